Context: an optimization exercise on an open-source flow, tuned for small area. The choices shown serve that exercise and are no tape-out recipe.
Where RTL was checked, it was by simulation tests only, not by an equivalence proof against the original.
The runs stand in the order in which they began. Some may have run side by side, so a run need not build on the results above it, and the first need not be the original design.
Not every run is shown, and edits may drop behaviour that the tests do not exercise.
No functional check of the RTL was part of runs 3, 4, 13, 17 and 24.

==> design.v <==
module msf60_decoder (
    input  wire        clk,
    input  wire        rst,
    input  wire [15:0] cfg_padding_ms,           
    input  wire        cfg_carrier_off_level,
    input  wire        edge_valid,
    input  wire        edge_level,
    input  wire [31:0] edge_time_ms,
    output wire        edge_ready,
    output reg         time_available,
    output reg  [2:0]  parity_outcome,
    output reg  [7:0]  frame_length_seconds,
    output reg  [1:0]  leap_second_indicator,
    output reg  [7:0]  lf_minute_bcd,
    output reg  [7:0]  lf_hour_bcd,
    output reg  [7:0]  lf_weekday_bcd,
    output reg  [7:0]  lf_date_bcd,
    output reg  [7:0]  lf_month_bcd,
    output reg  [7:0]  lf_year_bcd,
    output reg         lf_dst_active,
    output reg         lf_dst_imminent,
    output reg  [15:0] lf_dut1_positive_ms,
    output reg  [15:0] lf_dut1_negative_ms,
    output reg  [1:0]  lf_leap_second_indicator,
    output reg  [7:0]  lf_frame_length_seconds,
    output reg  [63:0] lf_epoch_seconds
);
    localparam [1:0] S_IDLE  = 2'd0,    
                     S_CHECK = 2'd1,    
                     S_EPOCH = 2'd2;    
    reg [1:0]  state;
    reg [15:0] padding_ms;
    reg        carrier_off_level;
    reg [63:0] chan_a;
    reg [63:0] chan_b;
    reg [5:0]  bit_pointer;
    reg [31:0] last_pulse_start;
    reg [31:0] pending_pulse_start;
    reg        b_only;
    reg        frame_ready;
    assign edge_ready = (state == S_IDLE);
    wire        is_start    = (edge_level == carrier_off_level);
    wire [31:0] since_last  = edge_time_ms - last_pulse_start;         
    wire [31:0] measured_ms = edge_time_ms - pending_pulse_start;      
    wire signed [33:0] padded_ms = $signed({2'b00, measured_ms}) +
                                   $signed({{18{padding_ms[15]}}, padding_ms});
    reg [2:0] length_code;
    always @(*) begin
        if      (padded_ms < 34'sd100) length_code = 3'd0;
        else if (padded_ms < 34'sd200) length_code = 3'd1;
        else if (padded_ms < 34'sd300) length_code = 3'd2;
        else if (padded_ms < 34'sd400) length_code = 3'd3;
        else if (padded_ms < 34'sd500) length_code = 3'd4;
        else if (padded_ms < 34'sd600) length_code = 3'd5;
        else                           length_code = 3'd6;
    end
    wire       sym_data = (length_code == 3'd1) || (length_code == 3'd2) || (length_code == 3'd3);
    wire       bit_a    = (length_code != 3'd1);                       
    wire       bit_b    = (length_code == 3'd3) || (length_code == 3'd1 && b_only);
    wire [6:0] next_ptr = b_only ? {1'b0, bit_pointer} : {1'b0, bit_pointer} + 7'd1;
    wire [5:0] wr_index = 6'd63 - next_ptr[5:0];                       
    wire [63:0] tail_a = chan_a >> (6'd63 - bit_pointer);
    wire [63:0] tail_b = chan_b >> (6'd63 - bit_pointer);
    wire marker_match = (tail_a[7:0] == 8'h7E);
    wire [7:0] f_year    = tail_a[42:35];
    wire [4:0] f_month   = tail_a[34:30];
    wire [5:0] f_date    = tail_a[29:24];
    wire [2:0] f_weekday = tail_a[23:21];
    wire [5:0] f_hour    = tail_a[20:15];
    wire [6:0] f_minute  = tail_a[14:8];
    wire year_fail    = ^{f_year, tail_b[5]};
    wire month_fail   = ^{f_month, f_date, tail_b[4]};
    wire weekday_fail = ^{f_weekday, tail_b[3]};
    wire hour_fail    = ^{f_hour, f_minute, tail_b[2]};
    reg [2:0] parity_code;
    always @(*) begin
        if      (year_fail)    parity_code = 3'd1;
        else if (month_fail)   parity_code = 3'd2;
        else if (weekday_fail) parity_code = 3'd3;
        else if (hour_fail)    parity_code = 3'd4;
        else                   parity_code = 3'd0;
    end
    reg [1:0] leap_code;
    always @(*) begin
        case (bit_pointer)
            6'd58:   leap_code = 2'b11;    
            6'd60:   leap_code = 2'b01;    
            default: leap_code = 2'b00;
        endcase
    end
    wire [7:0] dut1_pos_bits = chan_b[62:55];
    wire [7:0] dut1_neg_bits = chan_b[54:47];
    wire [3:0] dut1_pos_count = dut1_pos_bits[0] + dut1_pos_bits[1] + dut1_pos_bits[2] +
                                dut1_pos_bits[3] + dut1_pos_bits[4] + dut1_pos_bits[5] +
                                dut1_pos_bits[6] + dut1_pos_bits[7];
    wire [3:0] dut1_neg_count = dut1_neg_bits[0] + dut1_neg_bits[1] + dut1_neg_bits[2] +
                                dut1_neg_bits[3] + dut1_neg_bits[4] + dut1_neg_bits[5] +
                                dut1_neg_bits[6] + dut1_neg_bits[7];
    wire [7:0] dec_year   = lf_year_bcd[7:4]   * 8'd10 + lf_year_bcd[3:0];
    wire [7:0] dec_month  = lf_month_bcd[7:4]  * 8'd10 + lf_month_bcd[3:0];
    wire [7:0] dec_date   = lf_date_bcd[7:4]   * 8'd10 + lf_date_bcd[3:0];
    wire [7:0] dec_hour   = lf_hour_bcd[7:4]   * 8'd10 + lf_hour_bcd[3:0];
    wire [7:0] dec_minute = lf_minute_bcd[7:4] * 8'd10 + lf_minute_bcd[3:0];
    wire [7:0] offset_year = (dec_year <= 8'd99) ? dec_year + 8'd30 : dec_year;
    wire       year_is_leap = (offset_year[1:0] == 2'd2) && (offset_year != 8'd130);
    wire [7:0] leaps_before = ((offset_year + 8'd1) >> 2) - ((offset_year > 8'd130) ? 8'd1 : 8'd0);
    reg [8:0] month_days_before;
    always @(*) begin
        case (dec_month)
            8'd1:    month_days_before = 9'd0;
            8'd2:    month_days_before = 9'd31;
            8'd3:    month_days_before = 9'd59;
            8'd4:    month_days_before = 9'd90;
            8'd5:    month_days_before = 9'd120;
            8'd6:    month_days_before = 9'd151;
            8'd7:    month_days_before = 9'd181;
            8'd8:    month_days_before = 9'd212;
            8'd9:    month_days_before = 9'd243;
            8'd10:   month_days_before = 9'd273;
            8'd11:   month_days_before = 9'd304;
            8'd12:   month_days_before = 9'd334;
            default: month_days_before = 9'd0;      
        endcase
    end
    wire [63:0] epoch_days = offset_year * 64'd365
                           + leaps_before
                           + month_days_before
                           + ((year_is_leap && dec_month > 8'd2) ? 64'd1 : 64'd0)
                           + dec_date - 64'd1;
    wire [63:0] epoch_seconds = epoch_days * 64'd86400
                              + dec_hour * 64'd3600
                              + dec_minute * 64'd60;
    always @(posedge clk) begin
        if (rst) begin
            state                    <= S_IDLE;
            padding_ms               <= cfg_padding_ms;
            carrier_off_level        <= cfg_carrier_off_level;
            chan_a                   <= {64{1'b1}};
            chan_b                   <= 64'd0;
            bit_pointer              <= 6'd0;
            last_pulse_start         <= 32'd0;
            pending_pulse_start      <= 32'd0;
            b_only                   <= 1'b0;
            frame_ready              <= 1'b0;
            time_available           <= 1'b0;
            parity_outcome           <= 3'd0;
            frame_length_seconds     <= 8'd0;
            leap_second_indicator    <= 2'd0;
            lf_minute_bcd            <= 8'd0;
            lf_hour_bcd              <= 8'd0;
            lf_weekday_bcd           <= 8'd0;
            lf_date_bcd              <= 8'd0;
            lf_month_bcd             <= 8'd0;
            lf_year_bcd              <= 8'd0;
            lf_dst_active            <= 1'b0;
            lf_dst_imminent          <= 1'b0;
            lf_dut1_positive_ms      <= 16'd0;
            lf_dut1_negative_ms      <= 16'd0;
            lf_leap_second_indicator <= 2'd0;
            lf_frame_length_seconds  <= 8'd0;
            lf_epoch_seconds         <= 64'd0;
        end else begin
            case (state)
                S_IDLE: begin
                    if (edge_valid) begin
                        if (is_start) begin
                            b_only              <= (since_last < 32'd300);
                            pending_pulse_start <= edge_time_ms;
                        end else begin
                            time_available <= 1'b0;
                            if (length_code == 3'd5) begin
                                last_pulse_start <= pending_pulse_start;
                                if (frame_ready) begin
                                    time_available <= 1'b1;
                                    frame_ready    <= 1'b0;
                                end
                                bit_pointer <= 6'd0;
                                chan_a      <= {64{1'b1}};
                                chan_b      <= 64'd0;
                            end else if (sym_data) begin
                                last_pulse_start <= pending_pulse_start;
                                if (next_ptr[6]) begin
                                    bit_pointer <= 6'd0;
                                    chan_a      <= {64{1'b1}};
                                    chan_b      <= 64'd0;
                                end else begin
                                    bit_pointer        <= next_ptr[5:0];
                                    chan_a[wr_index]   <= bit_a;
                                    chan_b[wr_index]   <= bit_b;
                                    if (next_ptr[5:0] >= 6'd58 && next_ptr[5:0] <= 6'd61)
                                        state <= S_CHECK;
                                end
                            end
                        end
                    end
                end
                S_CHECK: begin
                    state <= S_IDLE;
                    if (marker_match) begin
                        frame_length_seconds  <= {2'b00, bit_pointer};
                        leap_second_indicator <= leap_code;
                        parity_outcome        <= parity_code;
                        if (parity_code != 3'd0) begin
                            frame_ready <= 1'b0;
                        end else begin
                            frame_ready              <= 1'b1;
                            lf_year_bcd              <= {f_year};
                            lf_month_bcd             <= {3'b000, f_month};
                            lf_date_bcd              <= {2'b00, f_date};
                            lf_weekday_bcd           <= {5'b00000, f_weekday};
                            lf_hour_bcd              <= {2'b00, f_hour};
                            lf_minute_bcd            <= {1'b0, f_minute};
                            lf_dst_active            <= tail_b[1];
                            lf_dst_imminent          <= tail_b[6];
                            lf_dut1_positive_ms      <= dut1_pos_count * 16'd100;
                            lf_dut1_negative_ms      <= dut1_neg_count * 16'd100;
                            lf_leap_second_indicator <= leap_code;
                            lf_frame_length_seconds  <= {2'b00, bit_pointer};
                            state                    <= S_EPOCH;
                        end
                    end
                end
                S_EPOCH: begin
                    lf_epoch_seconds <= epoch_seconds;
                    state            <= S_IDLE;
                end
                default: state <= S_IDLE;
            endcase
        end
    end
endmodule
==> run.sh <==
#!/bin/bash
# synth_recipe.tcl (not shown) runs the flow's synth.tcl, then flattens the netlist and writes it again
# the make line also repeats each setting of config.mk as NAME=value (left out here)
make -C /OpenROAD-flow-scripts/flow DESIGN_CONFIG=/design/flow/config.mk WORK_HOME=/design/flow/orfs CLKGATE_MAP_FILE= SYNTH_SCRIPT=/design/flow/synth_recipe.tcl finish
==> config.mk <==
export PLATFORM = sky130hd
export DESIGN_NAME = msf60_decoder
export DESIGN_NICKNAME = msf60_decoder
export VERILOG_FILES = /design/flow/design.v
export SDC_FILE = /design/flow/constraint.sdc
export NUM_CORES = 4
export LEC_CHECK = 0
export CAP_MARGIN = 20
export CORE_MARGIN = 2
export CORE_UTILIZATION = 40
export SLEW_MARGIN = 20
==> constraint.sdc <==
create_clock -name core_clock -period 15.0 [get_ports {clk}]
set_input_delay 3.0000 -clock core_clock [delete_from_list [all_inputs] [get_ports {clk}]]
set_output_delay 3.0000 -clock core_clock [all_outputs]
set_load 0.01 [all_outputs]
==> results.toml, run 1 <==
[die]
coreArea_um2 = 93470
fp.dieH_um = 311.4
fp.dieW_um = 311.4
die-area_um2 = 96990
ios = 224
initial_utilization = 0.4045
rows = 112

[layout]
fin_cells = 5776
final_layout_size_suffix_gt1_frac = 0.08230
final.fill_count = 9184
fin_area_um2 = 42210
final_nets = 5063
syn2layout_area_growth_pct = 11.65

[timing]
finClkSkew_ns = 0.04402
holdWs_ns = 0.4444
slew_violations = 0
finalHoldViolCount = 0
period_minus_slack_ns = 14.13
finalSetupViolations = 0
fin_tns_setup_ns = 0
timing.fmax_mhz = 70.75
relSlewSlack = 0.2882
finalCritPeriodShare = 0.9423
worst_slew_pin_slew_ns = 1.063

[placed_design]
hpwl_mm = 92.42
finalWeightedCongestion = 0.9607
numPlacedInstances = 5688
placed_cell_area_um2 = 40390
io_buffers = 190

[synth]
avgSynthCellArea_um2 = 8.555
synth_edf_count = 17
async_flop_share = 0
yosysUniqueCellTypes = 109
synth_top_cell_by_area = "dfxtp_1"
synth_top_area_share = 0.1790
synth_common_cells = "nand2_1, inv_1, ha_1"
syn_area_um2 = 37810
synth-seq-cells = 355
synth.most_common_cell = "nand2_1"
netlist_top_cells_area = "dfxtp_1, ha_1, fa_1, mux4_2, nand2_1"
yosysWarnings = 1
synthFlopType = "dfxtp_1"
synth-seq-area-share = 0.1925
syn_inst = 4419

[drt]
vias_per_cell = 5.794
antenna_left = 0
firstDrtPassIters = 6
vias = 33470
drc = 0
drt_wl_total_mm = 119.8
drt_iter0_markers = 2791
detail_route.wl_per_cell_um = 20.73

[critical_path]
cp-start-kind = "flip-flop"
crit_path_max_fanout = 12
reg2reg_depth = 60
crit_required_ns = 15.52
end_kind = "flip-flop"
path_class = "flip-flop to flip-flop"
cp_slowest_cell = "fa_1"
crit_path_frequent_cell = "ha_1"
slowest_delay_ns = 0.55
arrival_ns = 14.66

[clock_tree]
cts.path.max_buffers = 3
clkSlewWorstSetupHoldPaths_ns = 0.06
ctsHoldBuffers = 0
cts_inserted_buffers = 46
cts.sinks = 355
worstSkewPairLatency_ns = 0.66
cts_tree = "done"
htreeDepth = 2
root_buffer = "clkbuf_16"

[grt]
track_usage = 0.2421
grt_pass1_wl_mm = 188.4
antenna_found_initial = 2
gr-total-overflow = 0
grt_max_degree = 77
grt_pass1_vias = 32170

[hold_path]
hold_class = "flip-flop to flip-flop"
worstHoldPathCells = 2

[status]
status = "complete, no violations"

[job]
max_cap_viol_count = 0
metrics by stage:
stage | utilization | worst slack (ns)
after floorplan | - | 1.404
after global placement | 0.4321 | 0.4585
after detailed placement | 0.4321 | 0.1945
after CTS | 0.4503 | 0.1143
after global routing | 0.4515 | -0.05198
final | 0.4516 | 0.8662
area by class of cell:
class	instances	area (um2)	share of cell area
sequential	355	7293	0.1728
clock buffer	59	1313	0.03110
inverter	423	1588	0.03762
multi-input combinational	3408	27660	0.6553
tap	1254	1569	0.03717
clock inverter	25	390.4	0.009249
antenna	2	5.005	0.0001186
timing repair buffer	250	2390	0.05662
worst max-delay path, delay by kind of cell (launching register included):
kind,cells,cell delay [ns]
fa+ha+maj,19,6.69
flops,1,0.49
buf+inv,9,0.74
xor+xnor,3,0.56
compound gates,15,2.86
mux,1,0.14
simple gates,13,2.53
per-layer routing:
metal / routed length [um] / part of all wire / track usage / vias up
met1: 52470 / 0.44 / 0.3280 / 16110
met2: 54140 / 0.45 / 0.3860 / 1178
met4: 4687 / 0.039 / 0.09464 / 0
met5: 0 / 0 / 0 / -
li1: - / - / - / 15920
met3: 8463 / 0.071 / 0.03760 / 253
kinds of logic (layout without fill, tap and decap cells):
family          count (synthesis)  after routing  share of synthesized area
simple gates                 1215           1215                     0.1503
compound gates               1079           1079                     0.1927
buf+inv                       688            757                    0.08211
fa+ha+maj                     526            526                     0.2027
flops                         355            355                     0.1925
mux                           324            324                     0.1248
xor+xnor                      231            231                    0.05481
other cells                     1             35                 0.00009919
path summary, 6_finish.rpt:
kind | start | to | slack (ns)
worst min register to register | lf_epoch_seconds[48]$_SDFFE_PP0N_ | lf_epoch_seconds[48]$_SDFFE_PP0N_ | 0.44
worst max-delay path | lf_year_bcd[7]$_SDFFE_PP0P_ | lf_epoch_seconds[61]$_SDFFE_PP0N_ | 0.87
worst min-delay path | lf_epoch_seconds[48]$_SDFFE_PP0N_ | lf_epoch_seconds[48]$_SDFFE_PP0N_ | 0.44
worst max register to register | lf_year_bcd[7]$_SDFFE_PP0P_ | lf_epoch_seconds[61]$_SDFFE_PP0N_ | 0.87
flip-flops by register name (all words and copies together) (netlist names), 2 cells and up:
register and cells:
lf_year_bcd 8, lf_minute_bcd 7, last_pulse_start 32, bit_pointer 6, lf_dut1_positive_ms 9, chan_b 63
padding_ms 16, lf_weekday_bcd 3, leap_second_indicator 2, lf_leap_second_indicator 2, lf_hour_bcd 6, state 2
lf_dut1_negative_ms 9, pending_pulse_start 32, frame_length_seconds 6, lf_epoch_seconds 62, lf_date_bcd 6, parity_outcome 3
lf_month_bcd 5, lf_frame_length_seconds 6, chan_a 64
repair_timing:
action,4_1_cts,5_1_grt
endpoints found under the setup margin,0,31
setup buffers,0,1
resized for setup,0,18
hold endpoints to repair,0,0
cell usage in the layout (no fill, tap or decap), types with 26 or more instances in the layout:
master / Yosys / routed
a21o_1: 84 / 82
o21ai_1: 28 / 29
xor2_1: 71 / 71
o22ai_1: 61 / 61
nand2b_1: 27 / 27
inv_1: 417 / 417
mux2i_1: 176 / 176
nand2_1: 478 / 478
ha_1: 382 / 382
o21bai_1: 28 / 28
and3_1: 30 / 30
nor2b_1: 38 / 36
clkbuf_16: 0 / 48
nor2_1: 302 / 299
nand3_1: 78 / 77
nand4_1: 59 / 59
a211oi_1: 53 / 51
conb_1: 1 / 33
fa_1: 144 / 144
o21ai_0: 173 / 169
a221o_1: 40 / 40
dfxtp_1: 338 / 333
o211ai_1: 33 / 33
xnor2_1: 156 / 155
a31oi_1: 29 / 28
or3_1: 26 / 26
clkdlybuf4s50_1: 0 / 189
nor3_1: 70 / 69
mux4_2: 114 / 114
buf_4: 57 / 57
mux2_2: 29 / 29
a21oi_1: 280 / 278
Power of run 1 is not shown: the default activity estimate is doubtful for this run.
==> run 2, diff against run 1 <==
==> design.v (replaced) <==
module msf60_decoder (
    input  wire        clk,
    input  wire        rst,
    input  wire [15:0] cfg_padding_ms,           
    input  wire        cfg_carrier_off_level,
    input  wire        edge_valid,
    input  wire        edge_level,
    input  wire [31:0] edge_time_ms,
    output wire        edge_ready,
    output reg         time_available,
    output reg  [2:0]  parity_outcome,
    output wire [7:0]  frame_length_seconds,
    output wire [1:0]  leap_second_indicator,
    output wire [7:0]  lf_minute_bcd,
    output wire [7:0]  lf_hour_bcd,
    output wire [7:0]  lf_weekday_bcd,
    output wire [7:0]  lf_date_bcd,
    output wire [7:0]  lf_month_bcd,
    output wire [7:0]  lf_year_bcd,
    output reg         lf_dst_active,
    output reg         lf_dst_imminent,
    output wire [15:0] lf_dut1_positive_ms,
    output wire [15:0] lf_dut1_negative_ms,
    output wire [1:0]  lf_leap_second_indicator,
    output wire [7:0]  lf_frame_length_seconds,
    output wire [63:0] lf_epoch_seconds
);
    localparam [1:0] S_IDLE  = 2'd0,    
                     S_CHECK = 2'd1,    
                     S_EPOCH = 2'd2;    
    reg [1:0]  state;
    reg [15:0] padding_ms;
    reg        carrier_off_level;
    reg [31:0] last_pulse_start;
    reg [31:0] pending_pulse_start;
    reg        b_only;
    reg        frame_ready;
    reg [5:0]  bit_pointer;
    reg [42:0] wa;
    reg [6:0]  wb;
    reg [3:0]  dut1_pos_run;
    reg [3:0]  dut1_neg_run;
    reg        fl_v, fl_d1, fl_d0;
    reg        lfl_v, lfl_d1, lfl_d0;
    reg [7:0]  yr;
    reg [4:0]  mo;
    reg [5:0]  dt;
    reg [2:0]  wd;
    reg [5:0]  hr;
    reg [6:0]  mi;
    reg [3:0]  dut1_pos;
    reg [3:0]  dut1_neg;
    reg [32:0] epoch;
    reg [4:0]  pass;
    reg [5:0]  bitc;
    reg [1:0]  carry;
    reg [6:1]  dly;
    assign edge_ready = (state == S_IDLE);
    wire        is_start = (edge_level == carrier_off_level);
    wire [31:0] opnd     = is_start ? last_pulse_start : pending_pulse_start;
    wire [31:0] diff     = edge_time_ms - opnd;                   
    wire        diff_hi  = |diff[31:16];
    wire signed [17:0] padded = $signed({2'b00, diff[15:0]}) +
                                $signed({{2{padding_ms[15]}}, padding_ms});
    wire ge100 = padded >= 18'sd100;
    wire ge200 = padded >= 18'sd200;
    wire ge300 = padded >= 18'sd300;
    wire ge400 = padded >= 18'sd400;
    wire ge500 = padded >= 18'sd500;
    wire ge600 = padded >= 18'sd600;
    wire sym1 = !diff_hi && ge100 && !ge200;
    wire sym2 = !diff_hi && ge200 && !ge300;
    wire sym3 = !diff_hi && ge300 && !ge400;
    wire sym5 = !diff_hi && ge500 && !ge600;
    wire sym_data = sym1 || sym2 || sym3;
    wire near_last = !diff_hi && (diff[15:0] < 16'd300);
    wire bit_a = !sym1;
    wire bit_b = sym3 || (sym1 && b_only);
    wire       ptr_last = (bit_pointer == 6'd63);
    wire [5:0] next_ptr = bit_pointer + {5'd0, !b_only};
    wire marker_match = (wa[7:0] == 8'h7E);
    wire year_fail    = ^{wa[42:35], wb[5]};
    wire month_fail   = ^{wa[34:24], wb[4]};
    wire weekday_fail = ^{wa[23:21], wb[3]};
    wire hour_fail    = ^{wa[20:8],  wb[2]};
    reg [2:0] parity_code;
    always @(*) begin
        if      (year_fail)    parity_code = 3'd1;
        else if (month_fail)   parity_code = 3'd2;
        else if (weekday_fail) parity_code = 3'd3;
        else if (hour_fail)    parity_code = 3'd4;
        else                   parity_code = 3'd0;
    end
    assign frame_length_seconds    = {2'b00, fl_v, fl_v, fl_v, fl_d1, fl_v & !fl_d1, fl_d0};
    assign leap_second_indicator   = {fl_v & !fl_d1 & !fl_d0, fl_v & !fl_d0};
    assign lf_frame_length_seconds = {2'b00, lfl_v, lfl_v, lfl_v, lfl_d1, lfl_v & !lfl_d1, lfl_d0};
    assign lf_leap_second_indicator = {lfl_v & !lfl_d1 & !lfl_d0, lfl_v & !lfl_d0};
    assign lf_year_bcd    = yr;
    assign lf_month_bcd   = {3'b000, mo};
    assign lf_date_bcd    = {2'b00, dt};
    assign lf_weekday_bcd = {5'b00000, wd};
    assign lf_hour_bcd    = {2'b00, hr};
    assign lf_minute_bcd  = {1'b0, mi};
    assign lf_dut1_positive_ms = dut1_pos * 16'd100;
    assign lf_dut1_negative_ms = dut1_neg * 16'd100;
    assign lf_epoch_seconds    = {31'd0, epoch};
    wire [3:0] yt = yr[7:4];
    wire [3:0] yu = yr[3:0];
    wire       y2d   = (yt < 4'd9) || (yt == 4'd9 && yu <= 4'd9);
    wire       gt130 = (yt >= 4'd14) || (yt == 4'd13 && yu != 4'd0) || (yt == 4'd12 && yu >= 4'd11);
    wire       eq130 = (yt == 4'd13 && yu == 4'd0) || (yt == 4'd12 && yu == 4'd10);
    wire [5:0] u     = {1'b0, yt, 1'b0} + {2'b00, yu} + {4'd0, y2d, 1'b0};
    wire [5:0] u1    = u + 6'd1;
    wire [3:0] g     = u1[5:2];
    wire       is_leap = (u[1:0] == 2'd2) && !eq130;
    wire       adj   = is_leap && (mo[4] || mo[3:0] > 4'd2);
    reg [8:0] mdb;
    always @(*) begin
        case (mo)
            5'h01:   mdb = 9'd0;
            5'h02:   mdb = 9'd31;
            5'h03:   mdb = 9'd59;
            5'h04:   mdb = 9'd90;
            5'h05:   mdb = 9'd120;
            5'h06:   mdb = 9'd151;
            5'h07:   mdb = 9'd181;
            5'h08:   mdb = 9'd212;
            5'h09:   mdb = 9'd243;
            5'h0A:   mdb = 9'd273;
            5'h0B:   mdb = 9'd304;
            5'h0C:   mdb = 9'd334;
            5'h10:   mdb = 9'd273;
            5'h11:   mdb = 9'd304;
            5'h12:   mdb = 9'd334;
            default: mdb = 9'd0;      
        endcase
    end
    wire [32:0] kconst = y2d ? (33'd10956 + {32'd0, adj}) : ({32'd0, adj} - 33'd1 - {32'd0, gt130});
    wire       r  = epoch[0];
    wire [5:0] i  = bitc;
    reg        addend;
    reg        e0, e1, e2, e3, e6;
    always @(*) begin
        addend = 1'b0;
        e0 = 1'b0; e1 = 1'b0; e2 = 1'b0; e3 = 1'b0; e6 = 1'b0;
        case (pass)
            5'd0:  begin addend = (i < 6'd4) && yt[i[1:0]]; end
            5'd1:  begin e3 = 1'b1; e1 = 1'b1; addend = (i < 6'd4) && yu[i[1:0]]; end
            5'd2:  begin e2 = 1'b1; e0 = 1'b1; end
            5'd3:  begin e6 = 1'b1; e3 = 1'b1; e0 = 1'b1;
                         addend = (i >= 6'd1) && (i <= 6'd4) && yt[i[1:0] - 2'd1]; end
            5'd4:  begin e0 = 1'b1; addend = kconst[i]; end
            5'd5:  begin e0 = 1'b1; addend = (i < 6'd9) && mdb[i[3:0]]; end
            5'd6:  begin e0 = 1'b1; addend = (i < 6'd4) && g[i[1:0]]; end
            5'd7:  begin e0 = 1'b1; addend = (i == 6'd3 && dt[4]) || (i == 6'd4 && dt[5]); end
            5'd8:  begin e0 = 1'b1; addend = (i == 6'd1 && dt[4]) || (i == 6'd2 && dt[5]); end
            5'd9:  begin e0 = 1'b1; addend = (i < 6'd4) && dt[i[1:0]]; end
            5'd10: begin e1 = 1'b1; e0 = 1'b1; addend = (i < 6'd2) && hr[4 + i[0]]; end
            5'd11: begin e2 = 1'b1; addend = (i < 6'd2) && hr[4 + i[0]]; end
            5'd12: begin e1 = 1'b1; addend = (i < 6'd4) && hr[i[1:0]]; end
            5'd13: begin e2 = 1'b1; e1 = 1'b1; addend = (i < 6'd3) && mi[4 + i[1:0]]; end
            5'd14: begin e2 = 1'b1; e0 = 1'b1; end
            5'd15: begin e1 = 1'b1; addend = (i < 6'd4) && mi[i[1:0]]; end
            5'd16: begin e3 = 1'b1; e2 = 1'b1; end
            5'd17: begin e2 = 1'b1; e0 = 1'b1; end
            default: ;
        endcase
    end
    wire [2:0] ssum = {2'b00, e0 & r} + {2'b00, e1 & dly[1]} + {2'b00, e2 & dly[2]} +
                      {2'b00, e3 & dly[3]} + {2'b00, e6 & dly[6]} + {2'b00, addend} +
                      {1'b0, carry};
    wire pass_end = (bitc == 6'd32);
    always @(posedge clk) begin
        if (rst) begin
            state               <= S_IDLE;
            padding_ms          <= cfg_padding_ms;
            carrier_off_level   <= cfg_carrier_off_level;
            bit_pointer         <= 6'd0;
            last_pulse_start    <= 32'd0;
            pending_pulse_start <= 32'd0;
            b_only              <= 1'b0;
            frame_ready         <= 1'b0;
            time_available      <= 1'b0;
            parity_outcome      <= 3'd0;
            fl_v                <= 1'b0;
            fl_d1               <= 1'b0;
            fl_d0               <= 1'b0;
            lfl_v               <= 1'b0;
            lfl_d1              <= 1'b0;
            lfl_d0              <= 1'b0;
            yr                  <= 8'd0;
            mo                  <= 5'd0;
            dt                  <= 6'd0;
            wd                  <= 3'd0;
            hr                  <= 6'd0;
            mi                  <= 7'd0;
            lf_dst_active       <= 1'b0;
            lf_dst_imminent     <= 1'b0;
            dut1_pos            <= 4'd0;
            dut1_neg            <= 4'd0;
            epoch               <= 33'd0;
        end else begin
            case (state)
                S_IDLE: begin
                    if (edge_valid) begin
                        if (is_start) begin
                            b_only              <= near_last;
                            pending_pulse_start <= edge_time_ms;
                        end else begin
                            time_available <= 1'b0;
                            if (sym5) begin
                                last_pulse_start <= pending_pulse_start;
                                if (frame_ready) begin
                                    time_available <= 1'b1;
                                    frame_ready    <= 1'b0;
                                end
                                bit_pointer <= 6'd0;
                            end else if (sym_data) begin
                                last_pulse_start <= pending_pulse_start;
                                if (ptr_last && !b_only) begin
                                    bit_pointer <= 6'd0;
                                end else begin
                                    bit_pointer <= next_ptr;
                                    if (b_only) begin
                                        wa[0] <= bit_a;
                                        wb[0] <= bit_b;
                                    end else begin
                                        wa <= {wa[41:0], bit_a};
                                        wb <= {wb[5:0], bit_b};
                                        if (bit_pointer == 6'd1)
                                            dut1_pos_run <= {3'd0, wb[0]};
                                        else if (bit_pointer >= 6'd2 && bit_pointer <= 6'd8)
                                            dut1_pos_run <= dut1_pos_run + {3'd0, wb[0]};
                                        if (bit_pointer == 6'd9)
                                            dut1_neg_run <= {3'd0, wb[0]};
                                        else if (bit_pointer >= 6'd10 && bit_pointer <= 6'd16)
                                            dut1_neg_run <= dut1_neg_run + {3'd0, wb[0]};
                                    end
                                    if (next_ptr >= 6'd58 && next_ptr <= 6'd61)
                                        state <= S_CHECK;
                                end
                            end
                        end
                    end
                end
                S_CHECK: begin
                    state <= S_IDLE;
                    if (marker_match) begin
                        fl_v           <= 1'b1;
                        fl_d1          <= bit_pointer[2];
                        fl_d0          <= bit_pointer[0];
                        parity_outcome <= parity_code;
                        if (parity_code != 3'd0) begin
                            frame_ready <= 1'b0;
                        end else begin
                            frame_ready     <= 1'b1;
                            yr              <= wa[42:35];
                            mo              <= wa[34:30];
                            dt              <= wa[29:24];
                            wd              <= wa[23:21];
                            hr              <= wa[20:15];
                            mi              <= wa[14:8];
                            lf_dst_active   <= wb[1];
                            lf_dst_imminent <= wb[6];
                            dut1_pos        <= dut1_pos_run;
                            dut1_neg        <= dut1_neg_run;
                            lfl_v           <= 1'b1;
                            lfl_d1          <= bit_pointer[2];
                            lfl_d0          <= bit_pointer[0];
                            state           <= S_EPOCH;
                        end
                    end
                end
                S_EPOCH: begin
                    epoch <= {ssum[0], epoch[32:1]};
                    if (pass_end && pass == 5'd17)
                        state <= S_IDLE;
                end
                default: state <= S_IDLE;
            endcase
        end
    end
    always @(posedge clk) begin
        if (state == S_EPOCH && !pass_end) begin
            bitc  <= bitc + 6'd1;
            carry <= ssum[2:1];
            dly   <= {dly[5:1], r};
        end else begin
            bitc  <= 6'd0;
            carry <= 2'd0;
            dly   <= 6'd0;
        end
        if (state != S_EPOCH)
            pass <= 5'd0;
        else if (pass_end)
            pass <= pass + 5'd1;
    end
endmodule
==> run 2 against run 1 <==
Die area decreased by 57%. Global-route usage decreased by 5.6 points. Sequential share of layout area increased by 15 points. Count of clock-buffer cells in the layout decreased by 18. Non-clock buffer count decreased by 78. Synthesized cell count decreased by 60%. Critical endpoint is now wa[10]$_DFFE_PP_. Highest routed layer unchanged.
==> results.toml, run 2 <==
[drt]
antenna_left = 0
wl_met1_mm = 17.52
met2_length_mm = 18.67
drt_iter0_markers = 710
vias = 12710
drc = 0
detail_route.wl_per_cell_um = 16.09
drt_wl_total_mm = 38.71
firstDrtPassIters = 5
vias_per_cell = 5.282
wl_met3_mm = 1.557
top_layer = "met4"

[grt]
gr-total-overflow = 0
grt_pass1_wl_mm = 63.42
grt_max_degree = 92
grt_pass1_vias = 12250
antenna_found_initial = 0
track_usage = 0.1859

[synth]
yosysUniqueCellTypes = 88
synth_common_cells = "nand2_1, dfxtp_1, nor2_1"
synth-seq-cells = 265
synth_edf_count = 75
yosysWarnings = 1
netlist_top_cells_area = "dfxtp_1, edfxtp_1, ha_1, mux2i_1, nand2_1"
synthFlopType = "dfxtp_1"
synth_top_area_share = 0.2398
synth-seq-area-share = 0.3819
synth.most_common_cell = "nand2_1"
async_flop_share = 0
avgSynthCellArea_um2 = 8.995
syn_inst = 1763
synth_top_cell_by_area = "dfxtp_1"
syn_area_um2 = 15860

[clock_tree]
htreeDepth = 1
cts_tree = "done"
post_cts_resized = 0
cts.path.max_buffers = 3
clkSlewWorstSetupHoldPaths_ns = 0.06
cts_setup_buffers = 0
cts_inserted_buffers = 30
root_buffer = "clkbuf_16"
worstSkewPairLatency_ns = 0.56
cts.sinks = 265
ctsHoldBuffers = 0

[die]
coreArea_um2 = 38920
initial_utilization = 0.4075
ios = 224
fp.dieH_um = 203.1
fp.dieW_um = 203.1
rows = 72
die-area_um2 = 41260

[layout]
top_regs = "wa (43), epoch (33)"
fin_util = 0.4749
final_layout_size_suffix_gt1_frac = 0.04767
regMostFlops = "wa"
largest_reg_flops = 43
diodes = 0
final_nets = 2027
final_common_cell = "nand2_1"
layout_common_cells = "nand2_1, dfxtp_1, nor2_1"
final.fill_count = 3825
syn2layout_area_growth_pct = 16.53
regArea_um2 = 6056
multi_input_area_um2 = 8964

[job]
max_cap_viol_count = 0

[timing]
finalSetupViolations = 0
slew_violations = 0
worst_slew_pin_slew_ns = 0.8796
finalCritPeriodShare = 0.6341
relSlewSlack = 0.4086
fin_ws_ns = 5.488
finClkSkew_ns = 0.01269
period_minus_slack_ns = 9.512
fin_tns_setup_ns = 0
timing.fmax_mhz = 105.1
rsz0062_at_grt = "false"
finalHoldViolCount = 0

[placed_design]
preCtsSetupSlack_ns = 4.872
finalWeightedCongestion = 0.8899
io_buffers = 161
hpwl_mm = 28.96

[critical_path]
crit_required_ns = 15.22
path_class = "primary input to flip-flop"
arrival_ns = 9.73
slowest_delay_ns = 0.58
crit_path_max_fanout = 36
crit_path_frequent_cell = "a21oi_1"
end_kind = "flip-flop"
cp_slowest_cell = "nor2_4"
cp-start-kind = "primary input"

[status]
status = "complete, no violations"

[hold_path]
hold_class = "flip-flop to flip-flop"
==> run 2: worst max-delay path, delay by kind of cell <==
| kind | cells | cell delay, ns |
|---|---|---|
| xor+xnor | 3 | 0.44 |
| compound gates | 9 | 2.26 |
| simple gates | 5 | 1.34 |
| mux | 1 | 0.28 |
| fa+ha+maj | 3 | 0.89 |
| buf+inv | 4 | 1.50 |
==> run 2: final timing paths <==
check	from	end	slack [ns]	cells after the start
max	edge_level	wa[10]$_DFFE_PP_	5.49	25
min	dly[5]$_SDFF_PN0_	dly[6]$_SDFF_PN0_	0.43	1
max reg2reg	carrier_off_level$_DFFE_PP_	wa[10]$_DFFE_PP_	7.98	24
min reg2reg	dly[5]$_SDFF_PN0_	dly[6]$_SDFF_PN0_	0.43	1
==> run 2: routing by layer <==
| metal | vias to the layer above | global-route usage |
|---|---|---|
| li1 | 6338 | - |
| met1 | 6028 | 0.2420 |
| met2 | 279 | 0.3201 |
| met3 | 64 | 0.02071 |
| met4 | 0 | 0.06361 |
| met5 | - | 0 |
==> run 2: cell families (layout without fill, tap and decap cells) <==
family | after synthesis | in the layout | share of synthesized area
AO/OA/AOI/OAI | 356 | 356 | 0.1440
buffers and inverters | 205 | 269 | 0.06895
AND/OR/NAND/NOR | 599 | 599 | 0.1736
multiplexers | 134 | 134 | 0.08781
flip-flops | 265 | 265 | 0.3819
adder cells (fa/ha/maj) | 109 | 109 | 0.09073
other | 1 | 62 | 0.0002365
XOR/XNOR | 94 | 94 | 0.05278
==> run 2: cell type report <==
class,count,area share
Inverter,42,0.008531
Sequential cell,265,0.3277
Tap cell,518,0.03507
Timing Repair Buffer,172,0.09174
Multi-Input combinational cell,1354,0.4850
Clock buffer,41,0.04509
Clock inverter,14,0.006838
==> run 2: metrics by stage <==
step                      hold slack, ns  instances  cell area [um2]
final                             0.4280       2406            18480
after global routing              0.4458       2406            18480
after CTS                         0.4308       2406            18480
after detailed placement          0.4134       2351            17520
after global placement            0.4158       2351            17520
after floorplan                   0.4057       1824            16090
Power of run 2 is not shown: the default activity estimate is doubtful for this run.
==> run 3, diff against run 2 <==
--- a/design.v
+++ b/design.v
@@ -25,10 +25,13 @@
     output wire [7:0]  lf_frame_length_seconds,
     output wire [63:0] lf_epoch_seconds
 );
-    localparam [1:0] S_IDLE  = 2'd0,    
-                     S_CHECK = 2'd1,    
-                     S_EPOCH = 2'd2;    
-    reg [1:0]  state;
+    localparam [2:0] S_IDLE  = 3'd0,    
+                     S_CHECK = 3'd1,    
+                     S_PAR   = 3'd2,    
+                     S_LOAD  = 3'd3,    
+                     S_EPOCH = 3'd4,    
+                     S_INIT  = 3'd5;    
+    reg [2:0]  state;
     reg [15:0] padding_ms;
     reg        carrier_off_level;
     reg [31:0] last_pulse_start;
@@ -42,12 +45,7 @@
     reg [3:0]  dut1_neg_run;
     reg        fl_v, fl_d1, fl_d0;
     reg        lfl_v, lfl_d1, lfl_d0;
-    reg [7:0]  yr;
-    reg [4:0]  mo;
-    reg [5:0]  dt;
-    reg [2:0]  wd;
-    reg [5:0]  hr;
-    reg [6:0]  mi;
+    reg [34:0] fields;
     reg [3:0]  dut1_pos;
     reg [3:0]  dut1_neg;
     reg [32:0] epoch;
@@ -55,13 +53,35 @@
     reg [5:0]  bitc;
     reg [1:0]  carry;
     reg [6:1]  dly;
+    reg        pacc;
     assign edge_ready = (state == S_IDLE);
+    wire [7:0] yr = fields[34:27];
+    wire [4:0] mo = fields[26:22];
+    wire [5:0] dt = fields[21:16];
+    wire [2:0] wd = fields[15:13];
+    wire [5:0] hr = fields[12:7];
+    wire [6:0] mi = fields[6:0];
     wire        is_start = (edge_level == carrier_off_level);
     wire [31:0] opnd     = is_start ? last_pulse_start : pending_pulse_start;
-    wire [31:0] diff     = edge_time_ms - opnd;                   
+    wire [32:0] bw;
+    wire [31:0] diff;
+    assign bw[0] = 1'b0;
+    genvar k;
+    generate for (k = 0; k < 32; k = k + 1) begin : g_sub
+        assign diff[k]  = edge_time_ms[k] ^ opnd[k] ^ bw[k];
+        assign bw[k+1]  = (!edge_time_ms[k] & opnd[k]) | (!(edge_time_ms[k] ^ opnd[k]) & bw[k]);
+    end endgenerate
     wire        diff_hi  = |diff[31:16];
-    wire signed [17:0] padded = $signed({2'b00, diff[15:0]}) +
-                                $signed({{2{padding_ms[15]}}, padding_ms});
+    wire [17:0] pa = {2'b00, diff[15:0]};
+    wire [17:0] pb = {{2{padding_ms[15]}}, padding_ms};
+    wire [18:0] pc;
+    wire [17:0] psum;
+    assign pc[0] = 1'b0;
+    generate for (k = 0; k < 18; k = k + 1) begin : g_pad
+        assign psum[k]  = pa[k] ^ pb[k] ^ pc[k];
+        assign pc[k+1]  = (pa[k] & pb[k]) | ((pa[k] ^ pb[k]) & pc[k]);
+    end endgenerate
+    wire signed [17:0] padded = psum;
     wire ge100 = padded >= 18'sd100;
     wire ge200 = padded >= 18'sd200;
     wire ge300 = padded >= 18'sd300;
@@ -78,19 +98,26 @@
     wire bit_b = sym3 || (sym1 && b_only);
     wire       ptr_last = (bit_pointer == 6'd63);
     wire [5:0] next_ptr = bit_pointer + {5'd0, !b_only};
-    wire marker_match = (wa[7:0] == 8'h7E);
-    wire year_fail    = ^{wa[42:35], wb[5]};
-    wire month_fail   = ^{wa[34:24], wb[4]};
-    wire weekday_fail = ^{wa[23:21], wb[3]};
-    wire hour_fail    = ^{wa[20:8],  wb[2]};
-    reg [2:0] parity_code;
+    wire       marker_match = (wa[7:0] == 8'h7E);
+    wire       s_bit        = wa[42];
+    wire [5:0] j            = bitc;
+    wire       grp_start    = (j == 6'd0) || (j == 6'd8) || (j == 6'd19) || (j == 6'd22);
+    reg        grp_end;
+    reg        grp_par;
+    reg  [2:0] grp_code;
     always @(*) begin
-        if      (year_fail)    parity_code = 3'd1;
-        else if (month_fail)   parity_code = 3'd2;
-        else if (weekday_fail) parity_code = 3'd3;
-        else if (hour_fail)    parity_code = 3'd4;
-        else                   parity_code = 3'd0;
+        grp_end = 1'b1;
+        case (j)
+            6'd7:    begin grp_par = wb[5]; grp_code = 3'd1; end
+            6'd18:   begin grp_par = wb[4]; grp_code = 3'd2; end
+            6'd21:   begin grp_par = wb[3]; grp_code = 3'd3; end
+            6'd34:   begin grp_par = wb[2]; grp_code = 3'd4; end
+            default: begin grp_par = 1'b0;  grp_code = 3'd0; grp_end = 1'b0; end
+        endcase
     end
+    wire pacc_next = (grp_start ? 1'b0 : pacc) ^ s_bit;
+    wire grp_fail  = grp_end && (pacc_next ^ grp_par);
+    wire rot_end   = (bitc == 6'd42);
     assign frame_length_seconds    = {2'b00, fl_v, fl_v, fl_v, fl_d1, fl_v & !fl_d1, fl_d0};
     assign leap_second_indicator   = {fl_v & !fl_d1 & !fl_d0, fl_v & !fl_d0};
     assign lf_frame_length_seconds = {2'b00, lfl_v, lfl_v, lfl_v, lfl_d1, lfl_v & !lfl_d1, lfl_d0};
@@ -101,9 +128,14 @@
     assign lf_weekday_bcd = {5'b00000, wd};
     assign lf_hour_bcd    = {2'b00, hr};
     assign lf_minute_bcd  = {1'b0, mi};
-    assign lf_dut1_positive_ms = dut1_pos * 16'd100;
-    assign lf_dut1_negative_ms = dut1_neg * 16'd100;
-    assign lf_epoch_seconds    = {31'd0, epoch};
+    assign lf_epoch_seconds = {31'd0, epoch};
+    function [15:0] x100(input [3:0] c);
+        x100 = (c == 4'd0) ? 16'd0   : (c == 4'd1) ? 16'd100 : (c == 4'd2) ? 16'd200 :
+               (c == 4'd3) ? 16'd300 : (c == 4'd4) ? 16'd400 : (c == 4'd5) ? 16'd500 :
+               (c == 4'd6) ? 16'd600 : (c == 4'd7) ? 16'd700 : 16'd800;
+    endfunction
+    assign lf_dut1_positive_ms = x100(dut1_pos);
+    assign lf_dut1_negative_ms = x100(dut1_neg);
     wire [3:0] yt = yr[7:4];
     wire [3:0] yu = yr[3:0];
     wire       y2d   = (yt < 4'd9) || (yt == 4'd9 && yu <= 4'd9);
@@ -114,27 +146,13 @@
     wire [3:0] g     = u1[5:2];
     wire       is_leap = (u[1:0] == 2'd2) && !eq130;
     wire       adj   = is_leap && (mo[4] || mo[3:0] > 4'd2);
-    reg [8:0] mdb;
-    always @(*) begin
-        case (mo)
-            5'h01:   mdb = 9'd0;
-            5'h02:   mdb = 9'd31;
-            5'h03:   mdb = 9'd59;
-            5'h04:   mdb = 9'd90;
-            5'h05:   mdb = 9'd120;
-            5'h06:   mdb = 9'd151;
-            5'h07:   mdb = 9'd181;
-            5'h08:   mdb = 9'd212;
-            5'h09:   mdb = 9'd243;
-            5'h0A:   mdb = 9'd273;
-            5'h0B:   mdb = 9'd304;
-            5'h0C:   mdb = 9'd334;
-            5'h10:   mdb = 9'd273;
-            5'h11:   mdb = 9'd304;
-            5'h12:   mdb = 9'd334;
-            default: mdb = 9'd0;      
-        endcase
-    end
+    wire [8:0] mdb =
+        (mo == 5'h02) ? 9'd31  : (mo == 5'h03) ? 9'd59  : (mo == 5'h04) ? 9'd90  :
+        (mo == 5'h05) ? 9'd120 : (mo == 5'h06) ? 9'd151 : (mo == 5'h07) ? 9'd181 :
+        (mo == 5'h08) ? 9'd212 : (mo == 5'h09) ? 9'd243 :
+        (mo == 5'h0A || mo == 5'h10) ? 9'd273 :
+        (mo == 5'h0B || mo == 5'h11) ? 9'd304 :
+        (mo == 5'h0C || mo == 5'h12) ? 9'd334 : 9'd0;    
     wire [32:0] kconst = y2d ? (33'd10956 + {32'd0, adj}) : ({32'd0, adj} - 33'd1 - {32'd0, gt130});
     wire       r  = epoch[0];
     wire [5:0] i  = bitc;
@@ -170,9 +188,13 @@
                       {2'b00, e3 & dly[3]} + {2'b00, e6 & dly[6]} + {2'b00, addend} +
                       {1'b0, carry};
     wire pass_end = (bitc == 6'd32);
+    wire in_epoch = (state == S_EPOCH);
+    wire in_rot   = (state == S_PAR) || (state == S_LOAD);
+    wire counting = in_rot || in_epoch || (state == S_INIT);
+    wire cnt_end  = in_epoch ? pass_end : rot_end;
     always @(posedge clk) begin
         if (rst) begin
-            state               <= S_IDLE;
+            state               <= S_INIT;
             padding_ms          <= cfg_padding_ms;
             carrier_off_level   <= cfg_carrier_off_level;
             bit_pointer         <= 6'd0;
@@ -188,17 +210,10 @@
             lfl_v               <= 1'b0;
             lfl_d1              <= 1'b0;
             lfl_d0              <= 1'b0;
-            yr                  <= 8'd0;
-            mo                  <= 5'd0;
-            dt                  <= 6'd0;
-            wd                  <= 3'd0;
-            hr                  <= 6'd0;
-            mi                  <= 7'd0;
             lf_dst_active       <= 1'b0;
             lf_dst_imminent     <= 1'b0;
             dut1_pos            <= 4'd0;
             dut1_neg            <= 4'd0;
-            epoch               <= 33'd0;
         end else begin
             case (state)
                 S_IDLE: begin
@@ -249,50 +264,72 @@
                         fl_v           <= 1'b1;
                         fl_d1          <= bit_pointer[2];
                         fl_d0          <= bit_pointer[0];
-                        parity_outcome <= parity_code;
-                        if (parity_code != 3'd0) begin
-                            frame_ready <= 1'b0;
+                        parity_outcome <= 3'd0;
+                        state          <= S_PAR;
+                    end
+                end
+                S_PAR: begin
+                    wa <= {wa[41:0], wa[42]};
+                    if (grp_fail && parity_outcome == 3'd0)
+                        parity_outcome <= grp_code;
+                    if (rot_end) begin
+                        if (parity_outcome == 3'd0) begin
+                            frame_ready <= 1'b1;
+                            state       <= S_LOAD;
                         end else begin
-                            frame_ready     <= 1'b1;
-                            yr              <= wa[42:35];
-                            mo              <= wa[34:30];
-                            dt              <= wa[29:24];
-                            wd              <= wa[23:21];
-                            hr              <= wa[20:15];
-                            mi              <= wa[14:8];
-                            lf_dst_active   <= wb[1];
-                            lf_dst_imminent <= wb[6];
-                            dut1_pos        <= dut1_pos_run;
-                            dut1_neg        <= dut1_neg_run;
-                            lfl_v           <= 1'b1;
-                            lfl_d1          <= bit_pointer[2];
-                            lfl_d0          <= bit_pointer[0];
-                            state           <= S_EPOCH;
+                            frame_ready <= 1'b0;
+                            state       <= S_IDLE;
                         end
                     end
                 end
+                S_LOAD: begin
+                    wa <= {wa[41:0], wa[42]};
+                    if (rot_end) begin
+                        lf_dst_active   <= wb[1];
+                        lf_dst_imminent <= wb[6];
+                        dut1_pos        <= dut1_pos_run;
+                        dut1_neg        <= dut1_neg_run;
+                        lfl_v           <= 1'b1;
+                        lfl_d1          <= bit_pointer[2];
+                        lfl_d0          <= bit_pointer[0];
+                        state           <= S_EPOCH;
+                    end
+                end
                 S_EPOCH: begin
-                    epoch <= {ssum[0], epoch[32:1]};
                     if (pass_end && pass == 5'd17)
                         state <= S_IDLE;
                 end
+                S_INIT: begin
+                    if (rot_end)
+                        state <= S_IDLE;
+                end
                 default: state <= S_IDLE;
             endcase
         end
     end
     always @(posedge clk) begin
-        if (state == S_EPOCH && !pass_end) begin
-            bitc  <= bitc + 6'd1;
+        if ((state == S_LOAD && bitc <= 6'd34) || state == S_INIT)
+            fields <= {fields[33:0], (state == S_LOAD) & wa[42]};
+        if (in_epoch || state == S_INIT)
+            epoch <= {in_epoch & ssum[0], epoch[32:1]};
+    end
+    always @(posedge clk) begin
+        if (counting && !cnt_end && !rst)
+            bitc <= bitc + 6'd1;
+        else
+            bitc <= 6'd0;
+        if (in_epoch && !pass_end) begin
             carry <= ssum[2:1];
             dly   <= {dly[5:1], r};
         end else begin
-            bitc  <= 6'd0;
             carry <= 2'd0;
             dly   <= 6'd0;
         end
-        if (state != S_EPOCH)
+        if (!in_epoch)
             pass <= 5'd0;
         else if (pass_end)
             pass <= pass + 5'd1;
+        if (state == S_PAR)
+            pacc <= pacc_next;
     end
 endmodule
==> run 3 against run 2 <==
Still clean on timing, DRC and antenna. First-iteration DRC count down 18%. Die area down 17%. Via count down 28%. Critical endpoint is now frame_ready$_SDFFE_PP0P_. Largest cell class is now registers.
==> results.toml, run 3 <==
[status]
status = "complete, no violations"

[critical_path]
crit_path_frequent_cell = "fa_1"
end_kind = "flip-flop"
cp-start-kind = "primary input"
crit_required_ns = 15.43
arrival_ns = 14.56
crit_path_max_fanout = 5
crit_path_start = "edge_level"
path_class = "primary input to flip-flop"
r2r_slack_ns = 3.00
cp_slowest_cell = "nor4_1"
r2r-start = "carrier_off_level$_DFFE_PP_"
slowest_delay_ns = 0.52

[drt]
antenna_left = 0
drt_wl_total_mm = 27.95
drc = 0
drt_iter0_markers = 580
detail_route.wl_per_cell_um = 15.10
firstDrtPassIters = 5
vias_per_cell = 4.949
vias = 9161

[layout]
final_nets = 1516
multi_input_area_um2 = 5817
regMostFlops = "wa"
diodes = 0
layout_common_cells = "nand2_1, clkdlybuf4s50_1, edfxtp_1"
final_layout_size_suffix_gt1_frac = 0.07168
largest_reg_flops = 43
top_regs = "wa (43), fields (35), epoch (33)"
final.fill_count = 2986
final_common_cell = "nand2_1"
syn2layout_area_growth_pct = 21.50
regArea_um2 = 6606

[grt]
grt_pass1_vias = 8737
track_usage = 0.1603
grt_max_degree = 93
gr-total-overflow = 0
antenna_found_initial = 0
grt_pass1_wl_mm = 45.08

[clock_tree]
cts.sinks = 258
cts_inserted_buffers = 28
cts.path.max_buffers = 3
cts_tree = "done"
htreeDepth = 1
root_buffer = "clkbuf_16"
worstSkewPairLatency_ns = 0.55
clkSlewWorstSetupHoldPaths_ns = 0.06

[timing]
slew_violations = 0
timing.fmax_mhz = 70.80
finalHoldViolCount = 0
worst_slew_pin_slew_ns = 1.031
finalSetupViolations = 0
finClkSkew_ns = 0.01215
period_minus_slack_ns = 14.12
finalCritPeriodShare = 0.9416
rsz0062_at_grt = "false"
holdWs_ns = 0.4082
relSlewSlack = 0.3128

[die]
fp.dieH_um = 185.2
coreArea_um2 = 32450
initial_utilization = 0.4048
fp.dieW_um = 185.2
ios = 224
die-area_um2 = 34310
rows = 66

[placed_design]
finalWeightedCongestion = 0.8231
hpwl_mm = 19.46
io_buffers = 159

[job]
max_cap_viol_count = 0

[hold_path]
min_from = "wa[14]$_DFFE_PP_"
hold_class = "flip-flop to flip-flop"

[synth]
async_flop_share = 0
synth_edf_count = 144
synth_top_cell_by_area = "edfxtp_1"
syn_area_um2 = 13140
synthFlopType = "edfxtp_1"
yosysWarnings = 1
synth_top_area_share = 0.3291
synth.most_common_cell = "nand2_1"
avgSynthCellArea_um2 = 10.55
yosysUniqueCellTypes = 74
syn_inst = 1245
synth-seq-area-share = 0.5029
synth-seq-cells = 258
netlist_top_cells_area = "edfxtp_1, dfxtp_1, fa_1, nand2_1, buf_4"
synth_common_cells = "nand2_1, edfxtp_1, dfxtp_1"
==> run 3: cell families after synthesis <==
kind of cell / synth area share
AO/OA/AOI/OAI: 0.09143
XOR/XNOR: 0.01991
adder cells (fa/ha/maj): 0.1015
buffers and inverters: 0.07714
flip-flops: 0.5029
multiplexers: 0.04562
other: 0.0002854
AND/OR/NAND/NOR: 0.1612
==> run 3: worst paths after layout <==
path	end	cells after the start
setup / recovery	frame_ready$_SDFFE_PP0P_	46
hold / removal	wa[15]$_DFFE_PP_	0
setup reg to reg	frame_ready$_SDFFE_PP0P_	45
hold reg to reg	wa[15]$_DFFE_PP_	0
==> run 3: cell type report <==
type / count / area share
clock inverters: 19 / 0.01482
flip-flops and latches: 258 / 0.4139
repair buffers: 179 / 0.1115
well taps: 442 / 0.03465
inverters: 61 / 0.01442
clock buffers: 33 / 0.04633
multi-input cells: 859 / 0.3644
==> run 3: through the flow <==
step                      cells  worst slack (ns)  utilization  area (um2)  TNS (ns)
after floorplan            1308            0.1036            -       13400         0
after global placement     1798          -0.02242       0.4607       14950  -0.08956
after detailed placement   1798           -0.1399       0.4607       14950    -1.959
after CTS                  1850            0.4133       0.4908       15930         0
after global routing       1851            0.1986       0.4918       15960         0
final                      1851            0.8754       0.4918       15960         0
==> run 3: critical path, delay by kind of cell <==
family / cells / cell delay (ns)
compound gates: 1 / 0.04
simple gates: 6 / 0.93
xor+xnor: 1 / 0.18
mux: 1 / 0.15
buf+inv: 6 / 0.91
fa+ha+maj: 31 / 9.33
==> run 3: timing repair <==
| item | 4_1_cts | 5_1_grt |
|---|---|---|
| resized for setup | 0 | 5 |
| setup buffers | 0 | 1 |
| hold buffers | 0 | 0 |
| endpoints found under the setup margin | 0 | 97 |
==> run 3: routing by layer <==
| layer | track usage | vias up | wire, um |
|---|---|---|---|
| li1 | - | 4511 | - |
| met1 | 0.2249 | 4369 | 13140 |
| met2 | 0.2588 | 241 | 12820 |
| met3 | 0.02477 | 40 | 1449 |
| met4 | 0.04159 | 0 | 537 |
| met5 | 0 | - | 0 |
Power of run 3 is not shown: the default activity estimate is doubtful for this run.
==> run 4, diff against run 3 <==
--- a/config.mk
+++ b/config.mk
@@ -8,4 +8,7 @@
 export CAP_MARGIN = 20
 export CORE_MARGIN = 2
 export CORE_UTILIZATION = 40
+export CTS_BUF_LIST = sky130_fd_sc_hd__clkbuf_8
+export CTS_CLUSTER_DIAMETER = 60
+export CTS_CLUSTER_SIZE = 20
 export SLEW_MARGIN = 20
==> run 4 against run 3 <==
Still clean. Final cell count down 0.38%. Utilization down 1.1 points. Count of clock-buffer cells in the layout down 8. Sequential share of layout area up 0.99 points. Critical path depth down 1. Worst setup slack better by 0.062 ns. Die area unchanged. Maximum frequency up 0.44%. Global-route usage down 0.19 points. Final area down 2.3%. Synthesized cell count unchanged. First-iteration DRC count down 13%. Largest cell class unchanged. Highest routed layer unchanged.
==> results.toml, run 4 <==
[layout]
final_nets = 1513
final.fill_count = 3031
regMostFlops = "wa"
final_common_cell = "nand2_1"
multi_input_area_um2 = 5823
final_layout_size_suffix_gt1_frac = 0.07061
fin_util = 0.4804
diodes = 0
regArea_um2 = 6606
largest_reg_flops = 43
top_regs = "wa (43), fields (35), epoch (33)"
layout_common_cells = "nand2_1, clkdlybuf4s50_1, edfxtp_1"
syn2layout_area_growth_pct = 18.67

[critical_path]
arrival_ns = 14.53
r2r-start = "carrier_off_level$_DFFE_PP_"
slowest_delay_ns = 0.40
cp_slowest_cell = "fa_1"
crit_path_frequent_cell = "fa_1"
cp.depth = 45
crit_path_max_fanout = 5
path_class = "primary input to flip-flop"
end_kind = "flip-flop"
worst-path-buf-inv = 5
cp-start-kind = "primary input"
reg2reg_depth = 44
crit_required_ns = 15.46
crit_path_start = "edge_level"
crit_family = "adder cells"

[clock_tree]
clkSlewWorstSetupHoldPaths_ns = 0.11
cts.sinks = 258
cts_inserted_buffers = 25
cts_tree = "done"
root_buffer = "clkbuf_8"
cts.path.max_buffers = 3
htreeDepth = 1
worstSkewPairLatency_ns = 0.57

[drt]
vias = 9123
antenna_left = 0
vias_per_cell = 4.947
drt_wl_total_mm = 27.68
firstDrtPassIters = 5
drt_iter0_markers = 502
detail_route.wl_per_cell_um = 15.01
drc = 0

[synth]
netlist_top_cells_area = "edfxtp_1, dfxtp_1, fa_1, nand2_1, buf_4"
synth_top_area_share = 0.3291
synth-seq-cells = 258
synth-seq-area-share = 0.5029
synth_common_cells = "nand2_1, edfxtp_1, dfxtp_1"
avgSynthCellArea_um2 = 10.55
yosysWarnings = 1
synth_top_cell_by_area = "edfxtp_1"
syn_area_um2 = 13140
synth_edf_count = 144
yosysUniqueCellTypes = 74
synth.most_common_cell = "nand2_1"
async_flop_share = 0
synthFlopType = "edfxtp_1"
syn_inst = 1245

[grt]
gr-total-overflow = 0
track_usage = 0.1584
grt_pass1_wl_mm = 44.53
grt_max_degree = 93
antenna_found_initial = 0
grt_pass1_vias = 8631

[die]
initial_utilization = 0.4048
ios = 224
rows = 66
fp.dieH_um = 185.2
fp.dieW_um = 185.2
coreArea_um2 = 32450
die-area_um2 = 34310

[timing]
relSlewSlack = 0.3012
period_minus_slack_ns = 14.06
finalHoldViolCount = 0
rsz0062_at_grt = "false"
worst_slew_pin_slew_ns = 1.048
slew_violations = 0
finalCritPeriodShare = 0.9375
timing.fmax_mhz = 71.11
finClkSkew_ns = 0.02610
finalSetupViolations = 0

[hold_path]
worstHoldPathCells = 0
hold_class = "flip-flop to flip-flop"
min_from = "wa[22]$_DFFE_PP_"

[status]
status = "complete, no violations"

[placed_design]
finalWeightedCongestion = 0.8231
io_buffers = 159
hpwl_mm = 19.46

[job]
max_cap_viol_count = 0
-- run 4: cell counts after synthesis --
Identical to the previous run, type by type.
-- run 4: cell families (layout without fill, tap and decap cells) --
family	Yosys count	in the layout	share of synthesized area
buffers and inverters	191	285	0.07714
adder cells (fa/ha/maj)	76	76	0.1015
other	1	64	0.0002854
AO/OA/AOI/OAI	181	181	0.09143
AND/OR/NAND/NOR	451	451	0.1612
multiplexers	58	58	0.04562
flip-flops	258	258	0.5029
XOR/XNOR	29	29	0.01991
-- run 4: final cells by class --
class	count	area share
well taps	442	0.03547
multi-input cells	859	0.3735
inverters	61	0.01501
flip-flops and latches	258	0.4238
clock inverters	20	0.01605
repair buffers	179	0.1141
clock buffers	25	0.02207
-- run 4: path summary, 6_finish.rpt --
| check | endpoint | slack [ns] |
|---|---|---|
| max | bit_pointer[2]$_SDFFE_PP0P_ | 0.94 |
| min | wa[23]$_DFFE_PP_ | 0.42 |
| max reg2reg | bit_pointer[2]$_SDFFE_PP0P_ | 3.02 |
| min reg2reg | wa[23]$_DFFE_PP_ | 0.42 |
-- run 4: routing by layer --
layer,GRT usage,share of wire,vias to the layer above
met1,0.2215,0.47,4362
met2,0.2582,0.46,225
li1,-,-,4490
met5,0,0,-
met4,0.03714,0.021,0
met3,0.02477,0.049,46
-- run 4: repair_timing --
item / in CTS / in global routing
setup endpoints to repair: 0 / 96
resized for setup: 0 / 7
hold buffers: 0 / 0
hold endpoints to repair: 0 / 0
setup buffers: 0 / 1
-- run 4: worst register-to-register path: cells and delay by family (launching register included) --
| family | cells | cell delay, ns |
|---|---|---|
| buf+inv | 4 | 0.60 |
| flops | 1 | 0.47 |
| xor+xnor | 1 | 0.23 |
| compound gates | 2 | 0.57 |
| simple gates | 6 | 0.70 |
| fa+ha+maj | 31 | 9.33 |
-- run 4: through the flow --
stage / hold slack (ns) / worst slack [ns] / cell area (um2) / std cells / TNS [ns]
finish: 0.4174 / 0.9379 / 15590 / 1844 / 0
global route: 0.4131 / 0.2653 / 15590 / 1844 / 0
CTS: 0.4209 / 0.4730 / 15550 / 1843 / 0
detailed placement: 0.4045 / -0.1399 / 14950 / 1798 / -1.959
global placement: 0.4045 / -0.02242 / 14950 / 1798 / -0.08956
floorplan: 0.4003 / 0.1036 / 13400 / 1308 / 0
Power of run 4 is not shown: the default activity estimate is doubtful for this run.
==> run 5, diff against run 4 <==
--- a/design.v
+++ b/design.v
@@ -153,7 +153,9 @@
         (mo == 5'h0A || mo == 5'h10) ? 9'd273 :
         (mo == 5'h0B || mo == 5'h11) ? 9'd304 :
         (mo == 5'h0C || mo == 5'h12) ? 9'd334 : 9'd0;    
-    wire [32:0] kconst = y2d ? (33'd10956 + {32'd0, adj}) : ({32'd0, adj} - 33'd1 - {32'd0, gt130});
+    localparam [63:0] K10956 = 64'd10956;
+    wire kconst_bit = y2d ? (K10956[i] ^ (i == 6'd0 && adj)) :
+                      (i == 6'd0) ? !(adj ^ gt130) : (!adj || gt130);
     wire       r  = epoch[0];
     wire [5:0] i  = bitc;
     reg        addend;
@@ -167,7 +169,7 @@
             5'd2:  begin e2 = 1'b1; e0 = 1'b1; end
             5'd3:  begin e6 = 1'b1; e3 = 1'b1; e0 = 1'b1;
                          addend = (i >= 6'd1) && (i <= 6'd4) && yt[i[1:0] - 2'd1]; end
-            5'd4:  begin e0 = 1'b1; addend = kconst[i]; end
+            5'd4:  begin e0 = 1'b1; addend = kconst_bit; end
             5'd5:  begin e0 = 1'b1; addend = (i < 6'd9) && mdb[i[3:0]]; end
             5'd6:  begin e0 = 1'b1; addend = (i < 6'd4) && g[i[1:0]]; end
             5'd7:  begin e0 = 1'b1; addend = (i == 6'd3 && dt[4]) || (i == 6'd4 && dt[5]); end
==> run 5 against run 4 <==
Still clean. Worst setup slack worse by 0.39 ns. Synthesized cell count grew 4.3%. Global-route usage increased by 0.49 points. Flip-flop and latch count unchanged. Via count is 3.9% higher. Maximum frequency is 2.7% lower. Non-clock buffer count rose by 3. Utilization is essentially flat. Final area rose by 0.30%. Critical path depth shrank 4. Synthesized area is 0.35% higher. Die area rose by 0.35%.
==> results.toml, run 5 <==
[status]
status = "complete, no violations"

[timing]
fin_tns_setup_ns = 0
finalSetupViolations = 0
finalCritPeriodShare = 0.9635
finalHoldViolCount = 0
timing.fmax_mhz = 69.19
fin_ws_ns = 0.5480
slew_violations = 0
finClkSkew_ns = 0.02624
rsz0062_at_grt = "false"
period_minus_slack_ns = 14.45
worst_slew_pin_slew_ns = 0.9356
relSlewSlack = 0.3747

[synth]
synth_top_area_share = 0.3280
synth_edf_count = 144
synthFlopType = "edfxtp_1"
synth-seq-cells = 258
synth.most_common_cell = "nand2_1"
synth_top_cell_by_area = "edfxtp_1"
yosysWarnings = 1
syn_inst = 1298
async_flop_share = 0
synth-seq-area-share = 0.5011
netlist_top_cells_area = "edfxtp_1, dfxtp_1, fa_1, nand2_1, buf_4"
synth_common_cells = "nand2_1, edfxtp_1, dfxtp_1"
yosysUniqueCellTypes = 72
avgSynthCellArea_um2 = 10.16
syn_area_um2 = 13180

[layout]
fin_area_um2 = 15640
final_nets = 1560
final_layout_size_suffix_gt1_frac = 0.06483
final_common_cell = "nand2_1"
fin_util = 0.4806
largest_reg_flops = 43
top_regs = "wa (43), fields (35), epoch (33)"
layout_common_cells = "nand2_1, clkdlybuf4s50_1, edfxtp_1"
syn2layout_area_growth_pct = 18.60
regMostFlops = "wa"
regArea_um2 = 6606
multi_input_area_um2 = 5844
diodes = 0
final.fill_count = 3116

[clock_tree]
cts.sinks = 258
cts.path.max_buffers = 3
worstSkewPairLatency_ns = 0.59
clkSlewWorstSetupHoldPaths_ns = 0.11
root_buffer = "clkbuf_8"
cts_setup_buffers = 0
cts_inserted_buffers = 25
cts_tree = "done"
htreeDepth = 1

[critical_path]
r2r_slack_ns = 2.67
cp-start-kind = "primary input"
crit_required_ns = 15.32
arrival_ns = 14.77
crit_path_max_fanout = 4
cp_slowest_cell = "or4_1"
crit_path_start = "edge_time_ms[0]"
crit_path_end = "dut1_neg_run[1]$_SDFFCE_PP0P_"
worst-path-buf-inv = 4
r2r-end = "dut1_neg_run[1]$_SDFFCE_PP0P_"
crit_path_frequent_cell = "fa_1"
path_class = "primary input to flip-flop"
reg2reg_depth = 42
cp.depth = 41
r2r-start = "carrier_off_level$_DFFE_PP_"
slowest_delay_ns = 0.57
crit_family = "adder cells"
end_kind = "flip-flop"

[drt]
detail_route.wl_per_cell_um = 15.23
top_layer = "met4"
vias_per_cell = 5.010
met2_length_mm = 13.65
vias = 9479
antenna_left = 0
wl_met3_mm = 1.517
drt_iter0_markers = 646
wl_met1_mm = 13.00
firstDrtPassIters = 5
drt_wl_total_mm = 28.82
drc = 0

[grt]
grt_pass1_wl_mm = 45.88
gr-total-overflow = 0
grt_max_degree = 80
antenna_found_initial = 0
track_usage = 0.1633
grt_pass1_vias = 9089

[die]
fp.dieH_um = 185.6
ios = 224
fp.dieW_um = 185.6
rows = 66
die-area_um2 = 34430
coreArea_um2 = 32540
initial_utilization = 0.4052

[placed_design]
io_buffers = 159
finalWeightedCongestion = 0.8076
placed_cell_area_um2 = 15000
hpwl_mm = 20.26
preCtsSetupSlack_ns = -0.3574

[job]
max_cap_viol_count = 0

[hold_path]
hold_class = "flip-flop to flip-flop"
[run 5: cells by family (layout without fill, tap and decap cells)]
logic type,count (synthesis),after routing,share of synthesized area
AO/OA/AOI/OAI,207,207,0.09747
XOR/XNOR,30,30,0.01993
adder cells (fa/ha/maj),76,76,0.1012
buffers and inverters,196,285,0.07877
flip-flops,258,258,0.5011
multiplexers,35,35,0.02771
other,1,64,0.0002844
AND/OR/NAND/NOR,495,495,0.1736
[run 5: layer usage]
metal | vias up | GRT usage
li1 | 4609 | -
met1 | 4589 | 0.2157
met2 | 239 | 0.2797
met3 | 42 | 0.02739
met4 | 0 | 0.04000
met5 | - | 0
[run 5: how the worst min path moves through the flow]
| stage | to | slack (ns) | cells after the start | startpoint |
|---|---|---|---|---|
| 6_report | dly[5]$_SDFF_PN0_ | 0.41 | 1 | dly[4]$_SDFF_PN0_ |
| 5_1_grt | dly[5]$_SDFF_PN0_ | 0.43 | 1 | dly[4]$_SDFF_PN0_ |
| 4_1_cts | dly[5]$_SDFF_PN0_ | 0.42 | 1 | dly[4]$_SDFF_PN0_ |
| 3_5_place_dp | wa[37]$_DFFE_PP_ | 0.41 | 0 | wa[36]$_DFFE_PP_ |
| 3_3_place_gp | wa[20]$_DFFE_PP_ | 0.41 | 0 | wa[19]$_DFFE_PP_ |
| 2_1_floorplan | wa[10]$_DFFE_PP_ | 0.40 | 0 | wa[9]$_DFFE_PP_ |
[run 5: per-stage QoR]
| step | hold WS, ns | std cells |
|---|---|---|
| 3_3_place_gp | 0.4062 | 1845 |
| 3_5_place_dp | 0.4052 | 1845 |
| 6_report | 0.4149 | 1892 |
| 4_1_cts | 0.4157 | 1891 |
| 2_1_floorplan | 0.4003 | 1361 |
| 5_1_grt | 0.4262 | 1892 |
[run 5: area by class of cell]
| type | instances | area share |
|---|---|---|
| Clock buffer | 25 | 0.02201 |
| Timing Repair Buffer | 182 | 0.1160 |
| Clock inverter | 21 | 0.01664 |
| Tap cell | 442 | 0.03537 |
| Inverter | 57 | 0.01368 |
| Sequential cell | 258 | 0.4225 |
| Multi-Input combinational cell | 907 | 0.3738 |
[run 5: timing repair]
action,CTS,global route
hold endpoints to repair,0,0
hold buffers,0,0
resized for setup,0,2
setup endpoints to repair,0,14
Power of run 5 is not shown: the default activity estimate is doubtful for this run.
==> run 6, diff against run 5 <==
==> flow/run.sh (new file) <==
#!/bin/bash
# Own layout flow: the standard flow (standard synthesis unchanged), with
# - port buffers of the smallest buffer cell instead of the buffer_ports default;
# - a clock tree of clkbuf_8 sink-cluster buffers without dummy load cells.
# The make output goes to flow_make.log in the folder this runs in.
set -euo pipefail
export BUFFER_PORTS_ARGS="-buffer_cell sky130_fd_sc_hd__buf_1"
export CTS_ARGS="-sink_clustering_enable -repair_clock_nets -buf_list sky130_fd_sc_hd__clkbuf_8 -sink_clustering_size 20 -sink_clustering_max_diameter 60 -dont_use_dummy_load"
bash standard.sh > flow_make.log 2>&1
==> standard.sh (new file) <==
#!/bin/bash
# synth_recipe.tcl (not shown) runs the flow's synth.tcl, then flattens the netlist and writes it again
# the make line also repeats each setting of config.mk as NAME=value (left out here)
make -C /OpenROAD-flow-scripts/flow DESIGN_CONFIG=/design/flow/config.mk WORK_HOME=/design/flow/orfs CLKGATE_MAP_FILE= SYNTH_SCRIPT=/design/flow/synth_recipe.tcl "${@:-finish}"
--- a/config.mk
+++ b/config.mk
@@ -8,7 +8,4 @@
 export CAP_MARGIN = 20
 export CORE_MARGIN = 2
 export CORE_UTILIZATION = 40
-export CTS_BUF_LIST = sky130_fd_sc_hd__clkbuf_8
-export CTS_CLUSTER_DIAMETER = 60
-export CTS_CLUSTER_SIZE = 20
 export SLEW_MARGIN = 20
removed: run.sh
==> run 6 against run 5 <==
Register-to-register slack hardly changed. Sequential share of layout area up 4.1 points. Die area unchanged. Synthesized cell count unchanged. Final area fell by 8.8%. Non-clock buffer count fell by 9. Count of clock-buffer cells in the layout down 1.
==> results.toml, run 6 <==
[grt]
grt_pass1_vias = 8723
use_met3 = 0.02387
antenna_found_initial = 0
use_met2 = 0.2660
track_usage = 0.1599
gr-total-overflow = 0
met1_usage = 0.2229
grt_pass1_wl_mm = 44.86
grt_max_degree = 60
top_usage_layer = "met2"

[clock_tree]
cts_tree = "done"
root_buffer = "clkbuf_8"
cts.path.max_buffers = 3
cts.sinks = 258
clkSlewWorstSetupHoldPaths_ns = 0.12
worstSkewPairLatency_ns = 0.57
post_cts_resized = 0
ctsHoldBuffers = 0
htreeDepth = 1
cts_inserted_buffers = 24
cts_setup_buffers = 0

[timing]
finalHoldViolCount = 0
timing.fmax_mhz = 69.57
relSlewSlack = 0.3247
finClkSkew_ns = 0.04477
worst_slew_pin_slew_ns = 1.011
slew_violations = 0
period_minus_slack_ns = 14.37
finalSetupViolations = 0
fin_ws_ns = 0.6250
rsz0062_at_grt = "false"
finalCritPeriodShare = 0.9583

[layout]
final_layout_size_suffix_gt1_frac = 0.04581
fin_area_um2 = 14270
top_regs = "wa (43), fields (35), epoch (33)"
largest_reg_flops = 43
layout_common_cells = "nand2_1, buf_1, edfxtp_1"
syn2layout_area_growth_pct = 8.209
regMostFlops = "wa"
final_nets = 1550
diodes = 0
final_common_cell = "nand2_1"

[die]
die-area_um2 = 34430
ios = 224
fp.dieW_um = 185.6
fp.dieH_um = 185.6
coreArea_um2 = 32540
rows = 66
initial_utilization = 0.4052

[synth]
synth.most_common_cell = "nand2_1"
synth-seq-area-share = 0.5011
synth_edf_count = 144
yosysWarnings = 1
async_flop_share = 0
synth_top_cell_by_area = "edfxtp_1"
syn_area_um2 = 13180
syn_inst = 1298
avgSynthCellArea_um2 = 10.16
synth_common_cells = "nand2_1, edfxtp_1, dfxtp_1"
synth-seq-cells = 258
synth_top_area_share = 0.3280
netlist_top_cells_area = "edfxtp_1, dfxtp_1, fa_1, nand2_1, buf_4"
synthFlopType = "edfxtp_1"
yosysUniqueCellTypes = 72

[placed_design]
placed_cell_area_um2 = 13930
finalWeightedCongestion = 0.8179
io_buffers = 159
hpwl_mm = 19.68
preCtsSetupSlack_ns = -0.004739

[critical_path]
path_class = "primary input to flip-flop"
crit_required_ns = 15.31
cp-start-kind = "primary input"
crit_path_start = "edge_level"
slowest_delay_ns = 0.56
worst-path-buf-inv = 3
cp.depth = 43
end_kind = "flip-flop"
crit_path_end = "dut1_neg_run[3]$_SDFFCE_PP0P_"
r2r-start = "carrier_off_level$_DFFE_PP_"
r2r-end = "dut1_neg_run[3]$_SDFFCE_PP0P_"
r2r_slack_ns = 2.67
cp_slowest_cell = "or4_1"
reg2reg_depth = 42
crit_path_max_fanout = 4
arrival_ns = 14.68
crit_family = "adder cells"
crit_path_frequent_cell = "fa_1"

[drt]
vias_per_cell = 5.016
drt_iter0_markers = 649
drc = 0
firstDrtPassIters = 5
antenna_left = 0
drt_wl_total_mm = 28.02
vias = 9334
detail_route.wl_per_cell_um = 15.05

[status]
status = "complete, no violations"

[hold_path]
hold_class = "flip-flop to flip-flop"

[job]
max_cap_viol_count = 0
[run 6: cell types whose count changed in the layout (fill, tap and decap cells not counted), sizes merged, moves of 2 or more]
cell / delta
clkinv: -2
clkinvlp: -3
buf: +147
inv: -14
clkdlybuf4s50: -157
bufinv: -2
[run 6: metrics by stage]
stage / util / setup TNS, ns / hold WS (ns) / std cells
finish: 0.4385 / 0 / 0.4096 / 1861
floorplan: - / 0 / 0.4003 / 1361
global route: 0.4385 / 0 / 0.4254 / 1861
global placement: 0.4283 / 0 / 0.4043 / 1837
CTS: 0.4384 / 0 / 0.4188 / 1861
detailed placement: 0.4283 / -0.01865 / 0.4045 / 1837
[run 6: layout make-up]
class / count / area [um2]
Timing Repair Buffer: 173 / 719.4
Multi-Input combinational cell: 907 / 5843
Sequential cell: 258 / 6606
Inverter: 57 / 214.0
Clock buffer: 24 / 330.3
Fill cell: 3200 / 18270
Tap cell: 442 / 553.0
[run 6: per-layer routing]
metal / vias to the layer above / share of wire
li1: 4563 / -
met1: 4492 / 0.47
met2: 240 / 0.46
met3: 39 / 0.048
met4: 0 / 0.016
met5: - / 0
[run 6: kinds of logic (layout without fill, tap and decap cells)]
family / Yosys count / in the layout / synth area share
AND/OR/NAND/NOR: 495 / 495 / 0.1736
flip-flops: 258 / 258 / 0.5011
AO/OA/AOI/OAI: 207 / 207 / 0.09747
buffers and inverters: 196 / 254 / 0.07877
adder cells (fa/ha/maj): 76 / 76 / 0.1012
multiplexers: 35 / 35 / 0.02771
XOR/XNOR: 30 / 30 / 0.01993
other: 1 / 64 / 0.0002844
[run 6: how the worst min path moves through the flow]
stage                                    from                  end  slack [ns]  cells past startpoint
after floorplan               wa[9]$_DFFE_PP_     wa[10]$_DFFE_PP_        0.40                      0
after global placement       wa[36]$_DFFE_PP_     wa[37]$_DFFE_PP_        0.40                      0
after detailed placement     wa[35]$_DFFE_PP_     wa[36]$_DFFE_PP_        0.40                      0
after CTS                 epoch[13]$_DFFE_PP_  epoch[12]$_DFFE_PP_        0.42                      0
after global routing      epoch[13]$_DFFE_PP_  epoch[12]$_DFFE_PP_        0.43                      0
final                     epoch[13]$_DFFE_PP_  epoch[12]$_DFFE_PP_        0.41                      0
[run 6: worst register-to-register path, delay by kind of cell, from the launching register on]
kind	cells	cell delay, ns
adders and majority gates	31	9.36
and+or+nand+nor	8	1.76
DFF	1	0.50
xor gates and xnor gates	1	0.23
buffers and inverters	2	0.23
Power of run 6 is not shown: the default activity estimate is doubtful for this run.
==> run 7, diff against run 6 <==
--- a/design.v
+++ b/design.v
@@ -36,6 +36,8 @@
     reg        carrier_off_level;
     reg [31:0] last_pulse_start;
     reg [31:0] pending_pulse_start;
+    reg        last_zero;                
+    reg        pending_zero;             
     reg        b_only;
     reg        frame_ready;
     reg [5:0]  bit_pointer;
@@ -62,7 +64,9 @@
     wire [5:0] hr = fields[12:7];
     wire [6:0] mi = fields[6:0];
     wire        is_start = (edge_level == carrier_off_level);
-    wire [31:0] opnd     = is_start ? last_pulse_start : pending_pulse_start;
+    wire        sel_last = is_start && !last_zero;
+    wire        sel_pend = !is_start && !pending_zero;
+    wire [31:0] opnd     = ({32{sel_last}} & last_pulse_start) | ({32{sel_pend}} & pending_pulse_start);
     wire [32:0] bw;
     wire [31:0] diff;
     assign bw[0] = 1'b0;
@@ -200,8 +204,8 @@
             padding_ms          <= cfg_padding_ms;
             carrier_off_level   <= cfg_carrier_off_level;
             bit_pointer         <= 6'd0;
-            last_pulse_start    <= 32'd0;
-            pending_pulse_start <= 32'd0;
+            last_zero           <= 1'b1;
+            pending_zero        <= 1'b1;
             b_only              <= 1'b0;
             frame_ready         <= 1'b0;
             time_available      <= 1'b0;
@@ -223,10 +227,12 @@
                         if (is_start) begin
                             b_only              <= near_last;
                             pending_pulse_start <= edge_time_ms;
+                            pending_zero        <= 1'b0;
                         end else begin
                             time_available <= 1'b0;
                             if (sym5) begin
                                 last_pulse_start <= pending_pulse_start;
+                                last_zero        <= pending_zero;
                                 if (frame_ready) begin
                                     time_available <= 1'b1;
                                     frame_ready    <= 1'b0;
@@ -234,6 +240,7 @@
                                 bit_pointer <= 6'd0;
                             end else if (sym_data) begin
                                 last_pulse_start <= pending_pulse_start;
+                                last_zero        <= pending_zero;
                                 if (ptr_last && !b_only) begin
                                     bit_pointer <= 6'd0;
                                 end else begin
==> run 7 against run 6 <==
Still clean on timing, DRC and antenna. Via count shrank 8.6%. Flip-flop and latch count grew 2. Register-to-register slack is essentially flat. Die area grew 0.63%. Count of clock-buffer cells in the layout is the same. Critical endpoint is now dut1_pos_run[3]$_SDFFCE_PN0P_.
==> results.toml, run 7 <==
[synth]
synth-seq-area-share = 0.5492
synth-seq-cells = 260
syn_area_um2 = 13270
synth_top_area_share = 0.4707
netlist_top_cells_area = "edfxtp_1, dfxtp_1, fa_1, buf_4, nor2_1"
avgSynthCellArea_um2 = 12.24
yosysWarnings = 1
yosysUniqueCellTypes = 89
synth_common_cells = "edfxtp_1, nor2_1, buf_4"
syn_inst = 1084
synth.most_common_cell = "edfxtp_1"
synthFlopType = "edfxtp_1"
async_flop_share = 0
synth_edf_count = 208
synth_top_cell_by_area = "edfxtp_1"

[drt]
drc = 0
firstDrtPassIters = 5
drt_wl_total_mm = 27.30
detail_route.wl_per_cell_um = 16.41
vias_per_cell = 5.124
vias = 8527
drt_iter0_markers = 641
antenna_left = 0

[critical_path]
r2r_slack_ns = 2.67
slowest_delay_ns = 0.47
cp.depth = 43
reg2reg_depth = 42
crit_required_ns = 15.29
crit_family = "adder cells"
path_class = "primary input to flip-flop"
worst-path-buf-inv = 4
r2r-start = "carrier_off_level$_DFFE_PP_"
crit_path_start = "edge_level"
cp-start-kind = "primary input"
cp_slowest_cell = "fa_1"
crit_path_frequent_cell = "fa_1"
crit_path_end = "dut1_pos_run[3]$_SDFFCE_PN0P_"
r2r-end = "dut1_pos_run[3]$_SDFFCE_PN0P_"
end_kind = "flip-flop"
arrival_ns = 14.69
crit_path_max_fanout = 7

[die]
rows = 66
fp.dieW_um = 186.1
initial_utilization = 0.4068
die-area_um2 = 34650
fp.dieH_um = 186.1
ios = 224
coreArea_um2 = 32620

[layout]
final_layout_size_suffix_gt1_frac = 0.06301
layout_common_cells = "edfxtp_1, buf_1, nor2_1"
fin_util = 0.4422
diodes = 0
final_nets = 1353
final_common_cell = "edfxtp_1"
syn2layout_area_growth_pct = 8.694
largest_reg_flops = 43
regMostFlops = "wa"
top_regs = "wa (43), fields (35), epoch (33)"

[timing]
finalCritPeriodShare = 0.9600
finalSetupViolations = 0
rsz0062_at_grt = "false"
fin_ws_ns = 0.6003
relSlewSlack = 0.3203
slew_violations = 0
period_minus_slack_ns = 14.40
finClkSkew_ns = 0.06179
holdWs_ns = 0.3926
worst_slew_pin_slew_ns = 1.017
timing.fmax_mhz = 69.45
finalHoldViolCount = 0

[hold_path]
hold_class = "flip-flop to flip-flop"

[job]
max_cap_viol_count = 0

[grt]
grt_max_degree = 69
grt_pass1_vias = 8136
track_usage = 0.1562
gr-total-overflow = 0
antenna_found_initial = 0
top_usage_layer = "met2"
use_met3 = 0.03388
met1_usage = 0.2253
grt_pass1_wl_mm = 43.33
use_met2 = 0.2388

[status]
status = "complete, no violations"

[clock_tree]
root_buffer = "clkbuf_8"
cts.path.max_buffers = 3
clkSlewWorstSetupHoldPaths_ns = 0.11
cts_inserted_buffers = 24
htreeDepth = 1
cts.sinks = 260
cts_tree = "done"
worstSkewPairLatency_ns = 0.60
ctsHoldBuffers = 0

[placed_design]
finalWeightedCongestion = 0.8694
hpwl_mm = 19.63
preCtsSetupSlack_ns = -0.04264
io_buffers = 159
==> run 7: kinds of logic after synthesis <==
family,Yosys count,synth area share
buffers and inverters,187,0.07496
and+or+nand+nor,311,0.1256
muxes,31,0.02499
adders and majority gates,76,0.1005
AOI/OAI and AO/OA,186,0.1034
DFF,260,0.5492
other,1,0.0002826
xor gates and xnor gates,32,0.02112
==> run 7: worst register-to-register path: cells and delay by family, from the launching register on <==
| kind | cells | cell delay, ns |
|---|---|---|
| adders and majority gates | 31 | 9.63 |
| and+or+nand+nor | 5 | 0.89 |
| DFF | 1 | 0.45 |
| buffers and inverters | 3 | 0.41 |
| AOI/OAI and AO/OA | 2 | 0.36 |
| xor gates and xnor gates | 1 | 0.29 |
==> run 7: worst min-delay path by stage <==
stage                           from               end  slack [ns]  depth (start not counted)
floorplan            wa[9]$_DFFE_PP_  wa[10]$_DFFE_PP_        0.40                          0
global placement    wa[38]$_DFFE_PP_  wa[39]$_DFFE_PP_        0.40                          0
detailed placement  wa[11]$_DFFE_PP_  wa[12]$_DFFE_PP_        0.40                          0
CTS                 wa[33]$_DFFE_PP_  wa[34]$_DFFE_PP_        0.38                          0
global route        wa[17]$_DFFE_PP_  wa[18]$_DFFE_PP_        0.39                          0
finish              wa[35]$_DFFE_PP_  wa[36]$_DFFE_PP_        0.39                          0
==> run 7: metrics by stage <==
stage	setup TNS, ns	std cells	area [um2]
finish	0	1664	14420
global route	0	1664	14420
floorplan	0	1147	13530
CTS	0	1664	14420
global placement	0	1640	14080
detailed placement	-0.1705	1640	14080
==> run 7: area by class of cell <==
type / instances / area (um2)
fillers: 3060 / 18200
flip-flops and latches: 260 / 7287
multi-input cells: 700 / 5269
repair buffers: 176 / 750.7
well taps: 442 / 553.0
clock buffers: 24 / 330.3
inverters: 62 / 232.7
==> run 7: routing by layer <==
layer / wire length [um] / up-vias
li1: - / 4073
met1: 12830 / 4116
met2: 11950 / 295
met3: 1871 / 43
met4: 648 / 0
met5: 0 / -
==> run 7: repair_timing <==
action                                  in CTS  in global routing
setup buffers                                0                  0
endpoints found under the setup margin       0                  4
hold endpoints to repair                     0                  0
resized for setup                            0                  1
Power of run 7 is not shown: the default activity estimate is doubtful for this run.
==> run 8, diff against run 7 <==
--- a/design.v
+++ b/design.v
@@ -105,7 +105,6 @@
     wire       marker_match = (wa[7:0] == 8'h7E);
     wire       s_bit        = wa[42];
     wire [5:0] j            = bitc;
-    wire       grp_start    = (j == 6'd0) || (j == 6'd8) || (j == 6'd19) || (j == 6'd22);
     reg        grp_end;
     reg        grp_par;
     reg  [2:0] grp_code;
@@ -119,8 +118,7 @@
             default: begin grp_par = 1'b0;  grp_code = 3'd0; grp_end = 1'b0; end
         endcase
     end
-    wire pacc_next = (grp_start ? 1'b0 : pacc) ^ s_bit;
-    wire grp_fail  = grp_end && (pacc_next ^ grp_par);
+    wire grp_fail  = grp_end && (pacc ^ s_bit ^ grp_par);
     wire rot_end   = (bitc == 6'd42);
     assign frame_length_seconds    = {2'b00, fl_v, fl_v, fl_v, fl_d1, fl_v & !fl_d1, fl_d0};
     assign leap_second_indicator   = {fl_v & !fl_d1 & !fl_d0, fl_v & !fl_d0};
@@ -162,34 +160,38 @@
                       (i == 6'd0) ? !(adj ^ gt130) : (!adj || gt130);
     wire       r  = epoch[0];
     wire [5:0] i  = bitc;
-    reg        addend;
     reg        e0, e1, e2, e3, e6;
+    reg  [3:0] dsel;
+    reg  [1:0] doff;
+    reg        use_k, use_m;
     always @(*) begin
-        addend = 1'b0;
         e0 = 1'b0; e1 = 1'b0; e2 = 1'b0; e3 = 1'b0; e6 = 1'b0;
+        dsel = 4'd0; doff = 2'd0; use_k = 1'b0; use_m = 1'b0;
         case (pass)
-            5'd0:  begin addend = (i < 6'd4) && yt[i[1:0]]; end
-            5'd1:  begin e3 = 1'b1; e1 = 1'b1; addend = (i < 6'd4) && yu[i[1:0]]; end
+            5'd0:  begin dsel = yt; end
+            5'd1:  begin e3 = 1'b1; e1 = 1'b1; dsel = yu; end
             5'd2:  begin e2 = 1'b1; e0 = 1'b1; end
-            5'd3:  begin e6 = 1'b1; e3 = 1'b1; e0 = 1'b1;
-                         addend = (i >= 6'd1) && (i <= 6'd4) && yt[i[1:0] - 2'd1]; end
-            5'd4:  begin e0 = 1'b1; addend = kconst_bit; end
-            5'd5:  begin e0 = 1'b1; addend = (i < 6'd9) && mdb[i[3:0]]; end
-            5'd6:  begin e0 = 1'b1; addend = (i < 6'd4) && g[i[1:0]]; end
-            5'd7:  begin e0 = 1'b1; addend = (i == 6'd3 && dt[4]) || (i == 6'd4 && dt[5]); end
-            5'd8:  begin e0 = 1'b1; addend = (i == 6'd1 && dt[4]) || (i == 6'd2 && dt[5]); end
-            5'd9:  begin e0 = 1'b1; addend = (i < 6'd4) && dt[i[1:0]]; end
-            5'd10: begin e1 = 1'b1; e0 = 1'b1; addend = (i < 6'd2) && hr[4 + i[0]]; end
-            5'd11: begin e2 = 1'b1; addend = (i < 6'd2) && hr[4 + i[0]]; end
-            5'd12: begin e1 = 1'b1; addend = (i < 6'd4) && hr[i[1:0]]; end
-            5'd13: begin e2 = 1'b1; e1 = 1'b1; addend = (i < 6'd3) && mi[4 + i[1:0]]; end
+            5'd3:  begin e6 = 1'b1; e3 = 1'b1; e0 = 1'b1; dsel = yt; doff = 2'd1; end
+            5'd4:  begin e0 = 1'b1; use_k = 1'b1; end
+            5'd5:  begin e0 = 1'b1; use_m = 1'b1; end
+            5'd6:  begin e0 = 1'b1; dsel = g; end
+            5'd7:  begin e0 = 1'b1; dsel = {2'b00, dt[5:4]}; doff = 2'd3; end
+            5'd8:  begin e0 = 1'b1; dsel = {2'b00, dt[5:4]}; doff = 2'd1; end
+            5'd9:  begin e0 = 1'b1; dsel = dt[3:0]; end
+            5'd10: begin e1 = 1'b1; e0 = 1'b1; dsel = {2'b00, hr[5:4]}; end
+            5'd11: begin e2 = 1'b1; dsel = {2'b00, hr[5:4]}; end
+            5'd12: begin e1 = 1'b1; dsel = hr[3:0]; end
+            5'd13: begin e2 = 1'b1; e1 = 1'b1; dsel = {1'b0, mi[6:4]}; end
             5'd14: begin e2 = 1'b1; e0 = 1'b1; end
-            5'd15: begin e1 = 1'b1; addend = (i < 6'd4) && mi[i[1:0]]; end
+            5'd15: begin e1 = 1'b1; dsel = mi[3:0]; end
             5'd16: begin e3 = 1'b1; e2 = 1'b1; end
             5'd17: begin e2 = 1'b1; e0 = 1'b1; end
             default: ;
         endcase
     end
+    wire [5:0] di     = i - {4'd0, doff};
+    wire       dbit   = (di < 6'd4) && dsel[di[1:0]];
+    wire       addend = use_k ? kconst_bit : use_m ? ((i < 6'd9) && mdb[i[3:0]]) : dbit;
     wire [2:0] ssum = {2'b00, e0 & r} + {2'b00, e1 & dly[1]} + {2'b00, e2 & dly[2]} +
                       {2'b00, e3 & dly[3]} + {2'b00, e6 & dly[6]} + {2'b00, addend} +
                       {1'b0, carry};
@@ -338,7 +340,6 @@
             pass <= 5'd0;
         else if (pass_end)
             pass <= pass + 5'd1;
-        if (state == S_PAR)
-            pacc <= pacc_next;
+        pacc <= (state == S_PAR) && !grp_end && (pacc ^ s_bit);
     end
 endmodule
==> flow/run.sh (replaced) <==
#!/bin/bash
set -euo pipefail
export BUFFER_PORTS_ARGS="-buffer_cell sky130_fd_sc_hd__buf_1"
export CTS_ARGS="-sink_clustering_enable -repair_clock_nets -buf_list sky130_fd_sc_hd__clkbuf_16 -sink_clustering_size 30 -sink_clustering_max_diameter 50 -dont_use_dummy_load"
bash standard.sh > flow_make.log 2>&1
==> run 8 against run 7 <==
Synthesized cell count is 5.2% lower. Clock skew shrank 0.017 ns. Sequential share of layout area down 0.14 points. Hold slack worse by 0.0045 ns.
==> results.toml, run 8 <==
[grt]
grt_pass1_wl_mm = 41.25
track_usage = 0.1508
grt_max_degree = 58
grt_pass1_vias = 7837
antenna_found_initial = 0
gr-total-overflow = 0

[synth]
async_flop_share = 0
syn_inst = 1028
synth.most_common_cell = "edfxtp_1"
synthFlopType = "edfxtp_1"
yosysWarnings = 1
syn_area_um2 = 12860
yosysUniqueCellTypes = 74
synth_top_cell_by_area = "edfxtp_1"
synth_top_area_share = 0.4833
avgSynthCellArea_um2 = 12.51
synth_common_cells = "edfxtp_1, nor2_1, buf_4"
netlist_top_cells_area = "edfxtp_1, dfxtp_1, fa_1, buf_4, ha_1"
synth-seq-cells = 260
synth-seq-area-share = 0.5658
synth_edf_count = 207

[drt]
detail_route.wl_per_cell_um = 16.22
antenna_left = 0
drt_iter0_markers = 466
vias = 8113
drt_wl_total_mm = 25.81
drc = 0
vias_per_cell = 5.099
firstDrtPassIters = 5

[timing]
finClkSkew_ns = 0.04501
finalHoldViolCount = 0
worst_slew_pin_slew_ns = 1.004
relSlewSlack = 0.3290
slew_violations = 0
timing.fmax_mhz = 68.98
rsz0062_at_grt = "false"
fin_tns_setup_ns = 0
finalSetupViolations = 0
finalCritPeriodShare = 0.9665
fin_ws_ns = 0.5032
period_minus_slack_ns = 14.50

[placed_design]
hpwl_mm = 18.37
finalWeightedCongestion = 0.8056
numPlacedInstances = 1561
io_buffers = 159
preCtsSetupSlack_ns = -0.1389

[die]
fp.dieH_um = 183.3
coreArea_um2 = 31640
ios = 224
initial_utilization = 0.4065
die-area_um2 = 33600
fp.dieW_um = 183.3
rows = 65

[layout]
final_nets = 1323
fin_cells = 1591
final_common_cell = "edfxtp_1"
layout_common_cells = "edfxtp_1, buf_1, nor2_1"
largest_reg_flops = 43
regMostFlops = "wa"
top_regs = "wa (43), fields (35), epoch (33)"
syn2layout_area_growth_pct = 12.30
final_layout_size_suffix_gt1_frac = 0.06476
diodes = 0

[hold_path]
worstHoldPathCells = 0
hold_class = "flip-flop to flip-flop"
min_from = "wa[23]$_DFFE_PP_"
holdPathEnd = "wa[24]$_DFFE_PP_"

[clock_tree]
cts.sinks = 260
worstSkewPairLatency_ns = 0.55
cts_inserted_buffers = 30
htreeDepth = 1
cts_tree = "done"
cts.path.max_buffers = 3
root_buffer = "clkbuf_16"
clkSlewWorstSetupHoldPaths_ns = 0.07

[critical_path]
r2r-end = "dut1_neg_run[0]$_DFFE_PP_"
crit_family = "adder cells"
end_kind = "flip-flop"
crit_path_frequent_cell = "fa_1"
slowest_delay_ns = 0.50
worst-path-buf-inv = 3
path_class = "primary input to flip-flop"
crit_path_max_fanout = 6
cp-start-kind = "primary input"
crit_required_ns = 15.26
r2r_slack_ns = 2.59
reg2reg_depth = 41
cp_slowest_cell = "or4_4"
r2r-start = "carrier_off_level$_DFFE_PP_"
arrival_ns = 14.75

[status]
status = "complete, no violations"

[job]
max_cap_viol_count = 0
run 8: cell types whose count changed after synthesis, moves of 7 or more:
cell,before,now
nand4_1,19,11
inv_1,62,55
nor3_1,24,16
clkbuf_1,42,28
nand3_1,24,31
nand2_1,51,36
run 8: how the worst max path moves through the flow:
| stage | endpoint | slack [ns] | depth (start not counted) | from |
|---|---|---|---|---|
| 2_1_floorplan | wa[10]$_DFFE_PP_ | 0.06 | 41 | edge_level |
| 3_3_place_gp | dut1_neg_run[1]$_SDFFCE_PP0P_ | 0.08 | 42 | edge_level |
| 3_5_place_dp | dut1_neg_run[0]$_DFFE_PP_ | -0.14 | 42 | edge_level |
| 4_1_cts | dut1_neg_run[0]$_DFFE_PP_ | 0.39 | 42 | edge_level |
| 5_1_grt | dut1_neg_run[1]$_SDFFCE_PP0P_ | 0.05 | 42 | edge_level |
| 6_report | dut1_neg_run[0]$_DFFE_PP_ | 0.50 | 42 | edge_level |
run 8: cell type report:
class	instances	area, um2
Fill cell	2850	17190
Sequential cell	260	7277
Multi-Input combinational cell	664	4942
Clock buffer	30	750.7
Timing Repair Buffer	175	744.5
Tap cell	402	503.0
Inverter	60	225.2
run 8: cells by family (layout without fill, tap and decap cells):
group / after synthesis / after routing / synth area share
other: 1 / 64 / 0.0002916
adder cells (fa/ha/maj): 79 / 79 / 0.1072
multiplexers: 25 / 25 / 0.01965
AO/OA/AOI/OAI: 171 / 171 / 0.09408
XOR/XNOR: 33 / 33 / 0.02247
flip-flops: 260 / 260 / 0.5658
buffers and inverters: 167 / 265 / 0.07121
AND/OR/NAND/NOR: 292 / 292 / 0.1193
run 8: timing repair:
item	4_1_cts	5_1_grt
hold buffers	0	0
setup buffers	0	0
resized for setup	0	3
endpoints found under the hold margin	0	0
setup endpoints to repair	0	26
run 8: per-stage QoR:
stage / hold slack [ns] / cell area [um2] / util
5_1_grt: 0.4011 / 14440 / 0.4565
4_1_cts: 0.3805 / 14430 / 0.4560
3_5_place_dp: 0.4054 / 13680 / 0.4323
2_1_floorplan: 0.4003 / 13110 / -
6_report: 0.3881 / 14440 / 0.4565
3_3_place_gp: 0.4042 / 13680 / 0.4323
run 8: per-layer routing:
metal | vias to the layer above | GRT usage | part of all wire
li1 | 3907 | - | -
met4 | 0 | 0.03552 | 0.018
met2 | 252 | 0.2389 | 0.45
met3 | 35 | 0.02244 | 0.053
met1 | 3919 | 0.2192 | 0.48
met5 | - | 0 | 0
Power of run 8 is not shown: the default activity estimate is doubtful for this run.
==> run 9, diff against run 8 <==
==> flow/run.sh (replaced) <==
#!/bin/bash
set -euo pipefail
export BUFFER_PORTS_ARGS="-buffer_cell sky130_fd_sc_hd__buf_1"
export CTS_ARGS="-sink_clustering_enable -repair_clock_nets -buf_list sky130_fd_sc_hd__clkbuf_4 -sink_clustering_size 10 -sink_clustering_max_diameter 40 -dont_use_dummy_load"
bash standard.sh > flow_make.log 2>&1
==> run 9 against run 8 <==
Still clean on timing, DRC and antenna. Hold slack got worse by 0.060 ns. Synthesized area did not move. Register-to-register slack got worse by 0.05 ns. Global-route usage rose by 0.23 points. Via count rose by 0.92%. Sequential share of layout area rose by 1.6 points. Largest cell class unchanged.
==> results.toml, run 9 <==
[status]
status = "complete, no violations"

[layout]
fin_area_um2 = 14010
final_common_cell = "edfxtp_1"
final.fill_count = 2927
largest_reg_flops = 43
final_layout_size_suffix_gt1_frac = 0.07315
regMostFlops = "wa"
final_nets = 1337
layout_common_cells = "edfxtp_1, buf_1, nor2_1"
top_regs = "wa (43), fields (35), epoch (33)"
syn2layout_area_growth_pct = 8.940

[timing]
finalSetupViolations = 0
finalCritPeriodShare = 0.9686
finalHoldViolCount = 0
slew_violations = 0
worst_slew_pin_slew_ns = 1.060
timing.fmax_mhz = 68.83
finClkSkew_ns = 0.1279
period_minus_slack_ns = 14.53
rsz0062_at_grt = "false"
relSlewSlack = 0.2878

[clock_tree]
clkSlewWorstSetupHoldPaths_ns = 0.11
cts_tree = "done"
worstSkewPairLatency_ns = 0.71
htreeDepth = 2
cts.sinks = 260
cts_inserted_buffers = 44
ctsHoldBuffers = 0
cts_setup_buffers = 0
cts.path.max_buffers = 3
post_cts_resized = 0
root_buffer = "clkbuf_4"

[critical_path]
r2r-start = "carrier_off_level$_DFFE_PP_"
crit_required_ns = 15.29
crit_path_max_fanout = 6
reg2reg_depth = 40
slowest_delay_ns = 0.57
cp-start-kind = "primary input"
r2r-end = "dut1_pos_run[3]$_SDFFCE_PN0P_"
path_class = "primary input to flip-flop"
r2r_slack_ns = 2.54
cp_slowest_cell = "or4_4"
arrival_ns = 14.82
end_kind = "flip-flop"
crit_path_frequent_cell = "fa_1"

[grt]
antenna_found_initial = 1
top_usage_layer = "met2"
gr-total-overflow = 0
grt_pass1_wl_mm = 41.40
met1_usage = 0.2174
grt_max_degree = 58
track_usage = 0.1530
grt_pass1_vias = 7973
use_met2 = 0.2352
use_met3 = 0.03098

[synth]
syn_area_um2 = 12860
synth_edf_count = 207
synthFlopType = "edfxtp_1"
avgSynthCellArea_um2 = 12.51
synth-seq-cells = 260
yosysWarnings = 1
async_flop_share = 0
synth.most_common_cell = "edfxtp_1"
synth_top_cell_by_area = "edfxtp_1"
syn_inst = 1028
synth-seq-area-share = 0.5658
synth_common_cells = "edfxtp_1, nor2_1, buf_4"
yosysUniqueCellTypes = 74
netlist_top_cells_area = "edfxtp_1, dfxtp_1, fa_1, buf_4, ha_1"
synth_top_area_share = 0.4833

[job]
max_cap_viol_count = 0

[placed_design]
io_buffers = 159
hpwl_mm = 18.37
finalWeightedCongestion = 0.8056
placed_cell_area_um2 = 13680

[drt]
drt_iter0_markers = 510
detail_route.wl_per_cell_um = 16.08
antenna_left = 0
drc = 0
vias = 8188
firstDrtPassIters = 5
vias_per_cell = 5.095
drt_wl_total_mm = 25.84

[die]
initial_utilization = 0.4065
die-area_um2 = 33600
rows = 65
fp.dieH_um = 183.3
coreArea_um2 = 31640
ios = 224
fp.dieW_um = 183.3

[hold_path]
hold_class = "flip-flop to flip-flop"
min_from = "wa[41]$_DFFE_PP_"
holdPathEnd = "wa[42]$_DFFE_PP_"
worstHoldPathCells = 0
-- run 9: routing by layer --
layer  wire, um  vias to the layer above  part of all wire
met5          0                        -                 0
met4        581                        0             0.022
met3       1450                       50             0.056
met2      11530                      241              0.45
met1      12280                     3952              0.48
li1           -                     3945                 -
-- run 9: area by class of cell --
cell class	count	area, um2	area share
sequential	260	7277	0.5194
multi-input combinational	664	4927	0.3517
timing repair buffer	175	743.2	0.05305
tap	402	503.0	0.03590
clock buffer	44	330.3	0.02358
inverter	60	225.2	0.01607
antenna	2	5.005	0.0003572
-- run 9: worst max path at each step --
stage / from / endpoint / slack (ns) / cells past startpoint
3_3_place_gp: edge_level / dut1_neg_run[1]$_SDFFCE_PP0P_ / 0.08 / 42
4_1_cts: edge_level / dut1_pos_run[3]$_SDFFCE_PN0P_ / 0.54 / 41
5_1_grt: edge_level / dut1_pos_run[0]$_DFFE_PP_ / 0.05 / 41
2_1_floorplan: edge_level / wa[10]$_DFFE_PP_ / 0.06 / 41
3_5_place_dp: edge_level / dut1_neg_run[0]$_DFFE_PP_ / -0.14 / 42
6_report: edge_level / dut1_pos_run[3]$_SDFFCE_PN0P_ / 0.47 / 41
-- run 9: kinds of logic after synthesis --
kind of cell,share of synthesized area
simple gates,0.1193
mux,0.01965
other cells,0.0002916
fa+ha+maj,0.1072
flops,0.5658
xor+xnor,0.02247
compound gates,0.09408
buf+inv,0.07121
-- run 9: stage by stage --
step	setup WS [ns]	hold WS [ns]	std cells	setup TNS, ns	utilization
after CTS	0.5378	0.3276	1605	0	0.4427
final	0.4706	0.3278	1607	0	0.4429
after detailed placement	-0.1389	0.4054	1561	-1.971	0.4323
after global placement	0.08289	0.4042	1561	0	0.4323
after floorplan	0.06255	0.4003	1091	0	-
after global routing	0.04780	0.3441	1607	0	0.4429
-- run 9: critical path, delay by kind of cell --
kind	cells	cell delay (ns)
compound gates	1	0.24
xor+xnor	1	0.26
fa+ha+maj	31	9.42
buf+inv	2	0.21
simple gates	6	1.64
Power of run 9 is not shown: the default activity estimate is doubtful for this run.
==> run 10, diff against run 9 <==
==> flow/run.sh (replaced) <==
#!/bin/bash
set -euo pipefail
export BUFFER_PORTS_ARGS="-buffer_cell sky130_fd_sc_hd__buf_1"
export CTS_ARGS="-sink_clustering_enable -repair_clock_nets -buf_list sky130_fd_sc_hd__clkbuf_4 -sink_clustering_size 10 -sink_clustering_max_diameter 40 -dont_use_dummy_load"
export SKIP_REPAIR_TIE_FANOUT=1
bash standard.sh > flow_make.log 2>&1
==> run 10 against run 9 <==
Still clean on timing, DRC and antenna. Flip-flop and latch count unchanged. Register-to-register slack got worse by 0.10 ns. Sequential share of layout area up 0.92 points. Die area did not move. Count of clock-buffer cells in the layout decreased by 1. Critical path depth increased by 1. Synthesized area stayed put. Via count is 0.92% lower.
==> results.toml, run 10 <==
[synth]
synth_common_cells = "edfxtp_1, nor2_1, buf_4"
yosysUniqueCellTypes = 74
synth_edf_count = 207
synth_xor_area_frac = 0.02247
syn_area_um2 = 12860
synthFlopType = "edfxtp_1"
synth-adder-area-share = 0.1072
yosysWarnings = 1
synthMuxAreaShare = 0.01965
synth_top_cell_by_area = "edfxtp_1"
syn_inst = 1028
synth_top_area_share = 0.4833
synth_compound_area_frac = 0.09408
avgSynthCellArea_um2 = 12.51
async_flop_share = 0
synth.most_common_cell = "edfxtp_1"
netlist_top_cells_area = "edfxtp_1, dfxtp_1, fa_1, buf_4, ha_1"
yosys.area_share.simple = 0.1193
synth-seq-cells = 260
synth-seq-area-share = 0.5658
synth_comb_area_leader = "simple AND/OR/NAND/NOR gates"

[clock_tree]
cts.sinks = 260
cts_setup_buffers = 0
clkSlewWorstSetupHoldPaths_ns = 0.10
cts_inserted_buffers = 43
htreeDepth = 2
cts_tree = "done"
worstSkewPairLatency_ns = 0.68
root_buffer = "clkbuf_4"
ctsHoldBuffers = 0
cts.path.max_buffers = 3

[critical_path]
path_class = "primary input to flip-flop"
crit_path_frequent_cell = "fa_1"
reg2reg_depth = 41
end_kind = "flip-flop"
crit_required_ns = 15.31
cp-start-kind = "primary input"
arrival_ns = 14.81
worst-path-buf-inv = 3
slowest_delay_ns = 0.56
cp.depth = 42
cp_slowest_cell = "or4_4"
crit_family = "adder cells"
crit_path_max_fanout = 6
r2r_slack_ns = 2.44

[layout]
syn2layout_area_growth_pct = 7.053
final_nets = 1271
multi_input_area_um2 = 4706
final.fill_count = 2945
regArea_um2 = 7277
regMostFlops = "wa"
fin_area_um2 = 13770
final_layout_size_suffix_gt1_frac = 0.07740
fin_util = 0.4352
layout_common_cells = "edfxtp_1, buf_1, nor2_1"
largest_reg_flops = 43
final_common_cell = "edfxtp_1"
top_regs = "wa (43), fields (35), epoch (33)"

[status]
status = "complete, no violations"

[grt]
antenna_found_initial = 1
gr-total-overflow = 0
grt_max_degree = 65
track_usage = 0.1508
grt_pass1_wl_mm = 41.09
grt_pass1_vias = 7892

[timing]
finalHoldViolCount = 0
rsz0062_at_grt = "false"
worst_slew_pin_slew_ns = 1.002
relSlewSlack = 0.3268
slew_violations = 0
period_minus_slack_ns = 14.50
holdWs_ns = 0.3907
finalSetupViolations = 0
finalCritPeriodShare = 0.9667
finClkSkew_ns = 0.09131
timing.fmax_mhz = 68.96

[drt]
detail_route.wl_per_cell_um = 16.60
met2_length_mm = 11.24
drc = 0
top_layer = "met4"
vias_per_cell = 5.265
drt_wl_total_mm = 25.57
antenna_left = 0
wl_met3_mm = 1.501
firstDrtPassIters = 9
wl_met1_mm = 12.33
drt_iter0_markers = 655
vias = 8113

[placed_design]
placed_cell_area_um2 = 13420
hpwl_mm = 18.08
finalWeightedCongestion = 0.8114
io_buffers = 159

[die]
fp.dieW_um = 183.3
initial_utilization = 0.4065
die-area_um2 = 33600
ios = 224
rows = 65
coreArea_um2 = 31640
fp.dieH_um = 183.3

[hold_path]
hold_class = "flip-flop to flip-flop"
worstHoldPathCells = 0

[job]
max_cap_viol_count = 0
-- run 10: per-stage QoR --
step	TNS (ns)	instances	worst slack (ns)
floorplan	0	1028	0.06255
global placement	0	1496	0.09631
detailed placement	-1.645	1496	-0.1332
CTS	0	1539	0.4662
global route	0	1541	0.01715
finish	0	1541	0.4996
-- run 10: cell type report --
type                            instances  share of cell area
Antenna cell                            2           0.0003635
Tap cell                              402             0.03653
Sequential cell                       260              0.5285
Inverter                               60             0.01636
Multi-Input combinational cell        601              0.3418
Timing Repair Buffer                  173             0.05298
Clock buffer                           43             0.02345
-- run 10: layer usage --
layer / vias up / global-route usage
met3: 47 / 0.03217
met5: - / 0
met1: 3931 / 0.2181
met2: 256 / 0.2305
li1: 3879 / -
met4: 0 / 0.04064
-- run 10: what timing repair did --
| action | CTS | global route |
|---|---|---|
| endpoints found under the setup margin | 0 | 7 |
| gates resized for setup | 0 | 3 |
| hold endpoints to repair | 0 | 0 |
-- run 10: final timing paths --
kind,start,to
setup reg to reg,carrier_off_level$_DFFE_PP_,dut1_neg_run[3]$_SDFFCE_PP0P_
setup / recovery,edge_level,dut1_neg_run[3]$_SDFFCE_PP0P_
hold reg to reg,wa[16]$_DFFE_PP_,wa[17]$_DFFE_PP_
hold / removal,wa[16]$_DFFE_PP_,wa[17]$_DFFE_PP_
-- run 10: cells by family after synthesis --
| kind of cell | count (synthesis) |
|---|---|
| XOR/XNOR | 33 |
| AO/OA/AOI/OAI | 171 |
| buffers and inverters | 167 |
| multiplexers | 25 |
| AND/OR/NAND/NOR | 292 |
| flip-flops | 260 |
| other | 1 |
| adder cells (fa/ha/maj) | 79 |
Power of run 10 is not shown: the default activity estimate is doubtful for this run.
==> run 11, diff against run 10 <==
==> flow/run.sh (replaced) <==
#!/bin/bash
set -euo pipefail
export BUFFER_PORTS_ARGS="-buffer_cell sky130_fd_sc_hd__buf_1"
export CTS_ARGS="-sink_clustering_enable -repair_clock_nets -buf_list sky130_fd_sc_hd__clkbuf_4 -sink_clustering_size 12 -sink_clustering_max_diameter 40 -dont_use_dummy_load"

bash standard.sh > flow_make.log 2>&1
==> run 11 against run 10 <==
Still clean. Clock skew increased by 0.056 ns. First-iteration DRC count decreased by 33%. Global-route usage increased by 0.21 points. Largest cell class unchanged. Highest routed layer unchanged.
==> results.toml, run 11 <==
[status]
status = "complete, no violations"

[synth]
synthFlopType = "edfxtp_1"
synth_top_area_share = 0.4833
syn_inst = 1028
synth-seq-area-share = 0.5658
synth-seq-cells = 260
synth_common_cells = "edfxtp_1, nor2_1, buf_4"
synth_edf_count = 207
avgSynthCellArea_um2 = 12.51
synth_top_cell_by_area = "edfxtp_1"
yosysWarnings = 1
synth.most_common_cell = "edfxtp_1"
yosysUniqueCellTypes = 74
async_flop_share = 0
syn_area_um2 = 12860
netlist_top_cells_area = "edfxtp_1, dfxtp_1, fa_1, buf_4, ha_1"

[timing]
period_minus_slack_ns = 14.52
finalHoldViolCount = 0
holdWs_ns = 0.3165
finalCritPeriodShare = 0.9679
slew_violations = 0
finClkSkew_ns = 0.1478
finalSetupViolations = 0
relSlewSlack = 0.2822
worst_slew_pin_slew_ns = 1.069
timing.fmax_mhz = 68.88
rsz0062_at_grt = "false"

[clock_tree]
htreeDepth = 2
root_buffer = "clkbuf_4"
cts_inserted_buffers = 43
cts_tree = "done"
clkSlewWorstSetupHoldPaths_ns = 0.12
post_cts_resized = 0
cts.path.max_buffers = 3
cts_setup_buffers = 0
ctsHoldBuffers = 0
worstSkewPairLatency_ns = 0.72
cts.sinks = 260

[critical_path]
slowest_delay_ns = 0.57
cp.depth = 41
path_class = "primary input to flip-flop"
cp-start-kind = "primary input"
r2r-start = "carrier_off_level$_DFFE_PP_"
crit_path_max_fanout = 6
r2r_slack_ns = 2.56
end_kind = "flip-flop"
crit_path_frequent_cell = "fa_1"
r2r-end = "dut1_pos_run[3]$_SDFFCE_PN0P_"
reg2reg_depth = 40
worst-path-buf-inv = 2
cp_slowest_cell = "or4_4"
crit_required_ns = 15.29
arrival_ns = 14.81
crit_family = "adder cells"

[die]
fp.dieH_um = 183.3
die-area_um2 = 33600
coreArea_um2 = 31640
rows = 65
initial_utilization = 0.4065
ios = 224
fp.dieW_um = 183.3

[layout]
layout_common_cells = "edfxtp_1, buf_1, nor2_1"
final_nets = 1336
top_regs = "wa (43), fields (35), epoch (33)"
final_layout_size_suffix_gt1_frac = 0.07238
syn2layout_area_growth_pct = 8.882
regMostFlops = "wa"
final_common_cell = "edfxtp_1"
largest_reg_flops = 43

[hold_path]
min_from = "wa[36]$_DFFE_PP_"
hold_class = "flip-flop to flip-flop"
holdPathEnd = "wa[37]$_DFFE_PP_"
worstHoldPathCells = 0

[drt]
detail_route.wl_per_cell_um = 16.06
firstDrtPassIters = 5
drt_wl_total_mm = 25.79
vias = 8170
antenna_left = 0
drt_iter0_markers = 438
drc = 0
vias_per_cell = 5.087

[grt]
grt_pass1_wl_mm = 41.37
gr-total-overflow = 0
grt_pass1_vias = 7970
antenna_found_initial = 2
track_usage = 0.1529
grt_max_degree = 58

[placed_design]
io_buffers = 159
hpwl_mm = 18.37
finalWeightedCongestion = 0.8056

[job]
max_cap_viol_count = 0
-- run 11: cell families after synthesis --
kind of cell             count (synthesis)  share of synthesized area
multiplexers                            25                    0.01965
other                                    1                  0.0002916
AND/OR/NAND/NOR                        292                     0.1193
AO/OA/AOI/OAI                          171                    0.09408
buffers and inverters                  167                    0.07121
flip-flops                             260                     0.5658
XOR/XNOR                                33                    0.02247
adder cells (fa/ha/maj)                 79                     0.1072
-- run 11: layout make-up --
type,count,area [um2]
diodes,2,5.005
clock buffers,43,322.8
fillers,2932,17630
inverters,60,225.2
multi-input cells,664,4927
flip-flops and latches,260,7277
well taps,402,503.0
repair buffers,175,743.2
-- run 11: through the flow --
step	cell area, um2	util	setup WS, ns	setup TNS, ns	instances
after detailed placement	13680	0.4323	-0.1389	-1.971	1561
after global placement	13680	0.4323	0.08289	0	1561
after CTS	14000	0.4425	0.5381	0	1604
final	14000	0.4426	0.4822	0	1606
after floorplan	13110	-	0.06255	0	1091
after global routing	14000	0.4426	0.05037	0	1606
-- run 11: worst max-delay path by stage --
stage	to	from
3_5_place_dp	dut1_neg_run[0]$_DFFE_PP_	edge_level
5_1_grt	dut1_pos_run[0]$_DFFE_PP_	edge_level
6_report	dut1_pos_run[3]$_SDFFCE_PN0P_	edge_level
3_3_place_gp	dut1_neg_run[1]$_SDFFCE_PP0P_	edge_level
4_1_cts	dut1_pos_run[3]$_SDFFCE_PN0P_	edge_level
2_1_floorplan	wa[10]$_DFFE_PP_	edge_level
-- run 11: per-layer routing --
layer / wire, um / vias to the layer above / GRT usage
li1: - / 3943 / -
met1: 12230 / 3941 / 0.2174
met2: 11550 / 239 / 0.2348
met3: 1428 / 47 / 0.03058
met4: 576 / 0 / 0.05088
met5: 0 / - / 0
Power of run 11 is not shown: the default activity estimate is doubtful for this run.
==> run 12, diff against run 11 <==
==> flow/run.sh (replaced) <==
#!/bin/bash
# Own layout flow: the standard flow with its standard synthesis unchanged, plus
# - port buffers of the smallest buffer cell (buf_1) instead of the buffer_ports default;
# - a clock tree of clkbuf_4 sink-cluster buffers (10 sinks each) without dummy load cells;
# - one shared tie-low cell for the constant outputs (no per-load tie cloning).
# The make output goes to flow_make.log in the folder this runs in; ORFS keeps each
# step's log under orfs/logs/.
set -euo pipefail
export BUFFER_PORTS_ARGS="-buffer_cell sky130_fd_sc_hd__buf_1"
export CTS_ARGS="-sink_clustering_enable -repair_clock_nets -buf_list sky130_fd_sc_hd__clkbuf_4 -sink_clustering_size 10 -sink_clustering_max_diameter 40 -dont_use_dummy_load"
export SKIP_REPAIR_TIE_FANOUT=1
bash standard.sh > flow_make.log 2>&1
==> run 12 against run 11 <==
Worst setup slack improved by 0.017 ns. Critical path depth increased by 1. Still clean. Hold slack improved by 0.074 ns. Global-route usage decreased by 0.21 points. Utilization decreased by 0.74 points. Flip-flop and latch count unchanged. Maximum frequency increased by 0.12%. First-iteration DRC count increased by 50%. Synthesized cell count unchanged.
==> results.toml, run 12 <==
[synth]
netlist_top_cells_area = "edfxtp_1, dfxtp_1, fa_1, buf_4, ha_1"
syn_area_um2 = 12860
async_flop_share = 0
synth_edf_count = 207
synthFlopType = "edfxtp_1"
synth_common_cells = "edfxtp_1, nor2_1, buf_4"
syn_inst = 1028
synth-seq-cells = 260
synth_top_cell_by_area = "edfxtp_1"
yosysWarnings = 1
synth.most_common_cell = "edfxtp_1"
synth-seq-area-share = 0.5658
avgSynthCellArea_um2 = 12.51
synth_top_area_share = 0.4833
yosysUniqueCellTypes = 74

[hold_path]
worstHoldPathCells = 0
hold_class = "flip-flop to flip-flop"

[timing]
period_minus_slack_ns = 14.50
rsz0062_at_grt = "false"
worst_slew_pin_slew_ns = 1.002
timing.fmax_mhz = 68.96
finalCritPeriodShare = 0.9667
relSlewSlack = 0.3268
finalHoldViolCount = 0
finalSetupViolations = 0
finClkSkew_ns = 0.09131
slew_violations = 0

[clock_tree]
cts_inserted_buffers = 43
htreeDepth = 2
root_buffer = "clkbuf_4"
ctsHoldBuffers = 0
clkSlewWorstSetupHoldPaths_ns = 0.10
worstSkewPairLatency_ns = 0.68
cts_setup_buffers = 0
cts.path.max_buffers = 3
cts_tree = "done"
post_cts_resized = 0
cts.sinks = 260

[die]
die-area_um2 = 33600
fp.dieW_um = 183.3
initial_utilization = 0.4065
rows = 65
ios = 224
fp.dieH_um = 183.3
coreArea_um2 = 31640

[drt]
drt_iter0_markers = 655
firstDrtPassIters = 9
vias_per_cell = 5.265
antenna_left = 0
vias = 8113
drt_wl_total_mm = 25.57
detail_route.wl_per_cell_um = 16.60
drc = 0

[grt]
grt_max_degree = 65
grt_pass1_wl_mm = 41.09
track_usage = 0.1508
gr-total-overflow = 0
antenna_found_initial = 1
grt_pass1_vias = 7892

[critical_path]
crit_family = "adder cells"
arrival_ns = 14.81
cp-start-kind = "primary input"
crit_path_frequent_cell = "fa_1"
path_class = "primary input to flip-flop"
cp.depth = 42
reg2reg_depth = 41
slowest_delay_ns = 0.56
cp_slowest_cell = "or4_4"
end_kind = "flip-flop"
crit_required_ns = 15.31
crit_path_max_fanout = 6
worst-path-buf-inv = 3

[layout]
syn2layout_area_growth_pct = 7.053
multi_input_area_um2 = 4706
regMostFlops = "wa"
top_regs = "wa (43), fields (35), epoch (33)"
final.fill_count = 2945
final_layout_size_suffix_gt1_frac = 0.07740
regArea_um2 = 7277
final_nets = 1271
final_common_cell = "edfxtp_1"
fin_util = 0.4352
layout_common_cells = "edfxtp_1, buf_1, nor2_1"
largest_reg_flops = 43

[placed_design]
finalWeightedCongestion = 0.8114
hpwl_mm = 18.08
io_buffers = 159

[job]
max_cap_viol_count = 0

[status]
status = "complete, no violations"
-- run 12: cell counts after synthesis --
No cell type changed its count.
-- run 12: worst paths after layout --
check	slack, ns	from	to
worst max-delay path	0.50	edge_level	dut1_neg_run[3]$_SDFFCE_PP0P_
worst max register to register	2.44	carrier_off_level$_DFFE_PP_	dut1_neg_run[3]$_SDFFCE_PP0P_
worst min register to register	0.39	wa[16]$_DFFE_PP_	wa[17]$_DFFE_PP_
worst min-delay path	0.39	wa[16]$_DFFE_PP_	wa[17]$_DFFE_PP_
-- run 12: metal layers --
metal,part of all wire,GRT usage,wire length (um),up-vias
li1,-,-,-,3879
met1,0.48,0.2181,12330,3931
met2,0.44,0.2305,11240,256
met3,0.059,0.03217,1501,47
met4,0.020,0.04064,504,0
met5,0,0,0,-
-- run 12: final cells by class --
class	instances	area share
Multi-Input combinational cell	601	0.3418
Sequential cell	260	0.5285
Inverter	60	0.01636
Timing Repair Buffer	173	0.05298
Tap cell	402	0.03653
Clock buffer	43	0.02345
Antenna cell	2	0.0003635
-- run 12: logic make-up after synthesis --
| kind of cell | Yosys count | synth area share |
|---|---|---|
| XOR/XNOR | 33 | 0.02247 |
| AO/OA/AOI/OAI | 171 | 0.09408 |
| adder cells (fa/ha/maj) | 79 | 0.1072 |
| multiplexers | 25 | 0.01965 |
| flip-flops | 260 | 0.5658 |
| AND/OR/NAND/NOR | 292 | 0.1193 |
| buffers and inverters | 167 | 0.07121 |
| other | 1 | 0.0002916 |
-- run 12: stage by stage --
step                setup WS (ns)  instance area (um2)  hold slack (ns)  instances  setup TNS (ns)
finish                     0.4996                13770           0.3907       1541               0
global route              0.01715                13770           0.3995       1541               0
CTS                        0.4662                13750           0.3837       1539               0
global placement          0.09631                13420           0.4027       1496               0
floorplan                 0.06255                12870           0.4003       1028               0
detailed placement        -0.1332                13420           0.4045       1496          -1.645
-- run 12: worst register-to-register path: cells and delay by family (launching register included) --
family / cells / cell delay [ns]
fa+ha+maj: 31 / 9.45
simple gates: 6 / 1.55
flops: 1 / 0.47
buf+inv: 2 / 0.26
compound gates: 1 / 0.24
xor+xnor: 1 / 0.22
Power of run 12 is not shown: the default activity estimate is doubtful for this run.
==> run 13, diff against run 12 <==
--- a/design.v
+++ b/design.v
@@ -329,13 +329,11 @@
             bitc <= bitc + 6'd1;
         else
             bitc <= 6'd0;
-        if (in_epoch && !pass_end) begin
+        if (in_epoch && !pass_end)
             carry <= ssum[2:1];
-            dly   <= {dly[5:1], r};
-        end else begin
+        else
             carry <= 2'd0;
-            dly   <= 6'd0;
-        end
+        dly <= {dly[5:1], r && pass != 5'd0};
         if (!in_epoch)
             pass <= 5'd0;
         else if (pass_end)
==> flow/run.sh (replaced) <==
#!/bin/bash
set -euo pipefail
export BUFFER_PORTS_ARGS="-buffer_cell sky130_fd_sc_hd__buf_1"
export CTS_ARGS="-sink_clustering_enable -repair_clock_nets -buf_list sky130_fd_sc_hd__clkbuf_4 -sink_clustering_size 10 -sink_clustering_max_diameter 40 -dont_use_dummy_load"
export SKIP_REPAIR_TIE_FANOUT=1
export RECOVER_POWER=100
bash standard.sh > flow_make.log 2>&1
==> run 13 against run 12 <==
The layout now fails its checks (capacitance limit, slew limit). Clock skew shrank 0.034 ns. Maximum frequency shrank 0.24%. Global-route usage grew 0.69 points. Critical endpoint is now wa[28]$_DFFE_PP_. Largest cell class unchanged.
==> results.toml, run 13 <==
[status]
status = "failed layout checks"
check.faults = "capacitance limit, slew limit"

[synth]
synth-seq-cells = 260
synth_edf_count = 207
synth_common_cells = "edfxtp_1, nor2_1, buf_4"
synthFlopType = "edfxtp_1"
syn_area_um2 = 13180
netlist_top_cells_area = "edfxtp_1, dfxtp_1, fa_1, buf_4, ha_1"
yosysWarnings = 1
synth.most_common_cell = "edfxtp_1"
yosysUniqueCellTypes = 87
async_flop_share = 0
synth_top_area_share = 0.4718
synth_top_cell_by_area = "edfxtp_1"
syn_inst = 1075
avgSynthCellArea_um2 = 12.26
synth-seq-area-share = 0.5523

[layout]
top_regs = "wa (43), fields (35), epoch (33)"
layout_common_cells = "edfxtp_1, buf_1, nor2_1"
largest_reg_flops = 43
regMostFlops = "wa"
final_nets = 1320
final_common_cell = "edfxtp_1"
syn2layout_area_growth_pct = 7.055
fin_util = 0.4347
final_layout_size_suffix_gt1_frac = 0.07270
final.fill_count = 3064

[critical_path]
cp-start-kind = "primary input"
path_class = "primary input to flip-flop"
r2r-end = "wa[28]$_DFFE_PP_"
crit_path_max_fanout = 42
arrival_ns = 14.87
r2r_slack_ns = 2.43
crit_path_start = "edge_level"
r2r-start = "carrier_off_level$_DFFE_PP_"
reg2reg_depth = 42
slowest_delay_ns = 0.55
end_kind = "flip-flop"
cp_slowest_cell = "or4_4"
crit_path_frequent_cell = "fa_1"
crit_required_ns = 15.33

[die]
initial_utilization = 0.4060
die-area_um2 = 34410
coreArea_um2 = 32450
ios = 224
rows = 66
fp.dieW_um = 185.5
fp.dieH_um = 185.5

[grt]
grt_pass1_vias = 8176
gr-total-overflow = 0
grt_pass1_wl_mm = 42.90
grt_max_degree = 65
track_usage = 0.1577
antenna_found_initial = 3

[job]
max_cap_viol_count = 4

[drt]
drt_iter0_markers = 506
firstDrtPassIters = 7
vias = 8453
detail_route.wl_per_cell_um = 16.58
antenna_left = 0
drc = 0
vias_per_cell = 5.195
drt_wl_total_mm = 26.98

[clock_tree]
worstSkewPairLatency_ns = 0.68
cts.sinks = 260
cts_inserted_buffers = 42
cts_tree = "done"
post_cts_resized = 0
cts.path.max_buffers = 3
htreeDepth = 2
ctsHoldBuffers = 0
clkSlewWorstSetupHoldPaths_ns = 0.10
cts_setup_buffers = 0
root_buffer = "clkbuf_4"

[timing]
finalCritPeriodShare = 0.9690
period_minus_slack_ns = 14.54
relSlewSlack = -0.9876
worst_slew_pin_slew_ns = 2.975
timing.fmax_mhz = 68.80
finalHoldViolCount = 0
finalSetupViolations = 0
rsz0062_at_grt = "false"
slew_violations = 139
finClkSkew_ns = 0.05764

[placed_design]
finalWeightedCongestion = 0.8124
io_buffers = 159
hpwl_mm = 19.40

[hold_path]
holdPathEnd = "dly[5]$_DFF_P_"
hold_class = "flip-flop to flip-flop"
min_from = "dly[4]$_DFF_P_"
worstHoldPathCells = 0
## run 13: changes by cell type in the layout (fill, tap and decap cells not counted), sizes merged, moves of 5 or more
cell | previous run | this run
nand3 | 31 | 23
o311ai | 6 | 1
nand2 | 36 | 56
clkbuf | 45 | 54
nand2b | 12 | 19
and3 | 8 | 15
and2 | 11 | 3
a21oi | 33 | 48
mux2i | 23 | 14
nor4b | 1 | 6
## run 13: per-stage QoR
stage / worst slack [ns] / setup TNS, ns / area [um2] / instances / hold slack, ns
after floorplan: 0.008257 / 0 / 13220 / 1075 / 0.3096
after global placement: -0.007897 / -0.2997 / 13850 / 1583 / 0.3120
after detailed placement: -0.2447 / -18.25 / 13850 / 1583 / 0.3150
after CTS: 0.4809 / 0 / 14170 / 1625 / 0.3099
after global routing: 0.003274 / 0 / 14100 / 1626 / 0.3116
final: 0.4645 / 0 / 14110 / 1627 / 0.3090
## run 13: kinds of logic after synthesis
group / count (synthesis) / synth area share
compound gates: 190 / 0.1027
xor+xnor: 33 / 0.02251
fa+ha+maj: 82 / 0.1075
buf+inv: 179 / 0.07312
flops: 260 / 0.5523
mux: 17 / 0.01415
other cells: 1 / 0.0002846
simple gates: 313 / 0.1275
## run 13: area by class of cell
cell class / instances / area [um2] / area share
sequential: 260 / 7277 / 0.5159
multi-input combinational: 636 / 4962 / 0.3518
timing repair buffer: 181 / 753.2 / 0.05340
tap: 442 / 553.0 / 0.03921
clock buffer: 42 / 315.3 / 0.02235
inverter: 64 / 240.2 / 0.01703
antenna: 2 / 5.005 / 0.0003548
## run 13: worst max-delay path by stage
| stage | end | slack [ns] | cells after the start |
|---|---|---|---|
| floorplan | last_pulse_start[0]$_DFFE_PP_ | 0.008 | 42 |
| global placement | wa[23]$_DFFE_PP_ | -0.008 | 43 |
| detailed placement | wa[21]$_DFFE_PP_ | -0.24 | 43 |
| CTS | wa[33]$_DFFE_PP_ | 0.48 | 43 |
| global route | dut1_pos_run[1]$_SDFFCE_PN0P_ | 0.003 | 43 |
| finish | wa[28]$_DFFE_PP_ | 0.46 | 43 |
## run 13: worst max-delay path, delay by kind of cell
| family | cells | cell delay [ns] |
|---|---|---|
| buf+inv | 3 | 0.50 |
| mux | 1 | 0.24 |
| fa+ha+maj | 31 | 9.38 |
| simple gates | 4 | 0.96 |
| xor+xnor | 1 | 0.23 |
| compound gates | 3 | 0.57 |
## run 13: layer usage
metal  track usage  vias up  share of wire
met5             0        -        0.00044
met3       0.03522       57          0.054
met1        0.2155     4127           0.45
met4       0.04857        2          0.023
met2        0.2510      224           0.47
li1              -     4043              -
Power of run 13 is not shown: the default activity estimate is doubtful for this run.
==> run 14, diff against run 13 <==
--- a/design.v
+++ b/design.v
@@ -329,11 +329,13 @@
             bitc <= bitc + 6'd1;
         else
             bitc <= 6'd0;
-        if (in_epoch && !pass_end)
+        if (in_epoch && !pass_end) begin
             carry <= ssum[2:1];
-        else
+            dly   <= {dly[5:1], r};
+        end else begin
             carry <= 2'd0;
-        dly <= {dly[5:1], r && pass != 5'd0};
+            dly   <= 6'd0;
+        end
         if (!in_epoch)
             pass <= 5'd0;
         else if (pass_end)
==> run 14 against run 13 <==
Still fails the layout checks on capacitance limit, slew limit. Flip-flop and latch count unchanged. Synthesized cell count down 4.4%. Synthesized area down 2.4%. Sequential share of layout area rose by 1.5 points.
==> results.toml, run 14 <==
[status]
status = "failed layout checks"
check.faults = "capacitance limit, slew limit"

[timing]
relSlewSlack = -1.004
timing.fmax_mhz = 68.96
period_minus_slack_ns = 14.50
finalCritPeriodShare = 0.9667
finClkSkew_ns = 0.09221
finalHoldViolCount = 0
finalSetupViolations = 0
rsz0062_at_grt = "false"
fin_tns_setup_ns = 0
slew_violations = 150
worst_slew_pin_slew_ns = 3.000

[clock_tree]
root_buffer = "clkbuf_4"
cts.path.max_buffers = 3
cts_setup_buffers = 0
ctsHoldBuffers = 0
cts_inserted_buffers = 43
cts.sinks = 260
clkSlewWorstSetupHoldPaths_ns = 0.10
cts_tree = "done"
htreeDepth = 2
worstSkewPairLatency_ns = 0.68

[die]
ios = 224
coreArea_um2 = 31640
fp.dieH_um = 183.3
die-area_um2 = 33600
fp.dieW_um = 183.3
rows = 65
initial_utilization = 0.4065

[hold_path]
hold_class = "flip-flop to flip-flop"
min_from = "wa[16]$_DFFE_PP_"

[synth]
syn_area_um2 = 12860
synth_top_area_share = 0.4833
yosysWarnings = 1
async_flop_share = 0
synth_top_cell_by_area = "edfxtp_1"
syn_inst = 1028
avgSynthCellArea_um2 = 12.51
synth-seq-cells = 260
yosysUniqueCellTypes = 74
synth_compound_area_frac = 0.09408
synthFlopType = "edfxtp_1"
synth_comb_area_leader = "simple AND/OR/NAND/NOR gates"
synth-seq-area-share = 0.5658
yosys.area_share.simple = 0.1193
synthMuxAreaShare = 0.01965
synth_xor_area_frac = 0.02247
synth_common_cells = "edfxtp_1, nor2_1, buf_4"
synth.most_common_cell = "edfxtp_1"
synth-adder-area-share = 0.1072
netlist_top_cells_area = "edfxtp_1, dfxtp_1, fa_1, buf_4, ha_1"
synth_edf_count = 207

[layout]
regMostFlops = "wa"
final_common_cell = "edfxtp_1"
largest_reg_flops = 43
fin_area_um2 = 13710
final_layout_size_suffix_gt1_frac = 0.06860
top_regs = "wa (43), fields (35), epoch (33)"
fin_util = 0.4335
regArea_um2 = 7277
final.fill_count = 2952
syn2layout_area_growth_pct = 6.635
layout_common_cells = "edfxtp_1, buf_1, nor2_1"
multi_input_area_um2 = 4698
fin_cells = 1540
final_nets = 1271

[critical_path]
r2r-start = "carrier_off_level$_DFFE_PP_"
crit_path_max_fanout = 6
slowest_delay_ns = 0.56
end_kind = "flip-flop"
crit_path_start = "edge_level"
cp-start-kind = "primary input"
crit_required_ns = 15.31
path_class = "primary input to flip-flop"
crit_path_frequent_cell = "fa_1"
arrival_ns = 14.81
cp_slowest_cell = "or4_4"

[placed_design]
placed_cell_area_um2 = 13420
hpwl_mm = 18.08
io_buffers = 159
numPlacedInstances = 1496
finalWeightedCongestion = 0.8114

[grt]
track_usage = 0.1508
grt_pass1_vias = 7892
gr-total-overflow = 0
grt_pass1_wl_mm = 41.09
grt_max_degree = 65
antenna_found_initial = 1

[drt]
drc = 0
antenna_left = 0
drt_wl_total_mm = 25.57
firstDrtPassIters = 5
vias = 8101
detail_route.wl_per_cell_um = 16.61
drt_iter0_markers = 608
vias_per_cell = 5.260

[job]
max_cap_viol_count = 4
[run 14: cell count changes in the layout (fill, tap and decap cells not counted), moves of 7 or more]
cell,delta
nand2_1,-20
nand2b_1,-8
a21oi_1,-14
and3_1,-7
mux2i_1,+10
nand3_1,+8
[run 14: timing repair]
item,CTS,global route
gates resized for setup,0,3
setup endpoints to repair,0,7
hold endpoints to repair,0,0
[run 14: final timing paths]
kind	endpoint	slack, ns	depth (start not counted)
worst min register to register	wa[17]$_DFFE_PP_	0.39	0
worst min-delay path	wa[17]$_DFFE_PP_	0.39	0
worst max-delay path	dut1_neg_run[3]$_SDFFCE_PP0P_	0.50	42
worst max register to register	dut1_neg_run[3]$_SDFFCE_PP0P_	2.44	41
[run 14: logic make-up after synthesis]
logic type                 count (synthesis)
AOI/OAI and AO/OA                        171
xor gates and xnor gates                  33
adders and majority gates                 79
buffers and inverters                    167
DFF                                      260
muxes                                     25
other                                      1
and+or+nand+nor                          292
[run 14: area by class of cell]
cell class	count	area share
tap	402	0.03668
multi-input combinational	601	0.3426
antenna	1	0.0001825
sequential	260	0.5306
clock buffer	43	0.02354
timing repair buffer	173	0.05000
inverter	60	0.01642
[run 14: layer usage]
metal  share of wire  vias up  GRT usage
met5               0        -          0
met4           0.020        0    0.04064
met3           0.059       47    0.03217
met2            0.44      260     0.2305
met1            0.48     3916     0.2181
li1                -     3878          -
[run 14: per-stage QoR]
stage	worst slack, ns	hold slack [ns]
2_1_floorplan	0.06255	0.4003
3_3_place_gp	0.09631	0.4027
3_5_place_dp	-0.1332	0.4045
4_1_cts	0.4662	0.3837
5_1_grt	0.01625	0.3995
6_report	0.4998	0.3907
[run 14: worst max-delay path, delay by kind of cell]
kind                     cells  cell delay (ns)
AND/OR/NAND/NOR              6             1.55
XOR/XNOR                     1             0.18
adder cells (fa/ha/maj)     31             9.43
AO/OA/AOI/OAI                1             0.24
buffers and inverters        3             0.39
Power of run 14 is not shown: the default activity estimate is doubtful for this run.
==> run 15, diff against run 14 <==
==> flow/run.sh (replaced) <==
#!/bin/bash
set -euo pipefail
export BUFFER_PORTS_ARGS="-buffer_cell sky130_fd_sc_hd__buf_1"
export CTS_ARGS="-sink_clustering_enable -repair_clock_nets -buf_list sky130_fd_sc_hd__clkbuf_8 -sink_clustering_size 16 -sink_clustering_max_diameter 40 -dont_use_dummy_load"
export SKIP_REPAIR_TIE_FANOUT=1
bash standard.sh > flow_make.log 2>&1
==> run 15 against run 14 <==
The run now finishes clean. First-iteration DRC count fell by 3.1%. Maximum frequency barely moved. Clock skew fell by 0.031 ns. Sequential share of layout area fell by 1.1 points. Critical path type unchanged. Largest cell class unchanged.
==> results.toml, run 15 <==
[clock_tree]
cts_inserted_buffers = 41
cts.path.max_buffers = 3
htreeDepth = 2
cts_tree = "done"
root_buffer = "clkbuf_8"
cts.sinks = 260
ctsHoldBuffers = 0
clkSlewWorstSetupHoldPaths_ns = 0.08
worstSkewPairLatency_ns = 0.55
cts_setup_buffers = 0

[drt]
drt_wl_total_mm = 25.52
drt_iter0_markers = 589
wl_met3_mm = 1.578
detail_route.wl_per_cell_um = 16.61
met2_length_mm = 11.37
top_layer = "met4"
firstDrtPassIters = 5
vias_per_cell = 5.252
antenna_left = 0
drc = 0
wl_met1_mm = 12.14
vias = 8072

[placed_design]
finalWeightedCongestion = 0.8114
io_buffers = 159
hpwl_mm = 18.08

[critical_path]
slowest_delay_ns = 0.50
crit_required_ns = 15.20
crit_path_max_fanout = 6
path_class = "primary input to flip-flop"
arrival_ns = 14.70
cp_slowest_cell = "or4_4"
cp-start-kind = "primary input"
end_kind = "flip-flop"
crit_path_frequent_cell = "fa_1"

[synth]
synth_top_cell_by_area = "edfxtp_1"
synth_top_area_share = 0.4833
avgSynthCellArea_um2 = 12.51
synth-seq-area-share = 0.5658
synth_common_cells = "edfxtp_1, nor2_1, buf_4"
synthFlopType = "edfxtp_1"
async_flop_share = 0
synth.most_common_cell = "edfxtp_1"
synth-seq-cells = 260
syn_inst = 1028
synth_edf_count = 207
yosysUniqueCellTypes = 74
netlist_top_cells_area = "edfxtp_1, dfxtp_1, fa_1, buf_4, ha_1"
syn_area_um2 = 12860
yosysWarnings = 1

[timing]
finalCritPeriodShare = 0.9667
slew_violations = 0
timing.fmax_mhz = 68.97
relSlewSlack = 0.3251
finClkSkew_ns = 0.06104
rsz0062_at_grt = "false"
holdWs_ns = 0.3883
worst_slew_pin_slew_ns = 1.005
finalHoldViolCount = 0
period_minus_slack_ns = 14.50
finalSetupViolations = 0

[hold_path]
hold_class = "flip-flop to flip-flop"

[layout]
regArea_um2 = 7277
top_regs = "wa (43), fields (35), epoch (33)"
final_common_cell = "edfxtp_1"
final.fill_count = 2916
final_layout_size_suffix_gt1_frac = 0.07665
largest_reg_flops = 43
regMostFlops = "wa"
final_nets = 1269
diodes = 0
multi_input_area_um2 = 4711
layout_common_cells = "edfxtp_1, buf_1, nor2_1"
syn2layout_area_growth_pct = 8.931

[grt]
antenna_found_initial = 0
grt_pass1_wl_mm = 41.10
gr-total-overflow = 0
track_usage = 0.1507
grt_pass1_vias = 7841
grt_max_degree = 65

[die]
coreArea_um2 = 31640
fp.dieW_um = 183.3
initial_utilization = 0.4065
rows = 65
fp.dieH_um = 183.3
die-area_um2 = 33600
ios = 224

[status]
status = "complete, no violations"

[job]
max_cap_viol_count = 0
run 15: cell type report:
| type | instances | area share |
|---|---|---|
| sequential | 260 | 0.5194 |
| multi-input combinational | 601 | 0.3363 |
| timing repair buffer | 173 | 0.05207 |
| clock buffer | 41 | 0.04028 |
| tap | 402 | 0.03590 |
| inverter | 60 | 0.01608 |
run 15: routing by layer:
layer | track usage | up-vias
li1 | - | 3854
met1 | 0.2172 | 3927
met2 | 0.2323 | 249
met3 | 0.03237 | 42
met4 | 0.03808 | 0
met5 | 0 | -
run 15: what timing repair did:
item                                    in CTS  in global routing
endpoints found under the setup margin       0                 74
endpoints found under the hold margin        0                  0
gates resized for setup                      0                  4
run 15: kinds of logic after synthesis:
group                    count (synthesis)  synth area share
AND/OR/NAND/NOR                        292            0.1193
flip-flops                             260            0.5658
AO/OA/AOI/OAI                          171           0.09408
buffers and inverters                  167           0.07121
adder cells (fa/ha/maj)                 79            0.1072
XOR/XNOR                                33           0.02247
multiplexers                            25           0.01965
other                                    1         0.0002916
run 15: worst max-delay path, delay by kind of cell:
kind	cells	cell delay, ns
buffers and inverters	3	0.39
xor gates and xnor gates	1	0.18
AOI/OAI and AO/OA	1	0.24
adders and majority gates	31	9.45
and+or+nand+nor	6	1.44
run 15: stage by stage:
stage / cells / instance area (um2) / setup slack [ns] / TNS (ns) / util
CTS: 1537 / 13990 / 0.3375 / 0 / 0.4422
finish: 1537 / 14010 / 0.5000 / 0 / 0.4428
global placement: 1496 / 13420 / 0.09631 / 0 / 0.4243
global route: 1537 / 14010 / 0.01265 / 0 / 0.4428
detailed placement: 1496 / 13420 / -0.1332 / -1.645 / 0.4243
floorplan: 1028 / 12870 / 0.06255 / 0 / -
run 15: worst paths after layout:
path / cells past startpoint / slack [ns] / start / endpoint
worst min register to register: 0 / 0.39 / wa[18]$_DFFE_PP_ / wa[19]$_DFFE_PP_
worst max-delay path: 42 / 0.50 / edge_level / dut1_neg_run[1]$_SDFFCE_PP0P_
worst max register to register: 41 / 2.59 / carrier_off_level$_DFFE_PP_ / dut1_neg_run[1]$_SDFFCE_PP0P_
worst min-delay path: 0 / 0.39 / wa[18]$_DFFE_PP_ / wa[19]$_DFFE_PP_
Power of run 15 is not shown: the default activity estimate is doubtful for this run.
==> run 16, diff against run 15 <==
==> flow/run.sh (replaced) <==
#!/bin/bash
set -euo pipefail
export BUFFER_PORTS_ARGS="-buffer_cell sky130_fd_sc_hd__buf_1"
export CTS_ARGS="-sink_clustering_enable -repair_clock_nets -buf_list sky130_fd_sc_hd__clkbuf_2 -sink_clustering_size 6 -sink_clustering_max_diameter 25 -dont_use_dummy_load"
export SKIP_REPAIR_TIE_FANOUT=1
bash standard.sh > flow_make.log 2>&1
==> run 16 against run 15 <==
Worst setup slack improved by 0.17 ns. Critical path depth unchanged. Count of clock-buffer cells in the layout increased by 35. Clock skew up 0.070 ns. First-iteration DRC count grew 12%. Global-route usage grew 0.51 points. Final area fell by 1.4%. Hold slack lost 0.046 ns. Synthesized cell count did not move. Flip-flop and latch count is the same. Register-to-register slack lost 0.02 ns. Synthesized area stayed put. Critical path type unchanged.
==> results.toml, run 16 <==
[grt]
grt_pass1_wl_mm = 41.61
antenna_found_initial = 1
grt_pass1_vias = 8111
gr-total-overflow = 0
track_usage = 0.1559
grt_max_degree = 65

[synth]
async_flop_share = 0
yosysUniqueCellTypes = 74
synth_common_cells = "edfxtp_1, nor2_1, buf_4"
netlist_top_cells_area = "edfxtp_1, dfxtp_1, fa_1, buf_4, ha_1"
synthFlopType = "edfxtp_1"
synth_edf_count = 207
syn_area_um2 = 12860
synth_top_area_share = 0.4833
yosys.area_share.simple = 0.1193
synth_top_cell_by_area = "edfxtp_1"
synth_comb_area_leader = "simple AND/OR/NAND/NOR gates"
synth_xor_area_frac = 0.02247
syn_inst = 1028
yosysWarnings = 1
synthMuxAreaShare = 0.01965
synth-seq-area-share = 0.5658
synth_compound_area_frac = 0.09408
synth.most_common_cell = "edfxtp_1"
synth-seq-cells = 260
avgSynthCellArea_um2 = 12.51
synth-adder-area-share = 0.1072

[die]
die-area_um2 = 33600
coreArea_um2 = 31640
fp.dieW_um = 183.3
rows = 65
fp.dieH_um = 183.3
ios = 224
initial_utilization = 0.4065

[critical_path]
slowest_delay_ns = 0.56
crit_path_frequent_cell = "fa_1"
r2r-end = "dut1_neg_run[2]$_SDFFCE_PP0P_"
cp_slowest_cell = "or4_4"
arrival_ns = 14.89
r2r-start = "carrier_off_level$_DFFE_PP_"
end_kind = "flip-flop"
crit_required_ns = 15.56
reg2reg_depth = 41
path_class = "primary input to flip-flop"
crit_path_max_fanout = 6
cp-start-kind = "primary input"
r2r_slack_ns = 2.57

[timing]
worst_slew_pin_slew_ns = 0.9985
timing.fmax_mhz = 69.78
finalCritPeriodShare = 0.9554
finalSetupViolations = 0
finalHoldViolCount = 0
finClkSkew_ns = 0.1308
relSlewSlack = 0.3292
period_minus_slack_ns = 14.33
rsz0062_at_grt = "false"
slew_violations = 0

[layout]
largest_reg_flops = 43
layout_common_cells = "edfxtp_1, buf_1, nor2_1"
regMostFlops = "wa"
final_nets = 1304
syn2layout_area_growth_pct = 7.355
final.fill_count = 2945
fin_cells = 1573
final_common_cell = "edfxtp_1"
final_layout_size_suffix_gt1_frac = 0.1009
top_regs = "wa (43), fields (35), epoch (33)"
multi_input_area_um2 = 4691
regArea_um2 = 7277
fin_area_um2 = 13810

[drt]
antenna_left = 0
vias_per_cell = 5.231
drt_wl_total_mm = 25.96
drc = 0
detail_route.wl_per_cell_um = 16.50
firstDrtPassIters = 5
vias = 8229
drt_iter0_markers = 660

[clock_tree]
clkSlewWorstSetupHoldPaths_ns = 0.08
cts.path.max_buffers = 3
cts.sinks = 260
cts_setup_buffers = 0
cts_inserted_buffers = 76
cts_tree = "done"
ctsHoldBuffers = 0
root_buffer = "clkbuf_2"
worstSkewPairLatency_ns = 0.90
htreeDepth = 3
post_cts_resized = 0

[placed_design]
finalWeightedCongestion = 0.8114
io_buffers = 159
numPlacedInstances = 1496
hpwl_mm = 18.08
placed_cell_area_um2 = 13420

[hold_path]
worstHoldPathCells = 0
min_from = "epoch[2]$_DFFE_PP_"
hold_class = "flip-flop to flip-flop"
holdPathEnd = "epoch[1]$_DFFE_PP_"

[job]
max_cap_viol_count = 0

[status]
status = "complete, no violations"
==> run 16: cell counts after synthesis <==
No cell type changed its count.
==> run 16: worst max-delay path by stage <==
stage	startpoint	end	slack, ns	depth (start not counted)
3_3_place_gp	edge_level	dut1_neg_run[3]$_SDFFCE_PP0P_	0.1	42
6_report	edge_level	dut1_neg_run[2]$_SDFFCE_PP0P_	0.67	42
2_1_floorplan	edge_level	wa[10]$_DFFE_PP_	0.06	41
3_5_place_dp	edge_level	dut1_neg_run[1]$_SDFFCE_PP0P_	-0.13	42
5_1_grt	edge_level	dut1_pos_run[3]$_SDFFCE_PN0P_	0.25	41
4_1_cts	edge_level	dut1_neg_run[2]$_SDFFCE_PP0P_	0.79	42
==> run 16: layer usage <==
metal / global-route usage / vias to the layer above / routed length [um]
met1: 0.2159 / 3945 / 12170
met2: 0.2308 / 291 / 11460
met3: 0.04289 / 53 / 1735
met4: 0.06560 / 0 / 587
li1: - / 3940 / -
met5: 0 / - / 0
==> run 16: kinds of logic (layout without fill, tap and decap cells) <==
group / after synthesis / after routing
multiplexers: 25 / 25
AND/OR/NAND/NOR: 292 / 292
XOR/XNOR: 33 / 33
buffers and inverters: 167 / 309
other: 1 / 2
flip-flops: 260 / 260
AO/OA/AOI/OAI: 171 / 171
adder cells (fa/ha/maj): 79 / 79
==> run 16: cell type report <==
| cell class | instances | area share |
|---|---|---|
| Timing Repair Buffer | 173 | 0.05274 |
| Multi-Input combinational cell | 601 | 0.3397 |
| Inverter | 60 | 0.01631 |
| Antenna cell | 1 | 0.0001812 |
| Tap cell | 402 | 0.03643 |
| Clock buffer | 76 | 0.02755 |
| Sequential cell | 260 | 0.5271 |
==> run 16: per-stage QoR <==
| step | hold WS, ns | util | worst slack (ns) | TNS (ns) |
|---|---|---|---|---|
| 6_report | 0.3422 | 0.4364 | 0.6691 | 0 |
| 5_1_grt | 0.3483 | 0.4364 | 0.2453 | 0 |
| 3_5_place_dp | 0.4045 | 0.4243 | -0.1332 | -1.645 |
| 4_1_cts | 0.3292 | 0.4363 | 0.7918 | 0 |
| 2_1_floorplan | 0.4003 | - | 0.06255 | 0 |
| 3_3_place_gp | 0.4027 | 0.4243 | 0.09631 | 0 |
==> run 16: critical path: cells and delay by family <==
kind            cells  cell delay [ns]
compound gates      1             0.24
xor+xnor            1             0.25
fa+ha+maj          31             9.44
buf+inv             3             0.39
simple gates        6             1.57
Power of run 16 is not shown: the default activity estimate is doubtful for this run.
==> run 17, diff against run 16 <==
--- a/design.v
+++ b/design.v
@@ -67,15 +67,25 @@
     wire        sel_last = is_start && !last_zero;
     wire        sel_pend = !is_start && !pending_zero;
     wire [31:0] opnd     = ({32{sel_last}} & last_pulse_start) | ({32{sel_pend}} & pending_pulse_start);
-    wire [32:0] bw;
-    wire [31:0] diff;
+    wire [16:0] bw;
+    wire [15:0] diff;
     assign bw[0] = 1'b0;
     genvar k;
-    generate for (k = 0; k < 32; k = k + 1) begin : g_sub
+    generate for (k = 0; k < 16; k = k + 1) begin : g_sub
         assign diff[k]  = edge_time_ms[k] ^ opnd[k] ^ bw[k];
         assign bw[k+1]  = (!edge_time_ms[k] & opnd[k]) | (!(edge_time_ms[k] ^ opnd[k]) & bw[k]);
     end endgenerate
-    wire        diff_hi  = |diff[31:16];
+    wire [15:0] t_hi = edge_time_ms[31:16];
+    wire [15:0] x_hi = opnd[31:16];
+    wire [15:0] e_hi = t_hi ^ x_hi;
+    wire [16:0] inc_c;                   
+    assign inc_c[0] = 1'b1;
+    generate for (k = 0; k < 16; k = k + 1) begin : g_inc
+        assign inc_c[k+1] = inc_c[k] & x_hi[k];
+    end endgenerate
+    wire        hi_eq0  = (e_hi == 16'd0);                
+    wire        hi_eq1  = (e_hi == inc_c[15:0]);          
+    wire        diff_hi = bw[16] ? !hi_eq1 : !hi_eq0;
     wire [17:0] pa = {2'b00, diff[15:0]};
     wire [17:0] pb = {{2{padding_ms[15]}}, padding_ms};
     wire [18:0] pc;
==> flow/run.sh (replaced) <==
#!/bin/bash
set -euo pipefail
export BUFFER_PORTS_ARGS="-buffer_cell sky130_fd_sc_hd__buf_1"
export CTS_ARGS="-sink_clustering_enable -repair_clock_nets -buf_list sky130_fd_sc_hd__clkbuf_4 -sink_clustering_size 10 -sink_clustering_max_diameter 40 -dont_use_dummy_load"
export SKIP_REPAIR_TIE_FANOUT=1
bash standard.sh > flow_make.log 2>&1
==> run 17 against run 16 <==
Final cell count is 9.9% higher. Register-to-register slack better by 1.5 ns. Via count is 8.1% higher. Final area is 4.5% higher. Maximum frequency is 10% higher. Critical path depth is 8 lower. Hold slack better by 0.042 ns. Sequential share of layout area is 2.3 points lower. Die area is 5.0% higher. Synthesized cell count is 15% higher. Critical path type unchanged. Largest cell class unchanged.
==> results.toml, run 17 <==
[critical_path]
crit_path_frequent_cell = "fa_1"
end_kind = "flip-flop"
worst-path-buf-inv = 6
crit_path_start = "edge_level"
arrival_ns = 13.32
crit_path_max_fanout = 21
crit_family = "adder cells"
r2r-start = "carrier_off_level$_DFFE_PP_"
cp-start-kind = "primary input"
reg2reg_depth = 33
slowest_delay_ns = 0.64
cp_slowest_cell = "or4_1"
path_class = "primary input to flip-flop"
r2r-end = "dut1_neg_run[3]$_SDFFCE_PP0P_"
crit_required_ns = 15.32
r2r_slack_ns = 4.04

[timing]
fin_tns_setup_ns = 0
finalSetupViolations = 0
finalCritPeriodShare = 0.8670
worst_slew_pin_slew_ns = 0.7584
period_minus_slack_ns = 13.01
finalHoldViolCount = 0
timing.fmax_mhz = 76.89
rsz0062_at_grt = "false"
finClkSkew_ns = 0.08467
slew_violations = 0
relSlewSlack = 0.4814

[synth]
synth_top_cell_by_area = "edfxtp_1"
synthFlopType = "edfxtp_1"
yosysWarnings = 1
synth_top_area_share = 0.4597
synth.most_common_cell = "edfxtp_1"
syn_area_um2 = 13520
netlist_top_cells_area = "edfxtp_1, dfxtp_1, fa_1, buf_4, ha_1"
synth_common_cells = "edfxtp_1, nor2_1, nand2_1"
synth-seq-area-share = 0.5381
synth-seq-cells = 260
async_flop_share = 0
synth_edf_count = 207
avgSynthCellArea_um2 = 11.45
syn_inst = 1181
yosysUniqueCellTypes = 80

[layout]
regMostFlops = "wa"
fin_area_um2 = 14430
top_regs = "wa (43), fields (35), epoch (33)"
syn2layout_area_growth_pct = 6.727
final_layout_size_suffix_gt1_frac = 0.06568
final_nets = 1398
final_common_cell = "edfxtp_1"
layout_common_cells = "edfxtp_1, buf_1, nor2_1"
largest_reg_flops = 43
final.fill_count = 3191
fin_cells = 1728

[clock_tree]
ctsHoldBuffers = 0
worstSkewPairLatency_ns = 0.69
root_buffer = "clkbuf_4"
htreeDepth = 2
cts.sinks = 260
cts_tree = "done"
cts.path.max_buffers = 3
clkSlewWorstSetupHoldPaths_ns = 0.10
cts_setup_buffers = 0
post_cts_resized = 0
cts_inserted_buffers = 42

[drt]
vias = 8892
drc = 0
detail_route.wl_per_cell_um = 15.68
drt_iter0_markers = 435
vias_per_cell = 5.146
firstDrtPassIters = 8
antenna_left = 0
drt_wl_total_mm = 27.10

[hold_path]
hold_class = "flip-flop to flip-flop"
worstHoldPathCells = 0
min_from = "wa[11]$_DFFE_PP_"
holdPathEnd = "wa[12]$_DFFE_PP_"

[grt]
grt_pass1_wl_mm = 44.30
gr-total-overflow = 0
grt_pass1_vias = 8740
track_usage = 0.1529
grt_max_degree = 65
antenna_found_initial = 1

[die]
fp.dieH_um = 187.9
coreArea_um2 = 33450
rows = 67
fp.dieW_um = 187.9
ios = 224
die-area_um2 = 35290
initial_utilization = 0.4043

[placed_design]
finalWeightedCongestion = 0.8213
numPlacedInstances = 1683
io_buffers = 159
hpwl_mm = 19.30
placed_cell_area_um2 = 14070

[status]
status = "complete, no violations"

[job]
max_cap_viol_count = 0
-- run 17: worst max-delay path by stage --
stage / to / slack (ns) / cells past startpoint
CTS: wa[28]$_DFFE_PP_ / 2.02 / 34
detailed placement: wa[28]$_DFFE_PP_ / 1.30 / 34
finish: dut1_neg_run[3]$_SDFFCE_PP0P_ / 1.99 / 34
global route: dut1_neg_run[0]$_DFFE_PP_ / 1.49 / 34
global placement: wa[28]$_DFFE_PP_ / 1.56 / 34
floorplan: wa[10]$_DFFE_PP_ / 1.18 / 31
-- run 17: cell type report --
| type | count | area [um2] | area share |
|---|---|---|---|
| Timing Repair Buffer | 173 | 735.7 | 0.05098 |
| Sequential cell | 260 | 7277 | 0.5042 |
| Tap cell | 448 | 560.5 | 0.03884 |
| Multi-Input combinational cell | 733 | 5275 | 0.3655 |
| Clock buffer | 42 | 315.3 | 0.02185 |
| Antenna cell | 1 | 2.502 | 0.0001734 |
| Inverter | 71 | 266.5 | 0.01847 |
-- run 17: worst register-to-register path, delay by kind of cell (launching register included) --
family                     cells  cell delay (ns)
and+or+nand+nor                7             2.31
adders and majority gates     18             6.58
xor gates and xnor gates       1             0.17
buffers and inverters          5             0.81
DFF                            1             0.45
AOI/OAI and AO/OA              2             0.34
-- run 17: cell families after synthesis --
family,Yosys count,share of synthesized area
xor gates and xnor gates,52,0.03423
buffers and inverters,188,0.07383
other,1,0.0002773
muxes,31,0.02378
and+or+nand+nor,385,0.1461
AOI/OAI and AO/OA,199,0.1032
DFF,260,0.5381
adders and majority gates,65,0.08050
-- run 17: layer usage --
| layer | GRT usage | routed length, um |
|---|---|---|
| met5 | 0 | 0 |
| met4 | 0.04543 | 599 |
| met3 | 0.03163 | 1574 |
| met2 | 0.2464 | 12430 |
| met1 | 0.2084 | 12490 |
-- run 17: through the flow --
stage / setup slack [ns] / utilization / hold slack [ns]
2_1_floorplan: 1.176 / - / 0.4003
3_3_place_gp: 1.555 / 0.4206 / 0.4025
3_5_place_dp: 1.296 / 0.4206 / 0.4045
4_1_cts: 2.023 / 0.4300 / 0.3745
5_1_grt: 1.489 / 0.4315 / 0.3750
6_report: 1.994 / 0.4315 / 0.3842
Power of run 17 is not shown: the default activity estimate is doubtful for this run.
==> run 18, diff against run 17 <==
--- a/design.v
+++ b/design.v
@@ -67,25 +67,15 @@
     wire        sel_last = is_start && !last_zero;
     wire        sel_pend = !is_start && !pending_zero;
     wire [31:0] opnd     = ({32{sel_last}} & last_pulse_start) | ({32{sel_pend}} & pending_pulse_start);
-    wire [16:0] bw;
-    wire [15:0] diff;
+    wire [32:0] bw;
+    wire [31:0] diff;
     assign bw[0] = 1'b0;
     genvar k;
-    generate for (k = 0; k < 16; k = k + 1) begin : g_sub
+    generate for (k = 0; k < 32; k = k + 1) begin : g_sub
         assign diff[k]  = edge_time_ms[k] ^ opnd[k] ^ bw[k];
         assign bw[k+1]  = (!edge_time_ms[k] & opnd[k]) | (!(edge_time_ms[k] ^ opnd[k]) & bw[k]);
     end endgenerate
-    wire [15:0] t_hi = edge_time_ms[31:16];
-    wire [15:0] x_hi = opnd[31:16];
-    wire [15:0] e_hi = t_hi ^ x_hi;
-    wire [16:0] inc_c;                   
-    assign inc_c[0] = 1'b1;
-    generate for (k = 0; k < 16; k = k + 1) begin : g_inc
-        assign inc_c[k+1] = inc_c[k] & x_hi[k];
-    end endgenerate
-    wire        hi_eq0  = (e_hi == 16'd0);                
-    wire        hi_eq1  = (e_hi == inc_c[15:0]);          
-    wire        diff_hi = bw[16] ? !hi_eq1 : !hi_eq0;
+    wire        diff_hi  = |diff[31:16];
     wire [17:0] pa = {2'b00, diff[15:0]};
     wire [17:0] pb = {{2{padding_ms[15]}}, padding_ms};
     wire [18:0] pc;
==> flow/run.sh (replaced) <==
#!/bin/bash
set -euo pipefail
export BUFFER_PORTS_ARGS="-buffer_cell sky130_fd_sc_hd__buf_1"
export CTS_ARGS="-sink_clustering_enable -repair_clock_nets -buf_list sky130_fd_sc_hd__clkbuf_4 -sink_clustering_size 10 -sink_clustering_max_diameter 80 -dont_use_dummy_load"
export SKIP_REPAIR_TIE_FANOUT=1
bash standard.sh > flow_make.log 2>&1
==> run 18 against run 17 <==
Worst setup slack got worse by 1.5 ns. Critical path type unchanged. Wire length fell by 5.8%. Flip-flop and latch count did not move. Final area fell by 5.4%. Synthesized area fell by 4.9%. Global-route usage fell by 0.35 points. First-iteration DRC count rose by 55%. Critical path depth rose by 8. Synthesized cell count fell by 13%. Utilization barely moved. Highest routed layer unchanged. Critical endpoint is now dut1_neg_run[2]$_SDFFCE_PP0P_. Count of clock-buffer cells in the layout fell by 12. Via count fell by 9.6%.
==> results.toml, run 18 <==
[grt]
grt_pass1_wl_mm = 40.84
track_usage = 0.1493
grt_max_degree = 65
gr-total-overflow = 0
antenna_found_initial = 1
grt_pass1_vias = 7763

[timing]
finalHoldViolCount = 0
worst_slew_pin_slew_ns = 1.008
timing.fmax_mhz = 69.00
period_minus_slack_ns = 14.49
holdWs_ns = 0.4074
slew_violations = 0
finClkSkew_ns = 0.07227
rsz0062_at_grt = "false"
relSlewSlack = 0.3267
finalCritPeriodShare = 0.9662
finalSetupViolations = 0
fin_tns_setup_ns = 0

[hold_path]
min_from = "wa[27]$_DFFE_PP_"
holdPathEnd = "wa[28]$_DFFE_PP_"
worstHoldPathCells = 0
hold_class = "flip-flop to flip-flop"

[drt]
drc = 0
detail_route.wl_per_cell_um = 16.72
firstDrtPassIters = 5
drt_iter0_markers = 675
antenna_left = 0
vias_per_cell = 5.262
vias = 8035
drt_wl_total_mm = 25.53

[clock_tree]
clkSlewWorstSetupHoldPaths_ns = 0.11
worstSkewPairLatency_ns = 0.70
post_cts_resized = 0
ctsHoldBuffers = 0
cts.sinks = 260
cts_setup_buffers = 0
htreeDepth = 1
cts_inserted_buffers = 30
cts_tree = "done"
root_buffer = "clkbuf_4"
cts.path.max_buffers = 3

[placed_design]
placed_cell_area_um2 = 13420
hpwl_mm = 18.08
finalWeightedCongestion = 0.8114
io_buffers = 159

[critical_path]
r2r-start = "carrier_off_level$_DFFE_PP_"
crit_required_ns = 15.40
crit_path_frequent_cell = "fa_1"
path_class = "primary input to flip-flop"
crit_path_max_fanout = 6
cp_slowest_cell = "or4_4"
arrival_ns = 14.89
r2r_slack_ns = 2.49
r2r-end = "dut1_neg_run[2]$_SDFFCE_PP0P_"
end_kind = "flip-flop"
reg2reg_depth = 41
cp-start-kind = "primary input"
slowest_delay_ns = 0.57

[synth]
synth_common_cells = "edfxtp_1, nor2_1, buf_4"
synth_top_cell_by_area = "edfxtp_1"
synth-seq-cells = 260
syn_area_um2 = 12860
synth_top_area_share = 0.4833
avgSynthCellArea_um2 = 12.51
synth.most_common_cell = "edfxtp_1"
synthFlopType = "edfxtp_1"
synth_edf_count = 207
synth-seq-area-share = 0.5658
yosysWarnings = 1
yosysUniqueCellTypes = 74
netlist_top_cells_area = "edfxtp_1, dfxtp_1, fa_1, buf_4, ha_1"
syn_inst = 1028
async_flop_share = 0

[layout]
layout_common_cells = "edfxtp_1, buf_1, nor2_1"
final_common_cell = "edfxtp_1"
top_regs = "wa (43), fields (35), epoch (33)"
regMostFlops = "wa"
final_nets = 1258
syn2layout_area_growth_pct = 6.148
fin_area_um2 = 13650
largest_reg_flops = 43
final_layout_size_suffix_gt1_frac = 0.06406

[die]
rows = 65
initial_utilization = 0.4065
ios = 224
coreArea_um2 = 31640
fp.dieW_um = 183.3
die-area_um2 = 33600
fp.dieH_um = 183.3

[status]
status = "complete, no violations"

[job]
max_cap_viol_count = 0
## run 18: cell types whose count changed after synthesis, moves of 7 or more
cell,before,now
nand2_1,78,36
nor2b_1,48,27
xnor2_1,37,21
fa_1,37,52
inv_1,70,55
a21oi_1,47,33
nand3_1,43,31
o21ai_0,32,21
a22oi_1,9,18
clkbuf_1,36,28
a211oi_1,5,12
## run 18: cell type report
| class | instances | area (um2) |
|---|---|---|
| diodes | 1 | 2.502 |
| clock buffers | 30 | 225.2 |
| flip-flops and latches | 260 | 7277 |
| multi-input cells | 601 | 4691 |
| well taps | 402 | 503.0 |
| repair buffers | 173 | 728.2 |
| inverters | 60 | 225.2 |
| fillers | 2934 | 17980 |
## run 18: worst max-delay path by stage
stage                                          to        from
floorplan                        wa[10]$_DFFE_PP_  edge_level
global placement    dut1_neg_run[3]$_SDFFCE_PP0P_  edge_level
detailed placement  dut1_neg_run[1]$_SDFFCE_PP0P_  edge_level
CTS                 dut1_neg_run[2]$_SDFFCE_PP0P_  edge_level
global route        dut1_pos_run[1]$_SDFFCE_PN0P_  edge_level
finish              dut1_neg_run[2]$_SDFFCE_PP0P_  edge_level
## run 18: critical path, delay by kind of cell
kind / cells / cell delay (ns)
buf+inv: 3 / 0.39
simple gates: 6 / 1.57
xor+xnor: 1 / 0.25
fa+ha+maj: 31 / 9.42
compound gates: 1 / 0.24
## run 18: routing by layer
metal  part of all wire  GRT usage  vias to the layer above
met3              0.057    0.02681                       34
met1               0.48     0.2180                     3905
met4              0.022    0.03552                        0
met2               0.44     0.2320                      257
li1                   -          -                     3839
met5                  0          0                        -
## run 18: stage by stage
step / util / setup WS, ns / cells
2_1_floorplan: - / 0.06255 / 1028
3_3_place_gp: 0.4243 / 0.09631 / 1496
3_5_place_dp: 0.4243 / -0.1332 / 1496
4_1_cts: 0.4314 / 0.5870 / 1526
5_1_grt: 0.4315 / 0.02487 / 1527
6_report: 0.4315 / 0.5064 / 1527
## run 18: kinds of logic after synthesis
logic type | synth area share
buffers and inverters | 0.07121
XOR/XNOR | 0.02247
AO/OA/AOI/OAI | 0.09408
other | 0.0002916
AND/OR/NAND/NOR | 0.1193
flip-flops | 0.5658
adder cells (fa/ha/maj) | 0.1072
multiplexers | 0.01965
Power of run 18 is not shown: the default activity estimate is doubtful for this run.
==> run 19, diff against run 18 <==
==> flow/run.sh (replaced) <==
#!/bin/bash
set -euo pipefail
export BUFFER_PORTS_ARGS="-buffer_cell sky130_fd_sc_hd__buf_1"
export CTS_ARGS="-sink_clustering_enable -repair_clock_nets -buf_list sky130_fd_sc_hd__clkbuf_4 -sink_clustering_size 8 -sink_clustering_max_diameter 100 -dont_use_dummy_load"
export SKIP_REPAIR_TIE_FANOUT=1
bash standard.sh > flow_make.log 2>&1
==> run 19 against run 18 <==
Clock skew up 0.013 ns. Critical path depth unchanged. Synthesized area unchanged. Die area unchanged. Via count up 0.41%. Flip-flop and latch count unchanged. Global-route usage up 0.42 points. Count of clock-buffer cells in the layout up 8. Critical path type unchanged. Highest routed layer unchanged.
==> results.toml, run 19 <==
[critical_path]
path_class = "primary input to flip-flop"
worst-path-buf-inv = 3
arrival_ns = 14.82
crit_family = "adder cells"
slowest_delay_ns = 0.56
cp_slowest_cell = "or4_4"
end_kind = "flip-flop"
crit_required_ns = 15.34
cp-start-kind = "primary input"
crit_path_frequent_cell = "fa_1"
crit_path_max_fanout = 6

[synth]
synth-seq-area-share = 0.5658
netlist_top_cells_area = "edfxtp_1, dfxtp_1, fa_1, buf_4, ha_1"
synth_compound_area_frac = 0.09408
yosysWarnings = 1
synth.most_common_cell = "edfxtp_1"
synth_top_area_share = 0.4833
synth_top_cell_by_area = "edfxtp_1"
synth-adder-area-share = 0.1072
synth-seq-cells = 260
synthFlopType = "edfxtp_1"
avgSynthCellArea_um2 = 12.51
synth_common_cells = "edfxtp_1, nor2_1, buf_4"
synth_edf_count = 207
synth_comb_area_leader = "simple AND/OR/NAND/NOR gates"
syn_inst = 1028
async_flop_share = 0
syn_area_um2 = 12860
synth_xor_area_frac = 0.02247
yosys.area_share.simple = 0.1193
yosysUniqueCellTypes = 74
synthMuxAreaShare = 0.01965

[grt]
met1_usage = 0.2201
grt_pass1_wl_mm = 41.35
grt_max_degree = 65
antenna_found_initial = 1
top_usage_layer = "met2"
track_usage = 0.1536
use_met2 = 0.2321
use_met3 = 0.03415
gr-total-overflow = 0
grt_pass1_vias = 7853

[clock_tree]
cts.sinks = 260
cts_setup_buffers = 0
cts_inserted_buffers = 38
root_buffer = "clkbuf_4"
cts.path.max_buffers = 3
ctsHoldBuffers = 0
clkSlewWorstSetupHoldPaths_ns = 0.09
htreeDepth = 2
cts_tree = "done"
post_cts_resized = 0
worstSkewPairLatency_ns = 0.68

[placed_design]
preCtsSetupSlack_ns = -0.1332
io_buffers = 159
finalWeightedCongestion = 0.8114
hpwl_mm = 18.08

[layout]
final_nets = 1266
final_layout_size_suffix_gt1_frac = 0.07332
regMostFlops = "wa"
final.fill_count = 2939
syn2layout_area_growth_pct = 6.742
top_regs = "wa (43), fields (35), epoch (33)"
final_common_cell = "edfxtp_1"
largest_reg_flops = 43
layout_common_cells = "edfxtp_1, buf_1, nor2_1"

[job]
max_cap_viol_count = 0

[timing]
period_minus_slack_ns = 14.48
finalSetupViolations = 0
slew_violations = 0
relSlewSlack = 0.3317
rsz0062_at_grt = "false"
timing.fmax_mhz = 69.06
fin_ws_ns = 0.5207
finalHoldViolCount = 0
finClkSkew_ns = 0.08559
holdWs_ns = 0.4096
worst_slew_pin_slew_ns = 0.9949
finalCritPeriodShare = 0.9653

[drt]
drt_wl_total_mm = 25.82
vias = 8068
firstDrtPassIters = 5
vias_per_cell = 5.256
detail_route.wl_per_cell_um = 16.82
drc = 0
drt_iter0_markers = 643
antenna_left = 0

[die]
fp.dieH_um = 183.3
coreArea_um2 = 31640
ios = 224
initial_utilization = 0.4065
rows = 65
die-area_um2 = 33600
fp.dieW_um = 183.3

[hold_path]
hold_class = "flip-flop to flip-flop"

[status]
status = "complete, no violations"
## run 19: layout make-up
type	count	area [um2]	share of cell area
Sequential cell	260	7277	0.5301
Multi-Input combinational cell	601	4706	0.3428
Timing Repair Buffer	173	729.5	0.05314
Tap cell	402	503.0	0.03664
Clock buffer	38	285.3	0.02078
Inverter	60	225.2	0.01641
Antenna cell	1	2.502	0.0001823
## run 19: logic make-up after synthesis
family / Yosys count
multiplexers: 25
other: 1
adder cells (fa/ha/maj): 79
buffers and inverters: 167
XOR/XNOR: 33
AND/OR/NAND/NOR: 292
flip-flops: 260
AO/OA/AOI/OAI: 171
## run 19: path summary, 6_finish.rpt
path / from / end / slack (ns) / depth (start not counted)
max: edge_level / dut1_neg_run[2]$_SDFFCE_PP0P_ / 0.52 / 42
min: wa[10]$_DFFE_PP_ / wa[11]$_DFFE_PP_ / 0.41 / 0
max reg2reg: carrier_off_level$_DFFE_PP_ / dut1_neg_run[2]$_SDFFCE_PP0P_ / 2.48 / 41
min reg2reg: wa[10]$_DFFE_PP_ / wa[11]$_DFFE_PP_ / 0.41 / 0
## run 19: stage by stage
step	std cells	util	setup TNS (ns)	cell area, um2
2_1_floorplan	1028	-	0	12870
3_3_place_gp	1496	0.4243	0	13420
3_5_place_dp	1496	0.4243	-1.645	13420
4_1_cts	1534	0.4333	0	13710
5_1_grt	1535	0.4339	0	13730
6_report	1535	0.4339	0	13730
## run 19: layer usage
layer  share of wire  wire length, um  vias to the layer above
met5               0                0                        -
met4           0.022              557                        0
met3           0.058             1492                       37
met2            0.44            11350                      253
met1            0.48            12420                     3922
li1                -                -                     3856
Power of run 19 is not shown: the default activity estimate is doubtful for this run.
==> run 20, diff against run 19 <==
==> flow/run.sh (replaced) <==
#!/bin/bash
set -euo pipefail
export BUFFER_PORTS_ARGS="-buffer_cell sky130_fd_sc_hd__buf_1"
export CTS_ARGS="-sink_clustering_enable -repair_clock_nets -buf_list sky130_fd_sc_hd__clkbuf_4 -sink_clustering_size 10 -sink_clustering_max_diameter 60 -dont_use_dummy_load"
export SKIP_REPAIR_TIE_FANOUT=1
bash standard.sh > flow_make.log 2>&1
==> run 20 against run 19 <==
Flip-flop and latch count unchanged. Via count hardly changed. Still clean on timing, DRC and antenna. Utilization down 0.095 points. Clock skew is 0.026 ns higher.
==> results.toml, run 20 <==
[synth]
synth-adder-area-share = 0.1072
yosysUniqueCellTypes = 74
synth_common_cells = "edfxtp_1, nor2_1, buf_4"
synth_edf_count = 207
synth_top_area_share = 0.4833
synth_top_cell_by_area = "edfxtp_1"
syn_inst = 1028
async_flop_share = 0
synth_xor_area_frac = 0.02247
synthMuxAreaShare = 0.01965
synthFlopType = "edfxtp_1"
synth-seq-cells = 260
synth_compound_area_frac = 0.09408
yosys.area_share.simple = 0.1193
avgSynthCellArea_um2 = 12.51
netlist_top_cells_area = "edfxtp_1, dfxtp_1, fa_1, buf_4, ha_1"
synth.most_common_cell = "edfxtp_1"
synth_comb_area_leader = "simple AND/OR/NAND/NOR gates"
syn_area_um2 = 12860
yosysWarnings = 1
synth-seq-area-share = 0.5658

[die]
die-area_um2 = 33600
ios = 224
rows = 65
fp.dieW_um = 183.3
initial_utilization = 0.4065
coreArea_um2 = 31640
fp.dieH_um = 183.3

[drt]
vias_per_cell = 5.272
drt_iter0_markers = 613
drt_wl_total_mm = 25.81
antenna_left = 0
firstDrtPassIters = 6
vias = 8072
drc = 0
detail_route.wl_per_cell_um = 16.85

[layout]
fin_util = 0.4330
layout_common_cells = "edfxtp_1, buf_1, nor2_1"
final_layout_size_suffix_gt1_frac = 0.07004
regMostFlops = "wa"
fin_cells = 1531
top_regs = "wa (43), fields (35), epoch (33)"
final_nets = 1262
syn2layout_area_growth_pct = 6.508
largest_reg_flops = 43
final_common_cell = "edfxtp_1"

[grt]
grt_pass1_vias = 7827
grt_max_degree = 65
gr-total-overflow = 0
grt_pass1_wl_mm = 41.19
antenna_found_initial = 1
track_usage = 0.1525

[hold_path]
holdPathEnd = "wa[39]$_DFFE_PP_"
hold_class = "flip-flop to flip-flop"
worstHoldPathCells = 0
min_from = "wa[38]$_DFFE_PP_"

[timing]
period_minus_slack_ns = 14.48
worst_slew_pin_slew_ns = 1.011
finalSetupViolations = 0
finalCritPeriodShare = 0.9652
relSlewSlack = 0.3206
slew_violations = 0
finClkSkew_ns = 0.1120
holdWs_ns = 0.3840
timing.fmax_mhz = 69.07
rsz0062_at_grt = "false"
finalHoldViolCount = 0

[critical_path]
r2r_slack_ns = 2.48
path_class = "primary input to flip-flop"
slowest_delay_ns = 0.57
end_kind = "flip-flop"
reg2reg_depth = 41
arrival_ns = 14.83
cp-start-kind = "primary input"
cp_slowest_cell = "or4_4"
crit_required_ns = 15.35
crit_path_max_fanout = 6
crit_path_frequent_cell = "fa_1"
crit_path_start = "edge_level"
r2r-start = "carrier_off_level$_DFFE_PP_"
r2r-end = "dut1_neg_run[2]$_SDFFCE_PP0P_"

[clock_tree]
cts_tree = "done"
clkSlewWorstSetupHoldPaths_ns = 0.11
cts_setup_buffers = 0
cts.sinks = 260
cts.path.max_buffers = 3
htreeDepth = 2
worstSkewPairLatency_ns = 0.68
root_buffer = "clkbuf_4"
cts_inserted_buffers = 34

[placed_design]
io_buffers = 159
hpwl_mm = 18.08
finalWeightedCongestion = 0.8114
numPlacedInstances = 1496

[status]
status = "complete, no violations"

[job]
max_cap_viol_count = 0
==> run 20: worst max path at each step <==
stage / cells after the start / end / slack, ns
finish: 42 / dut1_neg_run[2]$_SDFFCE_PP0P_ / 0.52
CTS: 42 / dut1_neg_run[2]$_SDFFCE_PP0P_ / 0.50
global placement: 42 / dut1_neg_run[3]$_SDFFCE_PP0P_ / 0.1
global route: 41 / dut1_pos_run[1]$_SDFFCE_PN0P_ / 0.06
detailed placement: 42 / dut1_neg_run[1]$_SDFFCE_PP0P_ / -0.13
floorplan: 41 / wa[10]$_DFFE_PP_ / 0.06
==> run 20: routing by layer <==
metal / vias to the layer above / GRT usage / routed length (um)
met1: 3931 / 0.2189 / 12330
met5: - / 0.002963 / 0
li1: 3847 / - / -
met4: 0 / 0.04576 / 521
met3: 40 / 0.03217 / 1550
met2: 254 / 0.2329 / 11400
==> run 20: logic make-up (layout without fill, tap and decap cells) <==
| group | Yosys count | in the layout |
|---|---|---|
| adder cells (fa/ha/maj) | 79 | 79 |
| other | 1 | 2 |
| multiplexers | 25 | 25 |
| flip-flops | 260 | 260 |
| AND/OR/NAND/NOR | 292 | 292 |
| AO/OA/AOI/OAI | 171 | 171 |
| XOR/XNOR | 33 | 33 |
| buffers and inverters | 167 | 267 |
==> run 20: timing repair <==
item,CTS,global route
hold buffers,0,0
resized for setup,0,3
hold endpoints to repair,0,0
endpoints found under the setup margin,0,5
==> run 20: cell type report <==
cell class                      instances  area, um2
Multi-Input combinational cell        601       4706
Tap cell                              402      503.0
Antenna cell                            1      2.502
Timing Repair Buffer                  173      729.5
Sequential cell                       260       7277
Fill cell                            2928      17940
Clock buffer                           34      255.2
Inverter                               60      225.2
==> run 20: stage by stage <==
stage / setup WS, ns / setup TNS [ns] / instance area, um2
3_3_place_gp: 0.09631 / 0 / 13420
6_report: 0.5224 / 0 / 13700
2_1_floorplan: 0.06255 / 0 / 12870
5_1_grt: 0.05643 / 0 / 13700
4_1_cts: 0.4971 / 0 / 13680
3_5_place_dp: -0.1332 / -1.645 / 13420
==> run 20: critical path: cells and delay by family <==
family | cells | cell delay, ns
adders and majority gates | 31 | 9.45
buffers and inverters | 3 | 0.39
AOI/OAI and AO/OA | 1 | 0.24
and+or+nand+nor | 6 | 1.55
xor gates and xnor gates | 1 | 0.18
Power of run 20 is not shown: the default activity estimate is doubtful for this run.
==> run 21, diff against run 20 <==
==> flow/run.sh (replaced) <==
#!/bin/bash
set -euo pipefail
export BUFFER_PORTS_ARGS="-buffer_cell sky130_fd_sc_hd__buf_1"
export CTS_ARGS="-sink_clustering_enable -repair_clock_nets -buf_list sky130_fd_sc_hd__clkbuf_4 -sink_clustering_size 9 -sink_clustering_max_diameter 80 -dont_use_dummy_load"
export SKIP_REPAIR_TIE_FANOUT=1
bash standard.sh > flow_make.log 2>&1
==> run 21 against run 20 <==
Highest routed layer unchanged. Sequential share of layout area about the same. Global-route usage down 0.082 points. Count of clock-buffer cells in the layout up 1. Critical path depth unchanged. Maximum frequency down 0.32%.
==> results.toml, run 21 <==
[synth]
synth-seq-cells = 260
syn_area_um2 = 12860
synth.most_common_cell = "edfxtp_1"
synth-seq-area-share = 0.5658
avgSynthCellArea_um2 = 12.51
yosysWarnings = 1
syn_inst = 1028
synth_comb_area_leader = "simple AND/OR/NAND/NOR gates"
synth_top_area_share = 0.4833
synthMuxAreaShare = 0.01965
synth_common_cells = "edfxtp_1, nor2_1, buf_4"
synth_compound_area_frac = 0.09408
synth_top_cell_by_area = "edfxtp_1"
synth-adder-area-share = 0.1072
netlist_top_cells_area = "edfxtp_1, dfxtp_1, fa_1, buf_4, ha_1"
synthFlopType = "edfxtp_1"
async_flop_share = 0
yosysUniqueCellTypes = 74
yosys.area_share.simple = 0.1193
synth_xor_area_frac = 0.02247
synth_edf_count = 207

[clock_tree]
htreeDepth = 2
root_buffer = "clkbuf_4"
cts.sinks = 260
cts_tree = "done"
cts_inserted_buffers = 35
cts_setup_buffers = 0
clkSlewWorstSetupHoldPaths_ns = 0.10
ctsHoldBuffers = 0
post_cts_resized = 0
cts.path.max_buffers = 3
worstSkewPairLatency_ns = 0.65

[critical_path]
cp_slowest_cell = "or4_4"
path_class = "primary input to flip-flop"
crit_path_start = "edge_level"
crit_required_ns = 15.31
cp-start-kind = "primary input"
crit_path_frequent_cell = "fa_1"
end_kind = "flip-flop"
r2r-start = "carrier_off_level$_DFFE_PP_"
crit_path_max_fanout = 6
crit_family = "adder cells"
arrival_ns = 14.83
worst-path-buf-inv = 3
slowest_delay_ns = 0.57

[hold_path]
min_from = "pending_pulse_start[5]$_DFFE_PP_"
hold_class = "flip-flop to flip-flop"

[layout]
layout_common_cells = "edfxtp_1, buf_1, nor2_1"
final.fill_count = 2937
regArea_um2 = 7277
regMostFlops = "wa"
fin_cells = 1532
multi_input_area_um2 = 4706
final_layout_size_suffix_gt1_frac = 0.07086
fin_area_um2 = 13710
final_nets = 1263
top_regs = "wa (43), fields (35), epoch (33)"
largest_reg_flops = 43
fin_util = 0.4332
final_common_cell = "edfxtp_1"
syn2layout_area_growth_pct = 6.566

[drt]
vias_per_cell = 5.272
antenna_left = 0
drt_wl_total_mm = 25.70
vias = 8077
drc = 0
drt_iter0_markers = 667
firstDrtPassIters = 5
detail_route.wl_per_cell_um = 16.77

[grt]
grt_pass1_vias = 7823
grt_pass1_wl_mm = 41.23
gr-total-overflow = 0
antenna_found_initial = 1
track_usage = 0.1517
grt_max_degree = 65

[timing]
rsz0062_at_grt = "false"
relSlewSlack = 0.2977
finalHoldViolCount = 0
finalSetupViolations = 0
finalCritPeriodShare = 0.9683
holdWs_ns = 0.4110
timing.fmax_mhz = 68.85
slew_violations = 0
period_minus_slack_ns = 14.52
worst_slew_pin_slew_ns = 1.045
finClkSkew_ns = 0.1025

[die]
fp.dieH_um = 183.3
rows = 65
initial_utilization = 0.4065
die-area_um2 = 33600
coreArea_um2 = 31640
fp.dieW_um = 183.3
ios = 224

[job]
max_cap_viol_count = 0

[placed_design]
numPlacedInstances = 1496
placed_cell_area_um2 = 13420
hpwl_mm = 18.08
finalWeightedCongestion = 0.8114
io_buffers = 159

[status]
status = "complete, no violations"
-- run 21: cell count changes in the layout (fill, tap and decap cells not counted) --
| cell | before | now |
|---|---|---|
| clkbuf_4 | 34 | 35 |
-- run 21: worst reg2reg max path, delay by kind of cell, from the launching register on --
family / cells / cell delay (ns)
simple gates: 6 / 1.58
buf+inv: 2 / 0.26
flops: 1 / 0.47
compound gates: 1 / 0.24
xor+xnor: 1 / 0.23
fa+ha+maj: 31 / 9.46
-- run 21: layout make-up --
| class | instances | area share |
|---|---|---|
| clock buffer | 35 | 0.01917 |
| multi-input combinational | 601 | 0.3433 |
| sequential | 260 | 0.5309 |
| timing repair buffer | 173 | 0.05322 |
| antenna | 1 | 0.0001826 |
| inverter | 60 | 0.01643 |
| tap | 402 | 0.03670 |
-- run 21: final timing paths --
kind,endpoint,slack (ns),cells after the start
min,last_pulse_start[5]$_DFFE_PP_,0.41,0
max reg2reg,dut1_neg_run[2]$_SDFFCE_PP0P_,2.45,41
min reg2reg,last_pulse_start[5]$_DFFE_PP_,0.41,0
max,dut1_neg_run[2]$_SDFFCE_PP0P_,0.48,42
-- run 21: kinds of logic after synthesis --
kind of cell / after synthesis
and+or+nand+nor: 292
DFF: 260
AOI/OAI and AO/OA: 171
buffers and inverters: 167
adders and majority gates: 79
xor gates and xnor gates: 33
muxes: 25
other: 1
-- run 21: per-layer routing --
layer  up-vias  share of wire  track usage  wire [um]
met4         0          0.019      0.04096        494
li1       3848              -            -          -
met5         -              0            0          0
met1      3943           0.48       0.2200      12360
met2       249           0.44       0.2332      11380
met3        37          0.057      0.02959       1463
-- run 21: stage by stage --
| step | setup TNS, ns | setup slack (ns) |
|---|---|---|
| CTS | 0 | 0.4584 |
| finish | 0 | 0.4761 |
| floorplan | 0 | 0.06255 |
| global route | 0 | 0.01066 |
| global placement | 0 | 0.09631 |
| detailed placement | -1.645 | -0.1332 |
Power of run 21 is not shown: the default activity estimate is doubtful for this run.
==> run 22, diff against run 21 <==
==> flow/run.sh (replaced) <==
#!/bin/bash
# Own layout flow: the standard flow with its standard synthesis unchanged, plus
# - port buffers of the smallest buffer cell (buf_1) instead of the buffer_ports default;
# - a clock tree of clkbuf_4 sink-cluster buffers (10 sinks each) without dummy load cells;
# - one shared tie-low cell for the constant outputs (no per-load tie cloning).
# The make output goes to flow_make.log in the folder this runs in; ORFS keeps each
# step's log under orfs/logs/.
set -euo pipefail
export BUFFER_PORTS_ARGS="-buffer_cell sky130_fd_sc_hd__buf_1"
export CTS_ARGS="-sink_clustering_enable -repair_clock_nets -buf_list sky130_fd_sc_hd__clkbuf_4 -sink_clustering_size 10 -sink_clustering_max_diameter 80 -dont_use_dummy_load"
export SKIP_REPAIR_TIE_FANOUT=1
bash standard.sh > flow_make.log 2>&1
==> run 22 against run 21 <==
Still clean on timing, DRC and antenna. Critical path depth did not move. Count of clock-buffer cells in the layout fell by 5. Non-clock buffer count did not move. Sequential share of layout area rose by 0.21 points. Hold slack got worse by 0.0036 ns. Final area fell by 0.39%. Largest cell class unchanged.
==> results.toml, run 22 <==
[layout]
final_layout_size_suffix_gt1_frac = 0.06406
final_common_cell = "edfxtp_1"
syn2layout_area_growth_pct = 6.148
fin_area_um2 = 13650
final.fill_count = 2934
final_nets = 1258
layout_common_cells = "edfxtp_1, buf_1, nor2_1"
top_regs = "wa (43), fields (35), epoch (33)"
largest_reg_flops = 43
regMostFlops = "wa"
fin_util = 0.4315

[placed_design]
hpwl_mm = 18.08
placed_cell_area_um2 = 13420
io_buffers = 159
finalWeightedCongestion = 0.8114
preCtsSetupSlack_ns = -0.1332

[critical_path]
crit_family = "adder cells"
crit_path_max_fanout = 6
cp-start-kind = "primary input"
worst-path-buf-inv = 3
crit_required_ns = 15.40
slowest_delay_ns = 0.57
end_kind = "flip-flop"
crit_path_frequent_cell = "fa_1"
cp_slowest_cell = "or4_4"
path_class = "primary input to flip-flop"
arrival_ns = 14.89

[grt]
grt_pass1_vias = 7763
antenna_found_initial = 1
track_usage = 0.1493
gr-total-overflow = 0
grt_pass1_wl_mm = 40.84
grt_max_degree = 65

[die]
fp.dieH_um = 183.3
coreArea_um2 = 31640
ios = 224
fp.dieW_um = 183.3
initial_utilization = 0.4065
die-area_um2 = 33600
rows = 65

[hold_path]
hold_class = "flip-flop to flip-flop"

[drt]
firstDrtPassIters = 5
detail_route.wl_per_cell_um = 16.72
vias = 8035
drt_iter0_markers = 675
antenna_left = 0
drc = 0
drt_wl_total_mm = 25.53
vias_per_cell = 5.262

[synth]
avgSynthCellArea_um2 = 12.51
synth-seq-cells = 260
synthFlopType = "edfxtp_1"
syn_area_um2 = 12860
netlist_top_cells_area = "edfxtp_1, dfxtp_1, fa_1, buf_4, ha_1"
synth.most_common_cell = "edfxtp_1"
async_flop_share = 0
synth_common_cells = "edfxtp_1, nor2_1, buf_4"
synth_top_area_share = 0.4833
synth-seq-area-share = 0.5658
synth_top_cell_by_area = "edfxtp_1"
synth_edf_count = 207
yosysWarnings = 1
syn_inst = 1028
yosysUniqueCellTypes = 74

[clock_tree]
post_cts_resized = 0
cts_setup_buffers = 0
htreeDepth = 1
cts_tree = "done"
worstSkewPairLatency_ns = 0.70
root_buffer = "clkbuf_4"
cts.path.max_buffers = 3
ctsHoldBuffers = 0
cts.sinks = 260
clkSlewWorstSetupHoldPaths_ns = 0.11
cts_inserted_buffers = 30

[timing]
fin_tns_setup_ns = 0
slew_violations = 0
finalSetupViolations = 0
period_minus_slack_ns = 14.49
fin_ws_ns = 0.5064
finalCritPeriodShare = 0.9662
relSlewSlack = 0.3267
timing.fmax_mhz = 69.00
worst_slew_pin_slew_ns = 1.008
rsz0062_at_grt = "false"
finClkSkew_ns = 0.07227
finalHoldViolCount = 0

[job]
max_cap_viol_count = 0

[status]
status = "complete, no violations"
[run 22: final cells by class]
class	instances	area, um2	share of cell area
diodes	1	2.502	0.0001833
inverters	60	225.2	0.01650
clock buffers	30	225.2	0.01650
flip-flops and latches	260	7277	0.5330
well taps	402	503.0	0.03684
multi-input cells	601	4691	0.3436
repair buffers	173	728.2	0.05334
[run 22: cell families after synthesis]
kind of cell             Yosys count  share of synthesized area
other                              1                  0.0002916
multiplexers                      25                    0.01965
AND/OR/NAND/NOR                  292                     0.1193
flip-flops                       260                     0.5658
AO/OA/AOI/OAI                    171                    0.09408
buffers and inverters            167                    0.07121
adder cells (fa/ha/maj)           79                     0.1072
XOR/XNOR                          33                    0.02247
[run 22: worst paths after layout]
path | from | to | slack (ns) | depth (start not counted)
worst max-delay path | edge_level | dut1_neg_run[2]$_SDFFCE_PP0P_ | 0.51 | 42
worst min-delay path | wa[27]$_DFFE_PP_ | wa[28]$_DFFE_PP_ | 0.41 | 0
worst max register to register | carrier_off_level$_DFFE_PP_ | dut1_neg_run[2]$_SDFFCE_PP0P_ | 2.49 | 41
worst min register to register | wa[27]$_DFFE_PP_ | wa[28]$_DFFE_PP_ | 0.41 | 0
[run 22: metal layers]
| layer | vias up | GRT usage | wire, um |
|---|---|---|---|
| li1 | 3839 | - | - |
| met1 | 3905 | 0.2180 | 12300 |
| met2 | 257 | 0.2320 | 11230 |
| met3 | 34 | 0.02681 | 1445 |
| met4 | 0 | 0.03552 | 549 |
| met5 | - | 0 | 0 |
[run 22: metrics by stage]
| step | hold slack, ns | cells |
|---|---|---|
| global placement | 0.4027 | 1496 |
| detailed placement | 0.4045 | 1496 |
| global route | 0.4193 | 1527 |
| CTS | 0.4068 | 1526 |
| finish | 0.4074 | 1527 |
| floorplan | 0.4003 | 1028 |
Power of run 22 is not shown: the default activity estimate is doubtful for this run.
==> run 23, diff against run 22 <==
--- a/design.v
+++ b/design.v
@@ -138,8 +138,9 @@
     endfunction
     assign lf_dut1_positive_ms = x100(dut1_pos);
     assign lf_dut1_negative_ms = x100(dut1_neg);
-    wire [3:0] yt = yr[7:4];
-    wire [3:0] yu = yr[3:0];
+    wire [3:0] yt = wa[3:0];
+    wire [3:0] yu = wa[42:39];
+    wire [4:0] mo4 = wa[38:34];
     wire       y2d   = (yt < 4'd9) || (yt == 4'd9 && yu <= 4'd9);
     wire       gt130 = (yt >= 4'd14) || (yt == 4'd13 && yu != 4'd0) || (yt == 4'd12 && yu >= 4'd11);
     wire       eq130 = (yt == 4'd13 && yu == 4'd0) || (yt == 4'd12 && yu == 4'd10);
@@ -147,51 +148,42 @@
     wire [5:0] u1    = u + 6'd1;
     wire [3:0] g     = u1[5:2];
     wire       is_leap = (u[1:0] == 2'd2) && !eq130;
-    wire       adj   = is_leap && (mo[4] || mo[3:0] > 4'd2);
+    wire       adj   = is_leap && (mo4[4] || mo4[3:0] > 4'd2);
     wire [8:0] mdb =
-        (mo == 5'h02) ? 9'd31  : (mo == 5'h03) ? 9'd59  : (mo == 5'h04) ? 9'd90  :
-        (mo == 5'h05) ? 9'd120 : (mo == 5'h06) ? 9'd151 : (mo == 5'h07) ? 9'd181 :
-        (mo == 5'h08) ? 9'd212 : (mo == 5'h09) ? 9'd243 :
-        (mo == 5'h0A || mo == 5'h10) ? 9'd273 :
-        (mo == 5'h0B || mo == 5'h11) ? 9'd304 :
-        (mo == 5'h0C || mo == 5'h12) ? 9'd334 : 9'd0;    
+        (mo4 == 5'h02) ? 9'd31  : (mo4 == 5'h03) ? 9'd59  : (mo4 == 5'h04) ? 9'd90  :
+        (mo4 == 5'h05) ? 9'd120 : (mo4 == 5'h06) ? 9'd151 : (mo4 == 5'h07) ? 9'd181 :
+        (mo4 == 5'h08) ? 9'd212 : (mo4 == 5'h09) ? 9'd243 :
+        (mo4 == 5'h0A || mo4 == 5'h10) ? 9'd273 :
+        (mo4 == 5'h0B || mo4 == 5'h11) ? 9'd304 :
+        (mo4 == 5'h0C || mo4 == 5'h12) ? 9'd334 : 9'd0;    
+    wire       r  = epoch[0];
+    wire [5:0] i  = bitc;
     localparam [63:0] K10956 = 64'd10956;
     wire kconst_bit = y2d ? (K10956[i] ^ (i == 6'd0 && adj)) :
                       (i == 6'd0) ? !(adj ^ gt130) : (!adj || gt130);
-    wire       r  = epoch[0];
-    wire [5:0] i  = bitc;
-    reg        e0, e1, e2, e3, e6;
-    reg  [3:0] dsel;
-    reg  [1:0] doff;
-    reg        use_k, use_m;
-    always @(*) begin
-        e0 = 1'b0; e1 = 1'b0; e2 = 1'b0; e3 = 1'b0; e6 = 1'b0;
-        dsel = 4'd0; doff = 2'd0; use_k = 1'b0; use_m = 1'b0;
-        case (pass)
-            5'd0:  begin dsel = yt; end
-            5'd1:  begin e3 = 1'b1; e1 = 1'b1; dsel = yu; end
-            5'd2:  begin e2 = 1'b1; e0 = 1'b1; end
-            5'd3:  begin e6 = 1'b1; e3 = 1'b1; e0 = 1'b1; dsel = yt; doff = 2'd1; end
-            5'd4:  begin e0 = 1'b1; use_k = 1'b1; end
-            5'd5:  begin e0 = 1'b1; use_m = 1'b1; end
-            5'd6:  begin e0 = 1'b1; dsel = g; end
-            5'd7:  begin e0 = 1'b1; dsel = {2'b00, dt[5:4]}; doff = 2'd3; end
-            5'd8:  begin e0 = 1'b1; dsel = {2'b00, dt[5:4]}; doff = 2'd1; end
-            5'd9:  begin e0 = 1'b1; dsel = dt[3:0]; end
-            5'd10: begin e1 = 1'b1; e0 = 1'b1; dsel = {2'b00, hr[5:4]}; end
-            5'd11: begin e2 = 1'b1; dsel = {2'b00, hr[5:4]}; end
-            5'd12: begin e1 = 1'b1; dsel = hr[3:0]; end
-            5'd13: begin e2 = 1'b1; e1 = 1'b1; dsel = {1'b0, mi[6:4]}; end
-            5'd14: begin e2 = 1'b1; e0 = 1'b1; end
-            5'd15: begin e1 = 1'b1; dsel = mi[3:0]; end
-            5'd16: begin e3 = 1'b1; e2 = 1'b1; end
-            5'd17: begin e2 = 1'b1; e0 = 1'b1; end
-            default: ;
-        endcase
-    end
+    wire       e0 = pass == 5'd2 || pass == 5'd3 || pass == 5'd4 || pass == 5'd5 || pass == 5'd6 || pass == 5'd7 || pass == 5'd8 || pass == 5'd9 || pass == 5'd10 || pass == 5'd14 || pass == 5'd17;
+    wire       e1 = pass == 5'd1 || pass == 5'd10 || pass == 5'd12 || pass == 5'd13 || pass == 5'd15;
+    wire       e2 = pass == 5'd2 || pass == 5'd11 || pass == 5'd13 || pass == 5'd14 || pass == 5'd16 || pass == 5'd17;
+    wire       e3 = pass == 5'd1 || pass == 5'd3 || pass == 5'd16;
+    wire       e6 = pass == 5'd3;
+    wire       use_k = pass == 5'd4;
+    wire       use_m = pass == 5'd5;
+    wire       use_g = pass == 5'd6;
+    wire       use_yt = pass == 5'd3;
+    wire [2:0] dw = {(pass == 5'd0 || pass == 5'd1 || pass == 5'd9 || pass == 5'd12 || pass == 5'd15), (pass == 5'd7 || pass == 5'd8 || pass == 5'd10 || pass == 5'd11 || pass == 5'd13), (pass == 5'd13)};
+    wire [1:0] doff = {(pass == 5'd7), (pass == 5'd7 || pass == 5'd8)};
+    wire [3:0] rot_n = {(pass == 5'd15),
+                        (pass == 5'd0 || pass == 5'd6 || pass == 5'd8 || pass == 5'd9 || pass == 5'd11 || pass == 5'd14 || pass == 5'd15),
+                        (pass == 5'd6 || pass == 5'd12),
+                        (pass == 5'd6 || pass == 5'd9 || pass == 5'd12)};
     wire [5:0] di     = i - {4'd0, doff};
-    wire       dbit   = (di < 6'd4) && dsel[di[1:0]];
-    wire       addend = use_k ? kconst_bit : use_m ? ((i < 6'd9) && mdb[i[3:0]]) : dbit;
+    wire       dbit   = (di < {3'd0, dw}) && wa[39 + di[1:0]];
+    wire       addend = dbit ||
+                        (use_yt && i >= 6'd1 && i <= 6'd4 && yt[i[1:0] - 2'd1]) ||
+                        (use_k && kconst_bit) ||
+                        (use_m && i < 6'd9 && mdb[i[3:0]]) ||
+                        (use_g && i < 6'd4 && g[i[1:0]]);
+    wire       rot_step = (i >= 6'd4) && (i < 6'd4 + {2'd0, rot_n});
     wire [2:0] ssum = {2'b00, e0 & r} + {2'b00, e1 & dly[1]} + {2'b00, e2 & dly[2]} +
                       {2'b00, e3 & dly[3]} + {2'b00, e6 & dly[6]} + {2'b00, addend} +
                       {1'b0, carry};
@@ -307,6 +299,8 @@
                     end
                 end
                 S_EPOCH: begin
+                    if (rot_step)
+                        wa <= {wa[41:0], wa[42]};
                     if (pass_end && pass == 5'd17)
                         state <= S_IDLE;
                 end
@@ -329,13 +323,11 @@
             bitc <= bitc + 6'd1;
         else
             bitc <= 6'd0;
-        if (in_epoch && !pass_end) begin
+        if (in_epoch && !pass_end)
             carry <= ssum[2:1];
-            dly   <= {dly[5:1], r};
-        end else begin
+        else
             carry <= 2'd0;
-            dly   <= 6'd0;
-        end
+        dly <= {dly[5:1], r && pass != 5'd0};
         if (!in_epoch)
             pass <= 5'd0;
         else if (pass_end)
==> run 23 against run 22 <==
Still clean on timing, DRC and antenna. Utilization increased by 0.13 points. Synthesized area increased by 0.77%. Hold slack got worse by 0.068 ns. Register-to-register slack got worse by 0.08 ns. Critical endpoint is now wa[35]$_DFFE_PP_. Largest cell class unchanged. Highest routed layer is now met5.
==> results.toml, run 23 <==
[status]
status = "complete, no violations"

[timing]
relSlewSlack = 0.4261
fin_ws_ns = 0.4944
slew_violations = 0
rsz0062_at_grt = "false"
finalCritPeriodShare = 0.9670
finalHoldViolCount = 0
worst_slew_pin_slew_ns = 0.8577
period_minus_slack_ns = 14.51
finalSetupViolations = 0
timing.fmax_mhz = 68.94
finClkSkew_ns = 0.07790

[synth]
syn_inst = 1057
synth_top_area_share = 0.4796
synth_common_cells = "edfxtp_1, buf_4, nor2_1"
synth_top_cell_by_area = "edfxtp_1"
synth-seq-cells = 260
synthFlopType = "edfxtp_1"
async_flop_share = 0
synth-seq-area-share = 0.5615
yosysWarnings = 1
yosysUniqueCellTypes = 78
avgSynthCellArea_um2 = 12.26
syn_area_um2 = 12960
synth_edf_count = 207
netlist_top_cells_area = "edfxtp_1, dfxtp_1, fa_1, buf_4, ha_1"
synth.most_common_cell = "edfxtp_1"

[drt]
detail_route.wl_per_cell_um = 17.70
vias_per_cell = 5.333
vias = 8234
antenna_left = 0
drt_iter0_markers = 599
firstDrtPassIters = 5
drt_wl_total_mm = 27.33
drc = 0

[placed_design]
io_buffers = 159
finalWeightedCongestion = 0.8433
placed_cell_area_um2 = 13500
hpwl_mm = 19.87
preCtsSetupSlack_ns = -0.1453

[critical_path]
path_class = "primary input to flip-flop"
crit_path_frequent_cell = "fa_1"
crit_path_end = "wa[35]$_DFFE_PP_"
cp-start-kind = "primary input"
crit_path_max_fanout = 22
r2r-start = "carrier_off_level$_DFFE_PP_"
reg2reg_depth = 42
r2r_slack_ns = 2.41
crit_path_start = "edge_level"
arrival_ns = 14.86
crit_required_ns = 15.35
r2r-end = "wa[35]$_DFFE_PP_"
cp_slowest_cell = "or4_1"
slowest_delay_ns = 0.46
end_kind = "flip-flop"

[layout]
final_layout_size_suffix_gt1_frac = 0.06310
largest_reg_flops = 43
syn2layout_area_growth_pct = 5.937
top_regs = "wa (43), fields (35), epoch (33)"
final_nets = 1282
fin_util = 0.4329
final_common_cell = "edfxtp_1"
regMostFlops = "wa"
layout_common_cells = "edfxtp_1, buf_1, nand2_1"
fin_area_um2 = 13730

[hold_path]
worstHoldPathCells = 0
hold_class = "flip-flop to flip-flop"

[die]
fp.dieH_um = 184
die-area_um2 = 33860
initial_utilization = 0.4086
coreArea_um2 = 31720
fp.dieW_um = 184
rows = 65
ios = 224

[clock_tree]
clkSlewWorstSetupHoldPaths_ns = 0.11
ctsHoldBuffers = 0
htreeDepth = 1
root_buffer = "clkbuf_4"
cts_inserted_buffers = 30
worstSkewPairLatency_ns = 0.72
cts_setup_buffers = 0
cts_tree = "done"
cts.path.max_buffers = 3
cts.sinks = 260
post_cts_resized = 0

[grt]
grt_pass1_wl_mm = 42.86
antenna_found_initial = 2
grt_pass1_vias = 8019
track_usage = 0.1590
grt_max_degree = 65
gr-total-overflow = 0

[job]
max_cap_viol_count = 0
run 23: changes by cell type after synthesis, sizes merged, moves of 6 or more:
cell    before  now
o21ai       24   36
nor3        17   25
clkbuf      28   39
a21oi       33   52
a211oi      12    3
mux2i       23    6
nand2       36   67
and2        11    5
ha          27   34
nand3       31   25
nor2        89   70
run 23: logic make-up after synthesis:
family | Yosys count | share of synthesized area
AO/OA/AOI/OAI | 185 | 0.09635
multiplexers | 10 | 0.009847
adder cells (fa/ha/maj) | 86 | 0.1131
other | 1 | 0.0002894
flip-flops | 260 | 0.5615
XOR/XNOR | 27 | 0.01825
AND/OR/NAND/NOR | 306 | 0.1258
buffers and inverters | 182 | 0.07482
run 23: through the flow:
step | hold WS (ns) | instances | setup TNS, ns
finish | 0.3398 | 1544 | 0
global route | 0.3562 | 1544 | 0
CTS | 0.3456 | 1543 | 0
detailed placement | 0.3154 | 1513 | -5.938
global placement | 0.3146 | 1513 | 0
floorplan | 0.3096 | 1057 | 0
run 23: critical path, delay by kind of cell:
kind / cells / cell delay [ns]
xor gates and xnor gates: 1 / 0.16
adders and majority gates: 31 / 9.46
buffers and inverters: 3 / 0.38
AOI/OAI and AO/OA: 3 / 0.50
and+or+nand+nor: 5 / 1.34
run 23: metal layers:
metal  global-route usage  part of all wire
met1               0.2218              0.46
met2               0.2539              0.46
met3              0.03586             0.066
met4              0.03552             0.020
met5                    0           0.00059
run 23: layout make-up:
type	instances	area [um2]
inverters	63	236.5
repair buffers	173	740.7
well taps	402	503.0
diodes	1	2.502
flip-flops and latches	260	7277
fillers	2929	17990
multi-input cells	615	4745
clock buffers	30	225.2
run 23: worst min path at each step:
stage,slack (ns),endpoint,startpoint
final,0.34,dly[6]$_DFF_P_,dly[5]$_DFF_P_
after global routing,0.36,dly[6]$_DFF_P_,dly[5]$_DFF_P_
after CTS,0.35,dly[6]$_DFF_P_,dly[5]$_DFF_P_
after detailed placement,0.32,dly[6]$_DFF_P_,dly[5]$_DFF_P_
after global placement,0.31,dly[5]$_DFF_P_,dly[4]$_DFF_P_
after floorplan,0.31,dly[5]$_DFF_P_,dly[4]$_DFF_P_
Power of run 23 is not shown: the default activity estimate is doubtful for this run.
==> run 24, diff against run 23 <==
--- a/design.v
+++ b/design.v
@@ -43,8 +43,8 @@
     reg [5:0]  bit_pointer;
     reg [42:0] wa;
     reg [6:0]  wb;
-    reg [3:0]  dut1_pos_run;
-    reg [3:0]  dut1_neg_run;
+    reg [3:0]  dut1_cnt;                 
+    reg [3:0]  dut1_pos_run;             
     reg        fl_v, fl_d1, fl_d0;
     reg        lfl_v, lfl_d1, lfl_d0;
     reg [34:0] fields;
@@ -101,6 +101,7 @@
     wire bit_a = !sym1;
     wire bit_b = sym3 || (sym1 && b_only);
     wire       ptr_last = (bit_pointer == 6'd63);
+    wire [3:0] dut1_cnt_next = dut1_cnt + {3'd0, wb[0]};
     wire [5:0] next_ptr = bit_pointer + {5'd0, !b_only};
     wire       marker_match = (wa[7:0] == 8'h7E);
     wire       s_bit        = wa[42];
@@ -138,9 +139,8 @@
     endfunction
     assign lf_dut1_positive_ms = x100(dut1_pos);
     assign lf_dut1_negative_ms = x100(dut1_neg);
-    wire [3:0] yt = wa[3:0];
-    wire [3:0] yu = wa[42:39];
-    wire [4:0] mo4 = wa[38:34];
+    wire [3:0] yt = yr[7:4];
+    wire [3:0] yu = yr[3:0];
     wire       y2d   = (yt < 4'd9) || (yt == 4'd9 && yu <= 4'd9);
     wire       gt130 = (yt >= 4'd14) || (yt == 4'd13 && yu != 4'd0) || (yt == 4'd12 && yu >= 4'd11);
     wire       eq130 = (yt == 4'd13 && yu == 4'd0) || (yt == 4'd12 && yu == 4'd10);
@@ -148,42 +148,51 @@
     wire [5:0] u1    = u + 6'd1;
     wire [3:0] g     = u1[5:2];
     wire       is_leap = (u[1:0] == 2'd2) && !eq130;
-    wire       adj   = is_leap && (mo4[4] || mo4[3:0] > 4'd2);
+    wire       adj   = is_leap && (mo[4] || mo[3:0] > 4'd2);
     wire [8:0] mdb =
-        (mo4 == 5'h02) ? 9'd31  : (mo4 == 5'h03) ? 9'd59  : (mo4 == 5'h04) ? 9'd90  :
-        (mo4 == 5'h05) ? 9'd120 : (mo4 == 5'h06) ? 9'd151 : (mo4 == 5'h07) ? 9'd181 :
-        (mo4 == 5'h08) ? 9'd212 : (mo4 == 5'h09) ? 9'd243 :
-        (mo4 == 5'h0A || mo4 == 5'h10) ? 9'd273 :
-        (mo4 == 5'h0B || mo4 == 5'h11) ? 9'd304 :
-        (mo4 == 5'h0C || mo4 == 5'h12) ? 9'd334 : 9'd0;    
-    wire       r  = epoch[0];
-    wire [5:0] i  = bitc;
+        (mo == 5'h02) ? 9'd31  : (mo == 5'h03) ? 9'd59  : (mo == 5'h04) ? 9'd90  :
+        (mo == 5'h05) ? 9'd120 : (mo == 5'h06) ? 9'd151 : (mo == 5'h07) ? 9'd181 :
+        (mo == 5'h08) ? 9'd212 : (mo == 5'h09) ? 9'd243 :
+        (mo == 5'h0A || mo == 5'h10) ? 9'd273 :
+        (mo == 5'h0B || mo == 5'h11) ? 9'd304 :
+        (mo == 5'h0C || mo == 5'h12) ? 9'd334 : 9'd0;    
     localparam [63:0] K10956 = 64'd10956;
     wire kconst_bit = y2d ? (K10956[i] ^ (i == 6'd0 && adj)) :
                       (i == 6'd0) ? !(adj ^ gt130) : (!adj || gt130);
-    wire       e0 = pass == 5'd2 || pass == 5'd3 || pass == 5'd4 || pass == 5'd5 || pass == 5'd6 || pass == 5'd7 || pass == 5'd8 || pass == 5'd9 || pass == 5'd10 || pass == 5'd14 || pass == 5'd17;
-    wire       e1 = pass == 5'd1 || pass == 5'd10 || pass == 5'd12 || pass == 5'd13 || pass == 5'd15;
-    wire       e2 = pass == 5'd2 || pass == 5'd11 || pass == 5'd13 || pass == 5'd14 || pass == 5'd16 || pass == 5'd17;
-    wire       e3 = pass == 5'd1 || pass == 5'd3 || pass == 5'd16;
-    wire       e6 = pass == 5'd3;
-    wire       use_k = pass == 5'd4;
-    wire       use_m = pass == 5'd5;
-    wire       use_g = pass == 5'd6;
-    wire       use_yt = pass == 5'd3;
-    wire [2:0] dw = {(pass == 5'd0 || pass == 5'd1 || pass == 5'd9 || pass == 5'd12 || pass == 5'd15), (pass == 5'd7 || pass == 5'd8 || pass == 5'd10 || pass == 5'd11 || pass == 5'd13), (pass == 5'd13)};
-    wire [1:0] doff = {(pass == 5'd7), (pass == 5'd7 || pass == 5'd8)};
-    wire [3:0] rot_n = {(pass == 5'd15),
-                        (pass == 5'd0 || pass == 5'd6 || pass == 5'd8 || pass == 5'd9 || pass == 5'd11 || pass == 5'd14 || pass == 5'd15),
-                        (pass == 5'd6 || pass == 5'd12),
-                        (pass == 5'd6 || pass == 5'd9 || pass == 5'd12)};
+    wire       r  = epoch[0];
+    wire [5:0] i  = bitc;
+    reg        e0, e1, e2, e3, e6;
+    reg  [3:0] dsel;
+    reg  [1:0] doff;
+    reg        use_k, use_m;
+    always @(*) begin
+        e0 = 1'b0; e1 = 1'b0; e2 = 1'b0; e3 = 1'b0; e6 = 1'b0;
+        dsel = 4'd0; doff = 2'd0; use_k = 1'b0; use_m = 1'b0;
+        case (pass)
+            5'd0:  begin dsel = yt; end
+            5'd1:  begin e3 = 1'b1; e1 = 1'b1; dsel = yu; end
+            5'd2:  begin e2 = 1'b1; e0 = 1'b1; end
+            5'd3:  begin e6 = 1'b1; e3 = 1'b1; e0 = 1'b1; dsel = yt; doff = 2'd1; end
+            5'd4:  begin e0 = 1'b1; use_k = 1'b1; end
+            5'd5:  begin e0 = 1'b1; use_m = 1'b1; end
+            5'd6:  begin e0 = 1'b1; dsel = g; end
+            5'd7:  begin e0 = 1'b1; dsel = {2'b00, dt[5:4]}; doff = 2'd3; end
+            5'd8:  begin e0 = 1'b1; dsel = {2'b00, dt[5:4]}; doff = 2'd1; end
+            5'd9:  begin e0 = 1'b1; dsel = dt[3:0]; end
+            5'd10: begin e1 = 1'b1; e0 = 1'b1; dsel = {2'b00, hr[5:4]}; end
+            5'd11: begin e2 = 1'b1; dsel = {2'b00, hr[5:4]}; end
+            5'd12: begin e1 = 1'b1; dsel = hr[3:0]; end
+            5'd13: begin e2 = 1'b1; e1 = 1'b1; dsel = {1'b0, mi[6:4]}; end
+            5'd14: begin e2 = 1'b1; e0 = 1'b1; end
+            5'd15: begin e1 = 1'b1; dsel = mi[3:0]; end
+            5'd16: begin e3 = 1'b1; e2 = 1'b1; end
+            5'd17: begin e2 = 1'b1; e0 = 1'b1; end
+            default: ;
+        endcase
+    end
     wire [5:0] di     = i - {4'd0, doff};
-    wire       dbit   = (di < {3'd0, dw}) && wa[39 + di[1:0]];
-    wire       addend = dbit ||
-                        (use_yt && i >= 6'd1 && i <= 6'd4 && yt[i[1:0] - 2'd1]) ||
-                        (use_k && kconst_bit) ||
-                        (use_m && i < 6'd9 && mdb[i[3:0]]) ||
-                        (use_g && i < 6'd4 && g[i[1:0]]);
-    wire       rot_step = (i >= 6'd4) && (i < 6'd4 + {2'd0, rot_n});
+    wire       dbit   = (di < 6'd4) && dsel[di[1:0]];
+    wire       addend = use_k ? kconst_bit : use_m ? ((i < 6'd9) && mdb[i[3:0]]) : dbit;
     wire [2:0] ssum = {2'b00, e0 & r} + {2'b00, e1 & dly[1]} + {2'b00, e2 & dly[2]} +
                       {2'b00, e3 & dly[3]} + {2'b00, e6 & dly[6]} + {2'b00, addend} +
                       {1'b0, carry};
@@ -245,14 +254,12 @@
                                     end else begin
                                         wa <= {wa[41:0], bit_a};
                                         wb <= {wb[5:0], bit_b};
-                                        if (bit_pointer == 6'd1)
-                                            dut1_pos_run <= {3'd0, wb[0]};
-                                        else if (bit_pointer >= 6'd2 && bit_pointer <= 6'd8)
-                                            dut1_pos_run <= dut1_pos_run + {3'd0, wb[0]};
-                                        if (bit_pointer == 6'd9)
-                                            dut1_neg_run <= {3'd0, wb[0]};
-                                        else if (bit_pointer >= 6'd10 && bit_pointer <= 6'd16)
-                                            dut1_neg_run <= dut1_neg_run + {3'd0, wb[0]};
+                                        if (bit_pointer == 6'd1 || bit_pointer == 6'd9)
+                                            dut1_cnt <= {3'd0, wb[0]};
+                                        else if (bit_pointer >= 6'd2 && bit_pointer <= 6'd16)
+                                            dut1_cnt <= dut1_cnt_next;
+                                        if (bit_pointer == 6'd8)
+                                            dut1_pos_run <= dut1_cnt_next;
                                     end
                                     if (next_ptr >= 6'd58 && next_ptr <= 6'd61)
                                         state <= S_CHECK;
@@ -291,7 +298,7 @@
                         lf_dst_active   <= wb[1];
                         lf_dst_imminent <= wb[6];
                         dut1_pos        <= dut1_pos_run;
-                        dut1_neg        <= dut1_neg_run;
+                        dut1_neg        <= dut1_cnt;
                         lfl_v           <= 1'b1;
                         lfl_d1          <= bit_pointer[2];
                         lfl_d0          <= bit_pointer[0];
@@ -299,8 +306,6 @@
                     end
                 end
                 S_EPOCH: begin
-                    if (rot_step)
-                        wa <= {wa[41:0], wa[42]};
                     if (pass_end && pass == 5'd17)
                         state <= S_IDLE;
                 end
@@ -323,11 +328,13 @@
             bitc <= bitc + 6'd1;
         else
             bitc <= 6'd0;
-        if (in_epoch && !pass_end)
+        if (in_epoch && !pass_end) begin
             carry <= ssum[2:1];
-        else
+            dly   <= {dly[5:1], r};
+        end else begin
             carry <= 2'd0;
-        dly <= {dly[5:1], r && pass != 5'd0};
+            dly   <= 6'd0;
+        end
         if (!in_epoch)
             pass <= 5'd0;
         else if (pass_end)
==> flow/run.sh (replaced) <==
#!/bin/bash
set -euo pipefail
export BUFFER_PORTS_ARGS="-buffer_cell sky130_fd_sc_hd__buf_1"
export CTS_ARGS="-sink_clustering_enable -repair_clock_nets -buf_list sky130_fd_sc_hd__clkbuf_4 -sink_clustering_size 10 -sink_clustering_max_diameter 80 -dont_use_dummy_load"
export SKIP_REPAIR_TIE_FANOUT=1
bash standard.sh > flow_make.log 2>&1
==> run 24 against run 23 <==
Synthesized area up 0.96%. Maximum frequency is essentially flat. First-iteration DRC count grew 11%. Wire length fell by 3.8%. Synthesized cell count down 1.1%. Critical path type unchanged. Critical endpoint is now wa[23]$_DFFE_PP_.
==> results.toml, run 24 <==
[critical_path]
cp-start-kind = "primary input"
end_kind = "flip-flop"
crit_path_frequent_cell = "fa_1"
crit_path_max_fanout = 42
path_class = "primary input to flip-flop"
cp_slowest_cell = "fa_1"
crit_required_ns = 15.34
slowest_delay_ns = 0.43
arrival_ns = 14.85

[layout]
final_nets = 1268
final.fill_count = 3050
layout_common_cells = "edfxtp_1, buf_1, nor2_1"
final_common_cell = "edfxtp_1"
fin_area_um2 = 13970
regMostFlops = "wa"
final_layout_size_suffix_gt1_frac = 0.07835
top_regs = "wa (43), fields (35), epoch (33)"
largest_reg_flops = 43
fin_util = 0.4317
syn2layout_area_growth_pct = 6.799

[timing]
relSlewSlack = 0.3491
finalSetupViolations = 0
worst_slew_pin_slew_ns = 0.9740
slew_violations = 0
finalHoldViolCount = 0
finClkSkew_ns = 0.06722
fin_ws_ns = 0.4849
finalCritPeriodShare = 0.9677
period_minus_slack_ns = 14.52
timing.fmax_mhz = 68.89
rsz0062_at_grt = "false"

[clock_tree]
htreeDepth = 1
post_cts_resized = 0
cts.sinks = 260
cts_inserted_buffers = 30
ctsHoldBuffers = 0
cts_setup_buffers = 0
root_buffer = "clkbuf_4"
worstSkewPairLatency_ns = 0.71
cts.path.max_buffers = 3
cts_tree = "done"
clkSlewWorstSetupHoldPaths_ns = 0.10

[die]
fp.dieW_um = 184.9
coreArea_um2 = 32370
fp.dieH_um = 184.9
die-area_um2 = 34170
initial_utilization = 0.4042
rows = 66
ios = 224

[placed_design]
finalWeightedCongestion = 0.8002
hpwl_mm = 18.95
placed_cell_area_um2 = 13750
io_buffers = 159
preCtsSetupSlack_ns = -0.1582

[synth]
syn_area_um2 = 13080
yosysWarnings = 1
yosysUniqueCellTypes = 89
synth-seq-area-share = 0.5562
synth_top_area_share = 0.4751
avgSynthCellArea_um2 = 12.52
synth-seq-cells = 260
synthFlopType = "edfxtp_1"
netlist_top_cells_area = "edfxtp_1, dfxtp_1, fa_1, buf_4, ha_1"
syn_inst = 1045
synth_common_cells = "edfxtp_1, buf_4, nor2_1"
synth_top_cell_by_area = "edfxtp_1"
synth.most_common_cell = "edfxtp_1"
async_flop_share = 0
synth_edf_count = 207

[grt]
antenna_found_initial = 2
grt_max_degree = 65
grt_pass1_vias = 7974
grt_pass1_wl_mm = 41.68
track_usage = 0.1515
gr-total-overflow = 0

[drt]
detail_route.wl_per_cell_um = 16.65
vias_per_cell = 5.232
drt_iter0_markers = 667
drt_wl_total_mm = 26.30
firstDrtPassIters = 7
vias = 8261
antenna_left = 0
drc = 0

[hold_path]
hold_class = "flip-flop to flip-flop"

[status]
status = "complete, no violations"

[job]
max_cap_viol_count = 0
[run 24: cell types whose count changed after synthesis, sizes merged, moves of 6 or more]
cell and change:
nor3 -10, a21oi -12, mux2i +16, a211oi +6, nor2b -7, nand2 -27
nor4 +7, o21ai -16, ha -9, o211ai -6
[run 24: logic make-up after synthesis]
kind of cell	share of synthesized area
buf+inv	0.07497
flops	0.5562
other cells	0.0002866
fa+ha+maj	0.1042
compound gates	0.1042
xor+xnor	0.02276
mux	0.01855
simple gates	0.1188
[run 24: final timing paths]
path                                                   from               end  slack, ns  cells after the start
worst min register to register             wa[35]$_DFFE_PP_  wa[36]$_DFFE_PP_       0.39                      0
worst min-delay path                       wa[35]$_DFFE_PP_  wa[36]$_DFFE_PP_       0.39                      0
worst max-delay path                             edge_level  wa[23]$_DFFE_PP_       0.48                     45
worst max register to register  carrier_off_level$_DFFE_PP_  wa[23]$_DFFE_PP_       2.47                     44
[run 24: per-layer routing]
| layer | routed length (um) | track usage | vias up |
|---|---|---|---|
| met2 | 11600 | 0.2393 | 224 |
| met5 | 13 | 0 | - |
| met3 | 1406 | 0.02576 | 39 |
| met4 | 528 | 0.03270 | 2 |
| met1 | 12750 | 0.2200 | 4069 |
| li1 | - | - | 3927 |
[run 24: final cells by class]
type | count | area (um2) | share of cell area
well taps | 442 | 553.0 | 0.03958
clock buffers | 30 | 225.2 | 0.01612
inverters | 65 | 244.0 | 0.01746
multi-input cells | 602 | 4898 | 0.3506
repair buffers | 179 | 773.2 | 0.05534
diodes | 1 | 2.502 | 0.0001791
flip-flops and latches | 260 | 7277 | 0.5208
[run 24: per-stage QoR]
stage	std cells	hold slack (ns)	TNS, ns
final	1579	0.3893	0
after global routing	1579	0.3871	0
after CTS	1578	0.3624	0
after detailed placement	1548	0.4051	-11.91
after global placement	1548	0.4030	0
after floorplan	1045	0.4003	0
[run 24: critical path: cells and delay by family]
| kind | cells | cell delay (ns) |
|---|---|---|
| adders and majority gates | 31 | 9.37 |
| buffers and inverters | 5 | 0.87 |
| and+or+nand+nor | 5 | 0.69 |
| AOI/OAI and AO/OA | 3 | 0.67 |
| xor gates and xnor gates | 1 | 0.21 |
Power of run 24 is not shown: the default activity estimate is doubtful for this run.
==> run 25, diff against run 24 <==
--- a/design.v
+++ b/design.v
@@ -53,8 +53,8 @@
     reg [32:0] epoch;
     reg [4:0]  pass;
     reg [5:0]  bitc;
-    reg [1:0]  carry;
-    reg [6:1]  dly;
+    reg        carry;
+    reg [3:1]  dly;
     reg        pacc;
     assign edge_ready = (state == S_IDLE);
     wire [7:0] yr = fields[34:27];
@@ -156,46 +156,56 @@
         (mo == 5'h0A || mo == 5'h10) ? 9'd273 :
         (mo == 5'h0B || mo == 5'h11) ? 9'd304 :
         (mo == 5'h0C || mo == 5'h12) ? 9'd334 : 9'd0;    
+    wire       r  = epoch[0];
+    wire [5:0] i  = bitc;
     localparam [63:0] K10956 = 64'd10956;
     wire kconst_bit = y2d ? (K10956[i] ^ (i == 6'd0 && adj)) :
                       (i == 6'd0) ? !(adj ^ gt130) : (!adj || gt130);
-    wire       r  = epoch[0];
-    wire [5:0] i  = bitc;
-    reg        e0, e1, e2, e3, e6;
+    reg  [2:0] asel;
+    reg  [1:0] bsel;
     reg  [3:0] dsel;
     reg  [1:0] doff;
     reg        use_k, use_m;
     always @(*) begin
-        e0 = 1'b0; e1 = 1'b0; e2 = 1'b0; e3 = 1'b0; e6 = 1'b0;
+        asel = 3'd0; bsel = 2'd2;
         dsel = 4'd0; doff = 2'd0; use_k = 1'b0; use_m = 1'b0;
         case (pass)
             5'd0:  begin dsel = yt; end
-            5'd1:  begin e3 = 1'b1; e1 = 1'b1; dsel = yu; end
-            5'd2:  begin e2 = 1'b1; e0 = 1'b1; end
-            5'd3:  begin e6 = 1'b1; e3 = 1'b1; e0 = 1'b1; dsel = yt; doff = 2'd1; end
-            5'd4:  begin e0 = 1'b1; use_k = 1'b1; end
-            5'd5:  begin e0 = 1'b1; use_m = 1'b1; end
-            5'd6:  begin e0 = 1'b1; dsel = g; end
-            5'd7:  begin e0 = 1'b1; dsel = {2'b00, dt[5:4]}; doff = 2'd3; end
-            5'd8:  begin e0 = 1'b1; dsel = {2'b00, dt[5:4]}; doff = 2'd1; end
-            5'd9:  begin e0 = 1'b1; dsel = dt[3:0]; end
-            5'd10: begin e1 = 1'b1; e0 = 1'b1; dsel = {2'b00, hr[5:4]}; end
-            5'd11: begin e2 = 1'b1; dsel = {2'b00, hr[5:4]}; end
-            5'd12: begin e1 = 1'b1; dsel = hr[3:0]; end
-            5'd13: begin e2 = 1'b1; e1 = 1'b1; dsel = {1'b0, mi[6:4]}; end
-            5'd14: begin e2 = 1'b1; e0 = 1'b1; end
-            5'd15: begin e1 = 1'b1; dsel = mi[3:0]; end
-            5'd16: begin e3 = 1'b1; e2 = 1'b1; end
-            5'd17: begin e2 = 1'b1; e0 = 1'b1; end
+            5'd1:  begin asel = 3'd3; bsel = 2'd1; end
+            5'd2:  begin asel = 3'd2; dsel = yu; end
+            5'd3:  begin asel = 3'd4; bsel = 2'd1; end
+            5'd4:  begin asel = 3'd4; dsel = yu; end
+            5'd5:  begin asel = 3'd1; dsel = yt; doff = 2'd1; end
+            5'd6:  begin asel = 3'd1; dsel = yt; doff = 2'd3; end
+            5'd7:  begin asel = 3'd3; bsel = 2'd1; end
+            5'd8:  begin asel = 3'd1; dsel = yt; doff = 2'd1; end
+            5'd9:  begin asel = 3'd1; use_k = 1'b1; end
+            5'd10: begin asel = 3'd1; use_m = 1'b1; end
+            5'd11: begin asel = 3'd1; dsel = g; end
+            5'd12: begin asel = 3'd1; dsel = {2'b00, dt[5:4]}; doff = 2'd3; end
+            5'd13: begin asel = 3'd1; dsel = {2'b00, dt[5:4]}; doff = 2'd1; end
+            5'd14: begin asel = 3'd1; dsel = dt[3:0]; end
+            5'd15: begin asel = 3'd2; bsel = 2'd1; end
+            5'd16: begin asel = 3'd1; dsel = {2'b00, hr[5:4]}; end
+            5'd17: begin asel = 3'd3; dsel = {2'b00, hr[5:4]}; end
+            5'd18: begin asel = 3'd2; dsel = hr[3:0]; end
+            5'd19: begin asel = 3'd2; bsel = 2'd1; end
+            5'd20: begin asel = 3'd2; dsel = {1'b0, mi[6:4]}; end
+            5'd21: begin asel = 3'd3; bsel = 2'd1; end
+            5'd22: begin asel = 3'd2; dsel = mi[3:0]; end
+            5'd23: begin asel = 3'd2; bsel = 2'd1; end
+            5'd24: begin asel = 3'd3; bsel = 2'd0; end
+            5'd25: begin asel = 3'd3; bsel = 2'd1; end
             default: ;
         endcase
     end
     wire [5:0] di     = i - {4'd0, doff};
     wire       dbit   = (di < 6'd4) && dsel[di[1:0]];
     wire       addend = use_k ? kconst_bit : use_m ? ((i < 6'd9) && mdb[i[3:0]]) : dbit;
-    wire [2:0] ssum = {2'b00, e0 & r} + {2'b00, e1 & dly[1]} + {2'b00, e2 & dly[2]} +
-                      {2'b00, e3 & dly[3]} + {2'b00, e6 & dly[6]} + {2'b00, addend} +
-                      {1'b0, carry};
+    wire       lane_a = (asel == 3'd1) ? r : (asel == 3'd2) ? dly[1] :
+                        (asel == 3'd3) ? dly[2] : (asel == 3'd4) ? dly[3] : 1'b0;
+    wire       lane_b = (bsel == 2'd1) ? r : (bsel == 2'd2) ? addend : 1'b0;
+    wire [1:0] ssum   = {1'b0, lane_a} + {1'b0, lane_b} + {1'b0, carry};
     wire pass_end = (bitc == 6'd32);
     wire in_epoch = (state == S_EPOCH);
     wire in_rot   = (state == S_PAR) || (state == S_LOAD);
@@ -306,7 +316,7 @@
                     end
                 end
                 S_EPOCH: begin
-                    if (pass_end && pass == 5'd17)
+                    if (pass_end && pass == 5'd25)
                         state <= S_IDLE;
                 end
                 S_INIT: begin
@@ -329,11 +339,11 @@
         else
             bitc <= 6'd0;
         if (in_epoch && !pass_end) begin
-            carry <= ssum[2:1];
-            dly   <= {dly[5:1], r};
+            carry <= ssum[1];
+            dly   <= {dly[2:1], r};
         end else begin
-            carry <= 2'd0;
-            dly   <= 6'd0;
+            carry <= 1'b0;
+            dly   <= 3'd0;
         end
         if (!in_epoch)
             pass <= 5'd0;
==> flow/run.sh (replaced) <==
#!/bin/bash
set -euo pipefail
export BUFFER_PORTS_ARGS="-buffer_cell sky130_fd_sc_hd__buf_1"
export CTS_ARGS="-sink_clustering_enable -repair_clock_nets -buf_list sky130_fd_sc_hd__clkbuf_4 -sink_clustering_size 9 -sink_clustering_max_diameter 70 -dont_use_dummy_load"
export SKIP_REPAIR_TIE_FANOUT=1
bash standard.sh > flow_make.log 2>&1
==> run 25 against run 24 <==
Non-clock buffer count down 4. Sequential share of layout area up 0.70 points. Hold slack better by 0.023 ns. Flip-flop and latch count down 4. Global-route usage down 0.21 points. Still clean on timing, DRC and antenna. Utilization about the same. Worst setup slack better by 0.096 ns. Critical endpoint is now wa[4]$_DFFE_PP_. Synthesized area down 2.0%. Count of clock-buffer cells in the layout up 5. Critical path depth down 2. Synthesized cell count down 1.1%. Wire length down 5.1%.
==> results.toml, run 25 <==
[synth]
synth-seq-area-share = 0.5614
async_flop_share = 0
synthFlopType = "edfxtp_1"
synth-seq-cells = 256
syn_area_um2 = 12820
synth.most_common_cell = "edfxtp_1"
syn_inst = 1033
yosysWarnings = 1
synth_common_cells = "edfxtp_1, buf_4, nor2_1"
netlist_top_cells_area = "edfxtp_1, dfxtp_1, fa_1, buf_4, ha_1"
synth_top_cell_by_area = "edfxtp_1"
synth_edf_count = 207
synth_top_area_share = 0.4849
yosysUniqueCellTypes = 78
avgSynthCellArea_um2 = 12.41

[timing]
rsz0062_at_grt = "false"
finClkSkew_ns = 0.1071
timing.fmax_mhz = 69.35
worst_slew_pin_slew_ns = 1.004
holdWs_ns = 0.4119
period_minus_slack_ns = 14.42
finalSetupViolations = 0
slew_violations = 0
relSlewSlack = 0.3248
finalCritPeriodShare = 0.9613
finalHoldViolCount = 0

[critical_path]
crit_path_frequent_cell = "fa_1"
crit_path_max_fanout = 23
arrival_ns = 14.72
path_class = "primary input to flip-flop"
cp_slowest_cell = "fa_1"
worst-path-buf-inv = 3
end_kind = "flip-flop"
crit_required_ns = 15.30
crit_family = "adder cells"
slowest_delay_ns = 0.41
cp-start-kind = "primary input"

[placed_design]
finalWeightedCongestion = 0.7995
hpwl_mm = 17.46
io_buffers = 159

[grt]
grt_pass1_vias = 7857
grt_pass1_wl_mm = 40.65
track_usage = 0.1495
gr-total-overflow = 0
antenna_found_initial = 1
grt_max_degree = 65

[die]
initial_utilization = 0.4062
fp.dieH_um = 183.0
die-area_um2 = 33490
rows = 65
fp.dieW_um = 183.0
coreArea_um2 = 31560
ios = 224

[drt]
drt_iter0_markers = 411
vias_per_cell = 5.196
antenna_left = 0
drc = 0
detail_route.wl_per_cell_um = 16.33
firstDrtPassIters = 5
vias = 7939
drt_wl_total_mm = 24.95

[layout]
regMostFlops = "wa"
layout_common_cells = "edfxtp_1, buf_1, nor2_1"
final_layout_size_suffix_gt1_frac = 0.07556
largest_reg_flops = 43
final_nets = 1253
syn2layout_area_growth_pct = 6.383
final_common_cell = "edfxtp_1"
top_regs = "wa (43), fields (35), epoch (33)"

[clock_tree]
cts.path.max_buffers = 3
clkSlewWorstSetupHoldPaths_ns = 0.11
cts_tree = "done"
ctsHoldBuffers = 0
post_cts_resized = 0
root_buffer = "clkbuf_4"
htreeDepth = 2
cts_inserted_buffers = 35
cts_setup_buffers = 0
worstSkewPairLatency_ns = 0.63
cts.sinks = 256

[status]
status = "complete, no violations"

[hold_path]
hold_class = "flip-flop to flip-flop"

[job]
max_cap_viol_count = 0
-- run 25: worst paths after layout --
kind / start / to / slack [ns] / depth (start not counted)
max: edge_level / wa[4]$_DFFE_PP_ / 0.58 / 43
min: pending_pulse_start[5]$_DFFE_PP_ / last_pulse_start[5]$_DFFE_PP_ / 0.41 / 0
max reg2reg: carrier_off_level$_DFFE_PP_ / wa[4]$_DFFE_PP_ / 2.65 / 42
min reg2reg: pending_pulse_start[5]$_DFFE_PP_ / last_pulse_start[5]$_DFFE_PP_ / 0.41 / 0
-- run 25: stage by stage --
step           TNS [ns]  instances    util  setup slack [ns]  area, um2
2_1_floorplan         0       1033       -            0.3127      12820
3_3_place_gp          0       1491  0.4231            0.1243      13350
3_5_place_dp     -1.009       1491  0.4231          -0.07482      13350
4_1_cts               0       1526  0.4314            0.6478      13610
5_1_grt               0       1528  0.4322           0.08826      13640
6_report              0       1528  0.4322            0.5808      13640
-- run 25: layout make-up --
cell class | instances | area (um2)
inverter | 60 | 225.2
antenna | 1 | 2.502
multi-input combinational | 599 | 4678
tap | 402 | 503.0
clock buffer | 35 | 262.8
fill | 2966 | 17920
timing repair buffer | 175 | 768.2
sequential | 256 | 7197
-- run 25: cell families (layout without fill, tap and decap cells) --
family,after synthesis,in the layout,share of synthesized area
buffers and inverters,178,270,0.07487
muxes,29,29,0.02323
other,1,2,0.0002925
and+or+nand+nor,287,287,0.1216
adders and majority gates,73,73,0.09995
AOI/OAI and AO/OA,178,178,0.09683
xor gates and xnor gates,31,31,0.02177
DFF,256,256,0.5614
-- run 25: layer usage --
| metal | part of all wire | vias to the layer above | track usage | routed length [um] |
|---|---|---|---|---|
| met2 | 0.46 | 188 | 0.2400 | 11510 |
| li1 | - | 3862 | - | - |
| met4 | 0.020 | 0 | 0.03840 | 487 |
| met1 | 0.47 | 3848 | 0.2090 | 11690 |
| met3 | 0.050 | 41 | 0.02919 | 1253 |
| met5 | 0 | - | 0 | 0 |
Power of run 25 is not shown: the default activity estimate is doubtful for this run.
==> run 26, diff against run 25 <==
==> flow/run.sh (replaced) <==
#!/bin/bash
set -euo pipefail
export BUFFER_PORTS_ARGS="-buffer_cell sky130_fd_sc_hd__buf_1"
export CTS_ARGS="-sink_clustering_enable -repair_clock_nets -buf_list sky130_fd_sc_hd__clkbuf_4 -sink_clustering_size 8 -sink_clustering_max_diameter 100 -dont_use_dummy_load"
export SKIP_REPAIR_TIE_FANOUT=1
bash standard.sh > flow_make.log 2>&1
==> run 26 against run 25 <==
Still clean. Count of clock-buffer cells in the layout up 2. Via count down 0.48%. Global-route usage up 0.23 points. Hold slack worse by 0.011 ns. Clock skew down 0.067 ns. Maximum frequency up 0.14%. Die area unchanged. Utilization about the same. Synthesized area unchanged. Worst setup slack better by 0.020 ns. Register-to-register slack about the same. Critical path type unchanged. Critical endpoint is now wa[41]$_DFFE_PP_.
==> results.toml, run 26 <==
[critical_path]
reg2reg_depth = 42
slowest_delay_ns = 0.41
cp_slowest_cell = "fa_1"
cp-start-kind = "primary input"
arrival_ns = 14.73
crit_path_frequent_cell = "fa_1"
path_class = "primary input to flip-flop"
crit_path_max_fanout = 23
end_kind = "flip-flop"
crit_required_ns = 15.34

[clock_tree]
cts.path.max_buffers = 3
ctsHoldBuffers = 0
htreeDepth = 2
cts_tree = "done"
cts.sinks = 256
post_cts_resized = 0
cts_inserted_buffers = 37
clkSlewWorstSetupHoldPaths_ns = 0.12
root_buffer = "clkbuf_4"
worstSkewPairLatency_ns = 0.66
cts_setup_buffers = 0

[timing]
period_minus_slack_ns = 14.40
worst_slew_pin_slew_ns = 1.020
rsz0062_at_grt = "false"
timing.fmax_mhz = 69.45
finalHoldViolCount = 0
finClkSkew_ns = 0.03979
holdWs_ns = 0.4009
relSlewSlack = 0.3140
slew_violations = 0
finalSetupViolations = 0
finalCritPeriodShare = 0.9600

[synth]
synth_edf_count = 207
avgSynthCellArea_um2 = 12.41
synthFlopType = "edfxtp_1"
yosysWarnings = 1
yosysUniqueCellTypes = 78
async_flop_share = 0
synth_common_cells = "edfxtp_1, buf_4, nor2_1"
synth.most_common_cell = "edfxtp_1"
syn_inst = 1033
synth-seq-area-share = 0.5614
synth-seq-cells = 256
synth_top_cell_by_area = "edfxtp_1"
netlist_top_cells_area = "edfxtp_1, dfxtp_1, fa_1, buf_4, ha_1"
syn_area_um2 = 12820
synth_top_area_share = 0.4849

[die]
rows = 65
initial_utilization = 0.4062
fp.dieW_um = 183.0
fp.dieH_um = 183.0
coreArea_um2 = 31560
ios = 224
die-area_um2 = 33490

[grt]
grt_pass1_wl_mm = 40.97
grt_max_degree = 65
track_usage = 0.1518
gr-total-overflow = 0
antenna_found_initial = 1
grt_pass1_vias = 7872

[placed_design]
hpwl_mm = 17.46
io_buffers = 159
finalWeightedCongestion = 0.7995

[layout]
regMostFlops = "wa"
syn2layout_area_growth_pct = 6.500
final_common_cell = "edfxtp_1"
final_nets = 1255
fin_util = 0.4326
top_regs = "wa (43), fields (35), epoch (33)"
final_layout_size_suffix_gt1_frac = 0.07720
largest_reg_flops = 43
layout_common_cells = "edfxtp_1, buf_1, nor2_1"

[job]
max_cap_viol_count = 0

[drt]
drc = 0
drt_wl_total_mm = 25.16
drt_iter0_markers = 478
detail_route.wl_per_cell_um = 16.44
vias_per_cell = 5.164
vias = 7901
antenna_left = 0
firstDrtPassIters = 4

[hold_path]
hold_class = "flip-flop to flip-flop"
worstHoldPathCells = 0

[status]
status = "complete, no violations"
[run 26: worst paths after layout]
kind / from / endpoint / slack (ns)
max reg2reg: carrier_off_level$_DFFE_PP_ / wa[41]$_DFFE_PP_ / 2.66
min reg2reg: wa[41]$_DFFE_PP_ / wa[42]$_DFFE_PP_ / 0.40
min: wa[41]$_DFFE_PP_ / wa[42]$_DFFE_PP_ / 0.40
max: edge_level / wa[41]$_DFFE_PP_ / 0.60
[run 26: per-layer routing]
layer | track usage | up-vias | wire [um]
met5 | 0 | - | 0
met4 | 0.04448 | 0 | 533
met3 | 0.03177 | 47 | 1229
met2 | 0.2402 | 165 | 11350
met1 | 0.2118 | 3834 | 12040
li1 | - | 3855 | -
[run 26: cell type report]
class / count / area, um2
multi-input combinational: 599 / 4678
sequential: 256 / 7197
timing repair buffer: 175 / 768.2
clock buffer: 37 / 277.8
inverter: 60 / 225.2
fill: 2967 / 17900
tap: 402 / 503.0
antenna: 1 / 2.502
[run 26: kinds of logic (layout without fill, tap and decap cells)]
logic type               Yosys count  count (layout)  synth area share
AND/OR/NAND/NOR                  287             287            0.1216
buffers and inverters            178             272           0.07487
multiplexers                      29              29           0.02323
other                              1               2         0.0002925
flip-flops                       256             256            0.5614
XOR/XNOR                          31              31           0.02177
adder cells (fa/ha/maj)           73              73           0.09995
AO/OA/AOI/OAI                    178             178           0.09683
[run 26: critical path, delay by kind of cell]
| kind | cells | cell delay, ns |
|---|---|---|
| fa+ha+maj | 31 | 9.34 |
| simple gates | 5 | 0.98 |
| compound gates | 3 | 0.65 |
| buf+inv | 3 | 0.39 |
| xor+xnor | 1 | 0.35 |
[run 26: metrics by stage]
step           std cells  setup WS (ns)  setup TNS, ns  area, um2
6_report            1530         0.6006              0      13650
3_3_place_gp        1491         0.1243              0      13350
3_5_place_dp        1491       -0.07482         -1.009      13350
2_1_floorplan       1033         0.3127              0      12820
5_1_grt             1530         0.1369              0      13650
4_1_cts             1528         0.6713              0      13630
Power of run 26 is not shown: the default activity estimate is doubtful for this run.
==> run 27, diff against run 26 <==
==> flow/run.sh (replaced) <==
#!/bin/bash
# Own layout flow: the standard flow with its standard synthesis unchanged, plus
# - port buffers of the smallest buffer cell (buf_1) instead of the buffer_ports default;
# - a clock tree of clkbuf_4 sink-cluster buffers (up to 9 sinks within 70 um each)
#   without dummy load cells;
# - one shared tie-low cell for the constant outputs (no per-load tie cloning).
# The make output goes to flow_make.log in the folder this runs in; ORFS keeps each
# step's log under orfs/logs/.
set -euo pipefail
export BUFFER_PORTS_ARGS="-buffer_cell sky130_fd_sc_hd__buf_1"
export CTS_ARGS="-sink_clustering_enable -repair_clock_nets -buf_list sky130_fd_sc_hd__clkbuf_4 -sink_clustering_size 9 -sink_clustering_max_diameter 70 -dont_use_dummy_load"
export SKIP_REPAIR_TIE_FANOUT=1
bash standard.sh > flow_make.log 2>&1
==> run 27 against run 26 <==
Count of clock-buffer cells in the layout decreased by 2. Global-route usage decreased by 0.23 points. Final cell count decreased by 0.13%. Utilization about the same. Maximum frequency decreased by 0.14%.
==> results.toml, run 27 <==
[synth]
synth_common_cells = "edfxtp_1, buf_4, nor2_1"
synth-seq-area-share = 0.5614
synth-seq-cells = 256
synth_edf_count = 207
synth_top_cell_by_area = "edfxtp_1"
netlist_top_cells_area = "edfxtp_1, dfxtp_1, fa_1, buf_4, ha_1"
yosysWarnings = 1
syn_area_um2 = 12820
synth.most_common_cell = "edfxtp_1"
avgSynthCellArea_um2 = 12.41
synthFlopType = "edfxtp_1"
syn_inst = 1033
async_flop_share = 0
synth_top_area_share = 0.4849
yosysUniqueCellTypes = 78

[timing]
holdWs_ns = 0.4119
finalSetupViolations = 0
slew_violations = 0
finalHoldViolCount = 0
fin_ws_ns = 0.5808
rsz0062_at_grt = "false"
timing.fmax_mhz = 69.35
period_minus_slack_ns = 14.42
finalCritPeriodShare = 0.9613
finClkSkew_ns = 0.1071
worst_slew_pin_slew_ns = 1.004
relSlewSlack = 0.3248

[die]
fp.dieW_um = 183.0
fp.dieH_um = 183.0
die-area_um2 = 33490
coreArea_um2 = 31560
initial_utilization = 0.4062
rows = 65
ios = 224

[clock_tree]
worstSkewPairLatency_ns = 0.63
cts_inserted_buffers = 35
htreeDepth = 2
cts.path.max_buffers = 3
cts.sinks = 256
clkSlewWorstSetupHoldPaths_ns = 0.11
cts_tree = "done"
cts_setup_buffers = 0
root_buffer = "clkbuf_4"
ctsHoldBuffers = 0
post_cts_resized = 0

[placed_design]
hpwl_mm = 17.46
preCtsSetupSlack_ns = -0.07482
finalWeightedCongestion = 0.7995
io_buffers = 159
numPlacedInstances = 1491

[layout]
layout_common_cells = "edfxtp_1, buf_1, nor2_1"
final_common_cell = "edfxtp_1"
final_layout_size_suffix_gt1_frac = 0.07556
syn2layout_area_growth_pct = 6.383
fin_cells = 1528
top_regs = "wa (43), fields (35), epoch (33)"
largest_reg_flops = 43
final_nets = 1253
regMostFlops = "wa"

[drt]
detail_route.wl_per_cell_um = 16.33
antenna_left = 0
firstDrtPassIters = 5
drt_iter0_markers = 411
vias = 7939
drt_wl_total_mm = 24.95
drc = 0
vias_per_cell = 5.196

[grt]
track_usage = 0.1495
gr-total-overflow = 0
antenna_found_initial = 1
grt_pass1_wl_mm = 40.65
grt_pass1_vias = 7857
grt_max_degree = 65

[status]
status = "complete, no violations"

[critical_path]
arrival_ns = 14.72
slowest_delay_ns = 0.41
crit_path_max_fanout = 23
crit_family = "adder cells"
cp_slowest_cell = "fa_1"
worst-path-buf-inv = 3
path_class = "primary input to flip-flop"
cp-start-kind = "primary input"
crit_required_ns = 15.30
end_kind = "flip-flop"
crit_path_frequent_cell = "fa_1"

[job]
max_cap_viol_count = 0

[hold_path]
hold_class = "flip-flop to flip-flop"
==> run 27: cell counts after synthesis <==
No cell type changed its count.
==> run 27: per-layer routing <==
layer | GRT usage | wire, um | vias up
li1 | - | - | 3862
met1 | 0.2090 | 11690 | 3848
met2 | 0.2400 | 11510 | 188
met3 | 0.02919 | 1253 | 41
met4 | 0.03840 | 487 | 0
met5 | 0 | 0 | -
==> run 27: kinds of logic (layout without fill, tap and decap cells) <==
kind of cell,Yosys count,in the layout,share of synthesized area
simple gates,287,287,0.1216
flops,256,256,0.5614
compound gates,178,178,0.09683
buf+inv,178,270,0.07487
fa+ha+maj,73,73,0.09995
xor+xnor,31,31,0.02177
mux,29,29,0.02323
other cells,1,2,0.0002925
==> run 27: final cells by class <==
| type | count | area, um2 |
|---|---|---|
| clock buffer | 35 | 262.8 |
| tap | 402 | 503.0 |
| sequential | 256 | 7197 |
| timing repair buffer | 175 | 768.2 |
| fill | 2966 | 17920 |
| multi-input combinational | 599 | 4678 |
| inverter | 60 | 225.2 |
| antenna | 1 | 2.502 |
==> run 27: metrics by stage <==
stage | util | instance area [um2] | setup TNS (ns)
floorplan | - | 12820 | 0
global placement | 0.4231 | 13350 | 0
detailed placement | 0.4231 | 13350 | -1.009
CTS | 0.4314 | 13610 | 0
global route | 0.4322 | 13640 | 0
finish | 0.4322 | 13640 | 0
==> run 27: worst paths after layout <==
kind / from / endpoint / slack [ns] / depth (start not counted)
hold / removal: pending_pulse_start[5]$_DFFE_PP_ / last_pulse_start[5]$_DFFE_PP_ / 0.41 / 0
setup reg to reg: carrier_off_level$_DFFE_PP_ / wa[4]$_DFFE_PP_ / 2.65 / 42
hold reg to reg: pending_pulse_start[5]$_DFFE_PP_ / last_pulse_start[5]$_DFFE_PP_ / 0.41 / 0
setup / recovery: edge_level / wa[4]$_DFFE_PP_ / 0.58 / 43
Power of run 27 is not shown: the default activity estimate is doubtful for this run.
==> run 28, diff against run 27 <==
==> flow/run.sh (replaced) <==
#!/bin/bash
set -euo pipefail
export BUFFER_PORTS_ARGS="-buffer_cell sky130_fd_sc_hd__buf_1"
export CTS_ARGS="-sink_clustering_enable -repair_clock_nets -buf_list sky130_fd_sc_hd__clkbuf_4 -sink_clustering_size 10 -sink_clustering_max_diameter 80 -dont_use_dummy_load"
export SKIP_REPAIR_TIE_FANOUT=1
bash standard.sh > flow_make.log 2>&1
--- a/config.mk
+++ b/config.mk
@@ -7,5 +7,5 @@
 export LEC_CHECK = 0
 export CAP_MARGIN = 20
 export CORE_MARGIN = 2
-export CORE_UTILIZATION = 40
+export CORE_UTILIZATION = 60
 export SLEW_MARGIN = 20
==> run 28 against run 27 <==
Still clean on timing, DRC and antenna. Via count is 0.65% higher. Synthesized area did not move. Worst setup slack improved by 0.20 ns. Critical path depth down 1. Flip-flop and latch count unchanged. Die area decreased by 33%. Register-to-register slack improved by 0.15 ns. Synthesized cell count did not move. Critical path type unchanged. Critical endpoint is now dut1_cnt[0]$_DFFE_PP_. Highest routed layer unchanged.
==> results.toml, run 28 <==
[status]
status = "complete, no violations"

[grt]
grt_pass1_wl_mm = 40.05
gr-total-overflow = 0
grt_pass1_vias = 7479
track_usage = 0.2248
grt_max_degree = 65
antenna_found_initial = 1

[synth]
yosysWarnings = 1
synth_comb_area_leader = "simple AND/OR/NAND/NOR gates"
async_flop_share = 0
synth-seq-area-share = 0.5614
synth_common_cells = "edfxtp_1, buf_4, nor2_1"
synth_top_area_share = 0.4849
synth_top_cell_by_area = "edfxtp_1"
syn_area_um2 = 12820
synth.most_common_cell = "edfxtp_1"
syn_inst = 1033
synthMuxAreaShare = 0.02323
synth-seq-cells = 256
netlist_top_cells_area = "edfxtp_1, dfxtp_1, fa_1, buf_4, ha_1"
yosysUniqueCellTypes = 78
synth-adder-area-share = 0.09995
synthFlopType = "edfxtp_1"
avgSynthCellArea_um2 = 12.41
synth_edf_count = 207
synth_compound_area_frac = 0.09683
yosys.area_share.simple = 0.1216
synth_xor_area_frac = 0.02177

[layout]
fin_cells = 1394
final_nets = 1246
regMostFlops = "wa"
largest_reg_flops = 43
top_regs = "wa (43), fields (35), epoch (33)"
fin_util = 0.6375
final_layout_size_suffix_gt1_frac = 0.06977
final_common_cell = "edfxtp_1"
layout_common_cells = "edfxtp_1, buf_1, nor2_1"
final.fill_count = 1676
syn2layout_area_growth_pct = 4.539

[clock_tree]
cts.sinks = 256
cts_tree = "done"
post_cts_resized = 0
cts.path.max_buffers = 3
worstSkewPairLatency_ns = 0.71
clkSlewWorstSetupHoldPaths_ns = 0.12
htreeDepth = 1
cts_inserted_buffers = 29
cts_setup_buffers = 0
root_buffer = "clkbuf_4"
ctsHoldBuffers = 0

[drt]
firstDrtPassIters = 5
drt_wl_total_mm = 25.48
detail_route.wl_per_cell_um = 18.28
vias_per_cell = 5.732
drc = 0
vias = 7991
antenna_left = 0
drt_iter0_markers = 520

[timing]
slew_violations = 0
relSlewSlack = 0.3124
finalCritPeriodShare = 0.9481
finalHoldViolCount = 0
timing.fmax_mhz = 70.31
finClkSkew_ns = 0.06585
fin_tns_setup_ns = 0
period_minus_slack_ns = 14.22
rsz0062_at_grt = "false"
worst_slew_pin_slew_ns = 1.022
finalSetupViolations = 0

[die]
initial_utilization = 0.6098
fp.dieW_um = 150.2
die-area_um2 = 22550
rows = 53
ios = 224
fp.dieH_um = 150.2
coreArea_um2 = 21020

[placed_design]
finalWeightedCongestion = 0.8457
io_buffers = 159
hpwl_mm = 18.24
numPlacedInstances = 1364

[critical_path]
crit_path_max_fanout = 4
crit_required_ns = 15.32
cp_slowest_cell = "nor4_2"
arrival_ns = 14.54
slowest_delay_ns = 0.49
crit_path_start = "edge_level"
crit_path_frequent_cell = "fa_1"
path_class = "primary input to flip-flop"
end_kind = "flip-flop"
crit_family = "adder cells"
worst-path-buf-inv = 2
r2r-start = "carrier_off_level$_DFFE_PP_"
cp-start-kind = "primary input"

[job]
max_cap_viol_count = 0

[hold_path]
hold_class = "flip-flop to flip-flop"
min_from = "wa[16]$_DFFE_PP_"
-- run 28: changes by cell type in the layout (fill, tap and decap cells not counted), sizes merged --
cell    delta
buf        -1
clkbuf     -6
-- run 28: final timing paths --
| check | end | slack, ns | cells past startpoint |
|---|---|---|---|
| worst max-delay path | dut1_cnt[0]$_DFFE_PP_ | 0.78 | 42 |
| worst max register to register | dut1_cnt[0]$_DFFE_PP_ | 2.80 | 41 |
| worst min-delay path | wa[17]$_DFFE_PP_ | 0.42 | 0 |
| worst min register to register | wa[17]$_DFFE_PP_ | 0.42 | 0 |
-- run 28: logic make-up after synthesis --
| family | after synthesis |
|---|---|
| XOR/XNOR | 31 |
| other | 1 |
| multiplexers | 29 |
| AO/OA/AOI/OAI | 178 |
| AND/OR/NAND/NOR | 287 |
| flip-flops | 256 |
| buffers and inverters | 178 |
| adder cells (fa/ha/maj) | 73 |
-- run 28: layout make-up --
type	instances	area (um2)	area share
Sequential cell	256	7197	0.5371
Tap cell	275	344.1	0.02568
Inverter	60	225.2	0.01681
Clock buffer	29	217.7	0.01625
Antenna cell	1	2.502	0.0001867
Multi-Input combinational cell	599	4678	0.3491
Timing Repair Buffer	174	735.7	0.05490
-- run 28: through the flow --
stage	worst slack (ns)	instance area, um2	hold slack (ns)
3_3_place_gp	0.3132	13180	0.4011
3_5_place_dp	0.01200	13180	0.4045
2_1_floorplan	0.3127	12820	0.4003
5_1_grt	0.2690	13400	0.4373
4_1_cts	0.7605	13400	0.4229
6_report	0.7781	13400	0.4213
-- run 28: metal layers --
layer,up-vias,share of wire,track usage
met4,0,0.019,0.05047
met2,255,0.46,0.3534
met3,38,0.056,0.03121
li1,3825,-,-
met1,3873,0.47,0.3373
met5,-,0,0
Power of run 28 is not shown: the default activity estimate is doubtful for this run.
==> run 29, diff against run 28 <==
==> flow/run.sh (replaced) <==
#!/bin/bash
set -euo pipefail
export BUFFER_PORTS_ARGS="-buffer_cell sky130_fd_sc_hd__buf_1"
export CTS_ARGS="-sink_clustering_enable -repair_clock_nets -buf_list sky130_fd_sc_hd__clkbuf_4 -sink_clustering_size 9 -sink_clustering_max_diameter 50 -dont_use_dummy_load"
export SKIP_REPAIR_TIE_FANOUT=1
bash standard.sh > flow_make.log 2>&1
--- a/config.mk
+++ b/config.mk
@@ -7,5 +7,5 @@
 export LEC_CHECK = 0
 export CAP_MARGIN = 20
 export CORE_MARGIN = 2
-export CORE_UTILIZATION = 60
+export CORE_UTILIZATION = 70
 export SLEW_MARGIN = 20
==> run 29 against run 28 <==
Hold slack lost 0.0027 ns. Critical endpoint is now wa[5]$_DFFE_PP_. Utilization grew 11 points. Still clean. Synthesized area is the same. Wire length is essentially flat. Register-to-register slack lost 0.20 ns. Worst setup slack lost 0.21 ns.
==> results.toml, run 29 <==
[drt]
vias = 8296
drt_iter0_markers = 662
detail_route.wl_per_cell_um = 18.85
antenna_left = 0
firstDrtPassIters = 6
drc = 0
drt_wl_total_mm = 25.46
vias_per_cell = 6.141

[die]
rows = 49
ios = 224
fp.dieW_um = 139.3
initial_utilization = 0.7136
die-area_um2 = 19410
coreArea_um2 = 17960
fp.dieH_um = 139.3

[synth]
netlist_top_cells_area = "edfxtp_1, dfxtp_1, fa_1, buf_4, ha_1"
synth_comb_area_leader = "simple AND/OR/NAND/NOR gates"
synth_common_cells = "edfxtp_1, buf_4, nor2_1"
synth_xor_area_frac = 0.02177
syn_inst = 1033
yosysWarnings = 1
synth_edf_count = 207
syn_area_um2 = 12820
synth-seq-area-share = 0.5614
synth_compound_area_frac = 0.09683
yosysUniqueCellTypes = 78
synthMuxAreaShare = 0.02323
yosys.area_share.simple = 0.1216
synth-adder-area-share = 0.09995
synth.most_common_cell = "edfxtp_1"
synth_top_cell_by_area = "edfxtp_1"
async_flop_share = 0
synthFlopType = "edfxtp_1"
synth-seq-cells = 256
avgSynthCellArea_um2 = 12.41
synth_top_area_share = 0.4849

[timing]
period_minus_slack_ns = 14.43
rsz0062_at_grt = "false"
fin_tns_setup_ns = 0
relSlewSlack = 0.3165
finClkSkew_ns = 0.04466
slew_violations = 0
finalCritPeriodShare = 0.9623
timing.fmax_mhz = 69.28
fin_ws_ns = 0.5661
finalSetupViolations = 0
finalHoldViolCount = 0
worst_slew_pin_slew_ns = 1.016

[critical_path]
worst-path-buf-inv = 3
crit_path_frequent_cell = "fa_1"
end_kind = "flip-flop"
cp-start-kind = "primary input"
slowest_delay_ns = 0.41
crit_path_max_fanout = 42
crit_family = "adder cells"
cp_slowest_cell = "xor2_2"
arrival_ns = 14.72
cp.depth = 43
reg2reg_depth = 42
crit_required_ns = 15.29
path_class = "primary input to flip-flop"

[layout]
regArea_um2 = 7197
layout_common_cells = "edfxtp_1, buf_1, nor2_1"
final_nets = 1249
final.fill_count = 1229
syn2layout_area_growth_pct = 4.354
fin_area_um2 = 13380
multi_input_area_um2 = 4690
regMostFlops = "wa"
top_regs = "wa (43), fields (35), epoch (33)"
final_layout_size_suffix_gt1_frac = 0.07315
final_common_cell = "edfxtp_1"
largest_reg_flops = 43

[clock_tree]
cts.sinks = 256
htreeDepth = 2
cts.path.max_buffers = 3
cts_setup_buffers = 0
post_cts_resized = 0
cts_inserted_buffers = 36
worstSkewPairLatency_ns = 0.63
clkSlewWorstSetupHoldPaths_ns = 0.08
cts_tree = "done"
ctsHoldBuffers = 0
root_buffer = "clkbuf_4"

[job]
max_cap_viol_count = 0

[hold_path]
worstHoldPathCells = 0
hold_class = "flip-flop to flip-flop"

[placed_design]
finalWeightedCongestion = 0.8475
preCtsSetupSlack_ns = -0.1536
io_buffers = 159
hpwl_mm = 17.91
placed_cell_area_um2 = 13090

[grt]
grt_pass1_wl_mm = 40.67
grt_pass1_vias = 7854
track_usage = 0.2623
grt_max_degree = 65
gr-total-overflow = 0
antenna_found_initial = 1

[status]
status = "complete, no violations"
==> run 29: cell families after synthesis <==
| group | Yosys count |
|---|---|
| xor+xnor | 31 |
| mux | 29 |
| buf+inv | 178 |
| compound gates | 178 |
| simple gates | 287 |
| fa+ha+maj | 73 |
| flops | 256 |
| other cells | 1 |
==> run 29: final cells by class <==
class | count | share of cell area
Multi-Input combinational cell | 599 | 0.3506
Tap cell | 229 | 0.02142
Clock buffer | 36 | 0.02020
Sequential cell | 256 | 0.5380
Antenna cell | 1 | 0.0001871
Inverter | 60 | 0.01684
Timing Repair Buffer | 170 | 0.05275
==> run 29: per-stage QoR <==
step	util	hold WS, ns	instances
after CTS	0.7439	0.4122	1350
after floorplan	-	0.4003	1033
after global placement	0.7288	0.4017	1314
after detailed placement	0.7288	0.4045	1314
after global routing	0.7447	0.4176	1351
final	0.7447	0.4186	1351
==> run 29: worst paths after layout <==
check                         startpoint                to  slack (ns)
max                           edge_level   wa[5]$_DFFE_PP_        0.57
min                     wa[11]$_DFFE_PP_  wa[12]$_DFFE_PP_        0.42
max reg2reg  carrier_off_level$_DFFE_PP_   wa[5]$_DFFE_PP_        2.60
min reg2reg             wa[11]$_DFFE_PP_  wa[12]$_DFFE_PP_        0.42
==> run 29: metal layers <==
metal	global-route usage	up-vias	routed length (um)
li1	-	3848	-
met1	0.3750	4017	11040
met2	0.4136	377	11950
met3	0.05024	54	1832
met4	0.08559	0	634
met5	0	-	0
Power of run 29 is not shown: the default activity estimate is doubtful for this run.
==> run 30, diff against run 29 <==
==> flow/run.sh (replaced) <==
#!/bin/bash
set -euo pipefail
export BUFFER_PORTS_ARGS="-buffer_cell sky130_fd_sc_hd__buf_1"
export CTS_ARGS="-sink_clustering_enable -repair_clock_nets -buf_list sky130_fd_sc_hd__clkbuf_4 -sink_clustering_size 10 -sink_clustering_max_diameter 60 -dont_use_dummy_load"
export SKIP_REPAIR_TIE_FANOUT=1
bash standard.sh > flow_make.log 2>&1
--- a/config.mk
+++ b/config.mk
@@ -7,5 +7,5 @@
 export LEC_CHECK = 0
 export CAP_MARGIN = 20
 export CORE_MARGIN = 2
-export CORE_UTILIZATION = 70
+export CORE_UTILIZATION = 65
 export SLEW_MARGIN = 20
==> run 30 against run 29 <==
Still clean. Synthesized area did not move. Non-clock buffer count rose by 1. Final area about the same. Maximum frequency is 0.74% higher.
==> results.toml, run 30 <==
[drt]
vias_per_cell = 5.736
vias = 7922
firstDrtPassIters = 5
detail_route.wl_per_cell_um = 17.71
drc = 0
drt_wl_total_mm = 24.46
antenna_left = 0
drt_iter0_markers = 508

[hold_path]
holdPathEnd = "wa[37]$_DFFE_PP_"
min_from = "wa[36]$_DFFE_PP_"
worstHoldPathCells = 0
hold_class = "flip-flop to flip-flop"

[die]
fp.dieH_um = 144.4
initial_utilization = 0.6608
rows = 51
ios = 224
fp.dieW_um = 144.4
coreArea_um2 = 19400
die-area_um2 = 20860

[critical_path]
crit_required_ns = 15.32
r2r_slack_ns = 2.65
path_class = "primary input to flip-flop"
crit_family = "adder cells"
cp-start-kind = "primary input"
cp_slowest_cell = "nor3_1"
r2r-start = "carrier_off_level$_DFFE_PP_"
slowest_delay_ns = 0.47
reg2reg_depth = 41
arrival_ns = 14.65
crit_path_frequent_cell = "fa_1"
worst-path-buf-inv = 3
end_kind = "flip-flop"
r2r-end = "dut1_pos_run[3]$_DFFE_PP_"
crit_path_max_fanout = 10

[layout]
syn2layout_area_growth_pct = 4.265
regMostFlops = "wa"
layout_common_cells = "edfxtp_1, buf_1, nor2_1"
largest_reg_flops = 43
final_common_cell = "edfxtp_1"
final_nets = 1243
final_layout_size_suffix_gt1_frac = 0.06726
fin_util = 0.6890
top_regs = "wa (43), fields (35), epoch (33)"

[clock_tree]
ctsHoldBuffers = 0
cts.sinks = 256
post_cts_resized = 0
root_buffer = "clkbuf_4"
cts.path.max_buffers = 3
worstSkewPairLatency_ns = 0.68
cts_setup_buffers = 0
clkSlewWorstSetupHoldPaths_ns = 0.10
cts_inserted_buffers = 29
cts_tree = "done"
htreeDepth = 1

[synth]
synth_edf_count = 207
synth-seq-area-share = 0.5614
syn_inst = 1033
synth.most_common_cell = "edfxtp_1"
netlist_top_cells_area = "edfxtp_1, dfxtp_1, fa_1, buf_4, ha_1"
yosysWarnings = 1
synth_top_cell_by_area = "edfxtp_1"
synth-seq-cells = 256
yosysUniqueCellTypes = 78
synthFlopType = "edfxtp_1"
syn_area_um2 = 12820
avgSynthCellArea_um2 = 12.41
synth_common_cells = "edfxtp_1, buf_4, nor2_1"
synth_top_area_share = 0.4849
async_flop_share = 0

[timing]
finClkSkew_ns = 0.03226
rsz0062_at_grt = "false"
worst_slew_pin_slew_ns = 1.046
fin_tns_setup_ns = 0
finalCritPeriodShare = 0.9552
slew_violations = 0
finalHoldViolCount = 0
relSlewSlack = 0.2963
timing.fmax_mhz = 69.80
holdWs_ns = 0.4258
finalSetupViolations = 0
period_minus_slack_ns = 14.33

[job]
max_cap_viol_count = 0

[grt]
grt_pass1_wl_mm = 38.58
grt_pass1_vias = 7377
antenna_found_initial = 1
grt_max_degree = 65
gr-total-overflow = 0
track_usage = 0.2363

[placed_design]
finalWeightedCongestion = 0.8286
io_buffers = 159
hpwl_mm = 17.33

[status]
status = "complete, no violations"
[run 30: cell types whose count changed in the layout (fill, tap and decap cells not counted), sizes merged]
cell / previous run / this run
buf: 169 / 170
clkbuf: 37 / 30
[run 30: area by class of cell]
class,count,area (um2)
sequential,256,7197
antenna,1,2.502
inverter,60,225.2
clock buffer,29,217.7
tap,265,331.6
multi-input combinational,599,4678
timing repair buffer,171,713.2
fill,1453,6033
[run 30: worst max-delay path by stage]
stage          startpoint                         to  slack, ns  depth (start not counted)
4_1_cts        edge_level  dut1_pos_run[3]$_DFFE_PP_       0.67                         42
2_1_floorplan  edge_level           wa[10]$_DFFE_PP_       0.31                         43
3_5_place_dp   edge_level  dut1_pos_run[2]$_DFFE_PP_      -0.07                         42
5_1_grt        edge_level  dut1_pos_run[0]$_DFFE_PP_       0.02                         42
6_report       edge_level  dut1_pos_run[3]$_DFFE_PP_       0.67                         42
3_3_place_gp   edge_level  dut1_pos_run[1]$_DFFE_PP_       0.20                         42
[run 30: cells by family (layout without fill, tap and decap cells)]
| kind of cell | count (synthesis) | in the layout | synth area share |
|---|---|---|---|
| DFF | 256 | 256 | 0.5614 |
| and+or+nand+nor | 287 | 287 | 0.1216 |
| buffers and inverters | 178 | 260 | 0.07487 |
| adders and majority gates | 73 | 73 | 0.09995 |
| xor gates and xnor gates | 31 | 31 | 0.02177 |
| other | 1 | 2 | 0.0002925 |
| muxes | 29 | 29 | 0.02323 |
| AOI/OAI and AO/OA | 178 | 178 | 0.09683 |
[run 30: layer usage]
layer | part of all wire | vias to the layer above | global-route usage
li1 | - | 3824 | -
met1 | 0.47 | 3823 | 0.3531
met2 | 0.46 | 236 | 0.3709
met3 | 0.056 | 39 | 0.03709
met4 | 0.018 | 0 | 0.05263
met5 | 0 | - | 0
[run 30: stage by stage]
step           instance area, um2  setup slack, ns  std cells
2_1_floorplan               12820           0.3127       1033
3_3_place_gp                13150           0.1964       1351
3_5_place_dp                13150         -0.07380       1351
4_1_cts                     13360           0.6719       1380
5_1_grt                     13370          0.02384       1381
6_report                    13370           0.6726       1381
Power of run 30 is not shown: the default activity estimate is doubtful for this run.
==> run 31, diff against run 30 <==
--- a/flow/run.sh
+++ b/flow/run.sh
@@ -1,4 +1,11 @@
 #!/bin/bash
+# Own layout flow: the standard flow with its standard synthesis unchanged, plus
+# - port buffers of the smallest buffer cell (buf_1) instead of the buffer_ports default;
+# - a clock tree of clkbuf_4 sink-cluster buffers (up to 10 sinks within 60 um each)
+#   without dummy load cells;
+# - one shared tie-low cell for the constant outputs (no per-load tie cloning).
+# The make output goes to flow_make.log in the folder this runs in; ORFS keeps each
+# step's log under orfs/logs/.
 set -euo pipefail
 export BUFFER_PORTS_ARGS="-buffer_cell sky130_fd_sc_hd__buf_1"
 export CTS_ARGS="-sink_clustering_enable -repair_clock_nets -buf_list sky130_fd_sc_hd__clkbuf_4 -sink_clustering_size 10 -sink_clustering_max_diameter 60 -dont_use_dummy_load"
==> run 31 against run 30 <==
Still clean. Critical path depth is the same. Final cell count is the same. Clock skew is the same. Wire length is the same. Maximum frequency is the same. Hold slack is the same. Non-clock buffer count is the same. Die area is the same. Synthesized area is the same. Flip-flop and latch count is the same. Register-to-register slack is essentially flat. First-iteration DRC count is the same. Critical path type unchanged. Critical endpoint unchanged.
==> results.toml, run 31 <==
[clock_tree]
htreeDepth = 1
cts_inserted_buffers = 29
clkSlewWorstSetupHoldPaths_ns = 0.10
cts.sinks = 256
cts_setup_buffers = 0
cts.path.max_buffers = 3
post_cts_resized = 0
root_buffer = "clkbuf_4"
ctsHoldBuffers = 0
cts_tree = "done"
worstSkewPairLatency_ns = 0.68

[critical_path]
reg2reg_depth = 41
path_class = "primary input to flip-flop"
arrival_ns = 14.65
crit_path_max_fanout = 10
crit_path_frequent_cell = "fa_1"
cp-start-kind = "primary input"
r2r_slack_ns = 2.65
worst-path-buf-inv = 3
crit_required_ns = 15.32
end_kind = "flip-flop"
r2r-start = "carrier_off_level$_DFFE_PP_"
cp.depth = 42
crit_family = "adder cells"
r2r-end = "dut1_pos_run[3]$_DFFE_PP_"
cp_slowest_cell = "nor3_1"
slowest_delay_ns = 0.47

[drt]
detail_route.wl_per_cell_um = 17.71
antenna_left = 0
vias_per_cell = 5.736
drt_iter0_markers = 508
vias = 7922
drc = 0
firstDrtPassIters = 5
drt_wl_total_mm = 24.46

[synth]
netlist_top_cells_area = "edfxtp_1, dfxtp_1, fa_1, buf_4, ha_1"
synth_top_area_share = 0.4849
synth_common_cells = "edfxtp_1, buf_4, nor2_1"
syn_inst = 1033
avgSynthCellArea_um2 = 12.41
synth_edf_count = 207
synth_top_cell_by_area = "edfxtp_1"
syn_area_um2 = 12820
yosysWarnings = 1
yosys.area_share.simple = 0.1216
synth-seq-cells = 256
async_flop_share = 0
yosysUniqueCellTypes = 78
synth.most_common_cell = "edfxtp_1"
synthFlopType = "edfxtp_1"
synth-adder-area-share = 0.09995
synth_xor_area_frac = 0.02177
synthMuxAreaShare = 0.02323
synth-seq-area-share = 0.5614
synth_compound_area_frac = 0.09683
synth_comb_area_leader = "simple AND/OR/NAND/NOR gates"

[timing]
worst_slew_pin_slew_ns = 1.046
finClkSkew_ns = 0.03226
finalSetupViolations = 0
relSlewSlack = 0.2963
finalHoldViolCount = 0
slew_violations = 0
rsz0062_at_grt = "false"
timing.fmax_mhz = 69.80
period_minus_slack_ns = 14.33
finalCritPeriodShare = 0.9552

[placed_design]
finalWeightedCongestion = 0.8286
io_buffers = 159
placed_cell_area_um2 = 13150
hpwl_mm = 17.33

[layout]
fin_util = 0.6890
layout_common_cells = "edfxtp_1, buf_1, nor2_1"
fin_area_um2 = 13370
regMostFlops = "wa"
final.fill_count = 1453
final_layout_size_suffix_gt1_frac = 0.06726
largest_reg_flops = 43
syn2layout_area_growth_pct = 4.265
final_nets = 1243
top_regs = "wa (43), fields (35), epoch (33)"
final_common_cell = "edfxtp_1"

[grt]
antenna_found_initial = 1
grt_max_degree = 65
track_usage = 0.2363
grt_pass1_wl_mm = 38.58
gr-total-overflow = 0
grt_pass1_vias = 7377

[hold_path]
holdPathEnd = "wa[37]$_DFFE_PP_"
worstHoldPathCells = 0
hold_class = "flip-flop to flip-flop"
min_from = "wa[36]$_DFFE_PP_"

[die]
ios = 224
initial_utilization = 0.6608
rows = 51
fp.dieH_um = 144.4
die-area_um2 = 20860
coreArea_um2 = 19400
fp.dieW_um = 144.4

[status]
status = "complete, no violations"

[job]
max_cap_viol_count = 0
==> run 31: per-layer routing <==
metal | wire length (um) | global-route usage
met1 | 11480 | 0.3531
met2 | 11170 | 0.3709
met3 | 1372 | 0.03709
met4 | 442 | 0.05263
met5 | 0 | 0
==> run 31: layout make-up <==
cell class,count,area (um2),share of cell area
clock buffer,29,217.7,0.01629
sequential,256,7197,0.5385
antenna,1,2.502,0.0001872
timing repair buffer,171,713.2,0.05336
multi-input combinational,599,4678,0.3500
inverter,60,225.2,0.01685
tap,265,331.6,0.02481
==> run 31: how the worst max path moves through the flow <==
stage | start | endpoint | slack (ns)
after floorplan | edge_level | wa[10]$_DFFE_PP_ | 0.31
after global placement | edge_level | dut1_pos_run[1]$_DFFE_PP_ | 0.20
after detailed placement | edge_level | dut1_pos_run[2]$_DFFE_PP_ | -0.07
after CTS | edge_level | dut1_pos_run[3]$_DFFE_PP_ | 0.67
after global routing | edge_level | dut1_pos_run[0]$_DFFE_PP_ | 0.02
final | edge_level | dut1_pos_run[3]$_DFFE_PP_ | 0.67
==> run 31: logic make-up after synthesis <==
| logic type | after synthesis |
|---|---|
| other cells | 1 |
| xor+xnor | 31 |
| fa+ha+maj | 73 |
| buf+inv | 178 |
| simple gates | 287 |
| flops | 256 |
| compound gates | 178 |
| mux | 29 |
==> run 31: through the flow <==
step	setup TNS, ns	setup slack, ns	hold WS, ns	std cells
6_report	0	0.6726	0.4258	1381
5_1_grt	0	0.02384	0.4284	1381
4_1_cts	0	0.6719	0.4164	1380
3_5_place_dp	-0.5101	-0.07380	0.4045	1351
3_3_place_gp	0	0.1964	0.4032	1351
2_1_floorplan	0	0.3127	0.4003	1033
==> run 31: worst reg2reg max path, delay by kind of cell, from the launching register on <==
family / cells / cell delay (ns)
xor+xnor: 1 / 0.41
compound gates: 1 / 0.25
fa+ha+maj: 30 / 9.08
buf+inv: 2 / 0.26
flops: 1 / 0.45
simple gates: 7 / 1.58
Power of run 31 is not shown: the default activity estimate is doubtful for this run.

static timing again, ports no longer ideal:
The flow's constraints put no driver on any port. The routed layouts listed below were extracted and timed again, unchanged, in two steps. Step 1 (the two cells are an assumption about what drives the block):
set clk [get_ports {clk}]
set_driving_cell -lib_cell sky130_fd_sc_hd__clkbuf_16 $clk
set_driving_cell -lib_cell sky130_fd_sc_hd__buf_2 [delete_from_list [all_inputs] $clk]
Step 2 moves the port delays by t, midway between the first and last clock arrival at a register: inputs arrive t later, outputs are due t later. That takes back most of the time a late clock gives input paths. Three values: no drivers, after step 1, after step 2; two values: the first two.
| run | t, ns | setup slack, ns | hold WS [ns] | clock arrival spread, ns |
|---|---|---|---|---|
| run 1 | 0.705 | 0.866 / 0.866 / 0.866 | 0.444 / 0.444 / 0.444 | 0.049 / 0.049 |
| run 2 | 0.599 | 5.488 / 5.515 / 4.916 | 0.428 / 0.428 / 0.428 | 0.013 / 0.013 |
| run 3 | 0.590 | 0.875 / 0.897 / 0.307 | 0.408 / 0.408 / 0.408 | 0.013 / 0.012 |
| run 4 | 0.605 | 0.938 / 0.957 / 0.351 | 0.417 / 0.417 / 0.417 | 0.030 / 0.031 |
| run 5 | 0.625 | 0.548 / 0.569 / -0.056 | 0.415 / 0.415 / 0.415 | 0.026 / 0.026 |
| run 6 | 0.591 | 0.625 / 0.646 / 0.055 | 0.410 / 0.410 / 0.410 | 0.048 / 0.048 |
| run 7 | 0.617 | 0.600 / 0.626 / 0.009 | 0.393 / 0.393 / 0.393 | 0.061 / 0.062 |
| run 8 | 0.583 | 0.503 / 0.525 / -0.058 | 0.388 / 0.388 / 0.388 | 0.047 / 0.048 |
| run 9 | 0.694 | 0.471 / 0.490 / -0.204 | 0.328 / 0.328 / 0.328 | 0.128 / 0.128 |
| run 10 | 0.677 | 0.500 / 0.514 / -0.163 | 0.391 / 0.391 / 0.391 | 0.099 / 0.098 |
| run 11 | 0.693 | 0.482 / 0.500 / -0.193 | 0.317 / 0.317 / 0.317 | 0.148 / 0.148 |
| run 12 | 0.677 | 0.500 / 0.514 / -0.163 | 0.391 / 0.391 / 0.391 | 0.099 / 0.098 |
| run 13 | 0.700 | 0.464 / 0.488 / -0.212 | 0.309 / 0.309 / 0.309 | 0.059 / 0.059 |
| run 14 | 0.677 | 0.500 / 0.513 / -0.164 | 0.391 / 0.391 / 0.391 | 0.100 / 0.100 |
| run 15 | 0.564 | 0.500 / 0.514 / -0.049 | 0.388 / 0.388 / 0.388 | 0.061 / 0.061 |
| run 16 | 0.877 | 0.669 / 0.685 / -0.192 | 0.342 / 0.342 / 0.342 | 0.131 / 0.132 |
| run 17 | 0.692 | 1.994 / 2.013 / 1.322 | 0.384 / 0.384 / 0.384 | 0.085 / 0.085 |
| run 18 | 0.711 | 0.506 / 0.521 / -0.190 | 0.407 / 0.407 / 0.407 | 0.079 / 0.079 |
| run 19 | 0.688 | 0.521 / 0.535 / -0.152 | 0.410 / 0.410 / 0.410 | 0.089 / 0.089 |
| run 20 | 0.672 | 0.522 / 0.535 / -0.137 | 0.384 / 0.384 / 0.384 | 0.112 / 0.112 |
| run 21 | 0.652 | 0.476 / 0.493 / -0.159 | 0.411 / 0.411 / 0.411 | 0.106 / 0.106 |
| run 22 | 0.711 | 0.506 / 0.521 / -0.190 | 0.407 / 0.407 / 0.407 | 0.079 / 0.079 |
| run 23 | 0.722 | 0.494 / 0.515 / -0.207 | 0.340 / 0.340 / 0.340 | 0.078 / 0.078 |
| run 24 | 0.724 | 0.485 / 0.495 / -0.229 | 0.389 / 0.389 / 0.389 | 0.074 / 0.073 |
| run 25 | 0.620 | 0.581 / 0.603 / -0.017 | 0.412 / 0.412 / 0.412 | 0.108 / 0.108 |
| run 26 | 0.683 | 0.601 / 0.623 / -0.060 | 0.401 / 0.401 / 0.401 | 0.041 / 0.040 |
| run 27 | 0.620 | 0.581 / 0.603 / -0.017 | 0.412 / 0.412 / 0.412 | 0.108 / 0.108 |
| run 28 | 0.714 | 0.778 / 0.782 / 0.068 | 0.421 / 0.421 / 0.421 | 0.065 / 0.066 |
| run 29 | 0.647 | 0.566 / 0.583 / -0.063 | 0.419 / 0.419 / 0.419 | 0.045 / 0.045 |
| run 30 | 0.704 | 0.673 / 0.689 / -0.015 | 0.426 / 0.426 / 0.426 | 0.033 / 0.032 |
| run 31 | 0.704 | 0.673 / 0.689 / -0.015 | 0.426 / 0.426 / 0.426 | 0.033 / 0.032 |
For run 16, which loses most, drivers alone change the setup slack by +0.016 ns; drivers and shift together by -0.861 ns.
